This design comes from an exercise in tuning for a short achievable clock period and few clock cycles per item on the open sky130 flow, not from production work.
RTL that was checked went through simulation tests only; none was proved equivalent to the original.
Order is by start time. A run may have started before the one above it ended, and the first run may already hold edits.
Not every run is shown, and edits may drop behaviour that the tests do not exercise.
For runs 5 to 8, 12, 14 and 18, only the layout was checked, not whether the RTL still works.
The clock cells of runs 18 to 20 come from the design's own scripts or RTL, not from TritonCTS.
The clock port is modelled as an ideal driver, which makes a skipped or thinned clock tree look cheaper than it is; a real chip needs a root buffer or a tree.

File: flow/run.sh
#!/bin/bash
# synth_recipe.tcl (not shown) runs the flow's synth.tcl, then flattens the netlist and writes it again
# the make line also repeats each setting of config.mk as NAME=value (left out here)
make -C /OpenROAD-flow-scripts/flow DESIGN_CONFIG=/design/flow/config.mk WORK_HOME=/design/flow/orfs CLKGATE_MAP_FILE= SYNTH_SCRIPT=/design/flow/synth_recipe.tcl finish
File: flow/constraint.sdc
create_clock -name core_clock -period 10.0 [get_ports {clk}]
set_input_delay 2.0000 -clock core_clock [delete_from_list [all_inputs] [get_ports {clk}]]
set_output_delay 2.0000 -clock core_clock [all_outputs]
set_load 0.01 [all_outputs]
File: flow/design.v
module hesch_ucode (
    input  wire [7:0]  ir,
    input  wire [7:0]  opr,
    input  wire [2:0]  step,
    output reg  [23:0] cw,
    output reg         illegal
);
    localparam [3:0] W_A = 4'd0, W_PC = 4'd4, W_MEM = 4'd5, W_MAR = 4'd6,
                     W_IR = 4'd8, W_OPR = 4'd10, W_NONE = 4'd15;
    localparam [2:0] R_A = 3'd0, R_PC = 3'd4, R_MEM = 3'd5, R_ACC = 3'd6;
    localparam [1:0] SH_NONE = 2'd0, SH_LEFT = 2'd1, SH_RIGHT = 2'd2, SH_PASS = 2'd3;
    localparam [3:0] LG_AND = 4'd0, LG_OR = 4'd1, LG_XOR = 4'd2, LG_B = 4'd7,
                     LG_ZERO = 4'd14;
    localparam [3:0] OP_ADD = 4'd0, OP_SUB = 4'd1, OP_AND = 4'd2, OP_OR = 4'd3,
                     OP_XOR = 4'd4, OP_CMP = 4'd5, OP_SHL = 4'd6, OP_SHR = 4'd7,
                     OP_MOV = 4'd8, OP_JMP = 4'd9, OP_JC = 4'd10, OP_JZ = 4'd11,
                     OP_NOP = 4'd12, OP_HALT = 4'd13;
    localparam [23:0] NEUTRAL  = 24'h000000;
    localparam [23:0] FETCH0   = 24'h680000;   
    localparam [23:0] FETCH1   = 24'h8A0008;   
    localparam [23:0] EPILOGUE = 24'h000001;   
    localparam [23:0] HALTW    = 24'h000002;   
    localparam [23:0] J0       = 24'h680000;   
    localparam [23:0] J1       = 24'h4A0000;   
    localparam [23:0] OPF      = 24'hAA0008;   
    function [23:0] word;
        input [3:0] wr;
        input [2:0] rd;
        input [1:0] left;
        input [1:0] right;
        input [1:0] shift;
        input [3:0] logic_f;
        input       sub;
        begin
            word = {wr, rd, left, right, shift, 2'b00, logic_f, sub, 4'b0000};
        end
    endfunction
    wire [3:0] op = ir[3:0];
    wire [1:0] r1 = ir[7:6];
    wire [1:0] r2 = ir[5:4];
    wire [3:0] mov_dst = (opr[7:4] > 4'd9) ? W_NONE : opr[7:4];
    wire [2:0] mov_src = opr[2:0];
    reg [23:0] exec;
    always @(*) begin
        case (op)
            OP_ADD:  exec = word({2'b00, r1}, R_ACC, r1, r2, SH_PASS, LG_B, 1'b0);
            OP_SUB:  exec = word({2'b00, r1}, R_ACC, r1, r2, SH_PASS, LG_B, 1'b1);
            OP_AND:  exec = word({2'b00, r1}, R_ACC, r1, r2, SH_NONE, LG_AND, 1'b0);
            OP_OR:   exec = word({2'b00, r1}, R_ACC, r1, r2, SH_NONE, LG_OR, 1'b0);
            OP_XOR:  exec = word({2'b00, r1}, R_ACC, r1, r2, SH_NONE, LG_XOR, 1'b0);
            OP_CMP:  exec = word(W_A, R_A, r1, r2, SH_PASS, LG_B, 1'b1);
            OP_SHL:  exec = word({2'b00, r1}, R_ACC, r1, r1, SH_LEFT, LG_ZERO, 1'b0);
            OP_SHR:  exec = word({2'b00, r1}, R_ACC, r1, r1, SH_RIGHT, LG_ZERO, 1'b0);
            default: exec = NEUTRAL;
        endcase
    end
    always @(*) begin
        illegal = 1'b0;
        cw = NEUTRAL;
        case (step)
            3'd0: cw = FETCH0;
            3'd1: cw = FETCH1;
            default: begin
                if (op <= OP_SHR) begin
                    case (step)
                        3'd2:    cw = exec;
                        default: cw = EPILOGUE;
                    endcase
                end else if (op == OP_MOV) begin
                    case (step)
                        3'd2:    cw = J0;
                        3'd3:    cw = OPF;
                        3'd4:    cw = word(mov_dst, mov_src, 2'd0, 2'd0, SH_NONE, LG_AND, 1'b0);
                        default: cw = EPILOGUE;
                    endcase
                end else if (op == OP_JMP) begin
                    case (step)
                        3'd2:    cw = J0;
                        3'd3:    cw = J1;
                        default: cw = EPILOGUE;
                    endcase
                end else if (op == OP_JC || op == OP_JZ || op == OP_NOP) begin
                    cw = EPILOGUE;
                end else if (step != 3'd2) begin
                    cw = EPILOGUE;
                end else if (op == OP_HALT) begin
                    cw = HALTW;
                end else begin
                    cw = HALTW;
                    illegal = 1'b1;
                end
            end
        endcase
    end
endmodule
module hesch_alu (
    input  wire [7:0] l,
    input  wire [7:0] r,
    input  wire [1:0] shift,
    input  wire [3:0] logic_f,
    input  wire       sub,
    output reg  [7:0] y
);
    reg [7:0] lg;
    always @(*) begin
        case (logic_f)
            4'd0:  lg = l & r;
            4'd1:  lg = l | r;
            4'd2:  lg = l ^ r;
            4'd3:  lg = ~(l & r);
            4'd4:  lg = ~(l | r);
            4'd5:  lg = ~(l ^ r);
            4'd6:  lg = l;
            4'd7:  lg = r;
            4'd8:  lg = ~l;
            4'd9:  lg = ~r;
            4'd10: lg = l & ~r;
            4'd11: lg = r & ~l;
            4'd12: lg = l | ~r;
            4'd13: lg = r | ~l;
            4'd14: lg = 8'h00;
            default: lg = 8'hFF;
        endcase
    end
    always @(*) begin
        if (logic_f == 4'd7 && shift == 2'd3)
            y = sub ? (l - r) : (l + r);
        else if (shift == 2'd0 && !sub)
            y = lg;
        else if (logic_f == 4'd14 && shift == 2'd1 && !sub)
            y = {l[6:0], 1'b0};
        else if (logic_f == 4'd14 && shift == 2'd2 && !sub)
            y = {1'b0, l[7:1]};
        else
            y = 8'h00;   
    end
endmodule
module hesch_cpu (
    input  wire       clk,
    input  wire       rst,
    output wire [7:0] mem_addr,
    input  wire [7:0] mem_rdata,
    output wire       mem_we,
    output wire [7:0] mem_wdata,
    output wire       out_valid,
    output wire [7:0] out_data,
    output wire       halted,
    output wire       fault
);
    reg  [7:0] ir;
    reg  [7:0] opr;
    reg  [2:0] step;
    reg        halted_q;
    reg        fault_q;
    reg  [7:0] pc;
    reg  [7:0] mar;
    reg  [7:0] bank;
    reg  [7:0] regs [0:3];
    wire [23:0] cw;
    wire        illegal;
    hesch_ucode u_ucode (
        .ir      (ir),
        .opr     (opr),
        .step    (step),
        .cw      (cw),
        .illegal (illegal)
    );
    wire [3:0] write_to  = cw[23:20];
    wire [2:0] read_from = cw[19:17];
    wire [1:0] alu_left  = cw[16:15];
    wire [1:0] alu_right = cw[14:13];
    wire [1:0] alu_shift = cw[12:11];
    wire [3:0] alu_logic = cw[8:5];
    wire       alu_sub   = cw[4];
    wire       pce       = cw[3];
    wire       cw_halt   = cw[1];
    wire       step_rst  = cw[0];
    wire [7:0] acc;
    hesch_alu u_alu (
        .l       (regs[alu_left]),
        .r       (regs[alu_right]),
        .shift   (alu_shift),
        .logic_f (alu_logic),
        .sub     (alu_sub),
        .y       (acc)
    );
    reg [7:0] bus;
    always @(*) begin
        case (read_from)
            3'd0, 3'd1, 3'd2, 3'd3: bus = regs[read_from[1:0]];
            3'd4:    bus = pc;
            3'd5:    bus = mem_rdata;
            3'd6:    bus = acc;
            default: bus = bank;
        endcase
    end
    wire self_xfer = (write_to != 4'd6) && ({1'b0, read_from} == write_to);
    wire running   = !halted_q && !cw_halt;
    wire latch     = running && !self_xfer;
    assign mem_addr  = mar;
    assign mem_we    = latch && (write_to == 4'd5);
    assign mem_wdata = bus;
    assign out_valid = latch && (write_to == 4'd9);
    assign out_data  = bus;
    assign halted    = halted_q;
    assign fault     = fault_q;
    integer i;
    always @(posedge clk) begin
        if (rst) begin
            ir       <= 8'h00;
            opr      <= 8'h00;
            step     <= 3'd0;
            halted_q <= 1'b0;
            fault_q  <= 1'b0;
            pc       <= 8'h00;
            mar      <= 8'h00;
            bank     <= 8'h00;
            for (i = 0; i < 4; i = i + 1)
                regs[i] <= 8'h00;
        end else if (!halted_q) begin
            if (cw_halt) begin
                halted_q <= 1'b1;
                fault_q  <= illegal;
            end else begin
                if (latch) begin
                    case (write_to)
                        4'd0, 4'd1, 4'd2, 4'd3: regs[write_to[1:0]] <= bus;
                        4'd4:  pc   <= bus;
                        4'd6:  mar  <= bus;
                        4'd7:  bank <= bus;
                        4'd8:  ir   <= bus;
                        4'd10: opr  <= bus;
                        default: ;
                    endcase
                end
                if (pce)
                    pc <= pc + 8'd1;
                step <= step_rst ? 3'd0 : step + 3'd1;
            end
        end
    end
endmodule
File: flow/config.mk
export PLATFORM = sky130hd
export DESIGN_NAME = hesch_cpu
export DESIGN_NICKNAME = hesch_cpu
export VERILOG_FILES = /design/flow/design.v
export SDC_FILE = /design/flow/constraint.sdc
export NUM_CORES = 4
export LEC_CHECK = 0
export CAP_MARGIN = 20
export CORE_MARGIN = 2
export CORE_UTILIZATION = 40
export PLACE_DENSITY = 0.6
export SLEW_MARGIN = 20
==> impl_metrics.ini, run 1 <==
[sta]
max_slew_margin_pct = 38.1
setup_viol = 0
drv_slew = 0
fin_tns_setup_ns = 0
period_share_pct = 83.8
fmax_mhz = 119
tightest_slew_ns = 0.929
grt_setup_unrepaired = false
fin_skew_ns = 0.00692
finalHoldViolations = 0
fin_hold_ws_ns = 0.463
post-route-min-period_ns = 8.38

[layout]
diodes = 0
fin_util_pct = 45.4
drive_gt1_share_pct = 7.84
area_delta_synth_final_pct = 11.0
fin_nets = 844

[synthesis]
synthArstFlopShare_pct = 0
synth_flop_cell = dfxtp_1
syn_area_per_cell_um2 = 8.12
syn_area_um2 = 6500
synth-edff-count = 32
ys_seq_elements = 76
synth_cell_types = 95
syn_inst = 800
synth-warning-count = 3
syn_nets = 845
seq_area_frac_synth_pct = 28.3

[critical_path]
end_kind = output pin
reg2reg_depth = 17
worstPathArrival_ns = 6.38
worstPathBufferInverterCount = 3
critPathKind = flop to output pin
cp.required_ns = 8.00
r2r-end = regs[3][7]
critPathMaxStageDelay_ns = 0.84
reg2reg_from = step[1]
startpoint_type = flop
cp_top_family = compound AO/OA/AOI/OAI gates
cpMaxStageDelayCell = nor4bb_4
crit_fanout = 18
critPathMostFrequentCell = ha_1
r2r_setup_slack_ns = 4.21
worstPathCellList = ha_1 > nor4bb_4 > o311a_1 > nor2_1 > a221oi_2 > inv_1 > ha_1 > a31oi_1 > xnor2_1 > ha_1 > and3_1 > a21oi_1 > a31oi_1 > xnor3_1 > nor2b_1 > a211oi_4 > inv_1 > clkdlybuf4s50_1

[cts]
numCtsBuffers = 9
htreeDepth = 3
clockBufferDepth = 2
cts_tree = built
insertion_delay_ns = 0.35
clk_pin_slew_worst_paths_ns = 0.06
cts_hold_buffers = 0
cts_setup_buffers = 0
clock-root-buffer = clkbuf_16
cts_num_sinks = 76
cts_resized = 0

[placed_design]
hpwl_mm = 16.7
gp_congestion = 0.963
io_buffers = 37

[floorplanning]
die_h_um = 131
dieWidth_um = 131
coreArea_um2 = 15900
rows = 46
start_util_pct = 40.9
die-area_um2 = 17300
io_pins = 38

[grt]
grt-ovfl-total = 0
grt_pass1_vias = 5948
track_usage_pct = 25.0
antenna_found_initial = 0
grt_pass1_wl_mm = 34.0
grt_start_max_net_pins = 40

[route]
via_count = 6379
met1_length_mm = 9.69
ant_nets = 0
finalWirelength_mm = 22.1
wl_met2_mm = 9.81
highest-signal-layer = met4
via_per_inst = 6.25
routedWlPerCell_um = 21.7
wl_met3_mm = 1.77
first_pass_iters = 5
drt-initial-drc-count = 693
drc_errors = 0

[run_status]
status = timing/DRC/antenna clean

[hold_path]
worstHoldStart = mar[3]
hold_class = flop to flop
worst_hold_path.num_cells = 2
min_to = mar[3]

[flow_run]
max-cap-violations = 0
## cell families (layout without fill, tap and decap cells)
family	count (synthesis)	after routing	share of synthesized area, %
AND/OR/NAND/NOR	311	311	25.4
AO/OA/AOI/OAI	240	240	26.4
buffers and inverters	103	107	7.57
flip-flops	76	76	28.3
adder cells (fa/ha/maj)	35	35	6.85
multiplexers	25	25	3.89
XOR/XNOR	10	10	1.56
## worst max path at each step
stage	start	endpoint	slack, ns	cells past startpoint
after floorplan	step[0]	out_data[7]	3.77	19
after CTS	step[1]	mem_wdata[7]	1.69	17
after detailed placement	step[1]	mem_wdata[7]	2.09	17
after global placement	step[1]	mem_wdata[7]	2.19	16
after global routing	step[1]	mem_wdata[7]	1.19	17
final	step[1]	mem_wdata[7]	1.62	18
## registers in the layout, summed over array words and instances (netlist names)
register  flops
halted_q      1
bank          8
fault_q       1
step          3
pc            8
mar           8
regs         32
ir            8
opr           7
## worst min-delay path, stage by stage, from the launching register on
cell     delay, ns
dfxtp_1       0.31
nand2_1       0.05
a21oi_1       0.05
## metal layers
layer  global-route usage, %  vias to the layer above
li1                        -                     2948
met1                    34.3                     3071
met2                    38.4                      304
met3                    4.13                       56
met4                    11.6                        0
met5                       0                        -
## area by class of cell
cell class	instances	area [um2]
Multi-Input combinational cell	621	4180
Fill cell	1615	8670
Inverter	45	169
Tap cell	216	270
Clock inverter	7	90.1
Timing Repair Buffer	46	438
Clock buffer	9	225
Sequential cell	76	1840
## stage by stage
stage,cells,cell area (um2),setup slack [ns]
global route,1020,7210,1.19
CTS,1020,7210,1.69
global placement,1004,6900,2.19
finish,1020,7210,1.62
detailed placement,1004,6900,2.09
floorplan,800,6500,3.77
## cell usage in the layout (no fill, tap or decap), types with 10 or more instances in the layout
master and n:
ha_1 34, a211oi_1 14, a31oi_1 17, nor2b_1 12
o21ai_0 42, nand3_1 47, and2_1 10, edfxtp_1 32
mux2i_1 23, nor2_1 93, inv_1 45, dfxtp_1 44
and3_1 11, nand2_1 60, clkdlybuf4s50_1 37, nor3_1 16
a21oi_1 57
## Yosys cell counts (4+ instances only)
| library cell | number | share of area [%] |
|---|---|---|
| nand2_1 | 60 | 3.5 |
| a32oi_1 | 6 | 0.81 |
| nand2b_1 | 7 | 0.67 |
| nor4bb_1 | 4 | 0.62 |
| nor2_1 | 93 | 5.4 |
| o22ai_1 | 4 | 0.38 |
| buf_6 | 6 | 1.0 |
| nand3_1 | 47 | 3.6 |
| a21boi_0 | 4 | 0.46 |
| mux2i_1 | 23 | 3.5 |
| o21a_1 | 6 | 0.69 |
| a31oi_1 | 17 | 1.6 |
| clkbuf_1 | 27 | 1.6 |
| nor2b_1 | 12 | 1.2 |
| a211oi_1 | 14 | 1.6 |
| xnor2_1 | 7 | 0.94 |
| dfxtp_1 | 44 | 14 |
| o31ai_1 | 8 | 0.92 |
| edfxtp_1 | 32 | 15 |
| nand3_4 | 4 | 1.1 |
| o21ai_1 | 4 | 0.31 |
| and3_1 | 11 | 1.1 |
| a21o_1 | 5 | 0.58 |
| buf_2 | 12 | 0.92 |
| nand3b_1 | 4 | 0.46 |
| ha_1 | 34 | 6.5 |
| a311oi_1 | 5 | 0.67 |
| o32a_1 | 4 | 0.62 |
| or2_2 | 7 | 0.67 |
| o21ai_0 | 42 | 3.2 |
| or3_1 | 4 | 0.38 |
| a21oi_1 | 57 | 4.4 |
| inv_1 | 45 | 2.6 |
| a221oi_1 | 4 | 0.54 |
| o211ai_1 | 8 | 0.92 |
| buf_4 | 12 | 1.4 |
| nor3_1 | 16 | 1.2 |
| and2_1 | 10 | 0.96 |
| o221ai_1 | 6 | 0.81 |
| nand4_1 | 4 | 0.38 |
Testbench counts, summed over its fixed seeds: cycles 44,968, instructions 9,586.
Power of run 1 is not shown: the default activity estimate is doubtful for this run.
==> inputs of run 2 (changes only) <==
==> flow/design.v (replaced) <==
module hesch_ucode (
    input  wire [7:0] b,
    output wire [4:0] dec,
    output wire [6:0] alu
);
    wire [3:0] op = b[3:0];
    assign dec[0] = !op[3] && op != 4'd5;
    assign dec[1] = op == 4'd9;
    assign dec[2] = op == 4'd8;
    assign dec[3] = op[3] && op[2] && op[1];
    assign dec[4] = op[3] && op[2] && (op[1] || op[0]);
    assign alu[0] = op[2:0] == 3'd0;
    assign alu[1] = op[2:0] == 3'd1;
    assign alu[2] = op[2:0] == 3'd2;
    assign alu[3] = op[2:0] == 3'd3;
    assign alu[4] = op[2:0] == 3'd4;
    assign alu[5] = op[2:0] == 3'd6;
    assign alu[6] = op[2:0] == 3'd7;
endmodule
module hesch_alu (
    input  wire [6:0] op,
    input  wire [7:0] l,
    input  wire [7:0] r,
    output wire [7:0] y
);
    wire [7:0] sum = l + (op[1] ? ~r : r) + {7'd0, op[1]};
    assign y = ({8{op[0] | op[1]}} & sum)
             | ({8{op[2]}} & (l & r))
             | ({8{op[3]}} & (l | r))
             | ({8{op[4]}} & (l ^ r))
             | ({8{op[5]}} & {l[6:0], 1'b0})
             | ({8{op[6]}} & {1'b0, l[7:1]});
endmodule
module hesch_cpu (
    input  wire       clk,
    input  wire       rst,
    output wire [7:0] mem_addr,
    input  wire [7:0] mem_rdata,
    output wire       mem_we,
    output wire [7:0] mem_wdata,
    output wire       out_valid,
    output wire [7:0] out_data,
    output wire       halted,
    output wire       fault
);
    reg        st_movo;    
    reg        st_jmpo;    
    reg        st_wr;      
    reg        halted_q;
    reg        fault_q;
    reg  [7:0] addr;
    reg  [7:0] ra, rb, rc, rd;
    reg  [7:0] bank;
    reg        ex_v;
    reg  [6:0] ex_op;      
    reg  [3:0] ex_w;       
    reg  [1:0] ex_l;
    reg  [1:0] ex_r;
    reg        we_q;
    reg        ov_q;
    reg  [7:0] data_q;
    wire [7:0] b = mem_rdata;
    wire st_opc = !(st_movo | st_jmpo | st_wr | halted_q);
    wire [7:0] addr_inc = addr + 8'd1;
    wire [4:0] dec_op;     
    wire [6:0] dec_alu;
    hesch_ucode u_dec (
        .b    (b),
        .dec  (dec_op),
        .alu  (dec_alu)
    );
    reg [7:0] src;
    always @(*) begin
        case (b[2:0])
            3'd0:    src = ra;
            3'd1:    src = rb;
            3'd2:    src = rc;
            3'd3:    src = rd;
            3'd4:    src = addr_inc;
            3'd5:    src = b;
            3'd6:    src = ra;
            default: src = bank;
        endcase
    end
    wire [3:0] dst = b[7:4];
    wire [7:0] alu_y;
    hesch_alu u_alu (
        .op (ex_op),
        .l  (ex_l == 2'd0 ? ra : ex_l == 2'd1 ? rb : ex_l == 2'd2 ? rc : rd),
        .r  (ex_r == 2'd0 ? ra : ex_r == 2'd1 ? rb : ex_r == 2'd2 ? rc : rd),
        .y  (alu_y)
    );
    assign mem_addr  = addr;
    assign mem_we    = we_q;
    assign mem_wdata = data_q;
    assign out_valid = ov_q;
    assign out_data  = data_q;
    assign halted    = halted_q;
    assign fault     = fault_q;
    always @(posedge clk) begin
        if (rst) begin
            st_movo  <= 1'b0;
            st_jmpo  <= 1'b0;
            st_wr    <= 1'b0;
            halted_q <= 1'b0;
            fault_q  <= 1'b0;
            addr     <= 8'h00;
            ra       <= 8'h00;
            rb       <= 8'h00;
            rc       <= 8'h00;
            rd       <= 8'h00;
            bank     <= 8'h00;
            ex_v     <= 1'b0;
            we_q     <= 1'b0;
            ov_q     <= 1'b0;
        end else begin
            if (ex_v) begin
                if (ex_w[0]) ra <= alu_y;
                if (ex_w[1]) rb <= alu_y;
                if (ex_w[2]) rc <= alu_y;
                if (ex_w[3]) rd <= alu_y;
            end
            ex_v  <= st_opc && dec_op[0];
            ex_op <= dec_alu;
            ex_w  <= 4'b0001 << b[7:6];
            ex_l  <= b[7:6];
            ex_r  <= b[5:4];
            we_q  <= st_movo && dst == 4'd5 && b[2:0] != 3'd5;
            ov_q  <= st_movo && dst == 4'd9;
            data_q <= src;
            st_movo <= st_opc && dec_op[2];
            st_jmpo <= st_opc && dec_op[1];
            st_wr   <= st_movo && dst == 4'd5 && b[2:0] != 3'd5;
            if (st_opc && dec_op[4]) begin
                halted_q <= 1'b1;
                fault_q  <= dec_op[3];
            end
            if (st_movo) begin
                case (dst)
                    4'd0: ra   <= src;
                    4'd1: rb   <= src;
                    4'd2: rc   <= src;
                    4'd3: rd   <= src;
                    4'd7: bank <= src;
                    default: ;
                endcase
            end
            if (st_jmpo)
                addr <= b;
            else if (st_movo && dst == 4'd4)
                addr <= src;
            else if ((st_movo && dst == 4'd5 && b[2:0] != 3'd5) || halted_q ||
                     (st_opc && dec_op[4]))
                addr <= addr;
            else
                addr <= addr_inc;
        end
    end
endmodule
==> run 2 against run 1 <==
  * Fmax increased by 81%
  * Setup slack gained 3.8 ns
  * Critical path type is now input pin to flop
  * Wire length shrank 32%
  * Critical endpoint is now addr[6]
  * Clock skew down 0.0027 ns
  * Clock-buffer cell count grew 3
  * Register-to-register slack improved by 1.8 ns
  * Still clean on timing, DRC and antenna
  * Via count is 29% lower
  * Flip-flop and latch count up 2
==> impl_metrics.ini, run 2 <==
[layout]
layout_commonest_cell = nor2_1
fin_nets = 629
most-common-layout-cells = nor2_1 (75), dfxtp_1 (55), nand2_1 (51)
diodes = 0
nFillCells = 1245
area_delta_synth_final_pct = 12.1
fin_util_pct = 46.3
drive_gt1_share_pct = 7.67

[synthesis]
ys_seq_elements = 78
seq_area_frac_synth_pct = 34.1
synth-edff-count = 23
syn_area_per_cell_um2 = 8.97
syn_nets = 620
syn_area_um2 = 5260
synth_cell_types = 69
yosysTopAreaCellShare_pct = 20.9
synthTopCellsByCount = nor2_1 (75), dfxtp_1 (55), nand2_1 (51)
yosysMostFrequentCell = nor2_1
syn_inst = 586
synthArstFlopShare_pct = 0
synthTopCellsByArea = dfxtp_1 (21%), edfxtp_1 (13%), ha_1 (5.5%)
synth_flop_cell = dfxtp_1
synth-warning-count = 1
yosysTopAreaCell = dfxtp_1

[grt]
grt-ovfl-total = 0
antenna_found_initial = 0
grt_pass1_wl_mm = 24.3
grt_pass1_vias = 4262
grt_start_max_net_pins = 46
track_usage_pct = 22.0

[critical_path]
critPathKind = input pin to flop
r2r-end = rd[6]
worstPathArrival_ns = 4.84
cp.required_ns = 10.22
worstPathCellList = clkdlybuf4s50_1 > inv_1 > nand2_1 > o22ai_1 > a21oi_1 > a21oi_1 > nor2_1 > nor3_1 > a2111oi_0
cpMaxStageDelayCell = clkdlybuf4s50_1
crit_fanout = 25
cp-startpoint = mem_rdata[2]
end_kind = flop
startpoint_type = input pin
critPathMostFrequentCell = a21oi_1
r2r_setup_slack_ns = 6.03
critPathMaxStageDelay_ns = 1.07
reg2reg_depth = 12
reg2reg_from = ex_r[0]
crit_end = addr[6]

[sta]
setup_viol = 0
period_share_pct = 46.3
fmax_mhz = 216
fin_tns_setup_ns = 0
tightest_slew_ns = 0.998
max_slew_margin_pct = 32.9
drv_slew = 0
finalHoldViolations = 0
fin_skew_ns = 0.00420
grt_setup_unrepaired = false
post-route-min-period_ns = 4.63

[floorplanning]
die_h_um = 119
start_util_pct = 41.3
rows = 41
coreArea_um2 = 12700
die-area_um2 = 14100
io_pins = 38
dieWidth_um = 119

[cts]
cts_hold_buffers = 0
clockBufferDepth = 2
clock-root-buffer = clkbuf_16
clk_pin_slew_worst_paths_ns = 0.06
cts_setup_buffers = 0
cts_num_sinks = 78
numCtsBuffers = 9
insertion_delay_ns = 0.34
cts_tree = built
cts_resized = 0
htreeDepth = 3

[route]
drt-initial-drc-count = 413
routedWlPerCell_um = 19.6
ant_nets = 0
drc_errors = 0
first_pass_iters = 7
finalWirelength_mm = 15.1
via_per_inst = 5.90
via_count = 4553

[hold_path]
hold_class = flop to flop
worst_hold_path.num_cells = 2

[placed_design]
hpwl_mm = 10.9
io_buffers = 37
gp_congestion = 0.891

[flow_run]
max-cap-violations = 0

[run_status]
status = timing/DRC/antenna clean
[run 2: worst max-delay path: cells and delay by family]
family	cells	cell delay, ns
AOI/OAI and AO/OA	4	0.65
buffers and inverters	2	1.28
and+or+nand+nor	3	0.90
[run 2: cells by family (layout without fill, tap and decap cells)]
kind of cell | count (synthesis) | after routing | synth area share [%]
and+or+nand+nor | 180 | 180 | 15.2
xor gates and xnor gates | 21 | 21 | 3.50
AOI/OAI and AO/OA | 171 | 171 | 21.9
adders and majority gates | 24 | 24 | 5.86
muxes | 33 | 33 | 11.0
DFF | 78 | 78 | 34.1
buffers and inverters | 79 | 93 | 8.43
[run 2: layer usage]
| metal | routed length [um] | GRT usage, % | up-vias |
|---|---|---|---|
| met3 | 961 | 4.25 | 32 |
| met1 | 6750 | 30.1 | 2187 |
| met5 | 0 | 0 | - |
| li1 | - | - | 2145 |
| met2 | 7040 | 34.2 | 189 |
| met4 | 378 | 8.48 | 0 |
[run 2: stage by stage]
step / hold slack (ns) / setup WS [ns] / instance area [um2] / instances
3_3_place_gp: 0.447 / 5.12 / 5580 / 756
3_5_place_dp: 0.452 / 5.10 / 5580 / 756
4_1_cts: 0.467 / 5.42 / 5890 / 772
2_1_floorplan: 0.437 / 6.29 / 5260 / 586
6_report: 0.463 / 5.37 / 5890 / 772
5_1_grt: 0.483 / 5.20 / 5890 / 772
[run 2: worst min path at each step]
stage,startpoint,end,slack [ns]
2_1_floorplan,bank[2],bank[2],0.44
3_3_place_gp,bank[6],bank[6],0.45
3_5_place_dp,bank[2],bank[2],0.45
4_1_cts,bank[6],bank[6],0.47
5_1_grt,bank[4],bank[4],0.48
6_report,bank[6],bank[6],0.46
[run 2: final cells by class]
| class | instances | area, um2 | share of cell area (%) |
|---|---|---|---|
| clock buffers | 12 | 236 | 4.01 |
| clock inverters | 4 | 71.3 | 1.21 |
| inverters | 35 | 131 | 2.23 |
| multi-input cells | 429 | 3040 | 51.6 |
| flip-flops and latches | 78 | 1790 | 30.4 |
| well taps | 172 | 215 | 3.65 |
| repair buffers | 42 | 408 | 6.92 |
Testbench counts for the RTL of run 2, summed over its fixed seeds: cycles 14,055, instructions 9,586.
Power of run 2 is not shown: the default activity estimate is doubtful for this run.
==> inputs of run 3 (changes only) <==
==> flow/flow/run.sh (new file) <==
#!/bin/bash
# The standard layout, with repair_timing asked for extra setup margin so
# that it keeps improving paths well past the 10 ns the clock needs.
set -euo pipefail
MARGIN=$(cat flow/margin.txt)
bash standard.sh finish SETUP_SLACK_MARGIN=$MARGIN > flow_make.log 2>&1
==> flow/flow/margin.txt (new file) <==
7.2
==> flow/standard.sh (new file) <==
#!/bin/bash
# synth_recipe.tcl (not shown) runs the flow's synth.tcl, then flattens the netlist and writes it again
# the make line also repeats each setting of config.mk as NAME=value (left out here)
make -C /OpenROAD-flow-scripts/flow DESIGN_CONFIG=/design/flow/config.mk WORK_HOME=/design/flow/orfs CLKGATE_MAP_FILE= SYNTH_SCRIPT=/design/flow/synth_recipe.tcl "${@:-finish}"
removed: flow/run.sh
==> run 3 against run 2 <==
  * Setup slack improved by 1.4 ns
  * Clock skew up 0.0015 ns
  * Design area grew 37%
  * Wire length increased by 37%
  * Register-to-register slack better by 0.83 ns
  * Cell count increased by 16%
  * Fmax grew 41%
  * Clock-buffer cell count increased by 2
  * Worst hold slack better by 0.021 ns
  * Sequential share of layout area fell by 7.9 points
  * Global-route usage up 6.1 points
  * Critical path depth up 2
  * Critical path type unchanged
  * Critical endpoint is now addr[4]
==> impl_metrics.ini, run 3 <==
[sta]
setup_viol = 0
drv_slew = 0
fin_tns_setup_ns = 0
period_share_pct = 32.7
tightest_slew_ns = 1.07
post-route-min-period_ns = 3.27
fin_hold_ws_ns = 0.484
grt_setup_unrepaired = true
finalHoldViolations = 0
fmax_mhz = 306
fin_skew_ns = 0.00566
max_slew_margin_pct = 28.8
finalWorstSetupSlack_ns = 6.73

[critical_path]
critPathKind = input pin to flop
cpMaxStageDelayCell = a211o_1
cp_top_family = compound AO/OA/AOI/OAI gates
r2r_setup_slack_ns = 6.86
critPathMostFrequentCell = buf_12
reg2reg_from = ex_r[0]
worstPathCellList = buf_12 > buf_12 > buf_12 > o21ai_4 > a21oi_2 > a211oi_2 > o21ai_2 > o21a_2 > a211o_1 > o211ai_1 > a21oi_1
cp.required_ns = 10.23
worstPathArrival_ns = 3.50
reg2reg_depth = 14
end_kind = flop
crit_fanout = 5
r2r-end = ra[7]
startpoint_type = input pin
worstPathBufferInverterCount = 3
critPathMaxStageDelay_ns = 0.29

[grt]
grt_pass1_vias = 5309
grt-ovfl-total = 0
antenna_found_initial = 0
grt_start_max_net_pins = 28
grt_pass1_wl_mm = 30.6
track_usage_pct = 28.1

[layout]
nFillCells = 974
area_delta_synth_final_pct = 53.6
multi_input_area_um2 = 3850
fin_nets = 752
ff_latch_area_um2 = 1820
drive_gt1_share_pct = 50.5
diodes = 0
most-common-layout-cells = buf_4 (75), nor2_1 (65), dfxtp_1 (44)
layout_commonest_cell = buf_4
fin_area_um2 = 8080

[route]
via_per_inst = 6.20
first_pass_iters = 5
via_count = 5547
routedWlPerCell_um = 23.1
drt-initial-drc-count = 630
ant_nets = 0
drc_errors = 0
finalWirelength_mm = 20.7

[cts]
cts_tree = built
cts_hold_buffers = 0
clock-root-buffer = clkbuf_16
clockBufferDepth = 2
numCtsBuffers = 9
insertion_delay_ns = 0.34
htreeDepth = 3
clk_pin_slew_worst_paths_ns = 0.06
cts_num_sinks = 78

[floorplanning]
io_pins = 38
dieWidth_um = 119
die_h_um = 119
rows = 41
start_util_pct = 41.3
die-area_um2 = 14100
coreArea_um2 = 12700

[run_status]
status = timing/DRC/antenna clean

[placed_design]
io_buffers = 37
gp_congestion = 0.866
hpwl_mm = 11.0
post-place-ws_ns = 5.42
dpl-instance-area_um2 = 5770

[hold_path]
hold_class = flop to flop
worstHoldStart = bank[4]
min_to = bank[4]
worst_hold_path.num_cells = 2

[synthesis]
syn_nets = 620
ys_seq_elements = 78
syn_area_per_cell_um2 = 8.97
yosysTopAreaCellShare_pct = 20.9
synthTopCellsByCount = nor2_1 (75), dfxtp_1 (55), nand2_1 (51)
synthArstFlopShare_pct = 0
syn_area_um2 = 5260
yosysMostFrequentCell = nor2_1
yosysTopAreaCell = dfxtp_1
synth_flop_cell = dfxtp_1
seq_area_frac_synth_pct = 34.1
synth-warning-count = 1
synth_cell_types = 69
syn_inst = 586
synth-edff-count = 23
synthTopCellsByArea = dfxtp_1 (21%), edfxtp_1 (13%), ha_1 (5.5%)

[flow_run]
max-cap-violations = 0
[run 3: timing repair]
item	4_1_cts	5_1_grt
setup endpoints to repair	125	86
cloned	10	0
pin swaps	70	49
gates resized for setup	320	96
setup buffers	84	28
[run 3: stage by stage]
stage                     util [%]  instances
after CTS                     58.8        867
after detailed placement      45.4        757
after global placement        45.4        757
after global routing          63.5        895
after floorplan                  -        586
final                         63.5        895
[run 3: layer usage]
| layer | part of all wire, % | wire length (um) | track usage, % | up-vias |
|---|---|---|---|---|
| met1 | 37 | 7630 | 33.9 | 2692 |
| met3 | 8.7 | 1800 | 5.79 | 111 |
| met4 | 6.4 | 1320 | 13.4 | 0 |
| li1 | - | - | - | 2391 |
| met5 | 0 | 0 | 0 | - |
| met2 | 48 | 9950 | 47.6 | 353 |
[run 3: area by class of cell]
type | count | share of cell area (%)
inverters | 35 | 1.78
well taps | 172 | 2.67
flip-flops and latches | 78 | 22.5
clock inverters | 2 | 0.124
multi-input cells | 429 | 47.7
clock buffers | 14 | 3.15
repair buffers | 165 | 22.1
[run 3: kinds of logic after synthesis]
family                     synth area share (%)
AOI/OAI and AO/OA                          21.9
xor gates and xnor gates                   3.50
adders and majority gates                  5.86
buffers and inverters                      8.43
DFF                                        34.1
muxes                                      11.0
and+or+nand+nor                            15.2
[run 3: worst max-delay path by stage]
stage / from / endpoint / slack [ns] / cells after the start
floorplan: mem_rdata[5] / addr[1] / 6.63 / 7
global placement: mem_rdata[2] / addr[6] / 5.44 / 10
detailed placement: mem_rdata[2] / addr[6] / 5.42 / 10
CTS: mem_rdata[0] / addr[5] / 6.75 / 9
global route: mem_rdata[0] / addr[6] / 6.66 / 9
finish: mem_rdata[2] / addr[4] / 6.73 / 11
[run 3: worst reg2reg max path: cells and delay by family, from the launching register on]
kind | cells | cell delay, ns
fa+ha+maj | 1 | 0.30
flops | 1 | 0.41
compound gates | 7 | 1.03
mux | 1 | 0.48
xor+xnor | 2 | 0.36
buf+inv | 3 | 0.46
Power of run 3 is not shown: the default activity estimate is doubtful for this run.
==> inputs of run 4 (changes only) <==
--- a/flow/design.v
+++ b/flow/design.v
@@ -48,2 +48,3 @@
     reg        st_wr;      
+    reg        st_pcw;     
     reg        halted_q;
@@ -53,7 +54,8 @@
     reg  [7:0] bank;
-    reg        ex_v;
     reg  [6:0] ex_op;      
     reg  [3:0] ex_w;       
-    reg  [1:0] ex_l;
-    reg  [1:0] ex_r;
+    reg  [3:0] ex_l;       
+    reg  [3:0] ex_r;       
+    reg  [3:0] mv_w;       
+    reg        mv_bank;
     reg        we_q;
@@ -62,3 +64,3 @@
     wire [7:0] b = mem_rdata;
-    wire st_opc = !(st_movo | st_jmpo | st_wr | halted_q);
+    wire st_opc = !(st_movo | st_jmpo | st_wr | st_pcw | halted_q);
     wire [7:0] addr_inc = addr + 8'd1;
@@ -85,2 +87,8 @@
     wire [3:0] dst = b[7:4];
+    wire mv_mem = st_movo && dst == 4'd5 && b[2:0] != 3'd5;
+    wire mv_pc  = st_movo && dst == 4'd4;
+    wire [7:0] l = ({8{ex_l[0]}} & ra) | ({8{ex_l[1]}} & rb) |
+                   ({8{ex_l[2]}} & rc) | ({8{ex_l[3]}} & rd);
+    wire [7:0] r = ({8{ex_r[0]}} & ra) | ({8{ex_r[1]}} & rb) |
+                   ({8{ex_r[2]}} & rc) | ({8{ex_r[3]}} & rd);
     wire [7:0] alu_y;
@@ -88,4 +96,4 @@
         .op (ex_op),
-        .l  (ex_l == 2'd0 ? ra : ex_l == 2'd1 ? rb : ex_l == 2'd2 ? rc : rd),
-        .r  (ex_r == 2'd0 ? ra : ex_r == 2'd1 ? rb : ex_r == 2'd2 ? rc : rd),
+        .l  (l),
+        .r  (r),
         .y  (alu_y)
@@ -104,2 +112,3 @@
             st_wr    <= 1'b0;
+            st_pcw   <= 1'b0;
             halted_q <= 1'b0;
@@ -112,3 +121,5 @@
             bank     <= 8'h00;
-            ex_v     <= 1'b0;
+            ex_w     <= 4'b0000;
+            mv_w     <= 4'b0000;
+            mv_bank  <= 1'b0;
             we_q     <= 1'b0;
@@ -116,14 +127,14 @@
         end else begin
-            if (ex_v) begin
-                if (ex_w[0]) ra <= alu_y;
-                if (ex_w[1]) rb <= alu_y;
-                if (ex_w[2]) rc <= alu_y;
-                if (ex_w[3]) rd <= alu_y;
-            end
-            ex_v  <= st_opc && dec_op[0];
+            if (mv_w[0]) ra <= data_q; else if (ex_w[0]) ra <= alu_y;
+            if (mv_w[1]) rb <= data_q; else if (ex_w[1]) rb <= alu_y;
+            if (mv_w[2]) rc <= data_q; else if (ex_w[2]) rc <= alu_y;
+            if (mv_w[3]) rd <= data_q; else if (ex_w[3]) rd <= alu_y;
+            if (mv_bank) bank <= data_q;
+            ex_w  <= (st_opc && dec_op[0]) ? (4'b0001 << b[7:6]) : 4'b0000;
             ex_op <= dec_alu;
-            ex_w  <= 4'b0001 << b[7:6];
-            ex_l  <= b[7:6];
-            ex_r  <= b[5:4];
-            we_q  <= st_movo && dst == 4'd5 && b[2:0] != 3'd5;
+            ex_l  <= 4'b0001 << b[7:6];
+            ex_r  <= 4'b0001 << b[5:4];
+            mv_w  <= st_movo ? ((5'b00001 << dst) & 5'b01111) : 4'b0000;
+            mv_bank <= st_movo && dst == 4'd7;
+            we_q  <= mv_mem;
             ov_q  <= st_movo && dst == 4'd9;
@@ -132,3 +143,4 @@
             st_jmpo <= st_opc && dec_op[1];
-            st_wr   <= st_movo && dst == 4'd5 && b[2:0] != 3'd5;
+            st_wr   <= mv_mem;
+            st_pcw  <= mv_pc;
             if (st_opc && dec_op[4]) begin
@@ -137,20 +149,7 @@
             end
-            if (st_movo) begin
-                case (dst)
-                    4'd0: ra   <= src;
-                    4'd1: rb   <= src;
-                    4'd2: rc   <= src;
-                    4'd3: rd   <= src;
-                    4'd7: bank <= src;
-                    default: ;
-                endcase
-            end
             if (st_jmpo)
                 addr <= b;
-            else if (st_movo && dst == 4'd4)
-                addr <= src;
-            else if ((st_movo && dst == 4'd5 && b[2:0] != 3'd5) || halted_q ||
-                     (st_opc && dec_op[4]))
-                addr <= addr;
-            else
+            else if (st_pcw)
+                addr <= data_q;
+            else if (!(mv_mem || mv_pc))
                 addr <= addr_inc;
==> run 4 against run 3 <==
  * Via count decreased by 2.1%
  * Die area increased by 0.29%
  * Critical path depth increased by 2
  * Utilization decreased by 3.3 points
  * Clock-buffer cell count unchanged
  * Clock skew increased by 0.0046 ns
  * Worst hold slack improved by 0.018 ns
  * Register-to-register slack improved by 0.05 ns
  * Sequential share of layout area increased by 3.6 points
  * Design area decreased by 5.2%
  * Critical endpoint is now ra[5]
==> impl_metrics.ini, run 4 <==
[grt]
grt-ovfl-total = 0
grt_start_max_net_pins = 55
antenna_found_initial = 0
grt_pass1_wl_mm = 30.0
track_usage_pct = 27.4
grt_pass1_vias = 5199

[sta]
fin_tns_setup_ns = 0
tightest_slew_ns = 0.896
setup_viol = 0
grt_setup_unrepaired = true
fin_skew_ns = 0.0103
max_slew_margin_pct = 40.3
finalHoldViolations = 0
drv_slew = 0
fmax_mhz = 324
post-route-min-period_ns = 3.09
finalWorstSetupSlack_ns = 6.91
period_share_pct = 30.9

[route]
via_count = 5428
routedWlPerCell_um = 21.6
finalWirelength_mm = 19.6
ant_nets = 0
drc_errors = 0
via_per_inst = 6.00
drt-initial-drc-count = 650
first_pass_iters = 5

[cts]
cts_hold_buffers = 0
insertion_delay_ns = 0.35
htreeDepth = 3
cts_tree = built
numCtsBuffers = 9
clk_pin_slew_worst_paths_ns = 0.06
cts_num_sinks = 87
clockBufferDepth = 2
clock-root-buffer = clkbuf_16

[critical_path]
critPathKind = flop to flop
critPathMostFrequentCell = nand2_2
cp.required_ns = 10.24
cp-startpoint = ex_r[2]
cp_top_family = compound AO/OA/AOI/OAI gates
worstPathArrival_ns = 3.33
startpoint_type = flop
end_kind = flop
cpMaxStageDelayCell = edfxtp_1
worstPathBufferInverterCount = 2
worstPathCellList = buf_6 > a22oi_2 > nand2_2 > xor2_1 > ha_1 > and4_1 > a32oi_2 > buf_4 > nand3_2 > a21oi_2 > xnor2_1 > nand2_2 > a311oi_1
crit_fanout = 6
reg2reg_from = ex_r[2]
critPathMaxStageDelay_ns = 0.51

[floorplanning]
io_pins = 38
die-area_um2 = 14100
coreArea_um2 = 12700
rows = 41
dieWidth_um = 119
start_util_pct = 41.4
die_h_um = 119

[layout]
diodes = 0
fin_util_pct = 60.2
area_delta_synth_final_pct = 45.2
most-common-layout-cells = nor2_1 (72), buf_4 (72), buf_6 (57)
fin_nets = 762
fin_area_um2 = 7660
drive_gt1_share_pct = 37.9

[synthesis]
synth-edff-count = 23
syn_area_per_cell_um2 = 8.57
syn_inst = 615
synth_flop_cell = dfxtp_1
synth_cell_types = 59
yosysTopAreaCellShare_pct = 24.3
syn_nets = 649
ys_seq_elements = 87
yosysMostFrequentCell = nor2_1
synthArstFlopShare_pct = 0
syn_area_um2 = 5270
seq_area_frac_synth_pct = 37.4
synth-warning-count = 1
synthTopCellsByCount = nor2_1 (78), dfxtp_1 (64), nand2_1 (60)
yosysTopAreaCell = dfxtp_1
synthTopCellsByArea = dfxtp_1 (24%), edfxtp_1 (13%), a22oi_1 (5.6%)

[hold_path]
hold_class = flop to flop
worstHoldStart = fault_q

[run_status]
status = timing/DRC/antenna clean

[placed_design]
gp_congestion = 0.874
dpl-instance-area_um2 = 5670
hpwl_mm = 11.3
io_buffers = 37
post-place-ws_ns = 5.66

[flow_run]
max-cap-violations = 0
## run 4: logic make-up (layout without fill, tap and decap cells)
kind of cell	Yosys count	count (layout)	synth area share (%)
and+or+nand+nor	193	193	16.1
AOI/OAI and AO/OA	182	182	24.6
DFF	87	87	37.4
buffers and inverters	81	199	6.72
muxes	30	30	6.29
adders and majority gates	24	24	5.84
xor gates and xnor gates	18	18	2.99
## run 4: layer usage
metal / track usage (%) / part of all wire (%)
met5: 0 / 0
met4: 10.4 / 3.3
met3: 4.50 / 8.1
met2: 44.0 / 47
met1: 36.8 / 42
## run 4: through the flow
step           hold slack (ns)  instances
6_report                 0.502        905
5_1_grt                  0.545        905
4_1_cts                  0.498        892
3_5_place_dp             0.487        778
3_3_place_gp             0.477        778
2_1_floorplan            0.455        615
## run 4: worst paths after layout
path / to / slack [ns] / depth (start not counted)
max reg2reg: ra[5] / 6.91 / 13
min: fault_q / 0.50 / 2
min reg2reg: fault_q / 0.50 / 2
max: ra[5] / 6.91 / 13
## run 4: worst min-delay path: stages, from the launching register on
cell	delay (ns)
dfxtp_2	0.33
a22oi_1	0.06
nor2_1	0.07
## run 4: layout make-up
type	instances	area [um2]
Timing Repair inverter	1	7.51
Timing Repair Buffer	150	1500
Sequential cell	87	2000
Clock inverter	2	35.0
Multi-Input combinational cell	447	3470
Clock buffer	14	285
Inverter	32	136
Fill cell	1101	5060
Tap cell	172	215
## run 4: repair_timing
action	CTS	global route
setup buffers	92	13
pin swaps	64	30
gates cloned	6	0
gates resized for setup	301	63
endpoints found under the setup margin	119	85
Testbench counts for the RTL of run 4, summed over its fixed seeds: cycles 14,078, instructions 9,586.
Power of run 4 is not shown: the default activity estimate is doubtful for this run.
==> inputs of run 5 (changes only) <==
--- a/flow/design.v
+++ b/flow/design.v
@@ -56,4 +56,4 @@
     reg  [3:0] ex_w;       
-    reg  [3:0] ex_l;       
-    reg  [3:0] ex_r;       
+    reg  [7:0] op_l;       
+    reg  [7:0] op_r;       
     reg  [3:0] mv_w;       
@@ -89,6 +89,2 @@
     wire mv_pc  = st_movo && dst == 4'd4;
-    wire [7:0] l = ({8{ex_l[0]}} & ra) | ({8{ex_l[1]}} & rb) |
-                   ({8{ex_l[2]}} & rc) | ({8{ex_l[3]}} & rd);
-    wire [7:0] r = ({8{ex_r[0]}} & ra) | ({8{ex_r[1]}} & rb) |
-                   ({8{ex_r[2]}} & rc) | ({8{ex_r[3]}} & rd);
     wire [7:0] alu_y;
@@ -96,6 +92,25 @@
         .op (ex_op),
-        .l  (l),
-        .r  (r),
+        .l  (op_l),
+        .r  (op_r),
         .y  (alu_y)
     );
+    wire [3:0] sel_l = 4'b0001 << b[7:6];
+    wire [3:0] sel_r = 4'b0001 << b[5:4];
+    reg  [7:0] reg_l, reg_r;
+    always @(*) begin
+        case (b[7:6])
+            2'd0: reg_l = ra;
+            2'd1: reg_l = rb;
+            2'd2: reg_l = rc;
+            default: reg_l = rd;
+        endcase
+        case (b[5:4])
+            2'd0: reg_r = ra;
+            2'd1: reg_r = rb;
+            2'd2: reg_r = rc;
+            default: reg_r = rd;
+        endcase
+    end
+    wire [7:0] nxt_l = |(ex_w & sel_l) ? alu_y : |(mv_w & sel_l) ? data_q : reg_l;
+    wire [7:0] nxt_r = |(ex_w & sel_r) ? alu_y : |(mv_w & sel_r) ? data_q : reg_r;
     assign mem_addr  = addr;
@@ -134,4 +149,4 @@
             ex_op <= dec_alu;
-            ex_l  <= 4'b0001 << b[7:6];
-            ex_r  <= 4'b0001 << b[5:4];
+            op_l  <= nxt_l;
+            op_r  <= nxt_r;
             mv_w  <= st_movo ? ((5'b00001 << dst) & 5'b01111) : 4'b0000;
==> run 5 against run 4 <==
  * Critical path type is now input pin to flop
  * First-iteration DRC count up 6.6%
  * Die area up 14%
  * Via count up 5.0%
  * Utilization down 3.9 points
  * Design area up 7.6%
  * Setup slack worse by 0.0061 ns
  * Clock-buffer cell count down 3
  * Flip-flop and latch count up 8
  * Cell count up 2.7%
  * Global-route usage down 3.0 points
  * Largest cell class unchanged
  * Synthesized cell count up 7.5%
==> impl_metrics.ini, run 5 <==
[synthesis]
synthTopCellsByCount = nor2_1 (88), dfxtp_1 (64), a21oi_1 (57)
syn_inst = 661
syn_area_um2 = 6020
synth_flop_cell = dfxtp_1
seq_area_frac_synth_pct = 36.7
synthTopCellsByArea = dfxtp_1 (21%), edfxtp_1 (15%), mux4_2 (7.5%)
synth-warning-count = 1
yosysTopAreaCell = dfxtp_1
syn_nets = 695
yosysTopAreaCellShare_pct = 21.3
syn_area_per_cell_um2 = 9.11
yosysMostFrequentCell = nor2_1
synthArstFlopShare_pct = 0
synth_cell_types = 64
ys_seq_elements = 95
synth-edff-count = 31

[sta]
fmax_mhz = 323
drv_slew = 0
grt_setup_unrepaired = true
fin_tns_setup_ns = 0
post-route-min-period_ns = 3.10
period_share_pct = 31.0
setup_viol = 0
finalHoldViolations = 0
fin_skew_ns = 0.0107
max_slew_margin_pct = 44.0
tightest_slew_ns = 0.839

[floorplanning]
coreArea_um2 = 14600
io_pins = 38
rows = 44
die-area_um2 = 16100
die_h_um = 127
start_util_pct = 41.1
dieWidth_um = 127

[flow_run]
max-cap-violations = 0

[route]
drt-initial-drc-count = 693
finalWirelength_mm = 19.6
via_per_inst = 6.14
via_count = 5702
first_pass_iters = 6
drc_errors = 0
routedWlPerCell_um = 21.1
ant_nets = 0

[cts]
htreeDepth = 3
insertion_delay_ns = 0.35
clock-root-buffer = clkbuf_16
clk_pin_slew_worst_paths_ns = 0.07
clockBufferDepth = 2
numCtsBuffers = 9
cts_tree = built
cts_num_sinks = 95

[layout]
area_delta_synth_final_pct = 36.9
drive_gt1_share_pct = 36.0
fin_cells = 929
fin_util_pct = 56.3
layout_commonest_cell = nor2_1
fin_nets = 774
most-common-layout-cells = nor2_1 (81), dfxtp_1 (53), buf_4 (53)
diodes = 0
fin_area_um2 = 8240

[placed_design]
post-place-cells = 828
gp_congestion = 0.874
io_buffers = 37
dpl-instance-area_um2 = 6570
hpwl_mm = 11.9

[grt]
grt_pass1_vias = 5480
grt-ovfl-total = 0
antenna_found_initial = 0
track_usage_pct = 24.4
grt_pass1_wl_mm = 30.7
grt_start_max_net_pins = 55

[critical_path]
cp.required_ns = 10.08
end_kind = flop
critPathKind = input pin to flop
crit_fanout = 8
startpoint_type = input pin
worstPathArrival_ns = 3.18

[hold_path]
hold_class = flop to flop

[run_status]
status = timing/DRC/antenna clean
[run 5: what timing repair did]
item / CTS / global route
setup endpoints to repair: 126 / 72
pin swaps: 21 / 19
setup buffers: 61 / 14
hold endpoints to repair: 0 / 0
hold buffers: 0 / 0
resized for setup: 263 / 48
gates cloned: 10 / 0
[run 5: worst max-delay path, stage by stage]
cell	delay, ns
buf_12	0.09
buf_12	0.13
mux4_2	0.54
buf_6	0.17
a211oi_2	0.18
a21oi_1	0.06
[run 5: cells by family (layout without fill, tap and decap cells)]
| family | Yosys count | in the layout | synth area share, % |
|---|---|---|---|
| buf+inv | 97 | 179 | 6.92 |
| mux | 45 | 46 | 11.8 |
| simple gates | 214 | 215 | 16.9 |
| fa+ha+maj | 24 | 24 | 5.11 |
| xor+xnor | 17 | 17 | 2.47 |
| flops | 95 | 95 | 36.7 |
| compound gates | 169 | 169 | 20.1 |
[run 5: path summary, 6_finish.rpt]
check	cells after the start	from	slack (ns)	end
worst min-delay path	2	bank[6]	0.50	bank[6]
worst min register to register	2	bank[6]	0.50	bank[6]
worst max register to register	8	ex_op[1]	7.28	ra[6]
worst max-delay path	6	mem_rdata[4]	6.90	op_r[0]
[run 5: layout make-up]
cell class | instances | area, um2
timing repair buffer | 123 | 1360
tap | 184 | 230
timing repair inverter | 1 | 7.51
sequential | 95 | 2240
clock inverter | 5 | 60.1
inverter | 39 | 154
clock buffer | 11 | 264
multi-input combinational | 471 | 3930
fill | 1231 | 6400
[run 5: routing by layer]
layer,wire length (um),GRT usage [%],vias to the layer above
met2,9490,41.2,279
met3,1420,4.13,48
met4,518,7.69,0
met1,8200,32.1,2793
met5,0,0,-
li1,-,-,2582
[run 5: through the flow]
stage	hold WS, ns	setup WS (ns)
after floorplan	0.454	6.66
after CTS	0.506	6.94
after detailed placement	0.485	5.53
after global routing	0.533	6.85
final	0.501	6.90
after global placement	0.477	5.57
Power of run 5 is not shown: the default activity estimate is doubtful for this run.
==> inputs of run 6 (changes only) <==
--- a/flow/design.v
+++ b/flow/design.v
@@ -123,2 +123,8 @@
     always @(posedge clk) begin
+        ex_op  <= dec_alu;
+        op_l   <= nxt_l;
+        op_r   <= nxt_r;
+        data_q <= src;
+    end
+    always @(posedge clk) begin
         if (rst) begin
@@ -148,5 +154,2 @@
             ex_w  <= (st_opc && dec_op[0]) ? (4'b0001 << b[7:6]) : 4'b0000;
-            ex_op <= dec_alu;
-            op_l  <= nxt_l;
-            op_r  <= nxt_r;
             mv_w  <= st_movo ? ((5'b00001 << dst) & 5'b01111) : 4'b0000;
@@ -155,3 +158,2 @@
             ov_q  <= st_movo && dst == 4'd9;
-            data_q <= src;
             st_movo <= st_opc && dec_op[2];
==> flow/flow/margin.txt (replaced) <==
7.6
==> run 6 against run 5 <==
  * Synthesized cell count is 0.61% higher
  * Non-clock buffer count grew 47
  * Critical endpoint is now op_l[1]
  * Area after synthesis decreased by 4.3%
  * Still clean on timing, DRC and antenna
==> impl_metrics.ini, run 6 <==
[synthesis]
syn_area_per_cell_um2 = 8.67
syn_inst = 665
syn_nets = 699
synth-warning-count = 1
synth_cell_types = 59
synth-edff-count = 0
synth_flop_cell = dfxtp_1
synthArstFlopShare_pct = 0
ys_seq_elements = 95
yosysMostFrequentCell = dfxtp_1
seq_area_frac_synth_pct = 33.0
yosysTopAreaCellShare_pct = 33.0
syn_area_um2 = 5760
synthTopCellsByCount = dfxtp_1 (95), nor2_1 (87), a21oi_1 (54)
synthTopCellsByArea = dfxtp_1 (33%), mux4_2 (7.8%), nor2_1 (5.7%)
yosysTopAreaCell = dfxtp_1

[layout]
layout_commonest_cell = dfxtp_1
diodes = 0
most-common-layout-cells = dfxtp_1 (74), buf_4 (71), nor2_1 (64)
fin_nets = 821
area_delta_synth_final_pct = 55.4
drive_gt1_share_pct = 47.3

[critical_path]
reg2reg_depth = 9
critPathKind = input pin to flop
startpoint_type = input pin
end_kind = flop
cp.required_ns = 10.22
crit_fanout = 7
worstPathArrival_ns = 3.18

[hold_path]
hold_class = flop to flop
worst_hold_path.num_cells = 1

[route]
drt-initial-drc-count = 716
routedWlPerCell_um = 23.0
drc_errors = 0
ant_nets = 0
via_count = 6097
finalWirelength_mm = 22.3
via_per_inst = 6.27
first_pass_iters = 6

[grt]
grt_pass1_vias = 5783
track_usage_pct = 27.4
grt_start_max_net_pins = 30
met3_usage_pct = 6.59
grtUsageMet2_pct = 45.0
grt-ovfl-total = 0
grt_use_met1_pct = 33.3
grt_pass1_wl_mm = 31.9
antenna_found_initial = 0
grt-busiest-layer = met2

[run_status]
status = timing/DRC/antenna clean

[cts]
cts_num_sinks = 95
cts_tree = built
clock-root-buffer = clkbuf_16
clk_pin_slew_worst_paths_ns = 0.07
cts_hold_buffers = 0
insertion_delay_ns = 0.35
htreeDepth = 3
clockBufferDepth = 2
numCtsBuffers = 9

[sta]
max_slew_margin_pct = 27.8
post-route-min-period_ns = 2.96
fin_tns_setup_ns = 0
tightest_slew_ns = 1.08
finalHoldViolations = 0
fin_skew_ns = 0.00981
fmax_mhz = 338
grt_setup_unrepaired = true
drv_slew = 0
period_share_pct = 29.6
fin_hold_ws_ns = 0.475
setup_viol = 0

[flow_run]
max-cap-violations = 0

[placed_design]
hpwl_mm = 11.4
gp_congestion = 0.864
io_buffers = 37

[floorplanning]
start_util_pct = 41.2
io_pins = 38
die_h_um = 124
dieWidth_um = 124
rows = 43
die-area_um2 = 15400
coreArea_um2 = 14000
[run 6: through the flow]
step	worst slack (ns)	instances	area [um2]	utilization, %
floorplan	6.73	665	6340	-
global placement	5.61	824	6380	45.6
detailed placement	5.58	824	6380	45.6
CTS	7.05	937	8310	59.4
global route	7.03	972	8960	64.0
finish	7.04	972	8960	64.0
[run 6: final cells by class]
class	instances	area, um2
fill	1032	5030
clock buffer	12	246
multi-input combinational	479	4360
inverter	32	124
timing repair buffer	170	1980
sequential	95	1960
clock inverter	4	55.1
tap	180	225
[run 6: cell families after synthesis]
logic type / count (synthesis) / share of synthesized area, %
and+or+nand+nor: 224 / 19.3
AOI/OAI and AO/OA: 167 / 20.8
buffers and inverters: 96 / 7.14
DFF: 95 / 33.0
muxes: 42 / 11.8
adders and majority gates: 24 / 5.34
xor gates and xnor gates: 17 / 2.58
[run 6: worst max-delay path, stage by stage]
cell	delay, ns
buf_16	0.10
mux4_2	0.62
buf_6	0.17
a211oi_2	0.21
a21oi_1	0.08
[run 6: worst paths after layout]
path	start	slack (ns)	endpoint
setup reg to reg	ex_op[1]	7.57	rc[6]
hold reg to reg	bank[4]	0.47	data_q[4]
hold / removal	bank[4]	0.47	data_q[4]
setup / recovery	mem_rdata[6]	7.04	op_l[1]
[run 6: routing by layer]
metal  share of wire [%]  vias to the layer above
met1                  38                     2957
li1                    -                     2664
met4                 4.8                        0
met2                  49                      386
met3                 8.7                       90
met5                   0                        -
[run 6: repair_timing]
action | CTS | global route
setup endpoints to repair | 123 | 112
gates resized for setup | 334 | 87
setup buffers | 83 | 35
gates cloned | 14 | 0
pin swaps | 52 | 45
Power of run 6 is not shown: the default activity estimate is doubtful for this run.
==> inputs of run 7 (changes only) <==
==> flow/flow/margin.txt (replaced) <==
7.2
==> run 7 against run 6 <==
  * Still clean on timing, DRC and antenna
  * First-iteration DRC count decreased by 43%
  * Global-route usage fell by 3.5 points
  * Synthesized cell count unchanged
  * Utilization shrank 11 points
  * Setup slack better by 0.015 ns
  * Area after synthesis unchanged
  * Clock-buffer cell count unchanged
  * Fmax grew 0.51%
  * Sequential share of layout area increased by 4.4 points
  * Critical endpoint is now op_l[7]
==> impl_metrics.ini, run 7 <==
[layout]
ff_latch_area_um2 = 1960
most-common-layout-cells = nor2_1 (80), dfxtp_1 (75), a21oi_1 (52)
diodes = 0
fin_nets = 744
layout_commonest_cell = nor2_1
drive_gt1_share_pct = 31.1
nFillCells = 1273
multi_input_area_um2 = 3800
area_delta_synth_final_pct = 29.2

[route]
drc_errors = 0
via_count = 5325
ant_nets = 0
via_per_inst = 5.96
finalWirelength_mm = 18.0
drt-initial-drc-count = 406
routedWlPerCell_um = 20.2
first_pass_iters = 5

[synthesis]
synthTopCellsByArea = dfxtp_1 (33%), mux4_2 (7.8%), nor2_1 (5.7%)
syn_nets = 699
yosysTopAreaCellShare_pct = 33.0
syn_area_per_cell_um2 = 8.67
yosysTopAreaCell = dfxtp_1
synth_cell_types = 59
yosysMostFrequentCell = dfxtp_1
syn_area_um2 = 5760
ys_seq_elements = 95
synth_flop_cell = dfxtp_1
synth-edff-count = 0
synth-warning-count = 1
synthArstFlopShare_pct = 0
synthTopCellsByCount = dfxtp_1 (95), nor2_1 (87), a21oi_1 (54)
syn_inst = 665
seq_area_frac_synth_pct = 33.0

[placed_design]
io_buffers = 37
gp_congestion = 0.846
hpwl_mm = 11.3

[hold_path]
hold_class = flop to flop
worst_hold_path.num_cells = 1

[sta]
fin_skew_ns = 0.00801
setup_viol = 0
drv_slew = 0
fmax_mhz = 339
post-route-min-period_ns = 2.95
fin_tns_setup_ns = 0
max_slew_margin_pct = 48.9
tightest_slew_ns = 0.766
finalHoldViolations = 0
period_share_pct = 29.5
grt_setup_unrepaired = true

[floorplanning]
dieWidth_um = 124
coreArea_um2 = 14000
die_h_um = 124
rows = 43
io_pins = 38
die-area_um2 = 15400
start_util_pct = 41.2

[critical_path]
r2r-end = rb[6]
critPathKind = input pin to flop
startpoint_type = input pin
end_kind = flop
worstPathCellList = buf_16 > mux4_2 > mux2i_1 > nor2_1 > a21o_2
r2r_setup_slack_ns = 7.32
cpMaxStageDelayCell = mux4_2
crit_end = op_l[7]
crit_fanout = 8
reg2reg_from = op_r[0]
cp-startpoint = mem_rdata[6]
worstPathArrival_ns = 3.19
reg2reg_depth = 8
critPathMaxStageDelay_ns = 0.65
cp.required_ns = 10.24

[cts]
numCtsBuffers = 9
cts_hold_buffers = 0
clk_pin_slew_worst_paths_ns = 0.06
cts_num_sinks = 95
cts_tree = built
htreeDepth = 3
clockBufferDepth = 2
insertion_delay_ns = 0.35
clock-root-buffer = clkbuf_16

[grt]
grt_pass1_vias = 5165
track_usage_pct = 23.9
grt_pass1_wl_mm = 27.9
grt_start_max_net_pins = 31
antenna_found_initial = 0
grt-ovfl-total = 0

[run_status]
status = timing/DRC/antenna clean

[flow_run]
max-cap-violations = 0
==> run 7: what timing repair did <==
| item | CTS | global route |
|---|---|---|
| pin swaps | 8 | 15 |
| gates resized for setup | 255 | 42 |
| setup buffers | 44 | 6 |
| gates cloned | 3 | 2 |
| setup endpoints to repair | 89 | 71 |
==> run 7: metal layers <==
| layer | vias up | GRT usage, % | wire length, um |
|---|---|---|---|
| met1 | 2577 | 31.2 | 7700 |
| met3 | 29 | 3.85 | 1060 |
| met5 | - | 0 | 0 |
| met2 | 220 | 40.5 | 8890 |
| met4 | 0 | 7.58 | 372 |
| li1 | 2499 | - | - |
==> run 7: metrics by stage <==
step / cell area, um2 / utilization [%] / setup slack, ns / cells / hold WS [ns]
3_5_place_dp: 6190 / 44.3 / 5.42 / 824 / 0.457
3_3_place_gp: 6190 / 44.3 / 5.55 / 824 / 0.453
4_1_cts: 7200 / 51.5 / 7.07 / 886 / 0.472
6_report: 7450 / 53.2 / 7.05 / 894 / 0.466
2_1_floorplan: 5980 / - / 6.73 / 665 / 0.440
5_1_grt: 7450 / 53.2 / 7.02 / 894 / 0.497
==> run 7: final cells by class <==
type | count | area share [%]
multi-input cells | 478 | 51.0
clock buffers | 12 | 3.44
clock inverters | 3 | 1.21
repair buffers | 94 | 13.3
flip-flops and latches | 95 | 26.3
well taps | 180 | 3.02
inverters | 32 | 1.66
==> run 7: worst min path at each step <==
stage	from	to	slack [ns]
floorplan	bank[0]	data_q[0]	0.44
finish	bank[4]	data_q[4]	0.47
global route	bank[4]	data_q[4]	0.50
CTS	bank[4]	data_q[4]	0.47
global placement	bank[2]	data_q[2]	0.45
detailed placement	bank[4]	data_q[4]	0.46
==> run 7: cell families after synthesis <==
| family | Yosys count | share of synthesized area [%] |
|---|---|---|
| compound gates | 167 | 20.8 |
| buf+inv | 96 | 7.14 |
| xor+xnor | 17 | 2.58 |
| flops | 95 | 33.0 |
| mux | 42 | 11.8 |
| fa+ha+maj | 24 | 5.34 |
| simple gates | 224 | 19.3 |
==> run 7: critical path, delay by kind of cell <==
| family | cells | cell delay [ns] |
|---|---|---|
| buffers and inverters | 1 | 0.11 |
| AND/OR/NAND/NOR | 1 | 0.05 |
| AO/OA/AOI/OAI | 1 | 0.18 |
| multiplexers | 2 | 0.84 |
Power of run 7 is not shown: the default activity estimate is doubtful for this run.
==> inputs of run 8 (changes only) <==
--- a/flow/design.v
+++ b/flow/design.v
@@ -25,4 +25,7 @@
 );
-    wire [7:0] sum = l + (op[1] ? ~r : r) + {7'd0, op[1]};
-    assign y = ({8{op[0] | op[1]}} & sum)
+    wire [7:0] sum, dif;
+    hesch_alu_add u_add (.a(l), .b(r),  .cin(1'b0), .s(sum));
+    hesch_alu_add u_sub (.a(l), .b(~r), .cin(1'b1), .s(dif));
+    assign y = ({8{op[0]}} & sum)
+             | ({8{op[1]}} & dif)
              | ({8{op[2]}} & (l & r))
@@ -32,2 +35,40 @@
              | ({8{op[6]}} & {1'b0, l[7:1]});
+endmodule
+module hesch_alu_add (
+    input  wire [7:0] a,
+    input  wire [7:0] b,
+    input  wire       cin,
+    output wire [7:0] s
+);
+    wire [7:0] p0 = a ^ b;
+    wire [7:0] g0 = a & b;
+    wire [7:0] g1, p1, g2, p2, g3, p3;
+    assign g1[0] = g0[0] | (p0[0] & cin);
+    assign p1[0] = 1'b0;
+    genvar i;
+    generate
+        for (i = 1; i < 8; i = i + 1) begin : l1
+            assign g1[i] = g0[i] | (p0[i] & (i == 1 ? (g0[0] | (p0[0] & cin)) : g0[i-1]));
+            assign p1[i] = (i == 1) ? 1'b0 : (p0[i] & p0[i-1]);
+        end
+        for (i = 0; i < 8; i = i + 1) begin : l2
+            if (i < 2) begin : lo
+                assign g2[i] = g1[i];
+                assign p2[i] = 1'b0;
+            end else begin : hi
+                assign g2[i] = g1[i] | (p1[i] & g1[i-2]);
+                assign p2[i] = p1[i] & p1[i-2];
+            end
+        end
+        for (i = 0; i < 8; i = i + 1) begin : l3
+            if (i < 4) begin : lo
+                assign g3[i] = g2[i];
+                assign p3[i] = 1'b0;
+            end else begin : hi
+                assign g3[i] = g2[i] | (p2[i] & g2[i-4]);
+                assign p3[i] = p2[i] & p2[i-4];
+            end
+        end
+    endgenerate
+    assign s = p0 ^ {g3[6:0], cin};
 endmodule
==> run 8 against run 7 <==
  * Still clean on timing, DRC and antenna
  * Wire length rose by 12%
  * First-iteration DRC count is 34% higher
  * Design area grew 8.2%
  * Register-to-register slack about the same
  * Fmax fell by 1.1%
  * Setup slack worse by 0.032 ns
  * Critical path type unchanged
  * Largest cell class unchanged
==> impl_metrics.ini, run 8 <==
[hold_path]
worstHoldStart = bank[5]
min_to = data_q[5]
hold_class = flop to flop
worst_hold_path.num_cells = 2

[layout]
multi_input_area_um2 = 4030
nFillCells = 1266
diodes = 0
area_delta_synth_final_pct = 36.2
ff_latch_area_um2 = 1970
fin_cells = 947
most-common-layout-cells = nor2_1 (76), dfxtp_1 (73), buf_4 (56)
fin_util_pct = 55.7
fin_nets = 794
layout_commonest_cell = nor2_1
drive_gt1_share_pct = 35.3

[critical_path]
crit_fanout = 4
critPathKind = input pin to flop
critPathMaxStageDelay_ns = 0.53
cp.depth = 7
worstPathBufferInverterCount = 3
r2r-end = rb[7]
cp.required_ns = 10.24
critPathMostFrequentCell = buf_6
reg2reg_depth = 8
r2r_setup_slack_ns = 7.31
startpoint_type = input pin
worstPathArrival_ns = 3.21
worstPathCellList = buf_6 > buf_12 > mux4_2 > buf_6 > mux2i_1 > nor2_1 > a21o_1
cpMaxStageDelayCell = mux4_2
end_kind = flop
cp_top_family = multiplexers
reg2reg_from = op_l[5]

[cts]
cts_num_sinks = 95
cts_hold_buffers = 0
cts_tree = built
clockBufferDepth = 2
clock-root-buffer = clkbuf_16
insertion_delay_ns = 0.35
clk_pin_slew_worst_paths_ns = 0.07
htreeDepth = 3
numCtsBuffers = 9

[synthesis]
yosysTopAreaCell = dfxtp_1
syn_inst = 684
ys_seq_elements = 95
synthTopCellsByCount = dfxtp_1 (95), nor2_1 (84), a21oi_1 (52)
yosysTopAreaCellShare_pct = 32.1
yosysMostFrequentCell = dfxtp_1
syn_area_per_cell_um2 = 8.65
synth-warning-count = 1
seq_area_frac_synth_pct = 32.1
syn_nets = 720
synth_cell_types = 67
syn_area_um2 = 5920
synthArstFlopShare_pct = 0
synth_flop_cell = dfxtp_1
synthTopCellsByArea = dfxtp_1 (32%), mux4_2 (7.6%), nor2_1 (5.3%)
synth-edff-count = 0

[grt]
grt_pass1_wl_mm = 31.3
grt-ovfl-total = 0
antenna_found_initial = 0
grt_start_max_net_pins = 31
track_usage_pct = 24.7
grt_pass1_vias = 5763

[run_status]
status = timing/DRC/antenna clean

[placed_design]
post-place-cells = 849
io_buffers = 37
hpwl_mm = 12.4
gp_congestion = 0.905

[route]
first_pass_iters = 5
finalWirelength_mm = 20.2
routedWlPerCell_um = 21.4
ant_nets = 0
via_count = 5797
drt-initial-drc-count = 543
via_per_inst = 6.12
drc_errors = 0

[sta]
tightest_slew_ns = 0.956
grt_setup_unrepaired = true
period_share_pct = 29.8
fin_hold_ws_ns = 0.473
max_slew_margin_pct = 36.3
fin_tns_setup_ns = 0
drv_slew = 0
post-route-min-period_ns = 2.98
fmax_mhz = 336
finalHoldViolations = 0
fin_skew_ns = 0.00594
setup_viol = 0

[flow_run]
max-cap-violations = 0

[floorplanning]
io_pins = 38
start_util_pct = 40.9
dieWidth_um = 126
coreArea_um2 = 14500
die-area_um2 = 15800
rows = 44
die_h_um = 126
[run 8: cell types whose count changed in the layout (fill, tap and decap cells not counted), moves of 9 or more]
cell      change
a211oi_1     -13
nor4b_1      +10
nand2_1      +12
a221o_1       +9
buf_6        +14
o21ai_0      +11
xor2_1       -11
[run 8: timing repair]
action / 4_1_cts / 5_1_grt
resized for setup: 274 / 68
pin swaps: 16 / 18
setup buffers: 59 / 15
gates cloned: 6 / 2
endpoints found under the setup margin: 95 / 80
[run 8: worst max path at each step]
stage	start	endpoint	slack (ns)
after floorplan	mem_rdata[6]	op_l[4]	6.73
after global placement	mem_rdata[7]	addr[1]	5.58
after detailed placement	mem_rdata[7]	addr[1]	5.56
after CTS	mem_rdata[4]	op_r[7]	7.05
after global routing	mem_rdata[4]	op_r[6]	6.97
final	mem_rdata[4]	op_r[7]	7.02
[run 8: per-stage QoR]
step / setup slack [ns] / instance area, um2
2_1_floorplan: 6.73 / 6270
3_3_place_gp: 5.58 / 6400
3_5_place_dp: 5.56 / 6400
4_1_cts: 7.05 / 7620
5_1_grt: 6.97 / 8060
6_report: 7.02 / 8060
[run 8: worst min-delay path, cell delays in order, from the launching register on]
cell,delay [ns]
dfxtp_1,0.32
nor2_1,0.05
nor2_1,0.07
[run 8: cell type report]
| class | count | area share [%] |
|---|---|---|
| Inverter | 34 | 1.68 |
| Clock inverter | 6 | 0.745 |
| Sequential cell | 95 | 24.4 |
| Multi-Input combinational cell | 494 | 50.0 |
| Tap cell | 184 | 2.86 |
| Clock buffer | 10 | 2.97 |
| Timing Repair Buffer | 124 | 17.3 |
[run 8: logic make-up after synthesis]
kind of cell,count (synthesis),synth area share (%)
and+or+nand+nor,220,18.8
AOI/OAI and AO/OA,193,23.1
DFF,95,32.1
adders and majority gates,26,5.75
muxes,46,12.2
buffers and inverters,96,6.81
xor gates and xnor gates,8,1.18
[run 8: routing by layer]
| layer | track usage [%] | vias to the layer above | part of all wire [%] |
|---|---|---|---|
| met1 | 32.0 | 2829 | 41 |
| met2 | 41.1 | 258 | 49 |
| met5 | 0 | - | 0 |
| met4 | 9.35 | 0 | 3.7 |
| li1 | - | 2652 | - |
| met3 | 4.63 | 58 | 6.8 |
Power of run 8 is not shown: the default activity estimate is doubtful for this run.
==> inputs of run 9 (changes only) <==
--- a/flow/design.v
+++ b/flow/design.v
@@ -99,2 +99,5 @@
     reg  [7:0] op_r;       
+    reg        fw_l;       
+    reg        fw_r;       
+    reg  [7:0] wb_q;       
     reg  [3:0] mv_w;       
@@ -133,4 +136,4 @@
         .op (ex_op),
-        .l  (op_l),
-        .r  (op_r),
+        .l  (fw_l ? wb_q : op_l),
+        .r  (fw_r ? wb_q : op_r),
         .y  (alu_y)
@@ -154,4 +157,2 @@
     end
-    wire [7:0] nxt_l = |(ex_w & sel_l) ? alu_y : |(mv_w & sel_l) ? data_q : reg_l;
-    wire [7:0] nxt_r = |(ex_w & sel_r) ? alu_y : |(mv_w & sel_r) ? data_q : reg_r;
     assign mem_addr  = addr;
@@ -165,4 +166,7 @@
         ex_op  <= dec_alu;
-        op_l   <= nxt_l;
-        op_r   <= nxt_r;
+        op_l   <= reg_l;
+        op_r   <= reg_r;
+        fw_l   <= |((ex_w | mv_w) & sel_l);
+        fw_r   <= |((ex_w | mv_w) & sel_r);
+        wb_q   <= |mv_w ? data_q : alu_y;
         data_q <= src;
==> run 9 against run 8 <==
  * Clock skew grew 0.0029 ns
  * Cell count shrank 0.11%
  * Worst hold slack gained 0.011 ns
  * Area after synthesis grew 0.47%
  * Synthesized cell count shrank 0.29%
  * Utilization grew 0.49 points
  * Critical path depth grew 2
  * Register-to-register slack lost 0.08 ns
  * Die area grew 0.45%
  * Global-route usage grew 0.093 points
  * Sequential share of layout area grew 2.2 points
  * Flip-flop and latch count grew 10
==> impl_metrics.ini, run 9 <==
[synthesis]
synth-edff-count = 0
synth.area.mux_share_pct = 12.6
syn_area_per_cell_um2 = 8.72
synth_xor_area_share_pct = 1.47
synthTopCellsByArea = dfxtp_1 (35%), nor2_1 (6.2%), mux4_2 (6.1%)
synth_comb_area_leader = compound AO/OA/AOI/OAI gates
yosysMostFrequentCell = dfxtp_1
seq_area_frac_synth_pct = 35.4
synthTopCellsByCount = dfxtp_1 (105), nor2_1 (98), a21oi_1 (44), nand2_1 (44)
syn_area_um2 = 5940
yosysTopAreaCellShare_pct = 35.4
synth_compound_area_share_pct = 21.2
synth_fa_ha_area_share_pct = 5.73
synth-warning-count = 1
synth_cell_types = 55
synth-simple-area-share_pct = 17.1
synth_flop_cell = dfxtp_1
synthArstFlopShare_pct = 0
syn_inst = 682
yosysTopAreaCell = dfxtp_1
syn_nets = 718
ys_seq_elements = 105

[grt]
antenna_found_initial = 0
grt_pass1_vias = 5762
grt_pass1_wl_mm = 31.4
grt_start_max_net_pins = 61
grt-ovfl-total = 0
track_usage_pct = 24.8

[cts]
insertion_delay_ns = 0.36
cts_hold_buffers = 0
clock-root-buffer = clkbuf_16
clk_pin_slew_worst_paths_ns = 0.08
cts_num_sinks = 105
numCtsBuffers = 9
htreeDepth = 3
clockBufferDepth = 2
cts_tree = built

[route]
first_pass_iters = 7
drt-initial-drc-count = 696
via_count = 5791
ant_nets = 0
routedWlPerCell_um = 21.1
via_per_inst = 6.12
finalWirelength_mm = 20.0
drc_errors = 0

[sta]
post-route-min-period_ns = 2.92
tightest_slew_ns = 0.877
finalHoldViolations = 0
fin_tns_setup_ns = 0
fmax_mhz = 342
grt_setup_unrepaired = true
fin_hold_ws_ns = 0.484
setup_viol = 0
drv_slew = 0
fin_skew_ns = 0.00881
finalWorstSetupSlack_ns = 7.08
max_slew_margin_pct = 41.5
period_share_pct = 29.2

[floorplanning]
start_util_pct = 40.9
rows = 44
die_h_um = 126
dieWidth_um = 126
io_pins = 38
coreArea_um2 = 14500
die-area_um2 = 15900

[hold_path]
worstHoldStart = bank[0]
worst_hold_path.num_cells = 2
min_to = data_q[0]
hold_class = flop to flop

[layout]
diodes = 0
most-common-layout-cells = nor2_1 (93), dfxtp_1 (84), buf_4 (58)
fin_cells = 946
area_delta_synth_final_pct = 37.3
drive_gt1_share_pct = 36.0
layout_commonest_cell = nor2_1
fin_nets = 793

[placed_design]
gp_congestion = 0.866
io_buffers = 37
hpwl_mm = 12.2
post-place-cells = 854
post-place-ws_ns = 5.49

[critical_path]
worstPathArrival_ns = 3.17
startpoint_type = input pin
r2r_setup_slack_ns = 7.23
end_kind = flop
reg2reg_depth = 12
r2r-end = ra[1]
reg2reg_from = fw_l
critPathKind = input pin to flop
cp.required_ns = 10.24
crit_fanout = 6

[flow_run]
max-cap-violations = 0

[run_status]
status = timing/DRC/antenna clean
## run 9: cell types whose count changed after synthesis, moves of 6 or more
cell / before / now
a21oi_1: 52 / 44
a211oi_1: 30 / 21
nor2_1: 84 / 98
a311oi_1: 1 / 11
o21ai_0: 15 / 24
nor2b_1: 21 / 12
a21o_1: 10 / 2
nand2b_1: 10 / 16
o31ai_1: 3 / 10
dfxtp_1: 95 / 105
mux2_2: 4 / 14
and2_1: 9 / 2
## run 9: metal layers
| metal | vias to the layer above | share of wire [%] | GRT usage [%] |
|---|---|---|---|
| met2 | 278 | 50 | 41.8 |
| li1 | 2631 | - | - |
| met3 | 35 | 6.8 | 2.34 |
| met1 | 2847 | 41 | 32.8 |
| met5 | - | 0 | 0 |
| met4 | 0 | 2.1 | 10.1 |
## run 9: cell families (layout without fill, tap and decap cells)
family,count (synthesis),count (layout)
AND/OR/NAND/NOR,218,218
AO/OA/AOI/OAI,177,177
flip-flops,105,105
buffers and inverters,94,174
multiplexers,52,52
adder cells (fa/ha/maj),26,26
XOR/XNOR,10,10
## run 9: cell type report
cell class	instances	area (um2)
Inverter	37	141
Clock inverter	7	63.8
Sequential cell	105	2170
Tap cell	184	230
Clock buffer	9	225
Fill cell	1329	6370
Timing Repair Buffer	121	1350
Multi-Input combinational cell	483	3980
## run 9: worst max path at each step
| stage | from | to | slack [ns] | cells past startpoint |
|---|---|---|---|---|
| 6_report | mem_rdata[2] | addr[0] | 7.08 | 9 |
| 5_1_grt | mem_rdata[2] | addr[5] | 7.04 | 9 |
| 4_1_cts | mem_rdata[2] | data_q[7] | 7.12 | 8 |
| 3_5_place_dp | mem_rdata[2] | addr[0] | 5.49 | 8 |
| 3_3_place_gp | mem_rdata[2] | addr[0] | 5.62 | 8 |
| 2_1_floorplan | mem_rdata[2] | addr[0] | 6.98 | 7 |
## run 9: metrics by stage
stage	utilization, %	instance area [um2]
after floorplan	-	6080
after global placement	44.0	6390
after detailed placement	44.0	6390
after CTS	53.5	7770
after global routing	56.1	8160
final	56.1	8160
## run 9: worst max-delay path, stage by stage
cell and delay (ns):
buf_8 0.10, buf_12 0.12, nor2b_4 0.14, nand3_2 0.06, nand4_1 0.18, buf_12 0.21, o21ai_4 0.12, o221a_2 0.20
nor2_1 0.04
## run 9: repair_timing
item / CTS / global route
cloned: 5 / 1
pin swaps: 24 / 30
gates resized for setup: 286 / 59
setup endpoints to repair: 118 / 82
hold endpoints to repair: 0 / 0
setup buffers: 59 / 11
Testbench counts for the RTL of run 9, summed over its fixed seeds: cycles 14,078, instructions 9,586.
Power of run 9 is not shown: the default activity estimate is doubtful for this run.
==> inputs of run 10 (changes only) <==
==> flow/design.v (replaced) <==
module hesch_ucode (
    input  wire [7:0] b,
    output wire [6:0] alu,
    output wire [3:0] sl,
    output wire [3:0] sr,
    output wire       wr
);
    wire [3:0] op = b[3:0];
    assign alu[0] = op[2:0] == 3'd0;
    assign alu[1] = op[2:0] == 3'd1;
    assign alu[2] = op[2:0] == 3'd2;
    assign alu[3] = op[2:0] == 3'd3;
    assign alu[4] = op[2:0] == 3'd4;
    assign alu[5] = op[2:0] == 3'd6;
    assign alu[6] = op[2:0] == 3'd7;
    assign sl = 4'b0001 << b[7:6];
    assign sr = 4'b0001 << b[5:4];
    assign wr = !op[3] && op != 4'd5;
endmodule
module hesch_alu (
    input  wire [6:0] op,
    input  wire [7:0] l,
    input  wire [7:0] r,
    output wire [7:0] y
);
    wire [7:0] sum, dif;
    hesch_alu_add u_add (.a(l), .b(r),  .cin(1'b0), .s(sum));
    hesch_alu_add u_sub (.a(l), .b(~r), .cin(1'b1), .s(dif));
    assign y = ({8{op[0]}} & sum)
             | ({8{op[1]}} & dif)
             | ({8{op[2]}} & (l & r))
             | ({8{op[3]}} & (l | r))
             | ({8{op[4]}} & (l ^ r))
             | ({8{op[5]}} & {l[6:0], 1'b0})
             | ({8{op[6]}} & {1'b0, l[7:1]});
endmodule
module hesch_alu_add (
    input  wire [7:0] a,
    input  wire [7:0] b,
    input  wire       cin,
    output wire [7:0] s
);
    wire [7:0] p0 = a ^ b;
    wire [7:0] g0 = a & b;
    wire [7:0] g1, p1, g2, p2, g3, p3;
    assign g1[0] = g0[0] | (p0[0] & cin);
    assign p1[0] = 1'b0;
    genvar i;
    generate
        for (i = 1; i < 8; i = i + 1) begin : l1
            assign g1[i] = g0[i] | (p0[i] & (i == 1 ? (g0[0] | (p0[0] & cin)) : g0[i-1]));
            assign p1[i] = (i == 1) ? 1'b0 : (p0[i] & p0[i-1]);
        end
        for (i = 0; i < 8; i = i + 1) begin : l2
            if (i < 2) begin : lo
                assign g2[i] = g1[i];
                assign p2[i] = 1'b0;
            end else begin : hi
                assign g2[i] = g1[i] | (p1[i] & g1[i-2]);
                assign p2[i] = p1[i] & p1[i-2];
            end
        end
        for (i = 0; i < 8; i = i + 1) begin : l3
            if (i < 4) begin : lo
                assign g3[i] = g2[i];
                assign p3[i] = 1'b0;
            end else begin : hi
                assign g3[i] = g2[i] | (p2[i] & g2[i-4]);
                assign p3[i] = p2[i] & p2[i-4];
            end
        end
    endgenerate
    assign s = p0 ^ {g3[6:0], cin};
endmodule
module hesch_cpu (
    input  wire       clk,
    input  wire       rst,
    output wire [7:0] mem_addr,
    input  wire [7:0] mem_rdata,
    output wire       mem_we,
    output wire [7:0] mem_wdata,
    output wire       out_valid,
    output wire [7:0] out_data,
    output wire       halted,
    output wire       fault
);
    reg  [7:0] addr;
    reg  [7:0] pa;         
    reg  [7:0] ret;        
    reg  [7:0] ir;
    reg        k_opc, k_movo, k_jmpo;
    reg  [6:0] d_alu;
    reg  [3:0] d_sl, d_sr;
    reg        d_wr;
    reg        wr_q;
    reg        aw_q;       
    reg        ks_opc, ks_movo, ks_jmpo;
    reg        halted_q;
    reg        fault_q;
    reg  [7:0] ra, rb, rc, rd;
    reg  [7:0] bank;
    reg        we_q;
    reg        ov_q;
    reg  [7:0] data_q;
    wire [7:0] b = mem_rdata;
    wire [7:0] addr_inc = addr + 8'd1;
    wire [3:0] op     = ir[3:0];
    wire       i_mov  = op == 4'd8;
    wire       i_jmp  = op == 4'd9;
    wire       i_stop = op[3] && op[2] && (op[1] || op[0]);
    wire       e_stop = k_opc && i_stop;
    wire [3:0] dst    = ir[7:4];
    wire       m_pc   = k_movo && dst == 4'd4;
    wire       m_mem  = k_movo && dst == 4'd5 && ir[2:0] != 3'd5;
    wire       m_out  = k_movo && dst == 4'd9;
    wire       m_bank = k_movo && dst == 4'd7;
    wire [3:0] m_reg  = k_movo ? ((5'b00001 << dst) & 5'b01111) : 4'b0000;
    wire [3:0] a_reg  = (k_opc && d_wr) ? d_sl : 4'b0000;
    wire f_movo = k_opc && i_mov;
    wire f_jmpo = k_opc && i_jmp;
    wire f_opc  = !(f_movo || f_jmpo || e_stop || m_pc);
    wire n_opc  = !halted_q && !wr_q && (aw_q ? ks_opc  : f_opc);
    wire n_movo = !halted_q && !wr_q && (aw_q ? ks_movo : f_movo);
    wire n_jmpo = !halted_q && !wr_q && (aw_q ? ks_jmpo : f_jmpo);
    reg [7:0] src;
    always @(*) begin
        case (ir[2:0])
            3'd0:    src = ra;
            3'd1:    src = rb;
            3'd2:    src = rc;
            3'd3:    src = rd;
            3'd4:    src = addr;
            3'd5:    src = ir;
            3'd6:    src = ra;
            default: src = bank;
        endcase
    end
    wire [7:0] op_l = ({8{d_sl[0]}} & ra) | ({8{d_sl[1]}} & rb) |
                      ({8{d_sl[2]}} & rc) | ({8{d_sl[3]}} & rd);
    wire [7:0] op_r = ({8{d_sr[0]}} & ra) | ({8{d_sr[1]}} & rb) |
                      ({8{d_sr[2]}} & rc) | ({8{d_sr[3]}} & rd);
    wire [7:0] alu_y;
    hesch_alu u_alu (
        .op (d_alu),
        .l  (op_l),
        .r  (op_r),
        .y  (alu_y)
    );
    wire [6:0] b_alu;
    wire [3:0] b_sl, b_sr;
    wire       b_wr;
    hesch_ucode u_dec (
        .b   (b),
        .alu (b_alu),
        .sl  (b_sl),
        .sr  (b_sr),
        .wr  (b_wr)
    );
    assign mem_addr  = addr;
    assign mem_we    = we_q;
    assign mem_wdata = data_q;
    assign out_valid = ov_q;
    assign out_data  = data_q;
    assign halted    = halted_q;
    assign fault     = fault_q;
    always @(posedge clk) begin
        ir     <= b;
        d_alu  <= b_alu;
        d_sl   <= b_sl;
        d_sr   <= b_sr;
        d_wr   <= b_wr;
        pa     <= addr;
        ret    <= addr_inc;
        data_q <= src;
        if (wr_q) begin
            ks_opc  <= f_opc && !halted_q;
            ks_movo <= f_movo && !halted_q;
            ks_jmpo <= f_jmpo && !halted_q;
        end
    end
    always @(posedge clk) begin
        if (rst) begin
            addr     <= 8'h00;
            k_opc    <= 1'b0;
            k_movo   <= 1'b0;
            k_jmpo   <= 1'b0;
            wr_q     <= 1'b0;
            aw_q     <= 1'b0;
            halted_q <= 1'b0;
            fault_q  <= 1'b0;
            ra       <= 8'h00;
            rb       <= 8'h00;
            rc       <= 8'h00;
            rd       <= 8'h00;
            bank     <= 8'h00;
            we_q     <= 1'b0;
            ov_q     <= 1'b0;
        end else begin
            k_opc  <= n_opc;
            k_movo <= n_movo;
            k_jmpo <= n_jmpo;
            wr_q   <= m_mem;
            aw_q   <= wr_q;
            we_q   <= m_mem;
            ov_q   <= m_out;
            if (e_stop) begin
                halted_q <= 1'b1;
                fault_q  <= op[1];
            end
            if (a_reg[0]) ra <= alu_y; else if (m_reg[0]) ra <= src;
            if (a_reg[1]) rb <= alu_y; else if (m_reg[1]) rb <= src;
            if (a_reg[2]) rc <= alu_y; else if (m_reg[2]) rc <= src;
            if (a_reg[3]) rd <= alu_y; else if (m_reg[3]) rd <= src;
            if (m_bank) bank <= src;
            if (n_jmpo)
                addr <= b;
            else if (m_pc)
                addr <= src;
            else if (m_mem)
                addr <= pa;
            else if (wr_q)
                addr <= ret;
            else
                addr <= addr_inc;
        end
    end
endmodule
==> flow/flow/run.sh (replaced) <==
#!/bin/bash
# The standard layout, with two changes to how it is made:
#  - repair_timing is asked for extra setup margin, so that it keeps
#    improving paths well past what the 10 ns clock needs;
#  - adders are left to abc as plain gates (no half/full-adder cells).
set -euo pipefail
MARGIN=$(cat flow/margin.txt)
bash standard.sh finish SETUP_SLACK_MARGIN=$MARGIN ADDER_MAP_FILE= > flow_make.log 2>&1
==> run 10 against run 9 <==
  * First-iteration DRC count up 0.86%
  * Die area up 1.1%
  * Via count down 1.5%
  * Critical path depth down 8
  * Sequential share of layout area up 5.3 points
  * Global-route usage down 1.5 points
  * Fmax up 3.0%
  * Setup slack better by 0.086 ns
  * Synthesized cell count up 2.5%
  * Worst hold slack better by 0.0037 ns
  * Register-to-register slack better by 0.09 ns
  * Cell count down 4.7%
  * Critical path type is now flop to output pin
  * Largest cell class unchanged
  * Highest routed layer unchanged
==> impl_metrics.ini, run 10 <==
[sta]
fin_skew_ns = 0.0121
finalHoldViolations = 0
period_share_pct = 28.4
fmax_mhz = 353
grt_setup_unrepaired = true
setup_viol = 0
drv_slew = 0
fin_tns_setup_ns = 0
max_slew_margin_pct = 45.7
tightest_slew_ns = 0.809
post-route-min-period_ns = 2.84

[route]
via_count = 5702
finalWirelength_mm = 18.7
first_pass_iters = 6
ant_nets = 0
routedWlPerCell_um = 20.8
via_per_inst = 6.32
drt-initial-drc-count = 702
drc_errors = 0

[placed_design]
dpl-instance-area_um2 = 6310
io_buffers = 37
gp_congestion = 0.920
hpwl_mm = 13.5

[critical_path]
cpMaxStageDelayCell = dfxtp_4
worstPathArrival_ns = 0.84
cp_top_family = flip-flops
cp.required_ns = 8.00
worstPathBufferInverterCount = 1
end_kind = output pin
startpoint_type = flop
critPathKind = flop to output pin
crit_fanout = 2
worstPathCellList = buf_6
critPathMaxStageDelay_ns = 0.36

[floorplanning]
dieWidth_um = 127
start_util_pct = 41.2
die-area_um2 = 16000
io_pins = 38
die_h_um = 127
rows = 44
coreArea_um2 = 14600

[synthesis]
syn_nets = 709
yosysTopAreaCell = dfxtp_1
yosysTopAreaCellShare_pct = 34.3
synth_cell_types = 80
synth-warning-count = 1
syn_area_per_cell_um2 = 8.60
synth_compound_area_share_pct = 28.8
synth_flop_cell = dfxtp_1
synth_xor_area_share_pct = 2.64
ys_seq_elements = 106
synthArstFlopShare_pct = 0
synth-edff-count = 3
syn_inst = 699
synthTopCellsByCount = dfxtp_1 (103), nor2_1 (80), nand2_1 (48)
synthTopCellsByArea = dfxtp_1 (34%), nor2_1 (5.0%), mux2i_1 (4.8%)
synth_fa_ha_area_share_pct = 0.187
synth.area.mux_share_pct = 7.83
yosysMostFrequentCell = dfxtp_1
seq_area_frac_synth_pct = 35.8
synth_comb_area_leader = compound AO/OA/AOI/OAI gates
syn_area_um2 = 6010
synth-simple-area-share_pct = 18.3

[grt]
grt-ovfl-total = 0
antenna_found_initial = 0
grt_pass1_vias = 5326
track_usage_pct = 23.3
grt_start_max_net_pins = 31
grt_pass1_wl_mm = 29.3

[layout]
drive_gt1_share_pct = 19.9
area_delta_synth_final_pct = 15.4
layout_commonest_cell = nor2_1
nFillCells = 1400
most-common-layout-cells = nor2_1 (80), dfxtp_1 (76), nand2_1 (47)
fin_area_um2 = 6940
diodes = 0
fin_nets = 723

[cts]
clock-root-buffer = clkbuf_16
cts_tree = built
htreeDepth = 3
clk_pin_slew_worst_paths_ns = 0.08
numCtsBuffers = 9
cts_num_sinks = 106
cts_hold_buffers = 0
insertion_delay_ns = 0.36
clockBufferDepth = 2

[hold_path]
hold_class = flop to flop

[run_status]
status = timing/DRC/antenna clean

[flow_run]
max-cap-violations = 0
## run 10: cell count changes after synthesis, moves of 17 or more
cell and change:
inv_1 -21, ha_1 -24, a22oi_1 +29, clkbuf_1 -19, a211oi_1 +17, nor2_1 -18
## run 10: path summary, 6_finish.rpt
path,cells after the start,from,endpoint,slack (ns)
setup / recovery,1,addr[0],mem_addr[0],7.16
hold / removal,2,fault_q,fault_q,0.49
setup reg to reg,8,d_sr[2],rc[5],7.32
hold reg to reg,2,fault_q,fault_q,0.49
## run 10: stage by stage
stage	worst slack [ns]	instances	hold slack (ns)	util (%)
after floorplan	7.26	699	0.416	-
after global placement	6.29	870	0.435	43.2
after detailed placement	6.23	871	0.431	43.2
after CTS	7.05	902	0.493	46.9
after global routing	7.14	902	0.520	47.6
final	7.16	902	0.487	47.6
## run 10: repair_timing
action                                  CTS  global route
gates resized for setup                 173            24
endpoints found under the setup margin   59            54
endpoints found under the hold margin     0             0
setup buffers                            13             0
gates cloned                              2             0
## run 10: cell families after synthesis
logic type / after synthesis
AOI/OAI and AO/OA: 235
and+or+nand+nor: 228
DFF: 106
adders and majority gates: 1
xor gates and xnor gates: 16
muxes: 45
buffers and inverters: 68
## run 10: metal layers
metal	vias up	track usage, %	wire, um
li1	2636	-	-
met1	2771	31.7	8160
met2	253	36.2	8630
met3	42	4.13	1420
met4	0	10.2	527
met5	-	0	0
## run 10: cell type report
| cell class | instances | area [um2] | share of cell area (%) |
|---|---|---|---|
| clock buffer | 9 | 225 | 3.25 |
| clock inverter | 7 | 72.6 | 1.05 |
| inverter | 16 | 63.8 | 0.920 |
| multi-input combinational | 525 | 3540 | 51.0 |
| sequential | 106 | 2210 | 31.9 |
| tap | 184 | 230 | 3.32 |
| timing repair buffer | 55 | 597 | 8.60 |
Testbench counts for the RTL of run 10, summed over its fixed seeds: cycles 14,206, instructions 9,586.
Power of run 10 is not shown: the default activity estimate is doubtful for this run.
==> inputs of run 11 (changes only) <==
--- a/flow/config.mk
+++ b/flow/config.mk
@@ -10,2 +10,3 @@
 export CORE_UTILIZATION = 40
+export CTS_BUF_LIST = sky130_fd_sc_hd__clkbuf_8
 export PLACE_DENSITY = 0.6
==> run 11 against run 10 <==
  * Design area is 1.4% lower
  * Critical path depth stayed put
  * Register-to-register slack worse by 0.02 ns
  * Clock-buffer cell count stayed put
  * Utilization is 0.67 points lower
  * Synthesized cell count stayed put
  * Highest routed layer unchanged
==> impl_metrics.ini, run 11 <==
[run_status]
status = timing/DRC/antenna clean

[floorplanning]
dieWidth_um = 127
start_util_pct = 41.2
coreArea_um2 = 14600
die_h_um = 127
rows = 44
die-area_um2 = 16000
io_pins = 38

[critical_path]
end_kind = output pin
r2r-end = ra[7]
startpoint_type = flop
crit_end = mem_we
crit_fanout = 2
cp.depth = 1
worstPathArrival_ns = 0.89
worstPathBufferInverterCount = 1
critPathKind = flop to output pin
critPathMaxStageDelay_ns = 0.36
cp.required_ns = 8.00
cp_top_family = flip-flops
worstPathCellList = buf_2
reg2reg_from = rc[1]
reg2reg_depth = 8
cp-startpoint = we_q
cpMaxStageDelayCell = dfxtp_4
r2r_setup_slack_ns = 7.30

[synthesis]
yosysTopAreaCell = dfxtp_1
syn_area_per_cell_um2 = 8.60
synth-edff-count = 3
syn_inst = 699
ys_seq_elements = 106
synthTopCellsByArea = dfxtp_1 (34%), nor2_1 (5.0%), mux2i_1 (4.8%)
synthArstFlopShare_pct = 0
synth_flop_cell = dfxtp_1
yosysMostFrequentCell = dfxtp_1
synthTopCellsByCount = dfxtp_1 (103), nor2_1 (80), nand2_1 (48)
synth-warning-count = 1
syn_nets = 709
synth_cell_types = 80
syn_area_um2 = 6010
seq_area_frac_synth_pct = 35.8
yosysTopAreaCellShare_pct = 34.3

[route]
drc_errors = 0
finalWirelength_mm = 18.7
wl_met2_mm = 8.63
via_per_inst = 6.32
ant_nets = 0
routedWlPerCell_um = 20.7
met1_length_mm = 7.95
first_pass_iters = 7
highest-signal-layer = met4
wl_met3_mm = 1.56
drt-initial-drc-count = 669
via_count = 5711

[layout]
fin_nets = 724
most-common-layout-cells = nor2_1 (80), dfxtp_1 (76), nand2_1 (47)
drive_gt1_share_pct = 20.0
layout_commonest_cell = nor2_1
area_delta_synth_final_pct = 13.8
fin_area_um2 = 6840
diodes = 0
fin_cells = 903

[sta]
fmax_mhz = 346
tightest_slew_ns = 0.816
finalHoldViolations = 0
setup_viol = 0
fin_hold_ws_ns = 0.492
fin_tns_setup_ns = 0
period_share_pct = 28.9
post-route-min-period_ns = 2.89
fin_skew_ns = 0.0167
max_slew_margin_pct = 45.2
drv_slew = 0
grt_setup_unrepaired = true

[cts]
clk_pin_slew_worst_paths_ns = 0.11
cts_tree = built
numCtsBuffers = 9
clockBufferDepth = 2
htreeDepth = 3
insertion_delay_ns = 0.39
clock-root-buffer = clkbuf_8
cts_num_sinks = 106

[grt]
grt_pass1_vias = 5347
antenna_found_initial = 0
grt-ovfl-total = 0
track_usage_pct = 23.3
grt_start_max_net_pins = 31
grt_pass1_wl_mm = 29.3

[placed_design]
io_buffers = 37
post-place-cells = 871
dpl-instance-area_um2 = 6310
gp_congestion = 0.920
hpwl_mm = 13.5

[hold_path]
worst_hold_path.num_cells = 2
hold_class = flop to flop

[flow_run]
max-cap-violations = 0
==> run 11: metrics by stage <==
| step | setup slack (ns) | utilization (%) |
|---|---|---|
| 2_1_floorplan | 7.26 | - |
| 3_3_place_gp | 6.29 | 43.2 |
| 3_5_place_dp | 6.23 | 43.2 |
| 4_1_cts | 7.02 | 46.5 |
| 5_1_grt | 7.08 | 46.9 |
| 6_report | 7.11 | 46.9 |
==> run 11: kinds of logic (layout without fill, tap and decap cells) <==
family,count (synthesis),count (layout),synth area share [%]
buffers and inverters,68,88,6.41
muxes,45,45,7.83
DFF,106,106,35.8
xor gates and xnor gates,16,16,2.64
adders and majority gates,1,1,0.187
AOI/OAI and AO/OA,235,235,28.8
and+or+nand+nor,228,228,18.3
==> run 11: per-layer routing <==
| layer | vias up | track usage (%) |
|---|---|---|
| met2 | 271 | 36.7 |
| met1 | 2759 | 31.6 |
| li1 | 2635 | - |
| met3 | 46 | 4.30 |
| met4 | 0 | 9.24 |
| met5 | - | 0 |
==> run 11: final cells by class <==
type	instances	area [um2]
fill	1407	7750
timing repair buffer	56	599
clock inverter	7	72.6
clock buffer	9	124
tap	184	230
inverter	16	63.8
sequential	106	2210
multi-input combinational	525	3540
==> run 11: what timing repair did <==
item	in CTS	in global routing
endpoints found under the setup margin	60	50
pin swaps	0	1
cloned	2	0
hold buffers	0	0
setup buffers	13	1
resized for setup	182	15
==> run 11: how the worst min path moves through the flow <==
| stage | from | to |
|---|---|---|
| floorplan | addr[7] | pa[7] |
| global placement | addr[7] | pa[7] |
| detailed placement | addr[7] | pa[7] |
| CTS | fault_q | fault_q |
| global route | bank[2] | bank[2] |
| finish | fault_q | fault_q |
Power of run 11 is not shown: the default activity estimate is doubtful for this run.
==> inputs of run 12 (changes only) <==
--- a/flow/design.v
+++ b/flow/design.v
@@ -92,3 +92,4 @@
     reg  [6:0] d_alu;
-    reg  [3:0] d_sl, d_sr;
+    reg  [3:0] d_sl;
+    reg  [4:0] s_l, s_r;   
     reg        d_wr;
@@ -100,2 +101,4 @@
     reg  [7:0] ra, rb, rc, rd;
+    reg  [7:0] y_q;
+    reg  [3:0] y_w;        
     reg  [7:0] bank;
@@ -124,2 +127,6 @@
     wire n_jmpo = !halted_q && !wr_q && (aw_q ? ks_jmpo : f_jmpo);
+    wire [7:0] va = y_w[0] ? y_q : ra;
+    wire [7:0] vb = y_w[1] ? y_q : rb;
+    wire [7:0] vc = y_w[2] ? y_q : rc;
+    wire [7:0] vd = y_w[3] ? y_q : rd;
     reg [7:0] src;
@@ -127,9 +134,9 @@
         case (ir[2:0])
-            3'd0:    src = ra;
-            3'd1:    src = rb;
-            3'd2:    src = rc;
-            3'd3:    src = rd;
+            3'd0:    src = va;
+            3'd1:    src = vb;
+            3'd2:    src = vc;
+            3'd3:    src = vd;
             3'd4:    src = addr;
             3'd5:    src = ir;
-            3'd6:    src = ra;
+            3'd6:    src = va;
             default: src = bank;
@@ -137,6 +144,8 @@
     end
-    wire [7:0] op_l = ({8{d_sl[0]}} & ra) | ({8{d_sl[1]}} & rb) |
-                      ({8{d_sl[2]}} & rc) | ({8{d_sl[3]}} & rd);
-    wire [7:0] op_r = ({8{d_sr[0]}} & ra) | ({8{d_sr[1]}} & rb) |
-                      ({8{d_sr[2]}} & rc) | ({8{d_sr[3]}} & rd);
+    wire [7:0] op_l = ({8{s_l[0]}} & ra) | ({8{s_l[1]}} & rb) |
+                      ({8{s_l[2]}} & rc) | ({8{s_l[3]}} & rd) |
+                      ({8{s_l[4]}} & y_q);
+    wire [7:0] op_r = ({8{s_r[0]}} & ra) | ({8{s_r[1]}} & rb) |
+                      ({8{s_r[2]}} & rc) | ({8{s_r[3]}} & rd) |
+                      ({8{s_r[4]}} & y_q);
     wire [7:0] alu_y;
@@ -169,3 +178,5 @@
         d_sl   <= b_sl;
-        d_sr   <= b_sr;
+        s_l    <= |(a_reg & b_sl) ? 5'b10000 : {1'b0, b_sl};
+        s_r    <= |(a_reg & b_sr) ? 5'b10000 : {1'b0, b_sr};
+        y_q    <= alu_y;
         d_wr   <= b_wr;
@@ -190,2 +201,3 @@
             fault_q  <= 1'b0;
+            y_w      <= 4'b0000;
             ra       <= 8'h00;
@@ -209,6 +221,7 @@
             end
-            if (a_reg[0]) ra <= alu_y; else if (m_reg[0]) ra <= src;
-            if (a_reg[1]) rb <= alu_y; else if (m_reg[1]) rb <= src;
-            if (a_reg[2]) rc <= alu_y; else if (m_reg[2]) rc <= src;
-            if (a_reg[3]) rd <= alu_y; else if (m_reg[3]) rd <= src;
+            y_w <= a_reg;
+            if (m_reg[0]) ra <= src; else if (y_w[0]) ra <= y_q;
+            if (m_reg[1]) rb <= src; else if (y_w[1]) rb <= y_q;
+            if (m_reg[2]) rc <= src; else if (y_w[2]) rc <= y_q;
+            if (m_reg[3]) rd <= src; else if (y_w[3]) rd <= y_q;
             if (m_bank) bank <= src;
==> flow/flow/run.sh (replaced) <==
#!/bin/bash
# The standard layout, with repair_timing asked for extra setup margin so
# that it keeps improving paths well past the 10 ns the clock needs.
set -euo pipefail
MARGIN=$(cat flow/margin.txt)
bash standard.sh finish SETUP_SLACK_MARGIN=$MARGIN > flow_make.log 2>&1
--- a/flow/config.mk
+++ b/flow/config.mk
@@ -10,3 +10,2 @@
 export CORE_UTILIZATION = 40
-export CTS_BUF_LIST = sky130_fd_sc_hd__clkbuf_8
 export PLACE_DENSITY = 0.6
==> run 12 against run 11 <==
  * Flip-flop and latch count up 18
  * Non-clock buffer count down 3
  * Register-to-register slack better by 0.03 ns
  * Critical path depth is the same
  * Synthesized cell count up 4.4%
  * Die area rose by 7.3%
  * Clock skew shrank 0.0091 ns
  * Area after synthesis increased by 7.6%
  * Sequential share of layout area increased by 0.98 points
  * Setup slack worse by 0.013 ns
  * Still clean on timing, DRC and antenna
  * Fmax is 0.44% lower
  * Design area increased by 13%
==> impl_metrics.ini, run 12 <==
[floorplanning]
start_util_pct = 40.8
rows = 46
io_pins = 38
dieWidth_um = 131
die_h_um = 131
coreArea_um2 = 15800
die-area_um2 = 17200

[sta]
finalHoldViolations = 0
tightest_slew_ns = 0.714
period_share_pct = 29.0
fmax_mhz = 345
fin_skew_ns = 0.00765
fin_tns_setup_ns = 0
drv_slew = 0
post-route-min-period_ns = 2.90
max_slew_margin_pct = 52.3
setup_viol = 0
grt_setup_unrepaired = true

[synthesis]
yosysTopAreaCell = dfxtp_1
synth_flop_cell = dfxtp_1
syn_inst = 730
synthArstFlopShare_pct = 0
yosysTopAreaCellShare_pct = 37.5
synthTopCellsByCount = dfxtp_1 (121), nor2_1 (77), nand2_1 (71)
synth-edff-count = 3
synth_cell_types = 80
syn_area_um2 = 6460
synth-warning-count = 1
ys_seq_elements = 124
syn_area_per_cell_um2 = 8.85
syn_nets = 766
synthTopCellsByArea = dfxtp_1 (37%), mux2i_1 (6.2%), ha_1 (4.6%)
yosysMostFrequentCell = dfxtp_1
seq_area_frac_synth_pct = 38.9

[cts]
clk_pin_slew_worst_paths_ns = 0.06
htreeDepth = 4
clock-root-buffer = clkbuf_16
cts_hold_buffers = 0
cts_num_sinks = 124
cts_tree = built
numCtsBuffers = 17
insertion_delay_ns = 0.42
clockBufferDepth = 2

[critical_path]
cp.required_ns = 8.00
startpoint_type = flop
cpMaxStageDelayCell = dfxtp_4
cp_top_family = flip-flops
worstPathCellList = buf_6
critPathMaxStageDelay_ns = 0.36
crit_fanout = 2
end_kind = output pin
worstPathArrival_ns = 0.90
worstPathBufferInverterCount = 1
critPathKind = flop to output pin

[layout]
layout_commonest_cell = dfxtp_1
multi_input_area_um2 = 3570
fin_cells = 977
ff_latch_area_um2 = 2570
drive_gt1_share_pct = 18.1
nFillCells = 1495
fin_nets = 785
most-common-layout-cells = dfxtp_1 (96), nor2_1 (77), nand2_1 (71)
diodes = 0
area_delta_synth_final_pct = 19.2
fin_area_um2 = 7710

[placed_design]
post-place-cells = 933
io_buffers = 37
gp_congestion = 0.865
dpl-instance-area_um2 = 6850
hpwl_mm = 13.4

[route]
first_pass_iters = 6
ant_nets = 0
finalWirelength_mm = 18.5
routedWlPerCell_um = 19.0
via_per_inst = 5.83
drc_errors = 0
drt-initial-drc-count = 604
via_count = 5695

[grt]
grt_start_max_net_pins = 68
grt_pass1_wl_mm = 29.5
track_usage_pct = 21.6
antenna_found_initial = 0
grt-ovfl-total = 0
grt_pass1_vias = 5546

[flow_run]
max-cap-violations = 0

[hold_path]
hold_class = flop to flop

[run_status]
status = timing/DRC/antenna clean
[run 12: cell count changes in the layout (fill, tap and decap cells not counted), sizes merged, moves of 13 or more]
cell and change:
a211oi -23, a222oi +13, dfxtp +18, ha +24
inv +26, nand2 +22, nor3 +16
[run 12: area by class of cell]
type	count	share of cell area, %
clock buffers	19	5.88
clock inverters	12	2.11
inverters	40	1.95
multi-input cells	513	46.3
flip-flops and latches	124	33.3
well taps	216	3.51
repair buffers	53	6.92
[run 12: final timing paths]
check	startpoint	slack, ns	cells past startpoint	endpoint
worst max-delay path	addr[1]	7.10	1	mem_addr[1]
worst min-delay path	bank[1]	0.50	2	bank[1]
worst max register to register	s_l[0]	7.33	9	y_q[7]
worst min register to register	bank[1]	0.50	2	bank[1]
[run 12: kinds of logic (layout without fill, tap and decap cells)]
kind of cell             count (synthesis)  count (layout)  share of synthesized area (%)
buffers and inverters                   93             124                           6.48
AO/OA/AOI/OAI                          172             172                           20.4
AND/OR/NAND/NOR                        254             254                           18.8
XOR/XNOR                                 9               9                           1.22
multiplexers                            52              52                           8.98
flip-flops                             124             124                           38.9
adder cells (fa/ha/maj)                 26              26                           5.27
[run 12: routing by layer]
layer	up-vias	wire length (um)	track usage, %	share of wire, %
met5	-	0	0	0
met2	224	9080	35.7	49
li1	2688	-	-	-
met1	2754	8130	27.9	44
met3	29	973	4.59	5.2
met4	0	363	7.73	2.0
[run 12: stage by stage]
step           worst slack (ns)  utilization, %  hold slack, ns
4_1_cts                    7.09            48.1           0.496
6_report                   7.10            48.7           0.496
3_5_place_dp               6.54            43.3           0.430
5_1_grt                    7.08            48.7           0.527
3_3_place_gp               6.59            43.3           0.429
2_1_floorplan              7.23               -           0.415
[run 12: what timing repair did]
action,in CTS,in global routing
setup buffers,12,1
pin swaps,2,3
gates resized for setup,169,23
endpoints found under the setup margin,36,37
Power of run 12 is not shown: the default activity estimate is doubtful for this run.
==> inputs of run 13 (changes only) <==
==> flow/design.v: back to that of run 10 <==
--- a/flow/config.mk
+++ b/flow/config.mk
@@ -9,4 +9,4 @@
 export CORE_MARGIN = 2
-export CORE_UTILIZATION = 40
-export PLACE_DENSITY = 0.6
+export CORE_UTILIZATION = 65
+export PLACE_DENSITY = 0.75
 export SLEW_MARGIN = 20
==> run 13 against run 12 <==
  * Clock skew rose by 0.011 ns
  * Largest cell class unchanged
  * Die area fell by 43%
  * Flip-flop and latch count fell by 18
  * Worst hold slack got worse by 0.029 ns
  * Clock-buffer cell count fell by 9
  * Design area fell by 14%
  * First-iteration DRC count rose by 7.6%
  * Non-clock buffer count fell by 2
  * Wire length fell by 4.5%
  * Cell count fell by 15%
  * Still clean
  * Sequential share of layout area rose by 0.27 points
  * Area after synthesis fell by 8.7%
==> impl_metrics.ini, run 13 <==
[synthesis]
yosysTopAreaCell = dfxtp_1
synthTopCellsByArea = dfxtp_1 (35%), a21oi_1 (5.1%), ha_1 (5.1%)
synth-warning-count = 1
synth_cell_types = 67
syn_inst = 713
synthTopCellsByCount = dfxtp_1 (103), nand2_1 (80), a21oi_1 (60)
ys_seq_elements = 106
syn_nets = 749
synth-edff-count = 3
seq_area_frac_synth_pct = 36.5
synth_flop_cell = dfxtp_1
yosysTopAreaCellShare_pct = 35.0
syn_area_um2 = 5900
syn_area_per_cell_um2 = 8.27
synthArstFlopShare_pct = 0
yosysMostFrequentCell = dfxtp_1

[cts]
clockBufferDepth = 2
insertion_delay_ns = 0.38
cts_tree = built
cts_num_sinks = 106
clk_pin_slew_worst_paths_ns = 0.12
clock-root-buffer = clkbuf_8
htreeDepth = 3
numCtsBuffers = 9

[sta]
period_share_pct = 28.7
setup_viol = 0
tightest_slew_ns = 1.07
finalHoldViolations = 0
fin_skew_ns = 0.0182
grt_setup_unrepaired = true
post-route-min-period_ns = 2.87
fmax_mhz = 348
drv_slew = 0
fin_tns_setup_ns = 0
max_slew_margin_pct = 27.6

[layout]
layout_commonest_cell = nand2_1
diodes = 0
most-common-layout-cells = nand2_1 (80), dfxtp_1 (74), a21oi_1 (58)
fin_nets = 755
drive_gt1_share_pct = 15.9
area_delta_synth_final_pct = 12.0

[grt]
track_usage_pct = 36.1
grtUsageMet2_pct = 56.4
grt_pass1_wl_mm = 28.0
met3_usage_pct = 6.89
grt-ovfl-total = 0
antenna_found_initial = 0
grt_pass1_vias = 5154
grt_start_max_net_pins = 60
grt-busiest-layer = met2
grt_use_met1_pct = 50.1

[floorplanning]
coreArea_um2 = 8760
die_h_um = 99.3
start_util_pct = 67.3
die-area_um2 = 9850
io_pins = 38
rows = 34
dieWidth_um = 99.3

[critical_path]
critPathKind = flop to output pin
worstPathCellList = buf_6
r2r_setup_slack_ns = 7.26
end_kind = output pin
cpMaxStageDelayCell = dfxtp_4
worstPathArrival_ns = 0.87
cp-startpoint = addr[0]
cp_top_family = flip-flops
critPathMaxStageDelay_ns = 0.37
startpoint_type = flop
worstPathBufferInverterCount = 1
cp.required_ns = 8.00
r2r-end = rb[6]
crit_fanout = 2
reg2reg_depth = 9
reg2reg_from = d_sl[2]

[route]
via_per_inst = 6.77
first_pass_iters = 5
drt-initial-drc-count = 650
routedWlPerCell_um = 21.3
drc_errors = 0
ant_nets = 0
finalWirelength_mm = 17.7
via_count = 5634

[hold_path]
worstHoldStart = bank[2]
hold_class = flop to flop
min_to = bank[2]
worst_hold_path.num_cells = 2

[placed_design]
gp_congestion = 0.938
io_buffers = 37
hpwl_mm = 12.4

[flow_run]
max-cap-violations = 0

[run_status]
status = timing/DRC/antenna clean
[run 13: cell types whose count changed in the layout (fill, tap and decap cells not counted), sizes merged, moves of 9 or more]
| cell | change |
|---|---|
| clkbuf | -9 |
| a222oi | -14 |
| a221oi | +12 |
| o21ai | +16 |
| nand2 | +9 |
| a21oi | +24 |
| mux2i | -26 |
| nor2 | -27 |
| a22oi | +16 |
| dfxtp | -18 |
[run 13: metrics by stage]
stage / util, % / hold slack [ns] / instances / area, um2 / setup slack [ns]
5_1_grt: 75.4 / 0.497 / 832 / 6610 / 7.11
6_report: 75.4 / 0.467 / 832 / 6610 / 7.13
4_1_cts: 74.6 / 0.465 / 831 / 6540 / 7.13
2_1_floorplan: - / 0.416 / 713 / 5900 / 7.20
3_5_place_dp: 70.1 / 0.420 / 804 / 6140 / 6.51
3_3_place_gp: 70.1 / 0.417 / 804 / 6140 / 6.53
[run 13: tightest hold or removal path: cells and delay by family (launching register included)]
kind | cells | cell delay (ns)
AOI/OAI and AO/OA | 1 | 0.05
DFF | 1 | 0.33
and+or+nand+nor | 1 | 0.05
[run 13: repair_timing]
item                                    CTS  global route
gates cloned                              0             0
gates resized for setup                 175            22
endpoints found under the setup margin   38            61
setup buffers                            11             1
hold buffers                              0             0
pin swaps                                 0             3
[run 13: how the worst max path moves through the flow]
stage,endpoint,slack [ns],cells after the start
2_1_floorplan,addr[0],7.20,4
3_3_place_gp,mem_we,6.53,1
3_5_place_dp,mem_we,6.51,1
4_1_cts,mem_addr[1],7.13,1
5_1_grt,mem_addr[3],7.11,1
6_report,mem_addr[0],7.13,1
[run 13: routing by layer]
layer  vias up  share of wire, %
met4         0               3.2
li1       2581                 -
met2       367                46
met3        58               9.9
met1      2628                41
met5         -                 0
[run 13: final cells by class]
class / instances / area, um2
clock buffers: 10 / 128
inverters: 42 / 158
fillers: 651 / 2150
repair buffers: 51 / 503
well taps: 108 / 135
flip-flops and latches: 106 / 2220
multi-input cells: 509 / 3380
clock inverters: 6 / 85.1
[run 13: cells by family (layout without fill, tap and decap cells)]
| kind of cell | after synthesis | in the layout | synth area share, % |
|---|---|---|---|
| adders and majority gates | 26 | 26 | 5.77 |
| and+or+nand+nor | 223 | 223 | 18.2 |
| xor gates and xnor gates | 10 | 10 | 1.48 |
| AOI/OAI and AO/OA | 231 | 231 | 27.1 |
| muxes | 19 | 19 | 3.71 |
| buffers and inverters | 98 | 109 | 7.32 |
| DFF | 106 | 106 | 36.5 |
Testbench counts for the RTL of run 13, summed over its fixed seeds: cycles 14,206, instructions 9,586.
Power of run 13 is not shown: the default activity estimate is doubtful for this run.
==> inputs of run 14 (changes only) <==
==> flow/design.v: back to that of run 12 <==
==> run 14 against run 13 <==
  * Wire length up 15%
  * Synthesized cell count up 2.4%
  * Utilization rose by 2.9 points
  * Clock skew is 0.0096 ns lower
  * Area after synthesis grew 9.6%
  * Flip-flop and latch count up 18
  * Via count up 7.1%
  * Setup slack worse by 0.14 ns
  * Cell count increased by 8.1%
  * Sequential share of layout area is 0.22 points higher
  * Clock-buffer cell count increased by 8
  * Critical path type unchanged
==> impl_metrics.ini, run 14 <==
[hold_path]
min_to = bank[1]
worstHoldStart = bank[1]
worst_hold_path.num_cells = 2
hold_class = flop to flop

[grt]
track_usage_pct = 37.5
grt_start_max_net_pins = 68
grt_pass1_wl_mm = 31.4
antenna_found_initial = 1
grt-ovfl-total = 0
grt_pass1_vias = 5727

[synthesis]
synth-edff-count = 3
yosysMostFrequentCell = dfxtp_1
yosysTopAreaCellShare_pct = 37.5
synth_flop_cell = dfxtp_1
yosysTopAreaCell = dfxtp_1
synthTopCellsByCount = dfxtp_1 (121), nor2_1 (77), nand2_1 (71)
ys_seq_elements = 124
syn_area_um2 = 6460
synthArstFlopShare_pct = 0
synth_cell_types = 80
syn_nets = 766
synthTopCellsByArea = dfxtp_1 (37%), mux2i_1 (6.2%), ha_1 (4.6%)
seq_area_frac_synth_pct = 38.9
syn_area_per_cell_um2 = 8.85
syn_inst = 730
synth-warning-count = 1

[floorplanning]
start_util_pct = 66.4
die_h_um = 104
io_pins = 38
coreArea_um2 = 9730
dieWidth_um = 104
die-area_um2 = 10800
rows = 36

[sta]
tightest_slew_ns = 0.794
finalHoldViolations = 0
post-route-min-period_ns = 3.01
fin_tns_setup_ns = 0
fmax_mhz = 332
fin_skew_ns = 0.00861
drv_slew = 0
setup_viol = 0
grt_setup_unrepaired = true
period_share_pct = 30.1
max_slew_margin_pct = 47.0

[layout]
layout_commonest_cell = dfxtp_1
fin_nets = 789
nFillCells = 664
most-common-layout-cells = dfxtp_1 (92), nor2_1 (77), nand2_1 (70)
diodes = 0
area_delta_synth_final_pct = 17.8
drive_gt1_share_pct = 19.6

[critical_path]
cp.depth = 1
cp.required_ns = 8.00
critPathMaxStageDelay_ns = 0.36
reg2reg_depth = 11
r2r-end = y_q[6]
end_kind = output pin
cp_top_family = flip-flops
crit_fanout = 2
r2r_setup_slack_ns = 7.27
startpoint_type = flop
reg2reg_from = s_l[0]
worstPathBufferInverterCount = 1
worstPathCellList = buf_6
worstPathArrival_ns = 1.01
cpMaxStageDelayCell = dfxtp_4
critPathKind = flop to output pin

[cts]
clockBufferDepth = 2
cts_num_sinks = 124
cts_tree = built
numCtsBuffers = 17
insertion_delay_ns = 0.53
clock-root-buffer = clkbuf_8
clk_pin_slew_worst_paths_ns = 0.06
cts_hold_buffers = 0
htreeDepth = 4

[route]
drt-initial-drc-count = 810
first_pass_iters = 8
via_count = 6036
ant_nets = 0
via_per_inst = 6.71
finalWirelength_mm = 20.3
routedWlPerCell_um = 22.6
drc_errors = 0

[flow_run]
max-cap-violations = 0

[placed_design]
hpwl_mm = 13.0
gp_congestion = 0.965
io_buffers = 37

[run_status]
status = timing/DRC/antenna clean
run 14: cell types whose count changed after synthesis, sizes merged, moves of 6 or more:
cell,previous run,this run
nor3b,2,8
nor2,51,78
mux2i,14,40
dfxtp,103,121
a21oi,60,36
mux2,3,9
a222oi,0,14
a22oi,38,22
a221oi,12,0
a22o,2,10
nand2,80,71
o21ai,34,18
o21a,8,2
run 14: repair_timing:
item,in CTS,in global routing
setup endpoints to repair,33,34
gates resized for setup,181,18
setup buffers,13,4
pin swaps,5,7
run 14: area by class of cell:
type / instances / area [um2] / share of cell area, %
clock inverters: 14 / 156 / 2.05
repair buffers: 57 / 558 / 7.33
multi-input cells: 513 / 3590 / 47.2
well taps: 133 / 166 / 2.18
clock buffers: 18 / 418 / 5.49
flip-flops and latches: 124 / 2580 / 33.8
inverters: 40 / 150 / 1.97
run 14: worst reg2reg max path, cell delays in order, from the launching register on:
cell and delay [ns]:
dfxtp_4 0.40, a222oi_1 0.40, nand2_1 0.25, ha_4 0.25
inv_1 0.08, fa_1 0.23, inv_1 0.05, a21oi_1 0.18
o21bai_2 0.11, a31oi_1 0.24, xnor2_1 0.10, a211o_1 0.32
run 14: cell families after synthesis:
logic type               Yosys count  share of synthesized area [%]
adder cells (fa/ha/maj)           26                           5.27
buffers and inverters             93                           6.48
AO/OA/AOI/OAI                    172                           20.4
multiplexers                      52                           8.98
flip-flops                       124                           38.9
AND/OR/NAND/NOR                  254                           18.8
XOR/XNOR                           9                           1.22
run 14: worst max path at each step:
stage / start / to / slack (ns)
after global routing: addr[2] / mem_addr[2] / 6.97
after floorplan: rst / rb[2] / 7.23
after detailed placement: we_q / mem_we / 6.56
after global placement: we_q / mem_we / 6.57
final: addr[2] / mem_addr[2] / 6.99
after CTS: addr[2] / mem_addr[2] / 6.99
run 14: routing by layer:
layer	vias to the layer above	track usage, %	wire length (um)
li1	2689	-	-
met3	110	7.74	2250
met5	-	0	0
met2	459	59.3	9250
met4	0	20.9	1130
met1	2778	47.9	7700
run 14: stage by stage:
| step | util, % | cell area (um2) | hold slack [ns] | cells | setup WS [ns] |
|---|---|---|---|---|---|
| after floorplan | - | 6460 | 0.415 | 730 | 7.23 |
| after global placement | 69.4 | 6750 | 0.420 | 850 | 6.57 |
| after detailed placement | 69.4 | 6750 | 0.424 | 850 | 6.56 |
| after CTS | 77.4 | 7530 | 0.496 | 895 | 6.99 |
| after global routing | 78.3 | 7620 | 0.514 | 899 | 6.97 |
| final | 78.3 | 7620 | 0.492 | 899 | 6.99 |
Power of run 14 is not shown: the default activity estimate is doubtful for this run.
==> inputs of run 15 (changes only) <==
==> flow/design.v: back to that of run 10 <==
--- a/flow/config.mk
+++ b/flow/config.mk
@@ -9,4 +9,4 @@
 export CORE_MARGIN = 2
-export CORE_UTILIZATION = 65
-export PLACE_DENSITY = 0.75
+export CORE_UTILIZATION = 40
+export PLACE_DENSITY = 0.6
 export SLEW_MARGIN = 20
==> run 15 against run 14 <==
  * Critical path depth unchanged
  * Still clean
  * Flip-flop and latch count shrank 18
  * Utilization down 31 points
  * Worst hold slack worse by 0.030 ns
  * Global-route usage fell by 15 points
  * Clock skew hardly changed
  * Non-clock buffer count is 1 lower
  * Critical path type unchanged
  * Cell count grew 1.6%
  * Fmax increased by 6.4%
==> impl_metrics.ini, run 15 <==
[run_status]
status = timing/DRC/antenna clean

[critical_path]
end_kind = output pin
critPathMaxStageDelay_ns = 0.36
cpMaxStageDelayCell = dfxtp_4
cp_top_family = flip-flops
startpoint_type = flop
worstPathCellList = buf_6
crit_fanout = 2
worstPathBufferInverterCount = 1
cp.required_ns = 8.00
worstPathArrival_ns = 0.83
critPathKind = flop to output pin

[floorplanning]
dieWidth_um = 125
rows = 44
die_h_um = 125
io_pins = 38
die-area_um2 = 15700
start_util_pct = 40.7
coreArea_um2 = 14500

[route]
routedWlPerCell_um = 19.7
via_count = 5487
finalWirelength_mm = 18.0
drc_errors = 0
ant_nets = 0
drt-initial-drc-count = 464
first_pass_iters = 5
via_per_inst = 6.01

[flow_run]
max-cap-violations = 0

[grt]
grt-ovfl-total = 0
antenna_found_initial = 0
grt_start_max_net_pins = 60
track_usage_pct = 22.8
grt_pass1_wl_mm = 28.5
grt_pass1_vias = 5219

[placed_design]
gp_congestion = 0.892
io_buffers = 37
hpwl_mm = 13.2

[cts]
clockBufferDepth = 2
cts_num_sinks = 106
htreeDepth = 3
cts_tree = built
cts_hold_buffers = 0
numCtsBuffers = 9
clock-root-buffer = clkbuf_16
insertion_delay_ns = 0.36
clk_pin_slew_worst_paths_ns = 0.07

[synthesis]
yosysMostFrequentCell = dfxtp_1
synth-edff-count = 3
syn_inst = 713
synthTopCellsByCount = dfxtp_1 (103), nand2_1 (80), a21oi_1 (60)
synth-warning-count = 1
synth_flop_cell = dfxtp_1
yosysTopAreaCell = dfxtp_1
synthTopCellsByArea = dfxtp_1 (35%), a21oi_1 (5.1%), ha_1 (5.1%)
syn_area_um2 = 5900
syn_nets = 749
syn_area_per_cell_um2 = 8.27
synth_cell_types = 67
ys_seq_elements = 106
yosysTopAreaCellShare_pct = 35.0
synthArstFlopShare_pct = 0
seq_area_frac_synth_pct = 36.5

[layout]
nFillCells = 1404
multi_input_area_um2 = 3380
drive_gt1_share_pct = 16.9
most-common-layout-cells = nand2_1 (80), dfxtp_1 (74), a21oi_1 (56)
diodes = 0
fin_nets = 760
layout_commonest_cell = nand2_1
area_delta_synth_final_pct = 15.7
ff_latch_area_um2 = 2220

[sta]
fin_tns_setup_ns = 0
max_slew_margin_pct = 38.8
grt_setup_unrepaired = true
tightest_slew_ns = 0.908
period_share_pct = 28.3
post-route-min-period_ns = 2.83
fin_skew_ns = 0.00878
drv_slew = 0
finalHoldViolations = 0
fmax_mhz = 354
setup_viol = 0

[hold_path]
hold_class = flop to flop
==> run 15: cell count changes after synthesis, moves of 8 or more <==
cell      previous run  this run
a22o_1              10         2
dfxtp_1            121       103
a222oi_1            14         0
a22oi_1             22        38
a221oi_1             0        12
nor2_1              77        51
mux2i_1             40        14
nand2_1             71        80
o21ai_0             11        34
a21oi_1             34        60
==> run 15: through the flow <==
| stage | setup WS, ns | cell area (um2) | util (%) | std cells | hold WS (ns) |
|---|---|---|---|---|---|
| floorplan | 7.20 | 5900 | - | 713 | 0.416 |
| global placement | 6.55 | 6240 | 43.1 | 881 | 0.424 |
| detailed placement | 6.51 | 6240 | 43.1 | 881 | 0.427 |
| CTS | 7.16 | 6710 | 46.3 | 908 | 0.464 |
| global route | 7.15 | 6820 | 47.1 | 913 | 0.485 |
| finish | 7.17 | 6820 | 47.1 | 913 | 0.462 |
==> run 15: worst paths after layout <==
| path | start | endpoint | slack (ns) | cells after the start |
|---|---|---|---|---|
| min reg2reg | bank[2] | bank[2] | 0.46 | 2 |
| max | addr[2] | mem_addr[2] | 7.17 | 1 |
| max reg2reg | d_sl[2] | ra[6] | 7.24 | 9 |
| min | bank[2] | bank[2] | 0.46 | 2 |
==> run 15: timing repair <==
| action | 4_1_cts | 5_1_grt |
|---|---|---|
| setup buffers | 11 | 5 |
| endpoints found under the setup margin | 39 | 51 |
| pin swaps | 1 | 3 |
| resized for setup | 176 | 23 |
==> run 15: metal layers <==
metal / share of wire [%] / up-vias / track usage, %
met5: 0 / - / 0
li1: - / 2582 / -
met4: 2.1 / 0 / 8.37
met2: 46 / 224 / 35.7
met1: 45 / 2647 / 30.7
met3: 7.0 / 34 / 5.26
==> run 15: cell type report <==
type                       instances  area share [%]
clock buffer                       9            3.30
timing repair buffer              56            8.14
multi-input combinational        509            49.5
sequential                       106            32.5
tap                              184            3.37
clock inverter                     7           0.825
inverter                          42            2.31
==> run 15: kinds of logic (layout without fill, tap and decap cells) <==
logic type | Yosys count | after routing | synth area share (%)
multiplexers | 19 | 19 | 3.71
AND/OR/NAND/NOR | 223 | 223 | 18.2
XOR/XNOR | 10 | 10 | 1.48
flip-flops | 106 | 106 | 36.5
AO/OA/AOI/OAI | 231 | 231 | 27.1
buffers and inverters | 98 | 114 | 7.32
adder cells (fa/ha/maj) | 26 | 26 | 5.77
Testbench counts for the RTL of run 15, summed over its fixed seeds: cycles 14,206, instructions 9,586.
Power of run 15 is not shown: the default activity estimate is doubtful for this run.
==> inputs of run 16 (changes only) <==
--- a/flow/design.v
+++ b/flow/design.v
@@ -87,4 +87,2 @@
     reg  [7:0] addr;
-    reg  [7:0] pa;         
-    reg  [7:0] ret;        
     reg  [7:0] ir;
@@ -171,4 +169,2 @@
         d_wr   <= b_wr;
-        pa     <= addr;
-        ret    <= addr_inc;
         data_q <= src;
@@ -219,5 +215,5 @@
             else if (m_mem)
-                addr <= pa;
+                addr <= addr - 8'd1;    
             else if (wr_q)
-                addr <= ret;
+                addr <= addr + 8'd2;    
             else
==> run 16 against run 15 <==
  * Die area fell by 4.1%
  * Design area decreased by 1.9%
  * Utilization is 1.3 points higher
  * Wire length increased by 5.7%
  * Non-clock buffer count increased by 8
  * Fmax shrank 0.28%
  * Clock skew is 0.0046 ns higher
  * Clock-buffer cell count increased by 4
  * Register-to-register slack is essentially flat
  * Worst hold slack gained 0.024 ns
  * Sequential share of layout area shrank 4.1 points
  * Largest cell class unchanged
==> impl_metrics.ini, run 16 <==
[layout]
drive_gt1_share_pct = 18.8
layout_commonest_cell = nand2_1
fin_nets = 771
area_delta_synth_final_pct = 18.6
most-common-layout-cells = nand2_1 (95), dfxtp_1 (60), a21oi_1 (52)
fin_area_um2 = 6700
diodes = 0

[cts]
numCtsBuffers = 9
cts_hold_buffers = 0
cts_tree = built
clk_pin_slew_worst_paths_ns = 0.07
htreeDepth = 3
clock-root-buffer = clkbuf_16
clockBufferDepth = 2
cts_num_sinks = 90
insertion_delay_ns = 0.36

[synthesis]
yosysMostFrequentCell = nand2_1
synth-warning-count = 1
synth.area.mux_share_pct = 4.37
seq_area_frac_synth_pct = 32.4
syn_nets = 758
synth-edff-count = 3
synth_xor_area_share_pct = 2.02
syn_area_per_cell_um2 = 7.86
synth_fa_ha_area_share_pct = 6.91
syn_inst = 718
synth_flop_cell = dfxtp_1
yosysTopAreaCell = dfxtp_1
synthTopCellsByArea = dfxtp_1 (31%), nand2_1 (6.6%), ha_1 (6.2%)
syn_area_um2 = 5650
synth-simple-area-share_pct = 21.1
synth_cell_types = 64
synth_compound_area_share_pct = 25.5
synthTopCellsByCount = nand2_1 (99), dfxtp_1 (87), a21oi_1 (54)
synthArstFlopShare_pct = 0
yosysTopAreaCellShare_pct = 30.8
synth_comb_area_leader = compound AO/OA/AOI/OAI gates
ys_seq_elements = 90

[floorplanning]
coreArea_um2 = 13800
die-area_um2 = 15100
start_util_pct = 40.8
die_h_um = 123
dieWidth_um = 123
io_pins = 38
rows = 43

[route]
routedWlPerCell_um = 20.7
finalWirelength_mm = 19.0
ant_nets = 0
first_pass_iters = 7
drt-initial-drc-count = 711
drc_errors = 0
via_per_inst = 6.16
via_count = 5640

[critical_path]
crit_fanout = 2
end_kind = output pin
r2r_setup_slack_ns = 7.24
critPathMaxStageDelay_ns = 0.36
startpoint_type = flop
cp_top_family = flip-flops
worstPathArrival_ns = 0.84
worstPathBufferInverterCount = 1
worstPathCellList = buf_6
critPathKind = flop to output pin
cp.required_ns = 8.00
cpMaxStageDelayCell = dfxtp_4

[hold_path]
hold_class = flop to flop

[sta]
fin_tns_setup_ns = 0
drv_slew = 0
fmax_mhz = 353
grt_setup_unrepaired = true
tightest_slew_ns = 0.979
fin_hold_ws_ns = 0.486
post-route-min-period_ns = 2.84
finalHoldViolations = 0
period_share_pct = 28.4
fin_skew_ns = 0.0134
max_slew_margin_pct = 34.2
setup_viol = 0

[grt]
antenna_found_initial = 0
track_usage_pct = 25.4
grt_start_max_net_pins = 57
grt_pass1_vias = 5206
grt_pass1_wl_mm = 29.0
grt-ovfl-total = 0

[placed_design]
dpl-instance-area_um2 = 5970
io_buffers = 37
gp_congestion = 0.951
hpwl_mm = 12.8

[run_status]
status = timing/DRC/antenna clean

[flow_run]
max-cap-violations = 0
[run 16: cell families (layout without fill, tap and decap cells)]
kind of cell / count (synthesis) / in the layout
multiplexers: 23 / 23
AND/OR/NAND/NOR: 251 / 251
AO/OA/AOI/OAI: 209 / 209
buffers and inverters: 102 / 120
adder cells (fa/ha/maj): 30 / 30
XOR/XNOR: 13 / 13
flip-flops: 90 / 90
[run 16: final cells by class]
class	count	area, um2
Sequential cell	90	1900
Fill cell	1326	7130
Multi-Input combinational cell	526	3500
Clock inverter	3	23.8
Tap cell	180	225
Timing Repair Buffer	64	621
Clock buffer	13	270
Inverter	40	150
[run 16: path summary, 6_finish.rpt]
kind / cells past startpoint / from / to
setup / recovery: 1 / addr[5] / mem_addr[5]
hold / removal: 2 / fault_q / fault_q
setup reg to reg: 9 / d_sl[2] / rb[5]
hold reg to reg: 2 / fault_q / fault_q
[run 16: per-stage QoR]
step,utilization [%],worst slack (ns),instances
global placement,43.2,6.73,876
CTS,46.1,7.17,903
floorplan,-,7.25,718
global route,48.4,7.16,916
finish,48.4,7.16,916
detailed placement,43.2,6.69,876
[run 16: repair_timing]
item	4_1_cts	5_1_grt
setup endpoints to repair	51	48
hold endpoints to repair	0	0
resized for setup	169	41
setup buffers	11	13
pin swaps	0	10
[run 16: per-layer routing]
layer	track usage, %	share of wire (%)	up-vias
met3	3.62	9.3	57
met5	0	0	-
li1	-	-	2605
met4	12.6	4.3	0
met1	35.1	43	2644
met2	38.4	44	334
Testbench counts for the RTL of run 16, summed over its fixed seeds: cycles 14,206, instructions 9,586.
Power of run 16 is not shown: the default activity estimate is doubtful for this run.
==> inputs of run 17 (changes only) <==
==> flow/flow/run.sh (replaced) <==
#!/bin/bash
# The standard layout, with two changes to how it is made:
#  - repair_timing is asked for extra setup margin, so that it keeps
#    improving paths well past what the 10 ns clock needs;
#  - after clock-tree synthesis, the tree is rebuilt as one level of four
#    equal clkbuf_16 buffers, each driving the registers of one quarter of
#    the core (flow/post_cts.tcl), and timing is repaired again.
set -euo pipefail
MARGIN=$(cat flow/margin.txt)
bash standard.sh finish SETUP_SLACK_MARGIN=$MARGIN POST_CTS_TCL=$PWD/flow/post_cts.tcl > flow_make.log 2>&1
==> flow/flow/margin.txt (replaced) <==
7.5
==> flow/flow/post_cts.tcl (new file) <==
# Rebuild the clock tree as clk -> 4 x clkbuf_16 -> registers.
set block [ord::get_db_block]
set clk_net [$block findNet clk]

# the tree TritonCTS built: buffers and dummy loads reached from clk
set tree_insts {}
set tree_nets {}
set sinks {}
set todo [list $clk_net]
while {[llength $todo] > 0} {
  set net [lindex $todo 0]
  set todo [lrange $todo 1 end]
  foreach it [$net getITerms] {
    if {![$it isInputSignal] && [$it getIoType] ne "INPUT"} { continue }
    set inst [$it getInst]
    set mname [[$inst getMaster] getName]
    if {[string match "sky130_fd_sc_hd__clkbuf_*" $mname] || [string match "sky130_fd_sc_hd__clkinv_*" $mname]} {
      lappend tree_insts $inst
      foreach ot [$inst getITerms] {
        if {[$ot getIoType] eq "OUTPUT" && [$ot getNet] ne "NULL"} {
          lappend tree_nets [$ot getNet]
          lappend todo [$ot getNet]
        }
      }
    } else {
      lappend sinks $it
    }
  }
}
puts "post_cts: [llength $tree_insts] tree cells, [llength $sinks] sinks"

foreach it $sinks { $it disconnect }
foreach inst $tree_insts { odb::dbInst_destroy $inst }
foreach net $tree_nets { odb::dbNet_destroy $net }

# split the sinks into four groups of equal size: by x, then each half by y
proc sink_xy {it} {
  set box [[$it getInst] getBBox]
  return [list [expr {([$box xMin] + [$box xMax]) / 2}] [expr {([$box yMin] + [$box yMax]) / 2}]]
}
set items {}
foreach it $sinks { lappend items [concat [list $it] [sink_xy $it]] }
set items [lsort -integer -index 1 $items]
set n [llength $items]
set half [expr {$n / 2}]
set groups {}
foreach part [list [lrange $items 0 [expr {$half - 1}]] [lrange $items $half end]] {
  set part [lsort -integer -index 2 $part]
  set m [llength $part]
  set h [expr {$m / 2}]
  lappend groups [lrange $part 0 [expr {$h - 1}]] [lrange $part $h end]
}

set master [[ord::get_db] findMaster sky130_fd_sc_hd__clkbuf_16]
set k 0
foreach g $groups {
  set sx 0; set sy 0
  foreach e $g { incr sx [lindex $e 1]; incr sy [lindex $e 2] }
  set cx [expr {$sx / [llength $g]}]
  set cy [expr {$sy / [llength $g]}]
  set buf [odb::dbInst_create $block $master "clkbuf_q$k"]
  $buf setLocation [expr {$cx - 2000}] [expr {$cy - 1360}]
  $buf setPlacementStatus PLACED
  set net [odb::dbNet_create $block "clknet_q$k"]
  $net setSigType CLOCK
  [$buf findITerm A] connect $clk_net
  [$buf findITerm X] connect $net
  foreach e $g { [lindex $e 0] connect $net }
  puts "post_cts: clkbuf_q$k at $cx $cy drives [llength $g] sinks"
  incr k
}

detailed_placement
estimate_parasitics -placement
repair_timing_helper
detailed_placement
check_placement -verbose
report_clock_skew
==> run 17 against run 16 <==
  * Critical endpoint is now mem_addr[7]
  * Highest routed layer unchanged
  * Sequential share of layout area decreased by 0.93 points
  * Critical path type unchanged
  * Fmax increased by 6.7%
  * Flip-flop and latch count unchanged
==> impl_metrics.ini, run 17 <==
[synthesis]
yosysTopAreaCellShare_pct = 30.8
ys_seq_elements = 90
synthArstFlopShare_pct = 0
synth-warning-count = 1
synthTopCellsByArea = dfxtp_1 (31%), nand2_1 (6.6%), ha_1 (6.2%)
yosysMostFrequentCell = nand2_1
yosysTopAreaCell = dfxtp_1
syn_area_per_cell_um2 = 7.86
seq_area_frac_synth_pct = 32.4
synthTopCellsByCount = nand2_1 (99), dfxtp_1 (87), a21oi_1 (54)
synth_cell_types = 64
syn_area_um2 = 5650
synth_flop_cell = dfxtp_1
syn_nets = 758
synth-edff-count = 3
syn_inst = 718

[critical_path]
startpoint_type = flop
critPathMaxStageDelay_ns = 0.37
worstPathArrival_ns = 0.66
end_kind = output pin
cp.required_ns = 8.00
crit_fanout = 2
critPathKind = flop to output pin
r2r_setup_slack_ns = 7.50
cpMaxStageDelayCell = dfxtp_4
worstPathBufferInverterCount = 1
cp_top_family = flip-flops
reg2reg_depth = 10
reg2reg_from = d_sl[0]
r2r-end = rd[5]
worstPathCellList = buf_6

[sta]
tightest_slew_ns = 0.953
drv_slew = 0
fmax_mhz = 376
fin_tns_setup_ns = 0
fin_hold_ws_ns = 0.502
period_share_pct = 26.6
fin_skew_ns = 0.0120
grt_setup_unrepaired = true
setup_viol = 0
post-route-min-period_ns = 2.66
max_slew_margin_pct = 36.0
finalHoldViolations = 0

[route]
ant_nets = 0
first_pass_iters = 5
routedWlPerCell_um = 20.3
drt-initial-drc-count = 464
via_count = 5526
drc_errors = 0
finalWirelength_mm = 18.6
via_per_inst = 6.01

[floorplanning]
die-area_um2 = 15100
dieWidth_um = 123
coreArea_um2 = 13800
io_pins = 38
die_h_um = 123
start_util_pct = 40.8
rows = 43

[placed_design]
gp_congestion = 0.899
hpwl_mm = 13.3
io_buffers = 37

[cts]
insertion_delay_ns = 0.17
cts_num_sinks = 90
clk_pin_slew_worst_paths_ns = 0.11

[hold_path]
min_to = fault_q
worstHoldStart = fault_q
worst_hold_path.num_cells = 2
hold_class = flop to flop

[grt]
track_usage_pct = 24.8
grt_start_max_net_pins = 57
antenna_found_initial = 0
grt_pass1_wl_mm = 29.0
grt-ovfl-total = 0
grt_pass1_vias = 5296

[layout]
layout_commonest_cell = nand2_1
most-common-layout-cells = nand2_1 (90), dfxtp_1 (54), a21oi_1 (49), nor2_1 (49), inv_1 (38)
drive_gt1_share_pct = 28.6
area_delta_synth_final_pct = 23.4
fin_nets = 777
diodes = 0
fin_util_pct = 50.4

[run_status]
status = timing/DRC/antenna clean

[flow_run]
max-cap-violations = 0
## run 17: changes by cell type in the layout (fill, tap and decap cells not counted), moves of 9 or more
| cell | before | now |
|---|---|---|
| buf_4 | 25 | 35 |
| a211oi_1 | 21 | 12 |
| a22oi_1 | 36 | 22 |
| a22oi_2 | 2 | 16 |
## run 17: cell families (layout without fill, tap and decap cells)
| group | count (synthesis) | after routing | share of synthesized area, % |
|---|---|---|---|
| multiplexers | 23 | 23 | 4.37 |
| AO/OA/AOI/OAI | 209 | 209 | 25.5 |
| buffers and inverters | 102 | 123 | 7.71 |
| XOR/XNOR | 13 | 13 | 2.02 |
| AND/OR/NAND/NOR | 251 | 251 | 21.1 |
| adder cells (fa/ha/maj) | 30 | 30 | 6.91 |
| flip-flops | 90 | 90 | 32.4 |
## run 17: final cells by class
cell class	count	area, um2
plain buffers	4	100
clock inverters	4	56.3
fillers	1279	6860
inverters	40	153
multi-input cells	526	3830
flip-flops and latches	90	1920
well taps	180	225
repair buffers	75	694
## run 17: metrics by stage
step                      instances  worst slack [ns]  cell area [um2]
after floorplan                 718              7.48             5810
after global placement          875              6.66             6060
after detailed placement        875              6.63             6060
after global routing            919              7.32             6970
final                           919              7.34             6970
## run 17: metal layers
layer	GRT usage, %	vias to the layer above	routed length (um)
met5	0	-	0
met4	6.90	0	286
met3	2.79	19	967
met2	43.0	212	9250
met1	32.5	2672	8120
li1	-	2623	-
## run 17: worst max-delay path by stage
| stage | startpoint | end | depth (start not counted) |
|---|---|---|---|
| after floorplan | rst | rc[5] | 3 |
| after global placement | rst | addr[6] | 3 |
| after detailed placement | rst | addr[6] | 3 |
| after global routing | addr[3] | mem_addr[3] | 1 |
| final | addr[7] | mem_addr[7] | 1 |
Power of run 17 is not shown: the default activity estimate is doubtful for this run.
==> inputs of run 18 (changes only) <==
--- a/flow/design.v
+++ b/flow/design.v
@@ -87,2 +87,3 @@
     reg  [7:0] addr;
+    reg  [7:0] ma_q;       
     reg  [7:0] ir;
@@ -96,2 +97,3 @@
     reg        halted_q;
+    reg        run_q;      
     reg        fault_q;
@@ -103,3 +105,3 @@
     wire [7:0] b = mem_rdata;
-    wire [7:0] addr_inc = addr + 8'd1;
+    reg  [7:0] next_addr;
     wire [3:0] op     = ir[3:0];
@@ -119,5 +121,17 @@
     wire f_opc  = !(f_movo || f_jmpo || e_stop || m_pc);
-    wire n_opc  = !halted_q && !wr_q && (aw_q ? ks_opc  : f_opc);
-    wire n_movo = !halted_q && !wr_q && (aw_q ? ks_movo : f_movo);
-    wire n_jmpo = !halted_q && !wr_q && (aw_q ? ks_jmpo : f_jmpo);
+    wire n_opc  = run_q && !wr_q && (aw_q ? ks_opc  : f_opc);
+    wire n_movo = run_q && !wr_q && (aw_q ? ks_movo : f_movo);
+    wire n_jmpo = run_q && !wr_q && (aw_q ? ks_jmpo : f_jmpo);
+    always @(*) begin
+        if (n_jmpo)
+            next_addr = b;
+        else if (m_pc)
+            next_addr = src;
+        else if (m_mem)
+            next_addr = addr - 8'd1;    
+        else if (wr_q)
+            next_addr = addr + 8'd2;    
+        else
+            next_addr = addr + 8'd1;
+    end
     reg [7:0] src;
@@ -156,3 +170,3 @@
     );
-    assign mem_addr  = addr;
+    assign mem_addr  = ma_q;
     assign mem_we    = we_q;
@@ -171,5 +185,5 @@
         if (wr_q) begin
-            ks_opc  <= f_opc && !halted_q;
-            ks_movo <= f_movo && !halted_q;
-            ks_jmpo <= f_jmpo && !halted_q;
+            ks_opc  <= f_opc && run_q;
+            ks_movo <= f_movo && run_q;
+            ks_jmpo <= f_jmpo && run_q;
         end
@@ -179,2 +193,3 @@
             addr     <= 8'h00;
+            ma_q     <= 8'h00;
             k_opc    <= 1'b0;
@@ -185,2 +200,3 @@
             halted_q <= 1'b0;
+            run_q    <= 1'b1;
             fault_q  <= 1'b0;
@@ -197,3 +213,3 @@
             k_jmpo <= n_jmpo;
-            wr_q   <= m_mem;
+            wr_q   <= m_mem && run_q;
             aw_q   <= wr_q;
@@ -203,2 +219,3 @@
                 halted_q <= 1'b1;
+                run_q    <= 1'b0;
                 fault_q  <= op[1];
@@ -210,14 +227,7 @@
             if (m_bank) bank <= src;
-            if (n_jmpo)
-                addr <= b;
-            else if (m_pc)
-                addr <= src;
-            else if (m_mem)
-                addr <= addr - 8'd1;    
-            else if (wr_q)
-                addr <= addr + 8'd2;    
-            else
-                addr <= addr_inc;
-        end
-    end
-endmodule
+            ma_q <= next_addr;
+            if (run_q)
+                addr <= next_addr;
+        end
+    end
+endmodule
==> run 18 against run 17 <==
  * Still clean
  * Cell count grew 4.2%
  * Setup slack worse by 0.020 ns
  * First-iteration DRC count rose by 55%
  * Die area grew 9.1%
  * Critical endpoint is now addr[3]
  * Largest cell class unchanged
==> impl_metrics.ini, run 18 <==
[run_status]
status = timing/DRC/antenna clean

[critical_path]
crit_fanout = 7
r2r_setup_slack_ns = 7.42
startpoint_type = input pin
worstPathArrival_ns = 2.80
reg2reg_depth = 9
end_kind = flop
reg2reg_from = d_sr[0]
cp.required_ns = 10.12
critPathKind = input pin to flop
r2r-end = ra[6]

[route]
finalWirelength_mm = 21.0
via_per_inst = 6.17
ant_nets = 0
drc_errors = 0
via_count = 5914
first_pass_iters = 6
drt-initial-drc-count = 717
routedWlPerCell_um = 21.9

[layout]
ff_latch_area_um2 = 2090
multi_input_area_um2 = 4240
most-common-layout-cells = dfxtp_1 (69), nor2_1 (65), nand2_1 (53)
diodes = 0
fin_area_um2 = 7650
area_delta_synth_final_pct = 23.9
layout_commonest_cell = dfxtp_1
fin_nets = 809
drive_gt1_share_pct = 29.0
nFillCells = 1379

[synthesis]
synthArstFlopShare_pct = 0
yosysTopAreaCell = dfxtp_1
syn_nets = 783
syn_area_per_cell_um2 = 8.31
synth_flop_cell = dfxtp_1
synthTopCellsByCount = dfxtp_1 (97), nor2_1 (72), nand2_1 (64)
synthTopCellsByArea = dfxtp_1 (31%), ha_1 (5.7%), a22oi_1 (4.6%)
yosysMostFrequentCell = dfxtp_1
synth-warning-count = 1
ys_seq_elements = 100
syn_inst = 743
synth_cell_types = 80
yosysTopAreaCellShare_pct = 31.4
syn_area_um2 = 6180
seq_area_frac_synth_pct = 32.9
synth-edff-count = 3

[floorplanning]
die_h_um = 128
coreArea_um2 = 15100
die-area_um2 = 16400
rows = 45
io_pins = 38
start_util_pct = 40.8
dieWidth_um = 128

[grt]
grt_pass1_wl_mm = 31.7
grt_pass1_vias = 5504
grt-busiest-layer = met2
grt-ovfl-total = 0
grt_use_met1_pct = 34.5
track_usage_pct = 24.8
met3_usage_pct = 4.30
grtUsageMet2_pct = 38.6
antenna_found_initial = 0
grt_start_max_net_pins = 40

[sta]
setup_viol = 0
post-route-min-period_ns = 2.68
fin_hold_ws_ns = 0.466
drv_slew = 0
finalHoldViolations = 0
grt_setup_unrepaired = true
fmax_mhz = 374
tightest_slew_ns = 0.939
period_share_pct = 26.8
fin_tns_setup_ns = 0
fin_skew_ns = 0.0257
max_slew_margin_pct = 37.2

[placed_design]
dpl-instance-area_um2 = 6500
gp_congestion = 0.920
io_buffers = 37
hpwl_mm = 14.1

[hold_path]
worstHoldStart = halted_q
min_to = halted_q
worst_hold_path.num_cells = 2
hold_class = flop to flop

[cts]
cts_num_sinks = 100
clk_pin_slew_worst_paths_ns = 0.12
insertion_delay_ns = 0.18

[flow_run]
max-cap-violations = 0
## run 18: changes by cell type after synthesis, sizes merged, moves of 9 or more
cell	delta
nor2	+21
a221oi	-17
nand2	-35
nand2b	+12
dfxtp	+10
a21oi	-23
a211oi	+9
## run 18: layer usage
metal / vias to the layer above / share of wire, %
met3: 45 / 8.3
met2: 298 / 46
met5: - / 0
met1: 2824 / 43
li1: 2747 / -
met4: 0 / 2.9
## run 18: stage by stage
step,cells,utilization (%),worst slack (ns)
detailed placement,911,42.9,6.68
global placement,911,42.9,6.69
floorplan,743,-,7.23
finish,958,50.5,7.32
global route,958,50.5,7.28
## run 18: critical path, stage by stage
cell,delay [ns]
buf_12,0.12
buf_12,0.14
nand2b_4,0.17
a2111o_1,0.30
o21ai_1,0.07
## run 18: area by class of cell
type / instances / area share [%]
buffer: 4 / 1.31
timing repair buffer: 82 / 10.3
tap: 188 / 3.07
multi-input combinational: 541 / 55.3
clock inverter: 3 / 0.621
sequential: 100 / 27.3
inverter: 40 / 2.06
## run 18: cell families (layout without fill, tap and decap cells)
logic type      Yosys count  in the layout  share of synthesized area [%]
compound gates          210            210                           26.0
xor+xnor                  8              8                           1.13
fa+ha+maj                30             30                           6.32
buf+inv                 102            129                           7.66
flops                   100            100                           32.9
mux                      27             27                           4.44
simple gates            266            266                           21.6
## run 18: worst max-delay path by stage
stage / from / endpoint / slack [ns] / depth (start not counted)
global route: rst / addr[3] / 7.28 / 5
global placement: rst / addr[2] / 6.69 / 5
floorplan: rst / addr[3] / 7.23 / 5
finish: rst / addr[3] / 7.32 / 5
detailed placement: rst / addr[2] / 6.68 / 5
Power of run 18 is not shown: the default activity estimate is doubtful for this run.
==> inputs of run 19 (changes only) <==
==> flow/design.v: back to that of run 16 <==
==> flow/flow/margin.txt (replaced) <==
7.4
==> run 19 against run 18 <==
  * Setup slack improved by 0.025 ns
  * Design area down 12%
  * Still clean
  * Critical endpoint is now mem_addr[6]
  * Clock skew is essentially flat
  * Die area shrank 8.3%
==> impl_metrics.ini, run 19 <==
[synthesis]
synth_compound_area_share_pct = 25.5
synth_xor_area_share_pct = 2.02
yosysTopAreaCellShare_pct = 30.8
synth-simple-area-share_pct = 21.1
yosysMostFrequentCell = nand2_1
ys_seq_elements = 90
syn_area_per_cell_um2 = 7.86
syn_area_um2 = 5650
synth-edff-count = 3
syn_nets = 758
synth_comb_area_leader = compound AO/OA/AOI/OAI gates
synth-warning-count = 1
synthArstFlopShare_pct = 0
synthTopCellsByArea = dfxtp_1 (31%), nand2_1 (6.6%), ha_1 (6.2%)
synth_flop_cell = dfxtp_1
synth_fa_ha_area_share_pct = 6.91
syn_inst = 718
synth_cell_types = 64
synthTopCellsByCount = nand2_1 (99), dfxtp_1 (87), a21oi_1 (54)
synth.area.mux_share_pct = 4.37
seq_area_frac_synth_pct = 32.4
yosysTopAreaCell = dfxtp_1

[layout]
area_delta_synth_final_pct = 19.9
ff_latch_area_um2 = 1910
most-common-layout-cells = nand2_1 (89), dfxtp_1 (57), a21oi_1 (52)
layout_commonest_cell = nand2_1
nFillCells = 1311
drive_gt1_share_pct = 24.6
diodes = 0
fin_nets = 776
multi_input_area_um2 = 3710

[placed_design]
io_buffers = 37
hpwl_mm = 13.1
gp_congestion = 0.939

[route]
via_per_inst = 6.15
ant_nets = 0
via_count = 5628
finalWirelength_mm = 19.4
drt-initial-drc-count = 696
routedWlPerCell_um = 21.2
first_pass_iters = 7
drc_errors = 0

[floorplanning]
rows = 43
die_h_um = 123
coreArea_um2 = 13800
dieWidth_um = 123
io_pins = 38
die-area_um2 = 15100
start_util_pct = 40.8

[hold_path]
hold_class = flop to flop

[critical_path]
startpoint_type = flop
cp_top_family = flip-flops
cp.required_ns = 8.00
worstPathCellList = buf_6
end_kind = output pin
worstPathArrival_ns = 0.65
cpMaxStageDelayCell = dfxtp_4
critPathMaxStageDelay_ns = 0.37
critPathKind = flop to output pin
worstPathBufferInverterCount = 1
crit_fanout = 2

[sta]
tightest_slew_ns = 0.951
fin_tns_setup_ns = 0
drv_slew = 0
setup_viol = 0
post-route-min-period_ns = 2.65
fin_hold_ws_ns = 0.492
fmax_mhz = 377
max_slew_margin_pct = 36.6
grt_setup_unrepaired = true
finalHoldViolations = 0
fin_skew_ns = 0.0256
period_share_pct = 26.5

[cts]
clk_pin_slew_worst_paths_ns = 0.11
cts_num_sinks = 90
insertion_delay_ns = 0.17

[flow_run]
max-cap-violations = 0

[grt]
grt_pass1_vias = 5270
grt_start_max_net_pins = 57
grt-ovfl-total = 0
track_usage_pct = 25.9
antenna_found_initial = 0
grt_pass1_wl_mm = 30.0

[run_status]
status = timing/DRC/antenna clean
-- run 19: cell types whose count changed after synthesis, sizes merged, moves of 10 or more --
cell,change
a21oi,+23
a221oi,+17
dfxtp,-10
nand2,+35
nand2b,-12
nor2,-21
-- run 19: metal layers --
layer  vias to the layer above  routed length [um]  global-route usage, %
met2                       271                9160                   41.8
met1                      2698                8190                   35.0
met4                         0                 608                   9.20
met5                         -                   0                      0
met3                        52                1430                   3.81
li1                       2607                   -                      -
-- run 19: cells by family (layout without fill, tap and decap cells) --
| logic type | Yosys count | after routing |
|---|---|---|
| AO/OA/AOI/OAI | 209 | 209 |
| buffers and inverters | 102 | 119 |
| XOR/XNOR | 13 | 13 |
| adder cells (fa/ha/maj) | 30 | 30 |
| multiplexers | 23 | 23 |
| AND/OR/NAND/NOR | 251 | 251 |
| flip-flops | 90 | 90 |
-- run 19: area by class of cell --
type                            count  share of cell area (%)
Buffer                              4                    1.48
Clock inverter                      1                   0.166
Inverter                           40                    2.22
Multi-Input combinational cell    526                    54.8
Sequential cell                    90                    28.2
Tap cell                          180                    3.33
Timing Repair Buffer               74                    9.80
-- run 19: through the flow --
step           util, %  cells  worst slack [ns]  area, um2
5_1_grt           49.0    915              7.31       6770
3_5_place_dp      43.2    876              6.71       5980
2_1_floorplan        -    718              7.41       5660
3_3_place_gp      43.2    876              6.73       5980
6_report          49.0    915              7.35       6770
-- run 19: worst paths after layout --
kind / startpoint / end / slack (ns) / cells after the start
setup / recovery: addr[6] / mem_addr[6] / 7.35 / 1
hold / removal: fault_q / fault_q / 0.49 / 2
setup reg to reg: d_sl[0] / ra[5] / 7.36 / 10
hold reg to reg: fault_q / fault_q / 0.49 / 2
Testbench counts for the RTL of run 19, summed over its fixed seeds: cycles 14,206, instructions 9,586.
Power of run 19 is not shown: the default activity estimate is doubtful for this run.
==> inputs of run 20 (changes only) <==
==> flow/flow/margin.txt (replaced) <==
7.5
--- a/flow/config.mk
+++ b/flow/config.mk
@@ -9,4 +9,4 @@
 export CORE_MARGIN = 2
-export CORE_UTILIZATION = 40
-export PLACE_DENSITY = 0.6
+export CORE_UTILIZATION = 50
+export PLACE_DENSITY = 0.65
 export SLEW_MARGIN = 20
==> run 20 against run 19 <==
  * Setup slack improved by 0.0033 ns
  * Via count increased by 0.23%
  * Clock skew decreased by 0.0070 ns
  * Design area increased by 4.1%
  * Still clean
==> impl_metrics.ini, run 20 <==
[grt]
grt_pass1_wl_mm = 29.7
antenna_found_initial = 0
grt_pass1_vias = 5524
grt_start_max_net_pins = 57
track_usage_pct = 31.8
grt-ovfl-total = 0

[route]
drc_errors = 0
via_per_inst = 6.32
drt-initial-drc-count = 521
ant_nets = 0
routedWlPerCell_um = 21.0
via_count = 5641
first_pass_iters = 5
finalWirelength_mm = 18.7

[floorplanning]
die-area_um2 = 12200
rows = 38
start_util_pct = 51.6
io_pins = 38
coreArea_um2 = 10900
die_h_um = 110
dieWidth_um = 110

[critical_path]
cp_top_family = flip-flops
cpMaxStageDelayCell = dfxtp_4
worstPathArrival_ns = 0.65
critPathMaxStageDelay_ns = 0.37
end_kind = output pin
cp.required_ns = 8.00
crit_fanout = 2
critPathKind = flop to output pin
startpoint_type = flop
worstPathBufferInverterCount = 1
worstPathCellList = buf_6

[synthesis]
syn_area_um2 = 5650
synth_fa_ha_area_share_pct = 6.91
yosysTopAreaCell = dfxtp_1
synth_cell_types = 64
yosysMostFrequentCell = nand2_1
yosysTopAreaCellShare_pct = 30.8
synth_flop_cell = dfxtp_1
synthTopCellsByArea = dfxtp_1 (31%), nand2_1 (6.6%), ha_1 (6.2%)
synthTopCellsByCount = nand2_1 (99), dfxtp_1 (87), a21oi_1 (54)
synth.area.mux_share_pct = 4.37
synth_xor_area_share_pct = 2.02
synth_comb_area_leader = compound AO/OA/AOI/OAI gates
seq_area_frac_synth_pct = 32.4
synth_compound_area_share_pct = 25.5
synthArstFlopShare_pct = 0
syn_area_per_cell_um2 = 7.86
syn_nets = 758
synth-edff-count = 3
synth-warning-count = 1
ys_seq_elements = 90
synth-simple-area-share_pct = 21.1
syn_inst = 718

[hold_path]
hold_class = flop to flop

[sta]
setup_viol = 0
tightest_slew_ns = 1.16
finalHoldViolations = 0
fin_skew_ns = 0.0186
fin_tns_setup_ns = 0
finalWorstSetupSlack_ns = 7.35
max_slew_margin_pct = 22.0
grt_setup_unrepaired = true
period_share_pct = 26.5
fmax_mhz = 378
drv_slew = 0
post-route-min-period_ns = 2.65

[layout]
fin_nets = 794
diodes = 0
layout_commonest_cell = nand2_1
fin_cells = 893
area_delta_synth_final_pct = 24.8
nFillCells = 951
most-common-layout-cells = nand2_1 (88), dfxtp_1 (54), a21oi_1 (51), nor2_1 (51), buf_4 (50)
multi_input_area_um2 = 3850
ff_latch_area_um2 = 1920
drive_gt1_share_pct = 30.7

[flow_run]
max-cap-violations = 0

[run_status]
status = timing/DRC/antenna clean

[cts]
cts_num_sinks = 90
clk_pin_slew_worst_paths_ns = 0.10
insertion_delay_ns = 0.16

[placed_design]
hpwl_mm = 12.8
post-place-cells = 835
gp_congestion = 0.963
io_buffers = 37
post-place-ws_ns = 6.65
run 20: changes by cell type in the layout (fill, tap and decap cells not counted), sizes merged:
cell	change
buf	+22
clkbuf	-2
dlygate4sd2	-2
bufinv	+1
inv	-1
run 20: worst paths after layout:
| check | startpoint | to | slack [ns] | depth (start not counted) |
|---|---|---|---|---|
| setup / recovery | addr[3] | mem_addr[3] | 7.35 | 1 |
| hold / removal | bank[4] | bank[4] | 0.51 | 2 |
| setup reg to reg | d_sr[2] | rd[6] | 7.44 | 12 |
| hold reg to reg | bank[4] | bank[4] | 0.51 | 2 |
run 20: kinds of logic (layout without fill, tap and decap cells):
| logic type | Yosys count | in the layout |
|---|---|---|
| AND/OR/NAND/NOR | 251 | 251 |
| AO/OA/AOI/OAI | 209 | 209 |
| buffers and inverters | 102 | 137 |
| flip-flops | 90 | 90 |
| adder cells (fa/ha/maj) | 30 | 30 |
| multiplexers | 23 | 23 |
| XOR/XNOR | 13 | 13 |
run 20: routing by layer:
| metal | wire length [um] | GRT usage, % | vias to the layer above |
|---|---|---|---|
| li1 | - | - | 2652 |
| met1 | 8050 | 41.1 | 2722 |
| met2 | 9310 | 55.2 | 234 |
| met3 | 903 | 3.41 | 33 |
| met4 | 451 | 11.2 | 0 |
| met5 | 0 | 0 | - |
run 20: area by class of cell:
type | count | area share (%)
Inverter | 40 | 2.13
Timing Repair Buffer | 92 | 11.7
Multi-Input combinational cell | 526 | 54.7
Buffer | 4 | 1.42
Tap cell | 140 | 2.49
Clock inverter | 1 | 0.426
Sequential cell | 90 | 27.2
run 20: through the flow:
| step | area (um2) | hold WS, ns | utilization, % |
|---|---|---|---|
| floorplan | 5810 | 0.461 | - |
| global placement | 6010 | 0.473 | 54.9 |
| detailed placement | 6010 | 0.488 | 54.9 |
| global route | 7050 | 0.536 | 64.5 |
| finish | 7050 | 0.506 | 64.5 |
run 20: worst register-to-register path, delay by kind of cell (launching register included):
family | cells | cell delay, ns
adders and majority gates | 1 | 0.32
and+or+nand+nor | 2 | 0.21
AOI/OAI and AO/OA | 5 | 0.94
buffers and inverters | 4 | 0.62
DFF | 1 | 0.38
Power of run 20 is not shown: the default activity estimate is doubtful for this run.
==> inputs of run 21 (changes only) <==
--- a/flow/config.mk
+++ b/flow/config.mk
@@ -9,4 +9,4 @@
 export CORE_MARGIN = 2
-export CORE_UTILIZATION = 50
-export PLACE_DENSITY = 0.65
+export CORE_UTILIZATION = 40
+export PLACE_DENSITY = 0.75
 export SLEW_MARGIN = 20
==> run 21 against run 20 <==
  * Register-to-register slack about the same
  * Fmax decreased by 0.19%
  * Die area increased by 24%
  * Wire length decreased by 8.5%
  * Global-route usage decreased by 9.1 points
  * Sequential share of layout area increased by 0.15 points
  * Utilization decreased by 14 points
  * Clock skew decreased by 0.0013 ns
  * Critical endpoint is now mem_addr[6]
  * Design area decreased by 0.69%
==> impl_metrics.ini, run 21 <==
[run_status]
status = timing/DRC/antenna clean

[layout]
fin_util_pct = 50.6
layout_commonest_cell = nand2_1
drive_gt1_share_pct = 28.8
diodes = 0
fin_area_um2 = 7000
area_delta_synth_final_pct = 24.0
fin_nets = 780
most-common-layout-cells = nand2_1 (90), dfxtp_1 (54), a21oi_1 (49), nor2_1 (49)

[synthesis]
synthTopCellsByCount = nand2_1 (99), dfxtp_1 (87), a21oi_1 (54)
yosysTopAreaCellShare_pct = 30.8
syn_area_um2 = 5650
synth_cell_types = 64
synth_flop_cell = dfxtp_1
syn_inst = 718
syn_nets = 758
yosysTopAreaCell = dfxtp_1
synth-warning-count = 1
ys_seq_elements = 90
seq_area_frac_synth_pct = 32.4
synthTopCellsByArea = dfxtp_1 (31%), nand2_1 (6.6%), ha_1 (6.2%)
syn_area_per_cell_um2 = 7.86
synth-edff-count = 3
yosysMostFrequentCell = nand2_1
synthArstFlopShare_pct = 0

[route]
ant_nets = 0
via_per_inst = 6.05
via_count = 5594
routedWlPerCell_um = 18.5
drc_errors = 0
drt-initial-drc-count = 497
finalWirelength_mm = 17.1
first_pass_iters = 5

[critical_path]
r2r-end = rc[6]
crit_fanout = 2
reg2reg_from = d_sl[0]
cpMaxStageDelayCell = dfxtp_4
worstPathCellList = buf_6
end_kind = output pin
r2r_setup_slack_ns = 7.45
critPathMaxStageDelay_ns = 0.37
reg2reg_depth = 11
cp_top_family = flip-flops
worstPathBufferInverterCount = 1
cp.required_ns = 8.00
critPathKind = flop to output pin
startpoint_type = flop
worstPathArrival_ns = 0.65

[floorplanning]
start_util_pct = 40.8
die-area_um2 = 15100
die_h_um = 123
rows = 43
dieWidth_um = 123
coreArea_um2 = 13800
io_pins = 38

[grt]
grt_pass1_wl_mm = 27.3
antenna_found_initial = 0
grt_start_max_net_pins = 57
grt-ovfl-total = 0
track_usage_pct = 22.8
grt_pass1_vias = 5250

[sta]
max_slew_margin_pct = 33.2
finalHoldViolations = 0
period_share_pct = 26.5
setup_viol = 0
post-route-min-period_ns = 2.65
drv_slew = 0
grt_setup_unrepaired = true
fmax_mhz = 377
fin_skew_ns = 0.0173
fin_tns_setup_ns = 0
tightest_slew_ns = 0.994

[hold_path]
min_to = fault_q
worstHoldStart = fault_q
worst_hold_path.num_cells = 2
hold_class = flop to flop

[placed_design]
dpl-instance-area_um2 = 6050
io_buffers = 37
hpwl_mm = 11.7
gp_congestion = 0.930

[cts]
insertion_delay_ns = 0.17
clk_pin_slew_worst_paths_ns = 0.11
cts_num_sinks = 90

[flow_run]
max-cap-violations = 0
## run 21: changes by cell type in the layout (fill, tap and decap cells not counted), sizes merged
cell | before | now
clkbuf | 7 | 4
clkdlybuf4s15 | 1 | 5
inv | 40 | 43
buf | 87 | 73
clkinvlp | 0 | 2
dlygate4sd2 | 1 | 0
## run 21: stage by stage
stage	setup slack (ns)	instances	hold slack (ns)
global route	7.33	924	0.520
detailed placement	6.68	874	0.479
finish	7.35	924	0.504
floorplan	7.48	718	0.461
global placement	6.67	874	0.468
## run 21: cells by family (layout without fill, tap and decap cells)
logic type	after synthesis	in the layout	share of synthesized area (%)
multiplexers	23	23	4.37
XOR/XNOR	13	13	2.02
AND/OR/NAND/NOR	251	251	21.1
adder cells (fa/ha/maj)	30	30	6.91
AO/OA/AOI/OAI	209	209	25.5
flip-flops	90	90	32.4
buffers and inverters	102	128	7.71
## run 21: worst max-delay path by stage
stage,startpoint,slack (ns),end,cells after the start
6_report,addr[6],7.35,mem_addr[6],1
3_3_place_gp,rst,6.67,addr[6],3
2_1_floorplan,rst,7.48,rc[5],3
5_1_grt,addr[0],7.33,mem_addr[0],1
3_5_place_dp,rst,6.68,addr[6],3
## run 21: cell type report
class,count,area (um2)
Fill cell,1243,6830
Multi-Input combinational cell,526,3820
Timing Repair Buffer,78,719
Tap cell,180,225
Clock inverter,6,71.3
Inverter,40,153
Buffer,4,100
Sequential cell,90,1910
## run 21: per-layer routing
metal,vias to the layer above,global-route usage (%),part of all wire [%]
li1,2621,-,-
met1,2663,30.4,42
met2,256,36.9,48
met3,54,3.02,6.7
met4,0,9.48,3.5
met5,-,0,0
Power of run 21 is not shown: the default activity estimate is doubtful for this run.

==> what the ideal ports hide <==
The results above use ideal ports. As a check the final layouts listed here were re-extracted and re-timed, cells and wires unchanged. Step 1 sets driving cells, clkbuf_16 on the clock port and buf_2 on the other inputs (assumed; they add their load-dependent delay and slew). Step 2 times the ports against the registers' clock, not the clock port: input delays grow and output delays shrink by t, the midpoint of the rising clock arrivals with the driver on. Three values: ideal ports, drivers, drivers and shift; two values: the first two.
run | shift t [ns] | setup WS [ns] | worst data-port slew with drivers (ns)
run 1 | 0.383 | 1.624 / 1.585 / 1.967 | 0.04
run 2 | 0.379 | 5.374 / 5.382 / 5.004 | 0.04
run 3 | 0.376 | 6.727 / 6.719 / 6.343 | 0.06
run 4 | 0.387 | 6.910 / 6.878 / 6.632 | 0.06
run 5 | 0.391 | 6.904 / 6.884 / 6.493 | 0.08
run 6 | 0.391 | 7.039 / 6.910 / 6.519 | 0.23
run 7 | 0.391 | 7.054 / 7.011 / 6.620 | 0.09
run 8 | 0.381 | 7.022 / 7.021 / 6.640 | 0.18
run 9 | 0.390 | 7.079 / 7.078 / 6.689 | 0.05
run 10 | 0.397 | 7.165 / 7.123 / 6.971 | 0.03
run 11 | 0.423 | 7.114 / 7.074 / 6.877 | 0.03
run 12 | 0.459 | 7.101 / 7.063 / 6.839 | 0.03
run 13 | 0.407 | 7.127 / 7.094 / 6.866 | 0.04
run 14 | 0.561 | 6.992 / 6.956 / 6.717 | 0.04
run 15 | 0.393 | 7.173 / 7.133 / 6.911 | 0.03
run 16 | 0.390 | 7.165 / 7.126 / 6.943 | 0.03
run 17 | 0.246 | 7.343 / 7.258 / 7.353 | 0.06
run 18 | 0.252 | 7.323 / 7.275 / 7.104 | 0.06
run 19 | 0.243 | 7.349 / 7.262 / 7.275 | 0.05
run 20 | 0.234 | 7.352 / 7.271 / 7.314 | 0.06
run 21 | 0.247 | 7.347 / 7.262 / 7.320 | 0.06
After both steps every run listed still meets setup and hold. The setup slack of run 6, which loses most, moves by -0.129 ns with the drivers and by -0.520 ns with both steps.
